From an optimization exercise on the open Yosys and OpenROAD flow, aimed at small area, a short achievable clock period and few clock cycles; shortcuts taken in it are not production practice.
Function was checked by simulation only, so behaviour that the tests miss may differ from the original.
The runs stand in the order in which they began. Some may have run side by side, so a run need not build on the results above it, and the first need not be the original design.
Some runs may be left out. An edit can pass the tests and still lose a function that they never use.
Power and IR drop assume default switching activity.

File: flow/run.sh
#!/bin/bash
# synth_recipe.tcl (not shown) runs the flow's synth.tcl, then flattens the netlist and writes it again
# the make line also repeats each setting of config.mk as NAME=value (left out here)
make -C /OpenROAD-flow-scripts/flow DESIGN_CONFIG=/design/flow/config.mk WORK_HOME=/design/flow/orfs CLKGATE_MAP_FILE= SYNTH_SCRIPT=/design/flow/synth_recipe.tcl finish
File: flow/config.mk
export PLATFORM = sky130hd
export DESIGN_NAME = pi_dma
export DESIGN_NICKNAME = pi_dma
export VERILOG_FILES = /design/flow/design.v
export SDC_FILE = /design/flow/constraint.sdc
export NUM_CORES = 4
export LEC_CHECK = 0
export CAP_MARGIN = 20
export CORE_MARGIN = 2
export CORE_UTILIZATION = 40
export SLEW_MARGIN = 20
File: flow/constraint.sdc
create_clock -name core_clock -period 8.0 [get_ports {clk}]
set_input_delay 1.6000 -clock core_clock [delete_from_list [all_inputs] [get_ports {clk}]]
set_output_delay 1.6000 -clock core_clock [all_outputs]
set_load 0.01 [all_outputs]
File: flow/design.v
module pi_dma (
    input  wire        clk,
    input  wire        rst,             
    input  wire        reg_valid,
    input  wire        reg_we,
    input  wire [3:0]  reg_idx,         
    input  wire [31:0] reg_wdata,
    output wire        reg_ready,
    output reg         reg_rvalid,
    output reg  [31:0] reg_rdata,
    output reg         irq_out,
    input  wire [31:0] image_size,
    output reg         sys_req,
    output reg         sys_we,
    output reg  [19:0] sys_addr,
    output reg  [63:0] sys_wdata,
    output reg  [7:0]  sys_wstrb,
    input  wire        sys_gnt,
    input  wire        sys_rvalid,
    input  wire [63:0] sys_rdata,
    output reg         st_req,
    output reg         st_we,
    output reg  [11:0] st_addr,
    output reg  [63:0] st_wdata,
    output reg  [7:0]  st_wstrb,
    input  wire        st_gnt,
    input  wire        st_rvalid,
    input  wire [63:0] st_rdata,
    output reg         im_req,
    output reg  [24:0] im_addr,
    input  wire        im_gnt,
    input  wire        im_rvalid,
    input  wire [63:0] im_rdata
);
    localparam [3:0] R_DRAM = 4'd0, R_CART = 4'd1, R_RDLEN = 4'd2,
                     R_WRLEN = 4'd3, R_STATUS = 4'd4;
    localparam [2:0] S_IDLE  = 3'd0,
                     S_CALC  = 3'd1,
                     S_RREQ  = 3'd2,
                     S_RWAIT = 3'd3,
                     S_WREQ  = 3'd4,
                     S_DONE  = 3'd5;
    localparam [1:0] P_SYS = 2'd0, P_ST = 2'd1, P_IM = 2'd2;
    reg [31:0] regs [0:12];
    reg [2:0]  state;
    reg        dir_wr;          
    reg [1:0]  src_port, dst_port;
    reg [27:0] src_a, dst_a;    
    reg [24:0] n;               
    reg [24:0] cnt;             
    reg [7:0]  data_byte;
    wire [22:0] a23 = regs[R_DRAM][22:0];
    wire [27:0] a28 = regs[R_CART][27:0];
    wire [31:0] raw = dir_wr ? regs[R_WRLEN] : regs[R_RDLEN];
    wire [24:0] eff_len = ({1'b0, raw[23:0]} + 25'd8) & ~25'd7;
    wire        is_store = a28[27];
    wire        is_rsvd  = !a28[27] && ((a28 & 28'h5000000) == 28'h5000000);
    wire [14:0] st_off   = a28[14:0];
    wire [15:0] st_room  = 16'h8000 - {1'b0, st_off};
    wire [24:0] n_store  = (eff_len > {9'd0, st_room}) ? {9'd0, st_room} : eff_len;
    wire [31:0] im_room  = image_size - {4'd0, a28};
    wire [24:0] n_image  = ({4'd0, a28} >= image_size) ? 25'd0 :
                           ({7'd0, eff_len} > im_room) ? im_room[24:0] : eff_len;
    wire [24:0] n_calc   = is_store ? n_store : (is_rsvd ? eff_len : n_image);
    wire        do_copy  = (n_calc != 25'd0) && (is_store || (!is_rsvd && dir_wr));
    reg [63:0] src_word;
    always @(*) begin
        case (src_port)
            P_SYS:   src_word = sys_rdata;
            P_ST:    src_word = st_rdata;
            default: src_word = im_rdata;
        endcase
    end
    wire src_rvalid = (src_port == P_SYS) ? sys_rvalid :
                      (src_port == P_ST)  ? st_rvalid  : im_rvalid;
    wire [7:0] src_byte = src_word[8*src_a[2:0] +: 8];
    assign reg_ready = (state == S_IDLE);
    integer i;
    always @(posedge clk) begin
        if (rst) begin
            for (i = 0; i < 13; i = i + 1) regs[i] <= 32'd0;
            state      <= S_IDLE;
            irq_out    <= 1'b0;
            reg_rvalid <= 1'b0;
            reg_rdata  <= 32'd0;
            sys_req <= 1'b0; sys_we <= 1'b0; sys_addr <= 20'd0; sys_wdata <= 64'd0; sys_wstrb <= 8'd0;
            st_req  <= 1'b0; st_we  <= 1'b0; st_addr  <= 12'd0; st_wdata  <= 64'd0; st_wstrb  <= 8'd0;
            im_req  <= 1'b0; im_addr <= 25'd0;
            dir_wr <= 1'b0; src_port <= P_SYS; dst_port <= P_ST;
            src_a <= 28'd0; dst_a <= 28'd0; n <= 25'd0; cnt <= 25'd0; data_byte <= 8'd0;
        end else begin
            reg_rvalid <= 1'b0;
            case (state)
                S_IDLE: begin
                    if (reg_valid) begin
                        if (!reg_we) begin
                            reg_rvalid <= 1'b1;
                            reg_rdata  <= (reg_idx == R_STATUS || reg_idx > 4'd12) ? 32'd0 : regs[reg_idx];
                        end else if (reg_idx == R_STATUS) begin
                            if (reg_wdata[0]) begin
                                for (i = 0; i < 13; i = i + 1) regs[i] <= 32'd0;
                            end else if (reg_wdata[1]) begin
                                regs[R_STATUS] <= reg_wdata & ~32'h8;
                            end else begin
                                regs[R_STATUS] <= reg_wdata;
                            end
                            if (reg_wdata[1]) irq_out <= 1'b0;
                        end else if (reg_idx <= 4'd12) begin
                            regs[reg_idx] <= reg_wdata;
                            if (reg_idx == R_RDLEN || reg_idx == R_WRLEN) begin
                                dir_wr <= (reg_idx == R_WRLEN);
                                state  <= S_CALC;
                            end
                        end
                    end
                end
                S_CALC: begin
                    n   <= n_calc;
                    cnt <= 25'd0;
                    if (dir_wr) begin
                        src_port <= is_store ? P_ST : P_IM;
                        dst_port <= P_SYS;
                        src_a    <= is_store ? {13'd0, st_off} : a28;
                        dst_a    <= {5'd0, a23};
                    end else begin
                        src_port <= P_SYS;
                        dst_port <= P_ST;
                        src_a    <= {5'd0, a23};
                        dst_a    <= {13'd0, st_off};
                    end
                    state <= do_copy ? S_RREQ : S_DONE;
                end
                S_RREQ: begin
                    case (src_port)
                        P_SYS: begin
                            sys_req <= 1'b1; sys_we <= 1'b0; sys_addr <= src_a[22:3];
                            if (sys_req && sys_gnt) begin sys_req <= 1'b0; state <= S_RWAIT; end
                        end
                        P_ST: begin
                            st_req <= 1'b1; st_we <= 1'b0; st_addr <= src_a[14:3];
                            if (st_req && st_gnt) begin st_req <= 1'b0; state <= S_RWAIT; end
                        end
                        default: begin
                            im_req <= 1'b1; im_addr <= src_a[27:3];
                            if (im_req && im_gnt) begin im_req <= 1'b0; state <= S_RWAIT; end
                        end
                    endcase
                end
                S_RWAIT: begin
                    if (src_rvalid) begin
                        data_byte <= src_byte;
                        state     <= S_WREQ;
                    end
                end
                S_WREQ: begin
                    case (dst_port)
                        P_SYS: begin
                            sys_req <= 1'b1; sys_we <= 1'b1; sys_addr <= dst_a[22:3];
                            sys_wdata <= {8{data_byte}}; sys_wstrb <= 8'd1 << dst_a[2:0];
                            if (sys_req && sys_gnt) sys_req <= 1'b0;
                        end
                        default: begin
                            st_req <= 1'b1; st_we <= 1'b1; st_addr <= dst_a[14:3];
                            st_wdata <= {8{data_byte}}; st_wstrb <= 8'd1 << dst_a[2:0];
                            if (st_req && st_gnt) st_req <= 1'b0;
                        end
                    endcase
                    if ((dst_port == P_SYS) ? (sys_req && sys_gnt) : (st_req && st_gnt)) begin
                        sys_we <= 1'b0; st_we <= 1'b0;
                        cnt   <= cnt + 25'd1;
                        src_a <= src_a + 28'd1;
                        dst_a <= dst_a + 28'd1;
                        state <= (cnt + 25'd1 == n) ? S_DONE : S_RREQ;
                    end
                end
                S_DONE: begin
                    regs[R_DRAM]   <= regs[R_DRAM] + {7'd0, n};
                    regs[R_CART]   <= regs[R_CART] + {7'd0, n};
                    regs[R_STATUS] <= (regs[R_STATUS] & ~32'h1) | 32'h8;
                    irq_out        <= 1'b1;
                    state          <= S_IDLE;
                end
                default: state <= S_IDLE;
            endcase
        end
    end
endmodule
==> results of run 1 <==
==> area by class of cell <==
type	count	area, um^2	share of cell area [%]
clock inverters	26	323	0.616
inverters	97	364	0.695
flip-flops and latches	756	20300	38.7
diodes	8	20.0	0.0382
repair buffers	602	5790	11.1
well taps	1403	1760	3.35
multi-input cells	3008	21400	40.8
clock buffers	130	2480	4.74
==> layer usage <==
metal,vias to the layer above,track usage (%),share of wire (%)
li1,15800,-,-
met3,305,4.05,6.6
met1,16900,34.4,40
met2,1425,46.9,49
met4,6,12.0,4.8
met5,-,0,0.022
==> cells by family (layout without fill, tap and decap cells) <==
kind of cell,after synthesis,count (layout),share of synthesized area (%)
XOR/XNOR,156,156,3.15
adder cells (fa/ha/maj),127,127,3.72
AO/OA/AOI/OAI,840,840,12.1
multiplexers,308,308,12.2
other,1,105,0.00865
AND/OR/NAND/NOR,1480,1480,16.8
flip-flops,756,756,46.7
buffers and inverters,492,855,5.29
==> registers in the layout, indices dropped and copies added (netlist names), 12 cells and up <==
name,cells
sys_addr,20
regs,512
st_addr,12
n,25
dst_a,23
im_addr,25
reg_rdata,32
src_a,28
cnt,25
==> cells in the final DEF (no fill, tap or decap), types with 97 or more instances in the layout <==
cell             netlist  routed
a21oi_1              267     266
mux2i_1              126     126
o21ai_0              203     194
clkdlybuf4s50_1        0     505
mux4_2               176     176
edfxtp_1             512     512
nand2_1              407     405
dfxtp_1              244     241
conb_1                 1      97
and2_1               355     354
ha_1                 124     124
nor2_1               360     348
==> worst max-delay path, delay by kind of cell <==
kind | cells | cell delay [ns]
AOI/OAI and AO/OA | 14 | 2.89
and+or+nand+nor | 7 | 1.68
adders and majority gates | 3 | 0.86
buffers and inverters | 4 | 0.72
xor gates and xnor gates | 1 | 0.26
==> final timing paths <==
kind / slack (ns) / endpoint / startpoint / cells after the start
setup / recovery: 0.56 / state[2] / image_size[0] / 29
hold / removal: 0.45 / im_addr[10] / im_addr[10] / 2
setup reg to reg: 1.22 / state[2] / regs[1][7] / 28
hold reg to reg: 0.45 / im_addr[10] / im_addr[10] / 2
==> power groups by stage <==
stage	Clock (mW)	Sequential, mW	Combinational, mW
after floorplan	0	4.42	0.619
after global placement	0	4.44	1.09
after detailed placement	0	4.45	1.09
after CTS	4.00	4.37	1.09
after global routing	4.15	4.38	1.17
final	3.95	4.37	1.09
==> through the flow <==
stage                     setup TNS (ns)  power (mW)  instance area [um^2]  util, %
after floorplan                        0        5.04                 43700        -
after global placement                 0        5.53                 49600     46.2
after detailed placement          -0.185        5.54                 49600     46.2
after CTS                              0        9.46                 52400     48.8
after global routing                   0        9.70                 52400     48.8
final                                  0        9.41                 52400     48.8
==> results.yml, run 1 <==
run_status:
  status: "timing/DRC/antenna clean"
sta:
  slew_viol_final: 0
  whs_ns: 0.453
  timing.fmax_mhz: 134
  setup_ws_ns: 0.556
  relSlewSlack_pct: 21.7
  clock-skew-final_ns: 0.0386
  setup_viol: 0
  grt_setup_unrepaired: "false"
  worst_pin_slew_ns: 1.17
  min_period_ns: 7.44
  min_period_over_period_pct: 93.0
  hold_viol_final: 0
global_routing:
  first_global_vias: 33400
  track_usage_pct: 27.4
  grt_antenna_before_repair: 20
  grt_max_degree: 108
  overflow: 0
  grt_pass1_wl_um: 226000
clock_network:
  cts.clk_slew.worst_paths_ns: 0.06
  cts_hold_buf: 0
  post-cts-setup-buffer-count: 0
  cts_num_sinks: 756
  cts_buffers: 83
  cts_tree: "done"
  ctsResizeCount: 0
  cts_root_buffer: "clkbuf_16"
  cts_max_level: 3
  cts_buffer_depth: 3
  clk_latency_ns: 0.68
power_and_ir_drop:
  intPower_mw: 7.02
  p_seq_share_pct: 46.4
  powerDensity_nw_per_um2: 180
  p_leak_nw: 19.1
  ir_drop_mv: 0.161
  p_clk_share_pct: 42.0
  switching_share_pct: 25.4
  power_frac_comb_pct: 11.6
  switchingPower_mw: 2.39
routing:
  wirelength_um: 156000
  vias: 34400
  ant_nets: 0
  wl_per_cell_um: 25.8
  drc: 0
  drtIter0Drc: 3529
  first_pass_iters: 5
  via_per_inst: 5.71
yosys:
  synth_most_common_cell: "edfxtp_1"
  synth_common_cells: "512 x edfxtp_1, 407 x nand2_1, 360 x nor2_1"
  syn_area_per_cell_um2: 10.4
  syn_area_um2: 43400
  netlist_top_cells_area: "edfxtp_1 35%, dfxtp_1 11%, mux4_2 9.1%, and2_1 5.1%, ha_1 3.6%"
  async_flop_share_pct: 0
  yosys.area.top_type: "edfxtp_1"
  synth_seq_cells: 756
  synthCells: 4160
  ys_seq_area_share_pct: 46.7
  synth-edff-count: 512
  synth_warnings: 1
  synth_cell_type_count: 91
  synth_top_area_share_pct: 35.5
  synth_top_flop_cell: "edfxtp_1"
layout:
  drive_above_1_share_pct: 9.94
  area_growth_pct: 20.8
  fin_cells: 6030
  nets: 4945
  fillerInstances: 9800
floorplan:
  die-area_um2: 111000
  initial_core_util_pct: 40.4
  die_y_um: 333
  ios: 511
  core_area_um2: 107000
  rows: 120
  die_x_um: 333
place:
  gp_congestion: 0.972
  dp_hpwl_um: 113000
  pre_cts_slack_ns: -0.0841
  portBuffers: 510
  dp.cells: 5866
setup_path:
  arrival_ns: 8.03
  max_stage_delay_ns: 0.54
  worst-setup-path-type: "in2reg"
  crit_fanout: 11
  slowest_stage: "or4_1"
  critical_path.most_common_cell: "nand4_1"
  worst_setup_path_start_kind: "input pin"
  required_ns: 8.59
  critPathCaptureType: "flip-flop"
flow_run:
  maxCapViolations: 0
min_path:
  hold_path_class: "reg2reg"
Testbench counts, summed over its fixed seeds: cycles 362,399.
==> inputs of run 2 (changes only) <==
==> flow/design.v (replaced) <==
module pi_dma (
    input  wire        clk,
    input  wire        rst,             
    input  wire        reg_valid,
    input  wire        reg_we,
    input  wire [3:0]  reg_idx,         
    input  wire [31:0] reg_wdata,
    output wire        reg_ready,
    output reg         reg_rvalid,
    output reg  [31:0] reg_rdata,
    output reg         irq_out,
    input  wire [31:0] image_size,
    output wire        sys_req,
    output wire        sys_we,
    output wire [19:0] sys_addr,
    output wire [63:0] sys_wdata,
    output wire [7:0]  sys_wstrb,
    input  wire        sys_gnt,
    input  wire        sys_rvalid,
    input  wire [63:0] sys_rdata,
    output wire        st_req,
    output wire        st_we,
    output wire [11:0] st_addr,
    output wire [63:0] st_wdata,
    output wire [7:0]  st_wstrb,
    input  wire        st_gnt,
    input  wire        st_rvalid,
    input  wire [63:0] st_rdata,
    output wire        im_req,
    output wire [24:0] im_addr,
    input  wire        im_gnt,
    input  wire        im_rvalid,
    input  wire [63:0] im_rdata
);
    reg [31:0] r_dram, r_cart, r_rdlen, r_wrlen;
    reg [31:0] r_rsv [0:7];             
    reg        busy;
    reg [1:0]  ph;                      
    reg        dir;                     
    reg [3:0]  rd_idx;
    assign reg_ready = !busy;
    wire take = reg_valid && !busy;
    wire wr   = take && reg_we;
    wire trig = wr && (reg_idx == 4'd2 || reg_idx == 4'd3);
    wire clr_all = wr && reg_idx == 4'd4 && reg_wdata[0];
    reg [28:0] isz_q;
    reg [24:0] room_q;
    wire [27:0] a28     = r_cart[27:0];
    wire        is_st   = a28[27];
    wire        is_rsv  = !a28[27] && a28[26] && a28[24];
    wire        im_past = {1'b0, a28} >= isz_q;
    wire [28:0] im_room = isz_q - {1'b0, a28};
    wire [15:0] st_room = 16'h8000 - {1'b0, a28[14:0]};
    always @(posedge clk) begin
        isz_q  <= image_size[28:0];
        room_q <= is_st   ? {9'd0, st_room} :
                  is_rsv  ? 25'h1FFFFFF :
                  im_past ? 25'd0 :
                  (im_room[28:25] != 4'd0) ? 25'h1FFFFFF : im_room[24:0];
    end
    reg [24:0] n_q;                     
    reg        copy;                    
    reg [1:0]  src;                     
    reg [2:0]  slo, dlo;                
    reg [2:0]  rot;                     
    reg        late;                    
    reg        s_hi, d_hi;              
    reg [25:0] rd_ptr;                  
    reg [25:0] ap;                      
    reg [19:0] dout;                    
    reg        rq;                      
    reg        wp;                      
    reg [7:0]  wstrb;
    reg [1:0]  ocnt;                    
    reg [1:0]  dcnt;                    
    reg [1:0]  ri;                      
    reg        arr_first, emit_first, arr_done, emit_done;
    reg [63:0] cur;                     
    reg [55:0] prv;                     
    wire src_sys = (src == 2'd0);
    wire src_st  = (src == 2'd1);
    wire src_im  = (src == 2'd2);
    wire r_gnt = src_sys ? sys_gnt : src_st ? st_gnt : im_gnt;
    wire r_val = src_sys ? sys_rvalid : src_st ? st_rvalid : im_rvalid;
    wire [63:0] r_data = src_sys ? sys_rdata : src_st ? st_rdata : im_rdata;
    wire w_gnt = dir ? sys_gnt : st_gnt;
    wire g      = rq && r_gnt;          
    wire w_done = wp && w_gnt;          
    wire w_free = !wp || w_gnt;
    wire [28:0] end_sys = {5'd0, r_dram[23] ^ (dir ? d_hi : s_hi), r_dram[22:0]};
    wire [28:0] end_st  = {13'd0, r_cart[15] ^ (dir ? s_hi : d_hi), r_cart[14:0]};
    wire [28:0] end_im  = {r_cart[28] ^ s_hi, r_cart[27:0]};
    wire [28:0] s_end   = src_sys ? end_sys : src_st ? end_st : end_im;
    wire [28:0] d_end   = dir ? end_sys : end_st;
    wire [25:0] rd_nx  = rd_ptr + {25'd0, g};
    wire [1:0]  ri_nx  = (ri == 2'd3) ? ri : ri + {1'b0, g};
    wire [21:0] len_a  = {1'b0, (dir ? r_wrlen[23:3] : r_rdlen[23:3])};
    wire [21:0] room_w = room_q[24:3];
    wire        len_ge = len_a >= room_w;                       
    wire [3:0]  k1     = 4'd8 - {1'b0, slo};                    
    wire        ph1_n1 = (room_q[24:4] != 21'd0 || room_q[3:0] > k1) &&
                         !(len_a == 22'd0 && slo == 3'd0);
    wire [4:0]  k2     = 5'd16 - {2'd0, slo};                   
    wire        ph2_n1 = (n_q[24:4] != 21'd0) || (n_q[3:0] > k1);
    wire        ph2_n2 = (n_q[24:5] != 20'd0) || (n_q[4:0] > k2);
    wire        need_e = ({rd_nx, 3'd0} < s_end);
    wire        need   = (ph == 2'd1) ? (ri_nx == 2'd0 || (ri_nx == 2'd1 && ph1_n1)) :
                         (ph == 2'd2) ? (ri_nx == 2'd0 || (ri_nx == 2'd1 && ph2_n1) ||
                                         (ri_nx == 2'd2 && ph2_n2)) :
                         need_e;
    wire        arrive = busy && copy && r_val;
    wire        keep   = arrive && (dcnt == 2'd0);
    wire        absorb = keep && w_free;
    wire        drop   = keep && !w_free;
    wire [25:0] ap_nx  = ap + 26'd1;
    wire        last_a = (ph == 2'd2) ? ({22'd0, slo} + n_q <= 25'd8)
                                      : !({ap_nx, 3'd0} < s_end);
    wire [4:0]  nd_t   = {2'd0, dlo} + {2'd0, n_q[2:0]} + 5'd7;
    wire [4:0]  ns_t   = {2'd0, slo} + {2'd0, n_q[2:0]} + 5'd7;
    wire        flush_need = (nd_t[4:3] + {1'b0, late}) != ns_t[4:3];
    wire        em_arr = absorb && !(arr_first && late);
    wire        em_fl  = arr_done && !emit_done && flush_need && w_free;
    wire        emit   = em_arr || em_fl;
    wire        em_last = em_fl || (em_arr && last_a && !flush_need);
    wire [7:0]  fmask = 8'hFF << dlo;
    wire [2:0]  le    = dlo + n_q[2:0] - 3'd1;
    wire [7:0]  lmask = 8'hFF >> (3'd7 - le);
    wire [127:0] r_dd = {r_data, r_data};
    wire [63:0]  r_rot = r_dd[8*rot +: 64];
    wire [7:0]  psel = (rot == 3'd0) ? 8'h00 : (8'hFF >> rot);
    wire [63:0] wdat;
    genvar gb;
    generate
        for (gb = 0; gb < 8; gb = gb + 1) begin : g_lane
            if (gb < 7) begin : g_p
                assign wdat[8*gb +: 8] = psel[gb] ? prv[8*gb +: 8] : cur[8*gb +: 8];
            end else begin : g_c
                assign wdat[8*gb +: 8] = cur[8*gb +: 8];
            end
        end
    endgenerate
    wire fin = busy && (ph != 2'd1) &&
               (!copy || (emit_done && w_free && !emit)) &&
               (ocnt == 2'd0 || (ocnt == 2'd1 && r_val && !g));
    assign sys_req   = dir ? wp : (rq && src_sys);
    assign sys_we    = dir;
    assign sys_addr  = dir ? dout : rd_ptr[19:0];
    assign sys_wdata = wdat;
    assign sys_wstrb = wstrb;
    assign st_req    = dir ? (rq && src_st) : wp;
    assign st_we     = !dir;
    assign st_addr   = dir ? rd_ptr[11:0] : dout[11:0];
    assign st_wdata  = wdat;
    assign st_wstrb  = wstrb;
    assign im_req    = rq && src_im;
    assign im_addr   = rd_ptr[24:0];
    always @(*) begin
        case (rd_idx)
            4'd0:  reg_rdata = r_dram;
            4'd1:  reg_rdata = r_cart;
            4'd2:  reg_rdata = r_rdlen;
            4'd3:  reg_rdata = r_wrlen;
            4'd5:  reg_rdata = r_rsv[0];
            4'd6:  reg_rdata = r_rsv[1];
            4'd7:  reg_rdata = r_rsv[2];
            4'd8:  reg_rdata = r_rsv[3];
            4'd9:  reg_rdata = r_rsv[4];
            4'd10: reg_rdata = r_rsv[5];
            4'd11: reg_rdata = r_rsv[6];
            4'd12: reg_rdata = r_rsv[7];
            default: reg_rdata = 32'd0;
        endcase
    end
    integer i;
    always @(posedge clk) begin
        if (rst || clr_all) begin
            r_dram <= 32'd0; r_cart <= 32'd0; r_rdlen <= 32'd0; r_wrlen <= 32'd0;
            for (i = 0; i < 8; i = i + 1) r_rsv[i] <= 32'd0;
        end else if (wr) begin
            case (reg_idx)
                4'd0:  r_dram   <= reg_wdata;
                4'd1:  r_cart   <= reg_wdata;
                4'd2:  r_rdlen  <= reg_wdata;
                4'd3:  r_wrlen  <= reg_wdata;
                4'd5:  r_rsv[0] <= reg_wdata;
                4'd6:  r_rsv[1] <= reg_wdata;
                4'd7:  r_rsv[2] <= reg_wdata;
                4'd8:  r_rsv[3] <= reg_wdata;
                4'd9:  r_rsv[4] <= reg_wdata;
                4'd10: r_rsv[5] <= reg_wdata;
                4'd11: r_rsv[6] <= reg_wdata;
                4'd12: r_rsv[7] <= reg_wdata;
                default: ;
            endcase
        end else if (busy && ph == 2'd2) begin
            r_dram <= r_dram + {7'd0, n_q};
            r_cart <= r_cart + {7'd0, n_q};
        end
    end
    always @(posedge clk) begin
        if (rst) begin
            busy <= 1'b0; ph <= 2'd0; irq_out <= 1'b0; reg_rvalid <= 1'b0;
            rq <= 1'b0; wp <= 1'b0; ocnt <= 2'd0; dcnt <= 2'd0;
            copy <= 1'b0;
        end else begin
            reg_rvalid <= take && !reg_we;
            if (wr && reg_idx == 4'd4 && reg_wdata[1]) irq_out <= 1'b0;
            if (trig) begin
                busy <= 1'b1;
                ph   <= 2'd1;
                copy <= is_st || (!is_rsv && !im_past && reg_idx[0]);
                rq   <= is_st || (!is_rsv && !im_past && reg_idx[0]);
            end else if (busy) begin
                if (ph != 2'd3) ph <= ph + 2'd1;
                ocnt <= ocnt + {1'b0, g} - {1'b0, arrive};
                rq   <= copy && need && !(ocnt + {1'b0, g} - {1'b0, arrive} == 2'd2) && !drop;
                if (arrive && dcnt != 2'd0) dcnt <= dcnt - 2'd1;
                if (drop) dcnt <= ocnt - 2'd1 + {1'b0, g};
                if (emit) wp <= 1'b1;
                else if (w_done) wp <= 1'b0;
                if (fin) begin
                    busy    <= 1'b0;
                    ph      <= 2'd0;
                    irq_out <= 1'b1;
                    rq      <= 1'b0;
                end
            end
        end
    end
    always @(posedge clk) begin
        if (take && !reg_we) rd_idx <= reg_idx;
        if (trig) begin
            dir  <= reg_idx[0];
            src  <= !reg_idx[0] ? 2'd0 : is_st ? 2'd1 : 2'd2;
            slo  <= reg_idx[0] ? r_cart[2:0] : r_dram[2:0];
            dlo  <= reg_idx[0] ? r_dram[2:0] : r_cart[2:0];
            rot  <= reg_idx[0] ? (r_cart[2:0] - r_dram[2:0]) : (r_dram[2:0] - r_cart[2:0]);
            late <= reg_idx[0] ? (r_cart[2:0] > r_dram[2:0]) : (r_dram[2:0] > r_cart[2:0]);
            rd_ptr <= !reg_idx[0] ? {6'd0, r_dram[22:3]} :
                      is_st ? {14'd0, r_cart[14:3]} : {1'b0, r_cart[27:3]};
            ap     <= !reg_idx[0] ? {6'd0, r_dram[22:3]} :
                      is_st ? {14'd0, r_cart[14:3]} : {1'b0, r_cart[27:3]};
            dout   <= reg_idx[0] ? (r_dram[22:3] - 20'd1) : ({8'd0, r_cart[14:3]} - 20'd1);
            ri <= 2'd0;
            arr_first <= 1'b1; emit_first <= 1'b1; arr_done <= 1'b0; emit_done <= 1'b0;
        end else begin
            if (ph == 2'd1) n_q <= len_ge ? room_q : {len_a + 22'd1, 3'd0};
            if (ph == 2'd2) begin
                s_hi <= src_sys ? r_dram[23] : src_st ? r_cart[15] : r_cart[28];
                d_hi <= dir ? r_dram[23] : r_cart[15];
            end
            ri <= ri_nx;
            rd_ptr <= drop ? ap : rd_nx;
            if (absorb) begin
                cur <= r_rot;
                prv <= cur[55:0];
                ap  <= ap_nx;
                arr_first <= 1'b0;
                if (last_a) arr_done <= 1'b1;
            end else if (em_fl) begin
                prv <= cur[55:0];
            end
            if (emit) begin
                dout  <= dout + 20'd1;
                wstrb <= (emit_first ? fmask : 8'hFF) & (em_last ? lmask : 8'hFF);
                emit_first <= 1'b0;
                if (em_last) emit_done <= 1'b1;
            end
        end
    end
endmodule
==> run 2 against run 1 <==
Die area shrank 2.0%. Non-clock buffer count fell by 14. Clock skew down 0.010 ns. First-iteration DRC count is 33% higher. Cell area shrank 3.4%. Sequential cell count down 56. Critical path depth shrank 7. Highest routed layer unchanged. Combinational power is 14% lower. Routed wire length grew 8.0%. Synthesized cell count grew 19%.
==> results.yml, run 2 <==
floorplan:
  die_x_um: 330
  die-area_um2: 109000
  core_area_um2: 105000
  rows: 119
  initial_core_util_pct: 40.3
  die_y_um: 330
  ios: 511
power_and_ir_drop:
  powerDensity_nw_per_um2: 166
  finalPower_mw: 8.39
  p_leak_nw: 19.7
  ir_drop_mv: 0.168
layout:
  largest_register_ffs: 256
  regMostFlops: "r_rsv"
  final_common_cell: "nand2_1"
  fillerInstances: 10100
  area_growth_pct: 19.2
  reg_top3: "r_rsv: 256 flops, cur: 64 flops, prv: 56 flops"
  drive_above_1_share_pct: 7.09
  final_cell_mix: "875 x nand2_1, 523 x a21oi_1, 506 x clkdlybuf4s50_1, 482 x dfxtp_1, 345 x mux2i_1"
  fin_area_um2: 50600
  nets: 5660
routing:
  drc: 0
  wirelength_um: 168000
  wl_per_cell_um: 25.3
  via_per_inst: 5.90
  vias: 39200
  ant_nets: 0
  drtIter0Drc: 4680
  first_pass_iters: 8
setup_path:
  required_ns: 8.57
  worst-setup-path-type: "in2reg"
  arrival_ns: 6.35
  crit_fanout: 4
  worst_setup_path_start_kind: "input pin"
  ff2ff_setup_slack_ns: 2.74
  critPathCaptureType: "flip-flop"
yosys:
  synth_common_cells: "881 x nand2_1, 523 x a21oi_1, 482 x dfxtp_1"
  synth_cell_type_count: 93
  synth_most_common_cell: "nand2_1"
  synth-edff-count: 218
  syn_area_um2: 42500
  syn_area_per_cell_um2: 8.60
  synth_top_area_share_pct: 22.7
  netlist_top_cells_area: "dfxtp_1 23%, edfxtp_1 15%, mux2i_1 8.1%, nand2_1 7.8%, a21oi_1 6.2%"
  synth_top_flop_cell: "dfxtp_1"
  synth_warnings: 2
  async_flop_share_pct: 0
  synthCells: 4941
  yosys.area.top_type: "dfxtp_1"
  synth_seq_cells: 700
  ys_seq_area_share_pct: 38.1
sta:
  min_period_over_period_pct: 72.2
  timing.fmax_mhz: 173
  clock-skew-final_ns: 0.0286
  grt_setup_unrepaired: "false"
  fin_setup_tns_ns: 0
  slew_viol_final: 0
  setup_viol: 0
  setup_ws_ns: 2.22
  min_period_ns: 5.78
  relSlewSlack_pct: 24.5
  hold_viol_final: 0
  worst_pin_slew_ns: 1.13
global_routing:
  grt_antenna_before_repair: 12
  grt_pass1_wl_um: 242000
  met1_usage_pct: 42.0
  track_usage_pct: 29.7
  grt.busiest_layer: "met2"
  use_met2_pct: 44.7
  use_met3_pct: 5.94
  grt_max_degree: 100
  first_global_vias: 35900
  overflow: 0
place:
  pre_cts_slack_ns: 1.57
  gp_congestion: 0.971
  dp_hpwl_um: 121000
  placed_cell_area_um2: 48000
  portBuffers: 507
clock_network:
  clk_latency_ns: 0.67
  cts_buffer_depth: 3
  cts_root_buffer: "clkbuf_16"
  cts_max_level: 3
  post-cts-setup-buffer-count: 0
  ctsResizeCount: 0
  cts.clk_slew.worst_paths_ns: 0.06
  cts_hold_buf: 0
  cts_num_sinks: 700
  cts_buffers: 80
  cts_tree: "done"
flow_run:
  maxCapViolations: 0
run_status:
  status: "timing/DRC/antenna clean"
min_path:
  hold_path_class: "reg2reg"
-- run 2: stage by stage --
step / instances / utilization (%) / hold WS (ns)
after global routing: 6638 / 48.1 / 0.460
final: 6642 / 48.1 / 0.440
after floorplan: 4941 / - / 0.420
after detailed placement: 6488 / 45.6 / 0.432
after global placement: 6488 / 45.6 / 0.426
after CTS: 6635 / 48.1 / 0.441
-- run 2: logic make-up after synthesis --
| group | synth area share [%] |
|---|---|
| simple gates | 16.5 |
| buf+inv | 6.07 |
| xor+xnor | 3.81 |
| mux | 10.7 |
| fa+ha+maj | 6.32 |
| compound gates | 18.4 |
| flops | 38.1 |
-- run 2: cell type report --
type	instances	area, um^2	share of cell area, %
sequential	700	16200	32.0
clock inverter	34	279	0.551
timing repair buffer	588	5710	11.3
antenna	6	15.0	0.0297
multi-input combinational	3663	23800	47.1
inverter	147	552	1.09
tap	1391	1740	3.44
clock buffer	113	2290	4.52
-- run 2: final timing paths --
kind                              from  endpoint  cells after the start
worst max-delay path            st_gnt        rq                     22
worst min-delay path            cur[0]    prv[0]                      0
worst max register to register  src[0]        rq                     21
worst min register to register  cur[0]    prv[0]                      0
-- run 2: power breakdown --
part / switching, mW / internal [mW]
sequential: 0.0829 / 3.72
clock: 1.58 / 2.07
combinational: 0.525 / 0.412
total: 2.19 / 6.20
-- run 2: critical path, cell delays in order --
cell             delay (ns)
clkdlybuf4s50_1        0.49
mux2i_1                0.08
nand2_1                0.09
o211ai_1               0.19
inv_1                  0.26
ha_1                   0.26
nand4_1                0.16
nor3_1                 0.45
nand3_1                0.23
nor2_1                 0.31
nand2_1                0.12
xnor2_1                0.22
ha_1                   0.28
a21o_1                 0.16
a21o_1                 0.17
a21o_1                 0.17
a21o_1                 0.17
a21oi_1                0.15
o21ai_0                0.13
nor4_1                 0.29
nor4_1                 0.11
o32ai_1                0.27
-- run 2: routing by layer --
| metal | part of all wire [%] | vias to the layer above |
|---|---|---|
| li1 | - | 18100 |
| met1 | 43 | 18800 |
| met2 | 43 | 1947 |
| met3 | 9.7 | 303 |
| met4 | 3.8 | 12 |
| met5 | 0.045 | - |
Testbench counts for the RTL of run 2, summed over its fixed seeds: cycles 10,758.
==> inputs of run 3 (changes only) <==
==> flow/design.v (replaced) <==
module pi_dma (
    input  wire        clk,
    input  wire        rst,             
    input  wire        reg_valid,
    input  wire        reg_we,
    input  wire [3:0]  reg_idx,         
    input  wire [31:0] reg_wdata,
    output wire        reg_ready,
    output reg         reg_rvalid,
    output reg  [31:0] reg_rdata,
    output reg         irq_out,
    input  wire [31:0] image_size,
    output reg         sys_req,
    output reg         sys_we,
    output wire [19:0] sys_addr,
    output wire [63:0] sys_wdata,
    output wire [7:0]  sys_wstrb,
    input  wire        sys_gnt,
    input  wire        sys_rvalid,
    input  wire [63:0] sys_rdata,
    output reg         st_req,
    output reg         st_we,
    output wire [11:0] st_addr,
    output wire [63:0] st_wdata,
    output wire [7:0]  st_wstrb,
    input  wire        st_gnt,
    input  wire        st_rvalid,
    input  wire [63:0] st_rdata,
    output reg         im_req,
    output wire [24:0] im_addr,
    input  wire        im_gnt,
    input  wire        im_rvalid,
    input  wire [63:0] im_rdata
);
    reg [31:0] r_dram, r_cart, r_rdlen, r_wrlen;
    reg [31:0] r_rsv [0:7];             
    reg        busy;
    reg [1:0]  ph;                      
    assign reg_ready = !busy;
    wire take    = reg_valid && !busy;
    wire wr      = take && reg_we;
    wire trig    = wr && (reg_idx == 4'd2 || reg_idx == 4'd3);
    wire clr_all = wr && reg_idx == 4'd4 && reg_wdata[0];
    reg [28:0] isz_q;
    reg [24:0] room_q;
    wire [27:0] a28     = r_cart[27:0];
    wire        is_st   = a28[27];
    wire        is_rsv  = !a28[27] && a28[26] && a28[24];
    wire [29:0] im_diff = {1'b0, isz_q} - {2'b0, a28};
    wire        im_past = im_diff[29] || (im_diff[28:0] == 29'd0);
    wire [15:0] st_room = 16'h8000 - {1'b0, a28[14:0]};
    always @(posedge clk) begin
        isz_q  <= image_size[28:0];
        room_q <= is_st   ? {9'd0, st_room} :
                  is_rsv  ? 25'h1FFFFFF :
                  im_past ? 25'd0 :
                  (im_diff[28:25] != 4'd0) ? 25'h1FFFFFF : im_diff[24:0];
    end
    reg        dir;                     
    reg        copy;                    
    reg        s_sys, s_st, s_im;       
    reg [24:0] n_q;                     
    reg [2:0]  slo, dlo;                
    reg [2:0]  rot;                     
    reg [7:0]  psel;                    
    reg        late;                    
    reg [19:0] sysc;                    
    reg [24:0] cartc;                   
    reg [21:0] rrem;                    
    reg [1:0]  ri;                      
    reg        rq;                      
    reg        wp;                      
    reg [1:0]  ocnt;                    
    reg [1:0]  dcnt;                    
    reg        rd_all;                  
    reg        arr_first, emit_first, arr_done, emit_done;
    reg [63:0] cur;                     
    reg [63:0] wdata;
    reg [7:0]  wstrb;
    wire r_gnt = s_sys ? sys_gnt : s_st ? st_gnt : im_gnt;
    wire r_val = s_sys ? sys_rvalid : s_st ? st_rvalid : im_rvalid;
    wire [63:0] r_data = ({64{s_sys}} & sys_rdata) | ({64{s_st}} & st_rdata) |
                         ({64{s_im}} & im_rdata);
    wire w_gnt = dir ? sys_gnt : st_gnt;
    wire g      = rq && r_gnt;          
    wire w_done = wp && w_gnt;          
    wire w_free = !wp || w_gnt;
    wire [1:0]  ri_nx  = (ri == 2'd3) ? ri : ri + {1'b0, g};
    wire [21:0] len_a  = {1'b0, (dir ? r_wrlen[23:3] : r_rdlen[23:3])};
    wire [21:0] room_w = room_q[24:3];
    wire        len_ge = len_a >= room_w;                       
    wire [3:0]  k1     = 4'd8 - {1'b0, slo};                    
    wire        ph1_n1 = (room_q[24:4] != 21'd0 || room_q[3:0] > k1) &&
                         !(len_a == 22'd0 && slo == 3'd0);
    wire [4:0]  k2     = 5'd16 - {2'd0, slo};                   
    wire        ph2_n1 = (n_q[24:4] != 21'd0) || (n_q[3:0] > k1);
    wire        ph2_n2 = (n_q[24:5] != 20'd0) || (n_q[4:0] > k2);
    wire [21:0] ns_w   = ({19'd0, slo} + n_q + 25'd7) >> 3;     
    wire        need   = (ph == 2'd1) ? (ri_nx == 2'd0 || (ri_nx == 2'd1 && ph1_n1)) :
                         (ph == 2'd2) ? (ri_nx == 2'd0 || (ri_nx == 2'd1 && ph2_n1) ||
                                         (ri_nx == 2'd2 && ph2_n2)) :
                         (g ? (rrem != 22'd1) : (rrem != 22'd0));
    wire        arrive = busy && copy && r_val;
    wire        keep   = arrive && (dcnt == 2'd0);
    wire        absorb = keep && w_free;
    wire        drop   = keep && !w_free;
    wire        last_a = rd_all && (ocnt == 2'd1);
    wire [4:0]  nd_t   = {2'd0, dlo} + {2'd0, n_q[2:0]} + 5'd7;
    wire [4:0]  ns_t   = {2'd0, slo} + {2'd0, n_q[2:0]} + 5'd7;
    wire        flush_need = (nd_t[4:3] + {1'b0, late}) != ns_t[4:3];
    wire        em_arr = absorb && !(arr_first && late);
    wire        em_fl  = arr_done && !emit_done && flush_need && w_free;
    wire        emit   = em_arr || em_fl;
    wire        em_last = em_fl || (em_arr && last_a && !flush_need);
    wire [7:0]  fmask = 8'hFF << dlo;
    wire [2:0]  le    = dlo + n_q[2:0] - 3'd1;
    wire [7:0]  lmask = 8'hFF >> (3'd7 - le);
    wire [127:0] r_dd  = {r_data, r_data};
    wire [63:0]  r_rot = r_dd[8*rot +: 64];
    wire [63:0]  w_mix;
    genvar gb;
    generate
        for (gb = 0; gb < 8; gb = gb + 1) begin : g_lane
            assign w_mix[8*gb +: 8] = psel[gb] ? cur[8*gb +: 8] : r_rot[8*gb +: 8];
        end
    endgenerate
    wire fin = busy && (ph != 2'd1) &&
               (!copy || (emit_done && w_free && !emit)) &&
               (ocnt == 2'd0 || (ocnt == 2'd1 && r_val && !g));
    wire rq_nx = busy && !fin && copy && need && !drop &&
                 !(ocnt + {1'b0, g} - {1'b0, arrive} == 2'd2);
    wire wp_nx = emit || (wp && !w_gnt);
    assign sys_addr  = sysc;
    assign sys_wdata = wdata;
    assign sys_wstrb = wstrb;
    assign st_addr   = cartc[11:0];
    assign st_wdata  = wdata;
    assign st_wstrb  = wstrb;
    assign im_addr   = cartc;
    integer i;
    wire        zap = rst || clr_all;
    wire [31:0] wd  = zap ? 32'd0 : reg_wdata;
    wire        upd = busy && ph == 2'd2;
    always @(posedge clk) begin
        if (zap || (wr && reg_idx == 4'd0)) r_dram <= wd;
        else if (upd) r_dram <= r_dram + {7'd0, n_q};
        if (zap || (wr && reg_idx == 4'd1)) r_cart <= wd;
        else if (upd) r_cart <= r_cart + {7'd0, n_q};
        if (zap || (wr && reg_idx == 4'd2)) r_rdlen <= wd;
        if (zap || (wr && reg_idx == 4'd3)) r_wrlen <= wd;
        for (i = 0; i < 8; i = i + 1)
            if (zap || (wr && reg_idx == 4'd5 + i)) r_rsv[i] <= wd;
    end
    always @(posedge clk) begin
        case (reg_idx)
            4'd0:  reg_rdata <= r_dram;
            4'd1:  reg_rdata <= r_cart;
            4'd2:  reg_rdata <= r_rdlen;
            4'd3:  reg_rdata <= r_wrlen;
            4'd5:  reg_rdata <= r_rsv[0];
            4'd6:  reg_rdata <= r_rsv[1];
            4'd7:  reg_rdata <= r_rsv[2];
            4'd8:  reg_rdata <= r_rsv[3];
            4'd9:  reg_rdata <= r_rsv[4];
            4'd10: reg_rdata <= r_rsv[5];
            4'd11: reg_rdata <= r_rsv[6];
            4'd12: reg_rdata <= r_rsv[7];
            default: reg_rdata <= 32'd0;
        endcase
    end
    wire copy_c = is_st || (!is_rsv && !im_past && reg_idx[0]);
    always @(posedge clk) begin
        if (rst) begin
            busy <= 1'b0; ph <= 2'd0; irq_out <= 1'b0; reg_rvalid <= 1'b0;
            rq <= 1'b0; wp <= 1'b0; ocnt <= 2'd0; dcnt <= 2'd0; copy <= 1'b0;
            sys_req <= 1'b0; st_req <= 1'b0; im_req <= 1'b0;
        end else begin
            reg_rvalid <= take && !reg_we;
            if (wr && reg_idx == 4'd4 && reg_wdata[1]) irq_out <= 1'b0;
            if (trig) begin
                busy    <= 1'b1;
                ph      <= 2'd1;
                copy    <= copy_c;
                rq      <= copy_c;
                sys_req <= copy_c && !reg_idx[0];
                st_req  <= copy_c && reg_idx[0] && is_st;
                im_req  <= copy_c && reg_idx[0] && !is_st;
            end else if (busy) begin
                if (ph != 2'd3) ph <= ph + 2'd1;
                ocnt <= ocnt + {1'b0, g} - {1'b0, arrive};
                if (arrive && dcnt != 2'd0) dcnt <= dcnt - 2'd1;
                if (drop) dcnt <= ocnt - 2'd1 + {1'b0, g};
                rq      <= rq_nx;
                wp      <= wp_nx;
                sys_req <= dir ? wp_nx : rq_nx;
                st_req  <= dir ? (rq_nx && s_st) : wp_nx;
                im_req  <= rq_nx && s_im;
                if (fin) begin
                    busy    <= 1'b0;
                    ph      <= 2'd0;
                    irq_out <= 1'b1;
                end
            end
        end
    end
    always @(posedge clk) begin
        if (trig) begin
            dir    <= reg_idx[0];
            sys_we <= reg_idx[0];
            st_we  <= !reg_idx[0];
            s_sys  <= !reg_idx[0];
            s_st   <= reg_idx[0] && is_st;
            s_im   <= reg_idx[0] && !is_st;
            slo  <= reg_idx[0] ? r_cart[2:0] : r_dram[2:0];
            dlo  <= reg_idx[0] ? r_dram[2:0] : r_cart[2:0];
            rot  <= reg_idx[0] ? (r_cart[2:0] - r_dram[2:0]) : (r_dram[2:0] - r_cart[2:0]);
            psel <= reg_idx[0] ? (8'hFF >> (r_cart[2:0] - r_dram[2:0]))
                               : (8'hFF >> (r_dram[2:0] - r_cart[2:0]));
            if (r_cart[2:0] == r_dram[2:0]) psel <= 8'h00;
            late <= reg_idx[0] ? (r_cart[2:0] > r_dram[2:0]) : (r_dram[2:0] > r_cart[2:0]);
            sysc  <= r_dram[22:3];
            cartc <= is_st ? {13'd0, r_cart[14:3]} : r_cart[27:3];
            ri <= 2'd0;
            rd_all <= 1'b0;
            arr_first <= 1'b1; emit_first <= 1'b1; arr_done <= 1'b0; emit_done <= 1'b0;
        end else begin
            if (ph == 2'd1) n_q <= len_ge ? room_q : {len_a + 22'd1, 3'd0};
            ri <= ri_nx;
            if (ph == 2'd2) rrem <= ns_w - {20'd0, ri_nx};
            else if (drop) rrem <= rrem + {20'd0, ocnt};
            else rrem <= rrem - {21'd0, g};
            rd_all <= !drop && !need;
            if (!dir) begin
                if (drop) sysc <= sysc - {18'd0, ocnt};
                else if (g) sysc <= sysc + 20'd1;
                if (emit && !emit_first) cartc <= cartc + 25'd1;
            end else begin
                if (drop) cartc <= cartc - {23'd0, ocnt};
                else if (g) cartc <= cartc + 25'd1;
                if (emit && !emit_first) sysc <= sysc + 20'd1;
            end
            if (absorb) begin
                cur <= r_rot;
                arr_first <= 1'b0;
                if (last_a) arr_done <= 1'b1;
            end
            if (emit) begin
                wdata <= w_mix;
                wstrb <= (emit_first ? fmask : 8'hFF) & (em_last ? lmask : 8'hFF);
                emit_first <= 1'b0;
                if (em_last) emit_done <= 1'b1;
            end
        end
    end
endmodule
--- a/flow/config.mk
+++ b/flow/config.mk
@@ -8,4 +8,5 @@
 export CAP_MARGIN = 20
 export CORE_MARGIN = 2
 export CORE_UTILIZATION = 40
+export SETUP_SLACK_MARGIN = 4.5
 export SLEW_MARGIN = 20
==> run 3 against run 2 <==
Via count shrank 11%. Core utilization grew 4.5 points. Clock power grew 8.5%. Largest cell class is now sequential cells. Cell area grew 7.4%. Critical endpoint is now rrem[18].
==> results.yml, run 3 <==
sta:
  relSlewSlack_pct: 31.0
  whs_ns: 0.489
  clock-skew-final_ns: 0.0488
  hold_viol_final: 0
  timing.fmax_mhz: 223
  grt_setup_unrepaired: "true"
  worst_pin_slew_ns: 1.03
  setup_viol: 0
  min_period_over_period_pct: 56.2
  slew_viol_final: 0
  fin_setup_tns_ns: 0
  min_period_ns: 4.49
routing:
  vias: 35000
  drc: 0
  ant_nets: 0
  via_per_inst: 6.04
  wl_per_cell_um: 28.2
  drtIter0Drc: 3598
  first_pass_iters: 6
  wirelength_um: 164000
place:
  dp_hpwl_um: 113000
  gp_congestion: 0.929
  portBuffers: 507
  placed_cell_area_um2: 48000
setup_path:
  arrival_ns: 4.90
  ff2ff_setup_slack_ns: 3.84
  timing.rr.end: "rrem[18]"
  r2r-start: "s_st"
  worst-setup-path-type: "in2reg"
  crit_fanout: 4
  worst_setup_path_start_kind: "input pin"
  critPathCaptureType: "flip-flop"
  required_ns: 8.41
  reg2reg_depth: 18
yosys:
  synth_top_area_share_pct: 45.6
  async_flop_share_pct: 0
  synth_seq_cells: 742
  yosys.area.top_type: "edfxtp_1"
  syn_area_per_cell_um2: 11.0
  synth_top_flop_cell: "edfxtp_1"
  synth_cell_type_count: 97
  synth_most_common_cell: "edfxtp_1"
  syn_area_um2: 41700
  synth-edff-count: 634
  synth_warnings: 2
  synthCells: 3782
  netlist_top_cells_area: "edfxtp_1 46%, dfxtp_1 5.2%, ha_1 5.1%, mux2_2 4.6%, nand2_1 3.0%"
  synth_common_cells: "634 x edfxtp_1, 332 x nand2_1, 232 x o21ai_0"
  ys_seq_area_share_pct: 50.8
global_routing:
  first_global_vias: 32700
  track_usage_pct: 29.1
  overflow: 0
  grt_pass1_wl_um: 229000
  grt_max_degree: 66
  grt_antenna_before_repair: 11
clock_network:
  cts_max_level: 3
  cts_hold_buf: 0
  cts_buffer_depth: 3
  cts_tree: "done"
  clk_latency_ns: 0.67
  cts_root_buffer: "clkbuf_16"
  cts.clk_slew.worst_paths_ns: 0.06
  cts_buffers: 83
  cts_num_sinks: 742
layout:
  fin_area_um2: 54400
  multi_input_area_um2: 20400
  nets: 4792
  final_cell_mix: "634 x edfxtp_1, 492 x clkdlybuf4s50_1, 309 x nand2_1, 201 x o21ai_0, 169 x nor2_1"
  area_growth_pct: 30.3
  final_common_cell: "edfxtp_1"
  regArea_um2: 21200
  fillerInstances: 9045
  drive_above_1_share_pct: 19.2
  reg_top3: "r_rsv: 256 flops, cur: 64 flops, wdata: 64 flops"
  regMostFlops: "r_rsv"
  largest_register_ffs: 256
  final_core_util_pct: 52.5
flow_run:
  maxCapViolations: 0
min_path:
  min_from: "arr_done"
  hold_path_class: "reg2reg"
  min_to: "arr_done"
  hold_depth: 2
power_and_ir_drop:
  finalPower_mw: 11.2
  p_leak_nw: 20.2
  powerDensity_nw_per_um2: 206
  ir_drop_mv: 0.152
floorplan:
  die-area_um2: 107000
  ios: 511
  core_area_um2: 103000
  die_x_um: 327
  die_y_um: 327
  initial_core_util_pct: 40.3
  rows: 118
run_status:
  status: "timing/DRC/antenna clean"
run 3: cell types whose count changed after synthesis, sizes merged, moves of 60 or more:
cell and change:
mux2 +74, o21ai +70, nor2 -60, dfxtp -374, mux2i -262, clkbuf -132, nand2 -549, edfxtp +416
a222oi +64, a21oi -350
run 3: area by class of cell:
cell class	instances	share of cell area (%)
multi-input cells	2602	37.5
repair buffers	746	13.9
inverters	167	1.27
clock inverters	52	1.13
repair inverters	1	0.0207
clock buffers	101	4.07
diodes	5	0.0230
flip-flops and latches	742	39.0
well taps	1380	3.18
run 3: worst max path at each step:
stage	endpoint	slack (ns)	startpoint
finish	rrem[18]	3.51	im_rvalid
global route	rrem[20]	3.43	im_rvalid
CTS	rrem[20]	3.58	im_rvalid
detailed placement	rrem[20]	2.00	im_gnt
global placement	rrem[20]	2.04	im_gnt
floorplan	rrem[20]	2.95	st_rvalid
run 3: worst max-delay path, stage by stage:
cell and delay, ns:
buf_6 0.10, mux2i_4 0.17, a211oi_2 0.10, and4_1 0.21, buf_8 0.13, buf_8 0.12
a21o_1 0.20, ha_4 0.17, fa_2 0.35, a21o_1 0.18, a21oi_2 0.18, o21ai_2 0.08
a41o_1 0.24, o41ai_4 0.35, o21ai_2 0.11, buf_4 0.15, o22ai_2 0.13, xor2_1 0.24
mux2i_1 0.10
run 3: timing repair:
action / 4_1_cts / 5_1_grt
gates resized for setup: 244 / 188
hold endpoints to repair: 0 / 0
pin swaps: 73 / 71
setup buffers: 108 / 55
setup endpoints to repair: 981 / 574
gates cloned: 11 / 9
run 3: where the power goes:
part | total [mW] | leakage, nW | switching [mW] | internal (mW)
clock | 3.96 | 1.37 | 1.67 | 2.29
sequential | 4.77 | 7.17 | 0.228 | 4.54
combinational | 2.47 | 11.6 | 1.40 | 1.07
run 3: metal layers:
metal	share of wire (%)	global-route usage, %
met1	39	36.7
met3	8.8	6.27
met2	47	48.2
met4	4.7	12.4
met5	0.051	0
run 3: stage by stage:
step,std cells,setup WS (ns)
after floorplan,3782,2.95
after global placement,5454,2.04
after detailed placement,5454,2.00
after CTS,5726,3.58
after global routing,5794,3.43
final,5796,3.51
run 3: cells by family after synthesis:
logic type	after synthesis	synth area share, %
buffers and inverters	444	4.84
flip-flops	742	50.8
XOR/XNOR	178	3.78
AND/OR/NAND/NOR	996	11.7
multiplexers	255	6.63
adder cells (fa/ha/maj)	179	5.53
AO/OA/AOI/OAI	988	16.8
Testbench counts for the RTL of run 3, summed over its fixed seeds: cycles 10,758.
==> inputs of run 4 (changes only) <==
--- a/flow/config.mk
+++ b/flow/config.mk
@@ -8,5 +8,4 @@
 export CAP_MARGIN = 20
 export CORE_MARGIN = 2
 export CORE_UTILIZATION = 40
-export SETUP_SLACK_MARGIN = 4.5
 export SLEW_MARGIN = 20
==> run 4 against run 3 <==
Still clean. Worst setup slack worse by 1.9 ns. Via count is 3.9% lower. Worst hold slack worse by 0.011 ns. Die area stayed put. Largest cell class unchanged.
==> results.yml, run 4 <==
layout:
  nets: 4630
  reg_top3: "r_rsv: 256 flops, cur: 64 flops, wdata: 64 flops"
  final_cell_mix: "634 x edfxtp_1, 507 x clkdlybuf4s50_1, 332 x nand2_1, 231 x o21ai_0, 180 x nor2_1"
  area_growth_pct: 21.7
  fin_area_um2: 50800
  largest_register_ffs: 256
  regArea_um2: 21200
  fillerInstances: 9274
  regMostFlops: "r_rsv"
  multi_input_area_um2: 18600
  final_common_cell: "edfxtp_1"
  drive_above_1_share_pct: 10.8
  final_core_util_pct: 49.1
floorplan:
  die_x_um: 327
  core_area_um2: 103000
  rows: 118
  die_y_um: 327
  die-area_um2: 107000
  initial_core_util_pct: 40.3
  ios: 511
clock_network:
  cts_hold_buf: 0
  cts_tree: "done"
  post-cts-setup-buffer-count: 0
  cts_num_sinks: 742
  cts.clk_slew.worst_paths_ns: 0.07
  cts_root_buffer: "clkbuf_16"
  cts_buffer_depth: 3
  ctsResizeCount: 0
  cts_buffers: 83
  cts_max_level: 3
  clk_latency_ns: 0.69
yosys:
  synth_top_area_share_pct: 45.6
  yosys.area.top_type: "edfxtp_1"
  syn_area_um2: 41700
  synth-edff-count: 634
  synth_fa_ha_area_share_pct: 5.53
  synth_common_cells: "634 x edfxtp_1, 332 x nand2_1, 232 x o21ai_0"
  synth_warnings: 2
  synth_most_common_cell: "edfxtp_1"
  syn_area_per_cell_um2: 11.0
  synthCells: 3782
  synth_seq_cells: 742
  synth-simple-area-share_pct: 11.7
  async_flop_share_pct: 0
  ys_seq_area_share_pct: 50.8
  synth_xor_area_share_pct: 3.78
  synth_cell_type_count: 97
  netlist_top_cells_area: "edfxtp_1 46%, dfxtp_1 5.2%, ha_1 5.1%, mux2_2 4.6%, nand2_1 3.0%"
  synth_top_flop_cell: "edfxtp_1"
  synth_comb_area_leader: "compound AO/OA/AOI/OAI gates"
  synth-compound-area-share_pct: 16.8
  synthMuxAreaShare_pct: 6.63
sta:
  worst_pin_slew_ns: 1.17
  grt_setup_unrepaired: "false"
  hold_viol_final: 0
  min_period_over_period_pct: 80.1
  slew_viol_final: 0
  whs_ns: 0.478
  relSlewSlack_pct: 21.7
  setup_viol: 0
  min_period_ns: 6.41
  fin_setup_tns_ns: 0
  clock-skew-final_ns: 0.0569
  timing.fmax_mhz: 156
place:
  gp_congestion: 0.948
  dp_hpwl_um: 115000
  portBuffers: 507
  placed_cell_area_um2: 47900
setup_path:
  worst_setup_path_start_kind: "input pin"
  crit_family: "compound AO/OA/AOI/OAI gates"
  worst-setup-path-type: "in2reg"
  slowest_stage: "clkdlybuf4s50_1"
  crit_fanout: 7
  r2r-start: "s_st"
  reg2reg_depth: 17
  required_ns: 8.41
  timing.rr.end: "rrem[20]"
  critPathCaptureType: "flip-flop"
  worstPathBufferInverterCount: 1
  ff2ff_setup_slack_ns: 2.41
  max_stage_delay_ns: 0.61
  arrival_ns: 6.82
  path_cells: "clkdlybuf4s50_1, mux2i_1, a211oi_1, and4_1, nor2_1, a21o_1, ha_1, fa_1, a21o_1, a21oi_1, o21ai_0, a41o_1, o41ai_1, o21ai_0, o41ai_1, or4b_2, o211ai_1"
routing:
  first_pass_iters: 9
  vias: 33700
  ant_nets: 0
  drc: 0
  drtIter0Drc: 3804
  via_per_inst: 5.97
  wl_per_cell_um: 27.6
  wirelength_um: 156000
power_and_ir_drop:
  powerDensity_nw_per_um2: 214
  ir_drop_mv: 0.191
  p_leak_nw: 18.8
global_routing:
  track_usage_pct: 28.2
  grt_pass1_wl_um: 222000
  grt_max_degree: 73
  first_global_vias: 32100
  grt_antenna_before_repair: 12
  overflow: 0
min_path:
  min_from: "arr_first"
  hold_path_class: "reg2reg"
  hold_depth: 2
  min_to: "arr_first"
run_status:
  status: "timing/DRC/antenna clean"
flow_run:
  maxCapViolations: 0
## run 4: cell count changes in the layout (fill, tap and decap cells not counted), sizes merged, moves of 3 or more
cell           before  now
bufbuf              3    0
inv               163  170
clkdlybuf4s50     492  507
dlymetal6s2s        5    0
clkinv             38   25
nand2             335  332
buf               231   84
dlygate4sd2         4    0
## run 4: worst min-delay path: stages, from the launching register on
cell	delay (ns)
dfxtp_1	0.33
nor2_1	0.05
nor2_1	0.07
## run 4: worst max path at each step
stage	startpoint	endpoint	cells after the start
final	st_rvalid	rrem[20]	17
after CTS	st_rvalid	rrem[20]	17
after detailed placement	st_rvalid	rrem[20]	17
after global routing	st_rvalid	rrem[20]	17
after floorplan	reg_idx[3]	wdata[0]	7
after global placement	st_rvalid	rrem[20]	17
## run 4: area by class of cell
cell class              instances  area share [%]
flip-flops and latches        742            41.7
multi-input cells            2596            36.6
repair buffers                591            11.2
clock buffers                 111            4.58
well taps                    1380            3.40
inverters                     167            1.24
clock inverters                45            1.16
diodes                          5          0.0246
## run 4: per-stage QoR
step	power, mW	worst slack, ns	instances
2_1_floorplan	6.05	1.13	3782
6_report	10.9	1.59	5637
3_3_place_gp	6.86	1.15	5476
5_1_grt	11.3	1.25	5634
3_5_place_dp	6.88	1.07	5476
4_1_cts	10.9	1.77	5632
## run 4: kinds of logic (layout without fill, tap and decap cells)
group                      after synthesis  after routing
xor gates and xnor gates               178            178
AOI/OAI and AO/OA                      988            988
buffers and inverters                  444            914
adders and majority gates              179            179
other                                    0              5
DFF                                    742            742
and+or+nand+nor                        996            996
muxes                                  255            255
## run 4: report_power, final
group | leakage (nW) | switching (mW) | internal (mW)
registers | 7.17 | 0.218 | 4.54
clock network | 1.40 | 1.71 | 2.34
logic | 10.3 | 1.23 | 0.855
total | 18.8 | 3.16 | 7.73
## run 4: per-layer routing
layer  global-route usage [%]  vias to the layer above  routed length [um]
met5                        0                        -                 116
met4                     12.6                       18                7220
met3                     5.38                      304               12800
met2                     47.1                     1512               73900
met1                     35.6                    16600               61600
li1                         -                    15200                   -
==> inputs of run 5 (changes only) <==
--- a/flow/design.v
+++ b/flow/design.v
@@ -47,26 +47,27 @@
     wire        is_st   = a28[27];
     wire        is_rsv  = !a28[27] && a28[26] && a28[24];
     wire [29:0] im_diff = {1'b0, isz_q} - {2'b0, a28};
-    wire        im_past = im_diff[29] || (im_diff[28:0] == 29'd0);
     wire [15:0] st_room = 16'h8000 - {1'b0, a28[14:0]};
     always @(posedge clk) begin
         isz_q  <= image_size[28:0];
         room_q <= is_st   ? {9'd0, st_room} :
                   is_rsv  ? 25'h1FFFFFF :
-                  im_past ? 25'd0 :
+                  im_diff[29] ? 25'd0 :
                   (im_diff[28:25] != 4'd0) ? 25'h1FFFFFF : im_diff[24:0];
     end
     reg        dir;                     
     reg        copy;                    
     reg        s_sys, s_st, s_im;       
     reg [24:0] n_q;                     
+    reg [20:0] lenw;                    
     reg [2:0]  slo, dlo;                
     reg [2:0]  rot;                     
     reg [7:0]  psel;                    
     reg        late;                    
-    reg [19:0] sysc;                    
+    reg [20:0] sysc;                    
     reg [24:0] cartc;                   
     reg [21:0] rrem;                    
+    reg        gp;                      
     reg [1:0]  ri;                      
     reg        rq;                      
     reg        wp;                      
@@ -86,7 +87,7 @@
     wire w_done = wp && w_gnt;          
     wire w_free = !wp || w_gnt;
     wire [1:0]  ri_nx  = (ri == 2'd3) ? ri : ri + {1'b0, g};
-    wire [21:0] len_a  = {1'b0, (dir ? r_wrlen[23:3] : r_rdlen[23:3])};
+    wire [21:0] len_a  = {1'b0, lenw};
     wire [21:0] room_w = room_q[24:3];
     wire        len_ge = len_a >= room_w;                       
     wire [3:0]  k1     = 4'd8 - {1'b0, slo};                    
@@ -95,21 +96,37 @@
     wire [4:0]  k2     = 5'd16 - {2'd0, slo};                   
     wire        ph2_n1 = (n_q[24:4] != 21'd0) || (n_q[3:0] > k1);
     wire        ph2_n2 = (n_q[24:5] != 20'd0) || (n_q[4:0] > k2);
-    wire [21:0] ns_w   = ({19'd0, slo} + n_q + 25'd7) >> 3;     
-    wire        need   = (ph == 2'd1) ? (ri_nx == 2'd0 || (ri_nx == 2'd1 && ph1_n1)) :
-                         (ph == 2'd2) ? (ri_nx == 2'd0 || (ri_nx == 2'd1 && ph2_n1) ||
-                                         (ri_nx == 2'd2 && ph2_n2)) :
-                         (g ? (rrem != 22'd1) : (rrem != 22'd0));
-    wire        arrive = busy && copy && r_val;
+    wire [20:0] sysc_i  = sysc + 21'd1;
+    wire [24:0] cartc_i = cartc + 25'd1;
+    wire [5:0]  ns_k    = {3'd0, slo} + 6'd7 - {1'b0, ri, 3'd0};
+    wire [24:0] ns_s    = n_q + {{19{ns_k[5]}}, ns_k};
+    wire [21:0] rrem1   = rrem - 22'd1;
+    wire [21:0] rrem2   = rrem - 22'd2;
+    wire [21:0] reff    = gp ? rrem1 : rrem;
+    wire [21:0] reff1   = gp ? rrem2 : rrem1;
+    wire        nd0    = (ph == 2'd1) ? (ri == 2'd0 || (ri == 2'd1 && ph1_n1)) :
+                         (ph == 2'd2) ? (ri == 2'd0 || (ri == 2'd1 && ph2_n1) ||
+                                         (ri == 2'd2 && ph2_n2)) :
+                         (gp ? (rrem != 22'd1) : (rrem != 22'd0));
+    wire        nd1    = (ph == 2'd1) ? (ri == 2'd0 && ph1_n1) :
+                         (ph == 2'd2) ? ((ri == 2'd0 && ph2_n1) || (ri == 2'd1 && ph2_n2)) :
+                         (gp ? (rrem != 22'd2) : (rrem != 22'd1));
+    wire        need   = g ? nd1 : nd0;
+    wire        im_none = (ph == 2'd1) && s_im && (room_q == 25'd0);
+    wire        copy_e  = copy && !im_none;
+    wire        rv      = busy && r_val;
+    wire        arrive  = rv && copy;
     wire        keep   = arrive && (dcnt == 2'd0);
     wire        absorb = keep && w_free;
     wire        drop   = keep && !w_free;
     wire        last_a = rd_all && (ocnt == 2'd1);
     wire [4:0]  nd_t   = {2'd0, dlo} + {2'd0, n_q[2:0]} + 5'd7;
     wire [4:0]  ns_t   = {2'd0, slo} + {2'd0, n_q[2:0]} + 5'd7;
-    wire        flush_need = (nd_t[4:3] + {1'b0, late}) != ns_t[4:3];
+    wire        flush_c = (nd_t[4:3] + {1'b0, late}) != ns_t[4:3];
+    reg         flush_q;
+    wire        flush_need = (ph == 2'd2) ? flush_c : flush_q;
     wire        em_arr = absorb && !(arr_first && late);
-    wire        em_fl  = arr_done && !emit_done && flush_need && w_free;
+    wire        em_fl  = arr_done && !emit_done && flush_q && w_free;
     wire        emit   = em_arr || em_fl;
     wire        em_last = em_fl || (em_arr && last_a && !flush_need);
     wire [7:0]  fmask = 8'hFF << dlo;
@@ -127,10 +144,10 @@
     wire fin = busy && (ph != 2'd1) &&
                (!copy || (emit_done && w_free && !emit)) &&
                (ocnt == 2'd0 || (ocnt == 2'd1 && r_val && !g));
-    wire rq_nx = busy && !fin && copy && need && !drop &&
-                 !(ocnt + {1'b0, g} - {1'b0, arrive} == 2'd2);
+    wire oc_full = (ocnt == 2'd2) ? (g == rv) : ((ocnt == 2'd1) && g && !rv);
+    wire rq_nx = busy && !fin && copy_e && need && !drop && !oc_full;
     wire wp_nx = emit || (wp && !w_gnt);
-    assign sys_addr  = sysc;
+    assign sys_addr  = sysc[19:0];
     assign sys_wdata = wdata;
     assign sys_wstrb = wstrb;
     assign st_addr   = cartc[11:0];
@@ -168,7 +185,7 @@
             default: reg_rdata <= 32'd0;
         endcase
     end
-    wire copy_c = is_st || (!is_rsv && !im_past && reg_idx[0]);
+    wire copy_c = is_st || (!is_rsv && reg_idx[0]);
     always @(posedge clk) begin
         if (rst) begin
             busy <= 1'b0; ph <= 2'd0; irq_out <= 1'b0; reg_rvalid <= 1'b0;
@@ -187,7 +204,8 @@
                 im_req  <= copy_c && reg_idx[0] && !is_st;
             end else if (busy) begin
                 if (ph != 2'd3) ph <= ph + 2'd1;
-                ocnt <= ocnt + {1'b0, g} - {1'b0, arrive};
+                ocnt <= ocnt + {1'b0, g} - {1'b0, rv};
+                if (im_none) copy <= 1'b0;
                 if (arrive && dcnt != 2'd0) dcnt <= dcnt - 2'd1;
                 if (drop) dcnt <= ocnt - 2'd1 + {1'b0, g};
                 rq      <= rq_nx;
@@ -206,8 +224,9 @@
     always @(posedge clk) begin
         if (trig) begin
             dir    <= reg_idx[0];
-            sys_we <= reg_idx[0];
-            st_we  <= !reg_idx[0];
+            lenw   <= reg_wdata[23:3];
+            sys_we <= reg_idx == 4'd3;
+            st_we  <= reg_idx == 4'd2;
             s_sys  <= !reg_idx[0];
             s_st   <= reg_idx[0] && is_st;
             s_im   <= reg_idx[0] && !is_st;
@@ -218,7 +237,7 @@
                                : (8'hFF >> (r_dram[2:0] - r_cart[2:0]));
             if (r_cart[2:0] == r_dram[2:0]) psel <= 8'h00;
             late <= reg_idx[0] ? (r_cart[2:0] > r_dram[2:0]) : (r_dram[2:0] > r_cart[2:0]);
-            sysc  <= r_dram[22:3];
+            sysc  <= {1'b0, r_dram[22:3]};
             cartc <= is_st ? {13'd0, r_cart[14:3]} : r_cart[27:3];
             ri <= 2'd0;
             rd_all <= 1'b0;
@@ -226,18 +245,25 @@
         end else begin
             if (ph == 2'd1) n_q <= len_ge ? room_q : {len_a + 22'd1, 3'd0};
             ri <= ri_nx;
-            if (ph == 2'd2) rrem <= ns_w - {20'd0, ri_nx};
-            else if (drop) rrem <= rrem + {20'd0, ocnt};
-            else rrem <= rrem - {21'd0, g};
+            if (ph == 2'd2) begin
+                rrem    <= ns_s[24:3];
+                gp      <= g;
+                flush_q <= flush_c;
+            end else begin
+                gp <= 1'b0;
+                if (drop) rrem <= reff + {20'd0, ocnt};
+                else if (g) rrem <= reff1;
+                else rrem <= reff;
+            end
             rd_all <= !drop && !need;
             if (!dir) begin
-                if (drop) sysc <= sysc - {18'd0, ocnt};
-                else if (g) sysc <= sysc + 20'd1;
-                if (emit && !emit_first) cartc <= cartc + 25'd1;
+                if (drop) sysc <= sysc - {19'd0, ocnt};
+                else if (g) sysc <= sysc_i;
+                if (emit && !emit_first) cartc <= cartc_i;
             end else begin
                 if (drop) cartc <= cartc - {23'd0, ocnt};
-                else if (g) cartc <= cartc + 25'd1;
-                if (emit && !emit_first) sysc <= sysc + 20'd1;
+                else if (g) cartc <= cartc_i;
+                if (emit && !emit_first) sysc <= sysc_i;
             end
             if (absorb) begin
                 cur <= r_rot;
--- a/flow/config.mk
+++ b/flow/config.mk
@@ -8,4 +8,5 @@
 export CAP_MARGIN = 20
 export CORE_MARGIN = 2
 export CORE_UTILIZATION = 40
+export SETUP_SLACK_MARGIN = 5
 export SLEW_MARGIN = 20
==> run 5 against run 4 <==
Synthesized area increased by 0.37%. Still clean. Register-to-register slack improved by 2.0 ns. Sequential share of layout area decreased by 4.7 points.
==> results.yml, run 5 <==
run_status:
  status: "timing/DRC/antenna clean"
clock_network:
  cts_buffer_depth: 3
  cts_hold_buf: 0
  cts_root_buffer: "clkbuf_16"
  clk_latency_ns: 0.68
  cts_max_level: 3
  cts_tree: "done"
  cts_buffers: 83
  cts_num_sinks: 767
  cts.clk_slew.worst_paths_ns: 0.06
power_and_ir_drop:
  p_leak_nw: 23.3
  p_clk_share_pct: 34.3
  p_seq_share_pct: 42.9
  powerDensity_nw_per_um2: 191
  power_frac_comb_pct: 22.7
  finalPower_mw: 11.3
  switchingPower_mw: 3.30
  ir_drop_mv: 0.170
  switching_share_pct: 29.2
  intPower_mw: 8.02
routing:
  wl_met3_um: 14800
  ant_nets: 0
  m1WireLength_um: 67000
  drc: 0
  top_layer_used: "met5"
  wl_per_cell_um: 27.6
  via_per_inst: 5.99
  dr_wl_met2_um: 77800
  vias: 36400
  wirelength_um: 168000
  drtIter0Drc: 4165
  first_pass_iters: 11
yosys:
  synth_top_area_share_pct: 47.2
  synth_most_common_cell: "edfxtp_1"
  syn_area_per_cell_um2: 11.3
  synth_common_cells: "659 x edfxtp_1, 332 x nand2_1, 214 x o21ai_0"
  yosys.area.top_type: "edfxtp_1"
  synth_top_flop_cell: "edfxtp_1"
  netlist_top_cells_area: "edfxtp_1 47%, ha_1 5.2%, dfxtp_1 5.2%, mux2_2 4.5%, nand2_1 3.0%"
  synthCells: 3718
  syn_area_um2: 41900
  synth_cell_type_count: 91
  ys_seq_area_share_pct: 52.4
  async_flop_share_pct: 0
  synth-edff-count: 659
  synth_warnings: 2
  synth_seq_cells: 767
layout:
  regMostFlops: "r_rsv"
  final_cell_mix: "659 x edfxtp_1, 383 x buf_4, 296 x nand2_1, 147 x clkdlybuf4s50_1, 142 x a21oi_1"
  largest_register_ffs: 256
  nets: 5063
  reg_top3: "r_rsv: 256 flops, cur: 64 flops, wdata: 64 flops"
  drive_above_1_share_pct: 30.9
  area_growth_pct: 41.4
  final_common_cell: "edfxtp_1"
  fin_area_um2: 59300
setup_path:
  required_ns: 8.38
  path_cells: "inv_2, ha_4, or3b_4, or4_4, a222oi_1, buf_4, nand4_4, buf_4, buf_6, nor3_4, nor4b_4, a211o_1, o21ai_2, xor2_1, a21oi_1"
  worst_setup_path_start_kind: "flip-flop"
  arrival_ns: 3.98
  critPathCaptureType: "flip-flop"
  slowest_stage: "edfxtp_1"
  critical_path.most_common_cell: "buf_4"
  worstPathBufferInverterCount: 4
  max_stage_delay_ns: 0.43
  crit_family: "simple AND/OR/NAND/NOR gates"
  crit_fanout: 3
  worst-setup-path-type: "reg2reg"
sta:
  clock-skew-final_ns: 0.0345
  slew_viol_final: 0
  timing.fmax_mhz: 278
  fin_setup_tns_ns: 0
  hold_viol_final: 0
  grt_setup_unrepaired: "true"
  relSlewSlack_pct: 14.1
  min_period_ns: 3.59
  setup_viol: 0
  worst_pin_slew_ns: 1.29
  min_period_over_period_pct: 44.9
floorplan:
  die_y_um: 328
  die_x_um: 328
  initial_core_util_pct: 40.4
  core_area_um2: 104000
  die-area_um2: 107000
  rows: 118
  ios: 511
global_routing:
  grt_pass1_wl_um: 231000
  grt_max_degree: 68
  track_usage_pct: 29.3
  grt_antenna_before_repair: 26
  first_global_vias: 33400
  overflow: 0
place:
  dp_hpwl_um: 106000
  gp_congestion: 0.912
  portBuffers: 507
  placed_cell_area_um2: 48000
flow_run:
  maxCapViolations: 0
min_path:
  hold_path_class: "reg2reg"
==> run 5: kinds of logic (layout without fill, tap and decap cells) <==
kind of cell / after synthesis / after routing / synth area share [%]
AO/OA/AOI/OAI: 946 / 947 / 15.8
XOR/XNOR: 204 / 204 / 4.26
adder cells (fa/ha/maj): 184 / 184 / 5.62
buffers and inverters: 420 / 1377 / 4.68
flip-flops: 767 / 767 / 52.4
multiplexers: 227 / 227 / 5.92
other: 0 / 19 / 0
AND/OR/NAND/NOR: 970 / 977 / 11.3
==> run 5: per-stage QoR <==
stage	instances	hold slack, ns	util [%]	setup slack (ns)
2_1_floorplan	3718	0.426	-	3.24
3_3_place_gp	5384	0.434	46.3	2.52
3_5_place_dp	5384	0.439	46.3	2.47
4_1_cts	5911	0.452	53.7	4.43
5_1_grt	6070	0.503	57.1	4.27
6_report	6082	0.484	57.2	4.41
==> run 5: final timing paths <==
check             startpoint         to  slack (ns)  cells after the start
setup / recovery     rrem[2]   rrem[12]        4.41                     15
hold / removal     arr_first  arr_first        0.48                      2
setup reg to reg     rrem[2]   rrem[12]        4.41                     15
hold reg to reg    arr_first  arr_first        0.48                      2
==> run 5: cell type report <==
| cell class | instances | area, um^2 |
|---|---|---|
| fillers | 8527 | 44400 |
| flip-flops and latches | 767 | 22000 |
| multi-input cells | 2539 | 21500 |
| repair buffers | 1077 | 10700 |
| clock buffers | 118 | 2340 |
| well taps | 1380 | 1730 |
| inverters | 143 | 609 |
| clock inverters | 38 | 389 |
| diodes | 19 | 47.5 |
| repair inverters | 1 | 6.26 |
==> run 5: worst min-delay path, cell delays in order (launching register included) <==
cell and delay (ns):
dfxtp_1 0.33, nor2_1 0.05, nor2_1 0.07
==> run 5: power by group through the flow <==
stage / registers (mW) / logic, mW / clock network [mW]
finish: 4.86 / 2.57 / 3.88
CTS: 4.85 / 2.25 / 3.91
detailed placement: 5.01 / 1.79 / 0
floorplan: 4.85 / 1.25 / 0
global placement: 5.01 / 1.78 / 0
global route: 4.88 / 2.75 / 4.07
==> run 5: repair_timing <==
action	CTS	global route
cloned	23	16
setup endpoints to repair	1536	865
setup buffers	348	136
gates resized for setup	1109	666
pin swaps	197	289
==> run 5: per-layer routing <==
layer	vias to the layer above	global-route usage, %
li1	16000	-
met1	18000	38.8
met2	1995	47.2
met3	423	5.19
met4	10	12.7
met5	-	0
Testbench counts for the RTL of run 5, summed over its fixed seeds: cycles 10,758.
==> inputs of run 6 (changes only) <==
==> flow/flow/run.sh (new file) <==
#!/bin/bash
# Standard layout (standard.sh, unchanged synthesis), with one change:
# the port buffers that global placement inserts on every input and output
# are sky130_fd_sc_hd__buf_2 instead of the tool's default pick.
set -euo pipefail
export BUFFER_PORTS_ARGS="-buffer_cell sky130_fd_sc_hd__buf_2"
bash standard.sh > standard_make.log 2>&1
==> flow/standard.sh (new file) <==
#!/bin/bash
# synth_recipe.tcl (not shown) runs the flow's synth.tcl, then flattens the netlist and writes it again
# the make line also repeats each setting of config.mk as NAME=value (left out here)
make -C /OpenROAD-flow-scripts/flow DESIGN_CONFIG=/design/flow/config.mk WORK_HOME=/design/flow/orfs CLKGATE_MAP_FILE= SYNTH_SCRIPT=/design/flow/synth_recipe.tcl "${@:-finish}"
--- a/flow/config.mk
+++ b/flow/config.mk
@@ -10,3 +10,4 @@
 export CORE_UTILIZATION = 40
 export SETUP_SLACK_MARGIN = 5
 export SLEW_MARGIN = 20
+export TNS_END_PERCENT = 10
removed: flow/run.sh
==> run 6 against run 5 <==
Global-route usage down 1.5 points. Largest power group unchanged. Worst hold slack worse by 0.028 ns. Highest routed layer unchanged. Still clean on timing, DRC and antenna. Critical path type unchanged. Sequential power about the same.
==> results.yml, run 6 <==
sta:
  min_period_ns: 3.56
  slew_viol_final: 0
  relSlewSlack_pct: 31.9
  worst_pin_slew_ns: 1.01
  clock-skew-final_ns: 0.0277
  hold_viol_final: 0
  setup_viol: 0
  fin_setup_tns_ns: 0
  grt_setup_unrepaired: "true"
  min_period_over_period_pct: 44.5
  timing.fmax_mhz: 281
routing:
  via_per_inst: 6.00
  wl_per_cell_um: 27.0
  vias: 34700
  drc: 0
  first_pass_iters: 14
  wl_met3_um: 14400
  m1WireLength_um: 64100
  dr_wl_met2_um: 70400
  ant_nets: 0
  drtIter0Drc: 4340
  top_layer_used: "met5"
  wirelength_um: 156000
setup_path:
  critPathCaptureType: "flip-flop"
  worst-setup-path-type: "reg2reg"
  slowest_stage: "or4_4"
  crit_fanout: 4
  worst_setup_path_start_kind: "flip-flop"
  setup.worst_path.start: "rrem[2]"
  arrival_ns: 3.98
  required_ns: 8.42
  r2r-start: "rrem[2]"
  critical_path.most_common_cell: "buf_4"
  path_cells: "buf_6, or4_4, or3_1, a222oi_1, buf_4, nand4_4, or3_4, buf_4, nor3_4, o31a_1, o21ai_1, xnor2_1, o21ai_0"
  max_stage_delay_ns: 0.52
yosys:
  synth_seq_cells: 767
  synthCells: 3718
  yosys.area.top_type: "edfxtp_1"
  synth_most_common_cell: "edfxtp_1"
  synth_top_area_share_pct: 47.2
  netlist_top_cells_area: "edfxtp_1 47%, ha_1 5.2%, dfxtp_1 5.2%, mux2_2 4.5%, nand2_1 3.0%"
  synth_top_flop_cell: "edfxtp_1"
  syn_area_per_cell_um2: 11.3
  synth_cell_type_count: 91
  synth_common_cells: "659 x edfxtp_1, 332 x nand2_1, 214 x o21ai_0"
  async_flop_share_pct: 0
  synth_warnings: 2
  ys_seq_area_share_pct: 52.4
  syn_area_um2: 41900
  synth-edff-count: 659
clock_network:
  cts_max_level: 3
  cts_buffers: 87
  cts_tree: "done"
  cts.clk_slew.worst_paths_ns: 0.06
  cts_buffer_depth: 3
  cts_num_sinks: 767
  cts_root_buffer: "clkbuf_16"
  clk_latency_ns: 0.69
  cts_hold_buf: 0
floorplan:
  core_area_um2: 104000
  die_x_um: 328
  ios: 511
  rows: 118
  die_y_um: 328
  initial_core_util_pct: 40.4
  die-area_um2: 107000
layout:
  final_common_cell: "edfxtp_1"
  largest_register_ffs: 256
  fin_area_um2: 52000
  area_growth_pct: 24.0
  final_cell_mix: "659 x edfxtp_1, 501 x buf_2, 317 x nand2_1, 231 x buf_4, 187 x o21ai_0"
  nets: 4787
  reg_top3: "r_rsv: 256 flops, cur: 64 flops, wdata: 64 flops"
  drive_above_1_share_pct: 31.3
  regMostFlops: "r_rsv"
global_routing:
  track_usage_pct: 27.8
  grt_max_degree: 73
  grt_pass1_wl_um: 220000
  grt_antenna_before_repair: 13
  overflow: 0
  first_global_vias: 32100
place:
  placed_cell_area_um2: 45400
  gp_congestion: 0.935
  portBuffers: 507
  dp_hpwl_um: 103000
min_path:
  hold_path_class: "reg2reg"
  min_from: "arr_done"
power_and_ir_drop:
  powerDensity_nw_per_um2: 213
  ir_drop_mv: 0.170
  p_leak_nw: 20.0
run_status:
  status: "timing/DRC/antenna clean"
flow_run:
  maxCapViolations: 0
## run 6: changes by cell type in the layout (fill, tap and decap cells not counted), sizes merged, moves of 4 or more
| cell | change |
|---|---|
| clkdlybuf4s15 | -99 |
| diode | -14 |
| clkdlybuf4s50 | -147 |
| dlymetal6s2s | -69 |
| inv | -5 |
| nand2 | -4 |
| clkinv | +12 |
| dlygate4sd2 | -102 |
| clkbuf | -32 |
| buf | +167 |
## run 6: power by group
part / leakage [nW] / internal [mW] / switching, mW / total (mW)
registers: 7.38 / 4.65 / 0.224 / 4.87
logic: 11.3 / 0.953 / 1.28 / 2.23
clock network: 1.36 / 2.25 / 1.72 / 3.97
total: 20.0 / 7.85 / 3.22 / 11.1
## run 6: what timing repair did
item	CTS	global route
setup endpoints to repair	1044	907
pin swaps	79	94
cloned	9	5
setup buffers	140	85
gates resized for setup	262	169
## run 6: final cells by class
class | instances | area (um^2)
fillers | 9252 | 51700
flip-flops and latches | 767 | 22000
multi-input cells | 2537 | 19700
repair buffers | 798 | 5160
clock buffers | 113 | 2350
well taps | 1380 | 1730
inverters | 143 | 596
clock inverters | 48 | 454
repair inverters | 2 | 17.5
diodes | 5 | 12.5
## run 6: cell families after synthesis
logic type	Yosys count	share of synthesized area (%)
flops	767	52.4
xor+xnor	204	4.26
mux	227	5.92
buf+inv	420	4.68
simple gates	970	11.3
fa+ha+maj	184	5.62
compound gates	946	15.8
## run 6: path summary, 6_finish.rpt
check             endpoint  slack (ns)  cells past startpoint
hold reg to reg   arr_done        0.46                      1
hold / removal    arr_done        0.46                      1
setup reg to reg  rrem[20]        4.44                     13
setup / recovery  rrem[20]        4.44                     13
## run 6: layer usage
layer  global-route usage, %  vias to the layer above
met5                       0                        -
li1                        -                    15400
met1                    37.8                    17200
met2                    43.2                     1772
met3                    5.48                      351
met4                    12.3                       12
## run 6: through the flow
step	hold slack [ns]	utilization, %	power (mW)	setup slack, ns	cells
CTS	0.454	48.7	10.9	4.47	5698
detailed placement	0.440	43.8	6.70	2.88	5388
finish	0.456	50.1	11.1	4.44	5793
global placement	0.439	43.7	6.68	2.84	5387
global route	0.482	50.1	11.5	4.28	5792
floorplan	0.426	-	6.08	3.24	3718
## run 6: worst max-delay path, delay by kind of cell (launching register included)
kind / cells / cell delay, ns
buffers and inverters: 3 / 0.50
AOI/OAI and AO/OA: 4 / 0.68
DFF: 1 / 0.44
and+or+nand+nor: 5 / 1.52
xor gates and xnor gates: 1 / 0.16
==> inputs of run 7 (changes only) <==
--- a/flow/design.v
+++ b/flow/design.v
@@ -64,7 +64,7 @@
     reg [2:0]  rot;                     
     reg [7:0]  psel;                    
     reg        late;                    
-    reg [20:0] sysc;                    
+    reg [19:0] sysc;                    
     reg [24:0] cartc;                   
     reg [21:0] rrem;                    
     reg        gp;                      
@@ -96,14 +96,10 @@
     wire [4:0]  k2     = 5'd16 - {2'd0, slo};                   
     wire        ph2_n1 = (n_q[24:4] != 21'd0) || (n_q[3:0] > k1);
     wire        ph2_n2 = (n_q[24:5] != 20'd0) || (n_q[4:0] > k2);
-    wire [20:0] sysc_i  = sysc + 21'd1;
+    wire [19:0] sysc_i  = sysc + 20'd1;
     wire [24:0] cartc_i = cartc + 25'd1;
     wire [5:0]  ns_k    = {3'd0, slo} + 6'd7 - {1'b0, ri, 3'd0};
     wire [24:0] ns_s    = n_q + {{19{ns_k[5]}}, ns_k};
-    wire [21:0] rrem1   = rrem - 22'd1;
-    wire [21:0] rrem2   = rrem - 22'd2;
-    wire [21:0] reff    = gp ? rrem1 : rrem;
-    wire [21:0] reff1   = gp ? rrem2 : rrem1;
     wire        nd0    = (ph == 2'd1) ? (ri == 2'd0 || (ri == 2'd1 && ph1_n1)) :
                          (ph == 2'd2) ? (ri == 2'd0 || (ri == 2'd1 && ph2_n1) ||
                                          (ri == 2'd2 && ph2_n2)) :
@@ -237,7 +233,8 @@
                                : (8'hFF >> (r_dram[2:0] - r_cart[2:0]));
             if (r_cart[2:0] == r_dram[2:0]) psel <= 8'h00;
             late <= reg_idx[0] ? (r_cart[2:0] > r_dram[2:0]) : (r_dram[2:0] > r_cart[2:0]);
-            sysc  <= {1'b0, r_dram[22:3]};
+            sysc  <= r_dram[22:3];
+            gp    <= 1'b0;
             cartc <= is_st ? {13'd0, r_cart[14:3]} : r_cart[27:3];
             ri <= 2'd0;
             rd_all <= 1'b0;
@@ -250,14 +247,12 @@
                 gp      <= g;
                 flush_q <= flush_c;
             end else begin
-                gp <= 1'b0;
-                if (drop) rrem <= reff + {20'd0, ocnt};
-                else if (g) rrem <= reff1;
-                else rrem <= reff;
+                if (drop) rrem <= rrem + {20'd0, ocnt};
+                else if (g) rrem <= rrem - 22'd1;
             end
             rd_all <= !drop && !need;
             if (!dir) begin
-                if (drop) sysc <= sysc - {19'd0, ocnt};
+                if (drop) sysc <= sysc - {18'd0, ocnt};
                 else if (g) sysc <= sysc_i;
                 if (emit && !emit_first) cartc <= cartc_i;
             end else begin
==> run 7 against run 6 <==
Clock skew grew 0.021 ns. Clock power grew 4%. Largest cell class unchanged. Via count shrank 5.9%. Register-to-register slack lost 0.10 ns.
==> results.yml, run 7 <==
yosys:
  async_flop_share_pct: 0
  synthCells: 3576
  ys_seq_area_share_pct: 53.5
  netlist_top_cells_area: "edfxtp_1 48%, dfxtp_1 5.3%, ha_1 5.2%, mux2_2 4.5%, nand2_1 2.9%"
  synth_common_cells: "658 x edfxtp_1, 322 x nand2_1, 169 x ha_1"
  synth-edff-count: 658
  yosys.area.top_type: "edfxtp_1"
  synth_seq_cells: 767
  syn_area_per_cell_um2: 11.5
  synth_cell_type_count: 89
  syn_area_um2: 41000
  synth_top_flop_cell: "edfxtp_1"
  synth_most_common_cell: "edfxtp_1"
  synth_top_area_share_pct: 48.2
  synth_warnings: 2
floorplan:
  die-area_um2: 105000
  rows: 117
  initial_core_util_pct: 40.3
  core_area_um2: 102000
  ios: 511
  die_x_um: 324
  die_y_um: 324
layout:
  fin_cells: 5593
  reg_top3: "r_rsv: 256 flops, cur: 64 flops, wdata: 64 flops"
  multi_input_area_um2: 18600
  area_growth_pct: 22.7
  drive_above_1_share_pct: 29.9
  final_core_util_pct: 49.4
  final_cell_mix: "658 x edfxtp_1, 507 x buf_2, 308 x nand2_1, 193 x buf_4, 162 x mux2_2"
  nets: 4592
  fin_area_um2: 50300
  regMostFlops: "r_rsv"
  fillerInstances: 9132
  regArea_um2: 21900
  largest_register_ffs: 256
  final_common_cell: "edfxtp_1"
sta:
  grt_setup_unrepaired: "true"
  min_period_ns: 3.67
  setup_ws_ns: 4.33
  whs_ns: 0.452
  setup_viol: 0
  fin_setup_tns_ns: 0
  slew_viol_final: 0
  clock-skew-final_ns: 0.0489
  relSlewSlack_pct: 21.5
  timing.fmax_mhz: 273
  hold_viol_final: 0
  min_period_over_period_pct: 45.8
  worst_pin_slew_ns: 1.18
global_routing:
  overflow: 0
  grt_pass1_wl_um: 214000
  track_usage_pct: 28.4
  grt_max_degree: 70
  grt_antenna_before_repair: 21
  first_global_vias: 30700
routing:
  first_pass_iters: 8
  vias: 32700
  drtIter0Drc: 3197
  wl_per_cell_um: 27.6
  wirelength_um: 154000
  ant_nets: 0
  drc: 0
  via_per_inst: 5.85
run_status:
  status: "timing/DRC/antenna clean"
place:
  portBuffers: 507
  pre_cts_slack_ns: 2.79
  dp.cells: 5245
  placed_cell_area_um2: 44600
  gp_congestion: 0.947
  dp_hpwl_um: 106000
setup_path:
  timing.rr.end: "room_q[7]"
  arrival_ns: 4.21
  required_ns: 8.55
  reg2reg_depth: 10
  ff2ff_setup_slack_ns: 4.33
  worst_setup_path_start_kind: "flip-flop"
  crit_fanout: 8
  r2r-start: "r_cart[25]"
  worst-setup-path-type: "reg2reg"
  critPathCaptureType: "flip-flop"
power_and_ir_drop:
  ir_drop_mv: 0.193
  power_frac_comb_pct: 17.6
  intPower_mw: 7.77
  p_seq_share_pct: 44.3
  switching_share_pct: 28.0
  powerDensity_nw_per_um2: 215
  p_clk_share_pct: 38.1
  switchingPower_mw: 3.03
  finalPower_mw: 10.8
  p_leak_nw: 19.5
clock_network:
  cts_max_level: 3
  cts_root_buffer: "clkbuf_16"
  cts.clk_slew.worst_paths_ns: 0.06
  clk_latency_ns: 0.71
  cts_num_sinks: 767
  cts_buffers: 86
  cts_buffer_depth: 3
  cts_tree: "done"
min_path:
  hold_depth: 2
  min_to: "irq_out"
  min_from: "irq_out"
  hold_path_class: "reg2reg"
flow_run:
  maxCapViolations: 0
## run 7: cell count changes after synthesis, sizes merged, moves of 11 or more
cell | previous run | this run
a21oi | 188 | 164
a21o | 42 | 57
and3 | 41 | 26
clkbuf | 167 | 155
and2 | 56 | 45
o21a | 19 | 30
o31ai | 22 | 11
## run 7: layer usage
metal  GRT usage (%)  part of all wire, %
met5               0                 0.11
met1            32.3                   37
met4            18.2                  6.5
met2            47.6                   48
met3            6.95                  8.0
## run 7: cell families (layout without fill, tap and decap cells)
group,Yosys count,count (layout),share of synthesized area (%)
AOI/OAI and AO/OA,903,905,15.5
xor gates and xnor gates,196,196,4.19
adders and majority gates,181,181,5.65
buffers and inverters,411,1045,4.59
DFF,767,767,53.5
muxes,233,233,6.19
other,0,8,0
and+or+nand+nor,885,890,10.3
## run 7: timing repair
| item | in CTS | in global routing |
|---|---|---|
| endpoints found under the setup margin | 1208 | 704 |
| pin swaps | 30 | 91 |
| hold buffers | 0 | 0 |
| setup buffers | 51 | 113 |
| gates resized for setup | 100 | 197 |
| gates cloned | 7 | 2 |
## run 7: worst max-delay path: stages, from the launching register on
cell	delay (ns)
edfxtp_1	0.66
inv_1	0.26
ha_1	0.46
a21o_1	0.21
a31oi_2	0.19
o41ai_1	0.11
or3b_4	0.42
xor2_2	0.16
or4b_4	0.54
and2_4	0.21
a221o_1	0.27
## run 7: area by class of cell
cell class,count,area share [%]
timing repair buffer,740,8.99
sequential,767,43.6
clock buffer,123,4.84
inverter,145,1.14
antenna,8,0.0398
clock inverter,37,0.970
tap,1368,3.40
multi-input combinational,2405,37.0
## run 7: power groups by stage
stage,registers [mW],logic (mW),clock network [mW]
CTS,4.80,1.71,4.18
finish,4.79,1.90,4.11
floorplan,4.78,1.08,0
global placement,4.90,1.56,0
detailed placement,4.90,1.57,0
global route,4.80,2.05,4.35
## run 7: worst max-delay path by stage
stage	from	to	slack, ns	cells past startpoint
2_1_floorplan	im_rvalid	wstrb[1]	3.94	7
3_3_place_gp	reg_idx[0]	r_cart[28]	2.89	5
3_5_place_dp	reg_idx[0]	r_cart[28]	2.79	5
4_1_cts	r_cart[25]	room_q[8]	4.38	10
5_1_grt	r_cart[0]	room_q[3]	4.32	12
6_report	r_cart[25]	room_q[7]	4.33	10
Testbench counts for the RTL of run 7, summed over its fixed seeds: cycles 10,758.
==> inputs of run 8 (changes only) <==
--- a/flow/design.v
+++ b/flow/design.v
@@ -66,8 +66,7 @@
     reg        late;                    
     reg [19:0] sysc;                    
     reg [24:0] cartc;                   
-    reg [21:0] rrem;                    
-    reg        gp;                      
+    reg [2:0]  rc;                      
     reg [1:0]  ri;                      
     reg        rq;                      
     reg        wp;                      
@@ -98,15 +97,17 @@
     wire        ph2_n2 = (n_q[24:5] != 20'd0) || (n_q[4:0] > k2);
     wire [19:0] sysc_i  = sysc + 20'd1;
     wire [24:0] cartc_i = cartc + 25'd1;
-    wire [5:0]  ns_k    = {3'd0, slo} + 6'd7 - {1'b0, ri, 3'd0};
-    wire [24:0] ns_s    = n_q + {{19{ns_k[5]}}, ns_k};
+    wire [3:0]  rc_c    = {2'd0, ns_t[4:3]} - {2'd0, ri} - {3'd0, g};
+    wire [21:0] rcnt    = n_q[24:3];
+    wire [3:0]  rk0     = 4'd0 - {rc[2], rc};                   
+    wire [3:0]  rk1     = 4'd1 - {rc[2], rc};                   
     wire        nd0    = (ph == 2'd1) ? (ri == 2'd0 || (ri == 2'd1 && ph1_n1)) :
                          (ph == 2'd2) ? (ri == 2'd0 || (ri == 2'd1 && ph2_n1) ||
                                          (ri == 2'd2 && ph2_n2)) :
-                         (gp ? (rrem != 22'd1) : (rrem != 22'd0));
+                         (rcnt != {{18{rk0[3]}}, rk0});
     wire        nd1    = (ph == 2'd1) ? (ri == 2'd0 && ph1_n1) :
                          (ph == 2'd2) ? ((ri == 2'd0 && ph2_n1) || (ri == 2'd1 && ph2_n2)) :
-                         (gp ? (rrem != 22'd2) : (rrem != 22'd1));
+                         (rcnt != {{18{rk1[3]}}, rk1});
     wire        need   = g ? nd1 : nd0;
     wire        im_none = (ph == 2'd1) && s_im && (room_q == 25'd0);
     wire        copy_e  = copy && !im_none;
@@ -116,11 +117,15 @@
     wire        absorb = keep && w_free;
     wire        drop   = keep && !w_free;
     wire        last_a = rd_all && (ocnt == 2'd1);
-    wire [4:0]  nd_t   = {2'd0, dlo} + {2'd0, n_q[2:0]} + 5'd7;
     wire [4:0]  ns_t   = {2'd0, slo} + {2'd0, n_q[2:0]} + 5'd7;
-    wire        flush_c = (nd_t[4:3] + {1'b0, late}) != ns_t[4:3];
+    wire [4:0]  fd_r   = {2'd0, dlo} + {2'd0, room_q[2:0]} + 5'd7;
+    wire [4:0]  fs_r   = {2'd0, slo} + {2'd0, room_q[2:0]} + 5'd7;
+    wire [4:0]  fd_0   = {2'd0, dlo} + 5'd7;
+    wire [4:0]  fs_0   = {2'd0, slo} + 5'd7;
+    wire        fl_r   = (fd_r[4:3] + {1'b0, late}) != fs_r[4:3];
+    wire        fl_0   = (fd_0[4:3] + {1'b0, late}) != fs_0[4:3];
     reg         flush_q;
-    wire        flush_need = (ph == 2'd2) ? flush_c : flush_q;
+    wire        flush_need = flush_q;
     wire        em_arr = absorb && !(arr_first && late);
     wire        em_fl  = arr_done && !emit_done && flush_q && w_free;
     wire        emit   = em_arr || em_fl;
@@ -234,21 +239,21 @@
             if (r_cart[2:0] == r_dram[2:0]) psel <= 8'h00;
             late <= reg_idx[0] ? (r_cart[2:0] > r_dram[2:0]) : (r_dram[2:0] > r_cart[2:0]);
             sysc  <= r_dram[22:3];
-            gp    <= 1'b0;
             cartc <= is_st ? {13'd0, r_cart[14:3]} : r_cart[27:3];
             ri <= 2'd0;
             rd_all <= 1'b0;
             arr_first <= 1'b1; emit_first <= 1'b1; arr_done <= 1'b0; emit_done <= 1'b0;
         end else begin
-            if (ph == 2'd1) n_q <= len_ge ? room_q : {len_a + 22'd1, 3'd0};
+            if (ph == 2'd1) begin
+                n_q     <= len_ge ? room_q : {len_a + 22'd1, 3'd0};
+                flush_q <= len_ge ? fl_r : fl_0;
+            end
             ri <= ri_nx;
             if (ph == 2'd2) begin
-                rrem    <= ns_s[24:3];
-                gp      <= g;
-                flush_q <= flush_c;
+                rc      <= rc_c[2:0];
             end else begin
-                if (drop) rrem <= rrem + {20'd0, ocnt};
-                else if (g) rrem <= rrem - 22'd1;
+                if (drop) n_q[24:3] <= rcnt + {20'd0, ocnt};
+                else if (g && ph == 2'd3) n_q[24:3] <= rcnt - 22'd1;
             end
             rd_all <= !drop && !need;
             if (!dir) begin
==> run 8 against run 7 <==
Still clean on timing, DRC and antenna. Sequential cell count is 20 lower. Register-to-register slack better by 0.20 ns. Clock power hardly changed. Routed wire length is 6.0% lower. Sequential share of layout area is 1.3 points lower. Worst hold slack better by 0.0051 ns. Synthesized cell count is 1.1% higher. Global-route usage is 2.0 points lower. Cell area is 0.30% higher. Critical path depth is 6 higher. Critical path type unchanged. Critical endpoint is now room_q[2]. Largest cell class unchanged.
==> results.yml, run 8 <==
layout:
  nets: 4629
  final_core_util_pct: 50.3
  fin_area_um2: 50400
  multi_input_area_um2: 18600
  area_growth_pct: 24.5
  drive_above_1_share_pct: 30.7
  largest_register_ffs: 256
  regMostFlops: "r_rsv"
  final_common_cell: "edfxtp_1"
  fin_cells: 5627
  final_cell_mix: "639 x edfxtp_1, 502 x buf_2, 326 x nand2_1, 209 x buf_4, 194 x o21ai_0"
  reg_top3: "r_rsv: 256 flops, cur: 64 flops, wdata: 64 flops"
  fillerInstances: 8869
  regArea_um2: 21400
place:
  portBuffers: 507
  placed_cell_area_um2: 44000
  gp_congestion: 0.916
  dp.cells: 5256
  dp_hpwl_um: 97700
  pre_cts_slack_ns: 2.60
sta:
  setup_ws_ns: 4.53
  setup_viol: 0
  relSlewSlack_pct: 30.0
  grt_setup_unrepaired: "true"
  min_period_ns: 3.47
  slew_viol_final: 0
  fin_setup_tns_ns: 0
  clock-skew-final_ns: 0.0220
  worst_pin_slew_ns: 1.05
  whs_ns: 0.457
  hold_viol_final: 0
  timing.fmax_mhz: 288
  min_period_over_period_pct: 43.3
run_status:
  status: "timing/DRC/antenna clean"
yosys:
  synth_warnings: 2
  synth_common_cells: "639 x edfxtp_1, 341 x nand2_1, 221 x o21ai_0"
  synth_most_common_cell: "edfxtp_1"
  synth-edff-count: 639
  synth_cell_type_count: 103
  synth_top_flop_cell: "edfxtp_1"
  synthCells: 3617
  synth_seq_cells: 747
  async_flop_share_pct: 0
  ys_seq_area_share_pct: 52.7
  syn_area_per_cell_um2: 11.2
  syn_area_um2: 40500
  synth_top_area_share_pct: 47.4
  yosys.area.top_type: "edfxtp_1"
  netlist_top_cells_area: "edfxtp_1 47%, dfxtp_1 5.3%, ha_1 4.7%, mux2_2 4.5%, nand2_1 3.2%"
clock_network:
  cts_tree: "done"
  cts_num_sinks: 747
  cts_hold_buf: 0
  cts_root_buffer: "clkbuf_16"
  cts_buffers: 84
  cts.clk_slew.worst_paths_ns: 0.06
  clk_latency_ns: 0.67
  cts_max_level: 3
  cts_buffer_depth: 3
setup_path:
  arrival_ns: 4.01
  max_stage_delay_ns: 0.50
  worst_setup_path_start_kind: "flip-flop"
  crit_fanout: 7
  required_ns: 8.54
  critical_path.most_common_cell: "buf_12"
  worstPathBufferInverterCount: 5
  slowest_stage: "edfxtp_1"
  worst-setup-path-type: "reg2reg"
  path_cells: "inv_1, ha_4, a21oi_2, nor2b_1, o31a_1, o21a_1, nor4_4, a211oi_4, buf_12, buf_12, a211oi_4, a221oi_4, nor4b_4, buf_6, buf_12, o21bai_4"
  critPathCaptureType: "flip-flop"
  crit_family: "compound AO/OA/AOI/OAI gates"
floorplan:
  ios: 511
  die_x_um: 322
  initial_core_util_pct: 40.4
  rows: 116
  die-area_um2: 104000
  die_y_um: 322
  core_area_um2: 100000
routing:
  first_pass_iters: 9
  ant_nets: 0
  vias: 33000
  via_per_inst: 5.87
  drc: 0
  wirelength_um: 145000
  wl_per_cell_um: 25.8
  drtIter0Drc: 3658
global_routing:
  grt_max_degree: 69
  track_usage_pct: 26.3
  first_global_vias: 30000
  grt_antenna_before_repair: 9
  grt_pass1_wl_um: 202000
  overflow: 0
power_and_ir_drop:
  finalPower_mw: 14.0
  p_leak_nw: 19.6
  ir_drop_mv: 0.194
  powerDensity_nw_per_um2: 278
flow_run:
  maxCapViolations: 0
min_path:
  hold_path_class: "reg2reg"
[run 8: power breakdown]
part | internal (mW) | total, mW | switching, mW
sequential | 4.71 | 5.17 | 0.460
combinational | 2.13 | 4.76 | 2.63
clock | 2.41 | 4.08 | 1.67
[run 8: repair_timing]
| item | CTS | global route |
|---|---|---|
| pin swaps | 50 | 82 |
| setup buffers | 93 | 103 |
| endpoints found under the setup margin | 1076 | 1061 |
| gates resized for setup | 168 | 198 |
| gates cloned | 9 | 8 |
[run 8: final cells by class]
type	count	share of cell area (%)
sequential	747	42.3
multi-input combinational	2435	36.8
clock inverter	38	0.980
timing repair inverter	1	0.0174
clock buffer	116	4.75
tap	1357	3.37
inverter	148	1.17
timing repair buffer	781	10.5
antenna	4	0.0198
[run 8: worst register-to-register path, cell delays in order, from the launching register on]
cell	delay (ns)
edfxtp_1	0.50
inv_1	0.14
ha_4	0.23
a21oi_2	0.11
nor2b_1	0.06
o31a_1	0.30
o21a_1	0.20
nor4_4	0.35
a211oi_4	0.14
buf_12	0.15
buf_12	0.12
a211oi_4	0.20
a221oi_4	0.07
nor4b_4	0.29
buf_6	0.21
buf_12	0.17
o21bai_4	0.08
[run 8: worst paths after layout]
path | from | to | slack (ns) | cells after the start
max | r_cart[15] | room_q[2] | 4.53 | 16
min | dcnt[1] | dcnt[1] | 0.46 | 2
max reg2reg | r_cart[15] | room_q[2] | 4.53 | 16
min reg2reg | dcnt[1] | dcnt[1] | 0.46 | 2
[run 8: metal layers]
metal | vias to the layer above | routed length [um] | track usage (%)
met2 | 1634 | 66200 | 42.0
met3 | 274 | 12400 | 5.05
met1 | 16200 | 59900 | 35.1
met5 | - | 33 | 0
li1 | 14900 | - | -
met4 | 6 | 6710 | 11.1
[run 8: logic make-up after synthesis]
group | count (synthesis) | share of synthesized area [%]
muxes | 209 | 5.67
buffers and inverters | 436 | 4.95
AOI/OAI and AO/OA | 969 | 17.0
adders and majority gates | 165 | 5.26
and+or+nand+nor | 929 | 10.9
DFF | 747 | 52.7
xor gates and xnor gates | 162 | 3.50
Testbench counts for the RTL of run 8, summed over its fixed seeds: cycles 10,758.
==> inputs of run 9 (changes only) <==
--- a/flow/design.v
+++ b/flow/design.v
@@ -42,7 +42,8 @@
     wire trig    = wr && (reg_idx == 4'd2 || reg_idx == 4'd3);
     wire clr_all = wr && reg_idx == 4'd4 && reg_wdata[0];
     reg [28:0] isz_q;
-    reg [24:0] room_q;
+    reg [28:0] room_q;                  
+    reg        room_neg;                
     wire [27:0] a28     = r_cart[27:0];
     wire        is_st   = a28[27];
     wire        is_rsv  = !a28[27] && a28[26] && a28[24];
@@ -50,10 +51,9 @@
     wire [15:0] st_room = 16'h8000 - {1'b0, a28[14:0]};
     always @(posedge clk) begin
         isz_q  <= image_size[28:0];
-        room_q <= is_st   ? {9'd0, st_room} :
-                  is_rsv  ? 25'h1FFFFFF :
-                  im_diff[29] ? 25'd0 :
-                  (im_diff[28:25] != 4'd0) ? 25'h1FFFFFF : im_diff[24:0];
+        room_q   <= is_st  ? {13'd0, st_room} :
+                    is_rsv ? 29'h1FFFFFFF : im_diff[28:0];
+        room_neg <= !is_st && !is_rsv && im_diff[29];
     end
     reg        dir;                     
     reg        copy;                    
@@ -88,9 +88,10 @@
     wire [1:0]  ri_nx  = (ri == 2'd3) ? ri : ri + {1'b0, g};
     wire [21:0] len_a  = {1'b0, lenw};
     wire [21:0] room_w = room_q[24:3];
-    wire        len_ge = len_a >= room_w;                       
+    wire        room_hi = room_q[28:25] != 4'd0;
+    wire        len_ge = !room_hi && (len_a >= room_w);         
     wire [3:0]  k1     = 4'd8 - {1'b0, slo};                    
-    wire        ph1_n1 = (room_q[24:4] != 21'd0 || room_q[3:0] > k1) &&
+    wire        ph1_n1 = !room_neg && (room_q[28:4] != 25'd0 || room_q[3:0] > k1) &&
                          !(len_a == 22'd0 && slo == 3'd0);
     wire [4:0]  k2     = 5'd16 - {2'd0, slo};                   
     wire        ph2_n1 = (n_q[24:4] != 21'd0) || (n_q[3:0] > k1);
@@ -109,7 +110,7 @@
                          (ph == 2'd2) ? ((ri == 2'd0 && ph2_n1) || (ri == 2'd1 && ph2_n2)) :
                          (rcnt != {{18{rk1[3]}}, rk1});
     wire        need   = g ? nd1 : nd0;
-    wire        im_none = (ph == 2'd1) && s_im && (room_q == 25'd0);
+    wire        im_none = (ph == 2'd1) && s_im && (room_neg || room_q == 29'd0);
     wire        copy_e  = copy && !im_none;
     wire        rv      = busy && r_val;
     wire        arrive  = rv && copy;
@@ -245,7 +246,7 @@
             arr_first <= 1'b1; emit_first <= 1'b1; arr_done <= 1'b0; emit_done <= 1'b0;
         end else begin
             if (ph == 2'd1) begin
-                n_q     <= len_ge ? room_q : {len_a + 22'd1, 3'd0};
+                n_q     <= room_neg ? 25'd0 : len_ge ? room_q[24:0] : {len_a + 22'd1, 3'd0};
                 flush_q <= len_ge ? fl_r : fl_0;
             end
             ri <= ri_nx;
--- a/flow/config.mk
+++ b/flow/config.mk
@@ -8,6 +8,8 @@
 export CAP_MARGIN = 20
 export CORE_MARGIN = 2
 export CORE_UTILIZATION = 40
+export CTS_CLUSTER_DIAMETER = 150
+export CTS_CLUSTER_SIZE = 18
 export SETUP_SLACK_MARGIN = 5
 export SLEW_MARGIN = 20
 export TNS_END_PERCENT = 10
==> run 9 against run 8 <==
Still clean on timing, DRC and antenna. Clock skew increased by 0.021 ns. Maximum frequency up 8.5%. Synthesized cell count about the same. Non-clock buffer count rose by 16. Sequential share of layout area is 1.7 points higher. Power decreased by 13%. Worst hold slack worse by 0.0010 ns. Critical path type is now in2reg. Highest routed layer unchanged.
==> results.yml, run 9 <==
sta:
  slew_viol_final: 0
  timing.fmax_mhz: 313
  hold_viol_final: 0
  min_period_over_period_pct: 39.9
  min_period_ns: 3.20
  whs_ns: 0.456
  clock-skew-final_ns: 0.0428
  worst_pin_slew_ns: 0.906
  setup_ws_ns: 4.80
  fin_setup_tns_ns: 0
  relSlewSlack_pct: 39.6
  setup_viol: 0
  grt_setup_unrepaired: "true"
global_routing:
  met1_usage_pct: 37.4
  grt.busiest_layer: "met2"
  use_met3_pct: 5.01
  use_met2_pct: 42.7
  grt_max_degree: 70
  first_global_vias: 29900
  grt_antenna_before_repair: 26
  grt_pass1_wl_um: 208000
  overflow: 0
  track_usage_pct: 27.3
layout:
  fillerInstances: 9212
  regMostFlops: "r_rsv"
  drive_above_1_share_pct: 29.3
  area_growth_pct: 20.5
  nets: 4615
  final_cell_mix: "639 x edfxtp_1, 507 x buf_2, 317 x nand2_1, 236 x buf_4, 194 x o21ai_0"
  fin_area_um2: 48800
  largest_register_ffs: 256
  fin_cells: 5535
  final_core_util_pct: 48.7
  final_common_cell: "edfxtp_1"
  reg_top3: "r_rsv: 256 flops, cur: 64 flops, wdata: 64 flops"
clock_network:
  cts_tree: "done"
  cts.clk_slew.worst_paths_ns: 0.09
  cts_num_sinks: 752
  cts_max_level: 2
  cts_buffer_depth: 3
  clk_latency_ns: 0.68
  cts_hold_buf: 0
  cts_buffers: 47
  cts_root_buffer: "clkbuf_16"
power_and_ir_drop:
  p_leak_nw: 18.8
  finalPower_mw: 12.2
  powerDensity_nw_per_um2: 251
  ir_drop_mv: 0.196
setup_path:
  required_ns: 8.40
  arrival_ns: 3.60
  worst_setup_path_start_kind: "input pin"
  critPathCaptureType: "flip-flop"
  worst-setup-path-type: "in2reg"
  crit_fanout: 2
  ff2ff_setup_slack_ns: 4.83
yosys:
  yosys.area.top_type: "edfxtp_1"
  synthCells: 3620
  synth_cell_type_count: 84
  ys_seq_area_share_pct: 53.0
  synth_top_area_share_pct: 47.4
  synth_most_common_cell: "edfxtp_1"
  synth-edff-count: 639
  async_flop_share_pct: 0
  synth_seq_cells: 752
  synth_common_cells: "639 x edfxtp_1, 334 x nand2_1, 212 x o21ai_0"
  syn_area_per_cell_um2: 11.2
  netlist_top_cells_area: "edfxtp_1 47%, dfxtp_1 5.6%, ha_1 4.7%, mux2_2 4.6%, nand2_1 3.1%"
  synth_top_flop_cell: "edfxtp_1"
  syn_area_um2: 40500
  synth_warnings: 2
floorplan:
  die_y_um: 322
  die-area_um2: 104000
  rows: 116
  ios: 511
  core_area_um2: 100000
  initial_core_util_pct: 40.4
  die_x_um: 322
place:
  placed_cell_area_um2: 43800
  gp_congestion: 0.945
  dp.cells: 5196
  pre_cts_slack_ns: 3.09
  dp_hpwl_um: 102000
  portBuffers: 507
routing:
  ant_nets: 0
  vias: 33400
  drc: 0
  drtIter0Drc: 4021
  first_pass_iters: 8
  wirelength_um: 151000
  wl_per_cell_um: 27.2
  via_per_inst: 6.03
run_status:
  status: "timing/DRC/antenna clean"
flow_run:
  maxCapViolations: 0
min_path:
  hold_path_class: "reg2reg"
-- run 9: repair_timing --
action	4_1_cts	5_1_grt
endpoints found under the hold margin	0	0
pin swaps	6	89
setup buffers	72	150
gates resized for setup	104	236
endpoints found under the setup margin	1048	671
cloned	4	9
-- run 9: worst max-delay path, cell delays in order --
cell,delay [ns]
buf_2,0.09
a222oi_1,0.75
mux2_2,0.31
o21ai_0,0.20
mux2_2,0.38
mux2_2,0.26
-- run 9: cells by family (layout without fill, tap and decap cells) --
kind of cell | count (synthesis) | after routing | share of synthesized area (%)
AO/OA/AOI/OAI | 974 | 974 | 16.8
XOR/XNOR | 170 | 170 | 3.68
adder cells (fa/ha/maj) | 163 | 163 | 5.22
buffers and inverters | 434 | 1033 | 4.94
flip-flops | 752 | 752 | 53.0
multiplexers | 206 | 206 | 5.60
other | 0 | 16 | 0
AND/OR/NAND/NOR | 921 | 923 | 10.8
-- run 9: worst paths after layout --
kind / endpoint / start / cells after the start
max reg2reg: sys_req / n_q[18] / 10
min reg2reg: dcnt[1] / dcnt[1] / 2
max: wdata[8] / sys_rdata[48] / 6
min: dcnt[1] / dcnt[1] / 2
-- run 9: layout make-up --
cell class	count	area [um^2]	share of cell area, %
flip-flops and latches	752	21500	44.0
multi-input cells	2436	18400	37.7
repair buffers	797	5210	10.7
well taps	1298	1620	3.33
clock buffers	86	1370	2.80
inverters	147	602	1.23
clock inverters	2	50.0	0.103
diodes	16	40.0	0.0821
repair inverters	1	8.76	0.0180
-- run 9: layer usage --
layer | wire length [um] | vias up
li1 | - | 14900
met1 | 62000 | 16400
met2 | 68600 | 1791
met3 | 13800 | 312
met4 | 6070 | 14
met5 | 106 | -
-- run 9: power by group --
part	internal (mW)	switching, mW
combinational	1.98	2.55
sequential	4.71	0.448
clock	1.17	1.38
total	7.86	4.38
Testbench counts for the RTL of run 9, summed over its fixed seeds: cycles 10,758.
==> inputs of run 10 (changes only) <==
--- a/flow/config.mk
+++ b/flow/config.mk
@@ -10,6 +10,6 @@
 export CORE_UTILIZATION = 40
 export CTS_CLUSTER_DIAMETER = 150
 export CTS_CLUSTER_SIZE = 18
-export SETUP_SLACK_MARGIN = 5
+export SETUP_SLACK_MARGIN = 4.7
 export SLEW_MARGIN = 20
-export TNS_END_PERCENT = 10
+export TNS_END_PERCENT = 30
==> run 10 against run 9 <==
Critical path depth increased by 5. Critical path type unchanged. Clock power hardly changed. Combinational power is 14% lower. Synthesized area unchanged. Largest cell class unchanged. Power is 5.1% lower. Still clean on timing, DRC and antenna. Register-to-register slack got worse by 0.18 ns. Clock-buffer cell count shrank 4. Worst hold slack better by 0.0024 ns. Sequential share of layout area grew 1.5 points. Highest routed layer unchanged. First-iteration DRC count decreased by 3.7%.
==> results.yml, run 10 <==
sta:
  worst_pin_slew_ns: 1.07
  timing.fmax_mhz: 291
  fin_setup_tns_ns: 0
  slew_viol_final: 0
  setup_viol: 0
  clock-skew-final_ns: 0.0232
  hold_viol_final: 0
  grt_setup_unrepaired: "true"
  whs_ns: 0.458
  relSlewSlack_pct: 28.7
  min_period_over_period_pct: 42.9
  min_period_ns: 3.43
global_routing:
  track_usage_pct: 26.8
  overflow: 0
  grt_max_degree: 68
  first_global_vias: 29300
  grt_pass1_wl_um: 204000
  grt_antenna_before_repair: 19
floorplan:
  die_x_um: 322
  die-area_um2: 104000
  ios: 511
  core_area_um2: 100000
  die_y_um: 322
  initial_core_util_pct: 40.4
  rows: 116
routing:
  drtIter0Drc: 3873
  vias: 32800
  via_per_inst: 6.03
  wl_per_cell_um: 27.2
  wirelength_um: 148000
  drc: 0
  ant_nets: 0
  first_pass_iters: 9
layout:
  multi_input_area_um2: 17700
  final_cell_mix: "639 x edfxtp_1, 506 x buf_2, 321 x nand2_1, 208 x o21ai_0, 191 x a21oi_1"
  regMostFlops: "r_rsv"
  drive_above_1_share_pct: 25.5
  fin_area_um2: 47200
  regArea_um2: 21500
  final_common_cell: "edfxtp_1"
  final_core_util_pct: 47.1
  nets: 4528
  fillerInstances: 9286
  reg_top3: "r_rsv: 256 flops, cur: 64 flops, wdata: 64 flops"
  area_growth_pct: 16.5
  largest_register_ffs: 256
clock_network:
  cts_root_buffer: "clkbuf_16"
  cts_buffer_depth: 3
  cts_buffers: 47
  cts_num_sinks: 752
  clk_latency_ns: 0.65
  cts.clk_slew.worst_paths_ns: 0.09
  cts_tree: "done"
  cts_max_level: 2
yosys:
  netlist_top_cells_area: "edfxtp_1 47%, dfxtp_1 5.6%, ha_1 4.7%, mux2_2 4.6%, nand2_1 3.1%"
  synth_top_flop_cell: "edfxtp_1"
  synth_cell_type_count: 84
  synth_common_cells: "639 x edfxtp_1, 334 x nand2_1, 212 x o21ai_0"
  yosys.area.top_type: "edfxtp_1"
  async_flop_share_pct: 0
  ys_seq_area_share_pct: 53.0
  syn_area_um2: 40500
  synth_seq_cells: 752
  syn_area_per_cell_um2: 11.2
  synth_top_area_share_pct: 47.4
  synth-edff-count: 639
  synthCells: 3620
  synth_most_common_cell: "edfxtp_1"
  synth_warnings: 2
setup_path:
  crit_fanout: 37
  worst-setup-path-type: "in2reg"
  path_cells: "buf_6, inv_2, nand2_2, nor3_4, buf_12, o21ai_4, bufinv_16, buf_16, nor2_1, a221o_1, a22o_1"
  slowest_stage: "a221o_1"
  worstPathBufferInverterCount: 5
  crit_family: "buffers and inverters"
  critPathCaptureType: "flip-flop"
  required_ns: 8.40
  max_stage_delay_ns: 0.35
  arrival_ns: 3.83
  worst_setup_path_start_kind: "input pin"
place:
  placed_cell_area_um2: 43800
  portBuffers: 507
  gp_congestion: 0.935
  dp_hpwl_um: 101000
power_and_ir_drop:
  powerDensity_nw_per_um2: 247
  ir_drop_mv: 0.176
  p_leak_nw: 18.2
min_path:
  hold_path_class: "reg2reg"
run_status:
  status: "timing/DRC/antenna clean"
flow_run:
  maxCapViolations: 0
-- run 10: cell counts after synthesis --
No cell type changed its count.
-- run 10: cells by family after synthesis --
group	count (synthesis)	share of synthesized area [%]
buf+inv	434	4.94
simple gates	921	10.8
flops	752	53.0
compound gates	974	16.8
xor+xnor	170	3.68
mux	206	5.60
fa+ha+maj	163	5.22
-- run 10: worst min-delay path, cell delays in order (launching register included) --
cell	delay (ns)
dfxtp_1	0.32
nand2_1	0.05
a21oi_1	0.05
-- run 10: final cells by class --
type	instances	area share (%)
sequential	752	45.5
timing repair inverter	4	0.0584
tap	1298	3.44
timing repair buffer	707	9.19
inverter	147	1.26
clock buffer	82	2.77
multi-input combinational	2436	37.6
antenna	11	0.0584
clock inverter	4	0.159
-- run 10: power by group --
group | switching (mW) | leakage, nW | internal, mW
Combinational | 2.20 | 10.3 | 1.70
Sequential | 0.491 | 7.26 | 4.72
Clock | 1.39 | 0.655 | 1.13
Total | 4.08 | 18.2 | 7.55
-- run 10: per-stage QoR --
stage	instances	power, mW	setup slack (ns)
5_1_grt	5433	12.2	4.48
6_report	5441	11.6	4.57
2_1_floorplan	3620	7.44	3.28
3_5_place_dp	5199	8.58	2.16
4_1_cts	5316	11.1	4.38
3_3_place_gp	5199	8.56	2.26
-- run 10: final timing paths --
check	start	to	slack [ns]	depth (start not counted)
min reg2reg	dcnt[1]	dcnt[1]	0.46	2
min	dcnt[1]	dcnt[1]	0.46	2
max	reg_idx[0]	sysc[4]	4.57	11
max reg2reg	n_q[0]	r_cart[26]	4.65	13
-- run 10: repair_timing --
action / CTS / global route
pin swaps: 5 / 19
setup endpoints to repair: 865 / 302
resized for setup: 52 / 100
hold buffers: 0 / 0
setup buffers: 23 / 111
cloned: 8 / 3
-- run 10: metal layers --
metal	global-route usage, %	share of wire [%]
met2	41.7	45
met4	10.6	4.2
met5	0	0.037
met3	5.41	9.4
met1	36.6	41
==> inputs of run 11 (changes only) <==
--- a/flow/design.v
+++ b/flow/design.v
@@ -5,7 +5,7 @@
     input  wire        reg_we,
     input  wire [3:0]  reg_idx,         
     input  wire [31:0] reg_wdata,
-    output wire        reg_ready,
+    output reg         reg_ready,       
     output reg         reg_rvalid,
     output reg  [31:0] reg_rdata,
     output reg         irq_out,
@@ -35,8 +35,7 @@
     reg [31:0] r_dram, r_cart, r_rdlen, r_wrlen;
     reg [31:0] r_rsv [0:7];             
     reg        busy;
-    reg [1:0]  ph;                      
-    assign reg_ready = !busy;
+    reg        ph1, ph2, ph3;           
     wire take    = reg_valid && !busy;
     wire wr      = take && reg_we;
     wire trig    = wr && (reg_idx == 4'd2 || reg_idx == 4'd3);
@@ -59,7 +58,7 @@
     reg        copy;                    
     reg        s_sys, s_st, s_im;       
     reg [24:0] n_q;                     
-    reg [20:0] lenw;                    
+    reg [21:0] lenp1;                   
     reg [2:0]  slo, dlo;                
     reg [2:0]  rot;                     
     reg [7:0]  psel;                    
@@ -86,13 +85,12 @@
     wire w_done = wp && w_gnt;          
     wire w_free = !wp || w_gnt;
     wire [1:0]  ri_nx  = (ri == 2'd3) ? ri : ri + {1'b0, g};
-    wire [21:0] len_a  = {1'b0, lenw};
     wire [21:0] room_w = room_q[24:3];
     wire        room_hi = room_q[28:25] != 4'd0;
-    wire        len_ge = !room_hi && (len_a >= room_w);         
+    wire        len_ge = !room_hi && (lenp1 > room_w);          
     wire [3:0]  k1     = 4'd8 - {1'b0, slo};                    
     wire        ph1_n1 = !room_neg && (room_q[28:4] != 25'd0 || room_q[3:0] > k1) &&
-                         !(len_a == 22'd0 && slo == 3'd0);
+                         !(lenp1 == 22'd1 && slo == 3'd0);
     wire [4:0]  k2     = 5'd16 - {2'd0, slo};                   
     wire        ph2_n1 = (n_q[24:4] != 21'd0) || (n_q[3:0] > k1);
     wire        ph2_n2 = (n_q[24:5] != 20'd0) || (n_q[4:0] > k2);
@@ -102,15 +100,15 @@
     wire [21:0] rcnt    = n_q[24:3];
     wire [3:0]  rk0     = 4'd0 - {rc[2], rc};                   
     wire [3:0]  rk1     = 4'd1 - {rc[2], rc};                   
-    wire        nd0    = (ph == 2'd1) ? (ri == 2'd0 || (ri == 2'd1 && ph1_n1)) :
-                         (ph == 2'd2) ? (ri == 2'd0 || (ri == 2'd1 && ph2_n1) ||
+    wire        nd0    = ph1 ? (ri == 2'd0 || (ri == 2'd1 && ph1_n1)) :
+                         ph2 ? (ri == 2'd0 || (ri == 2'd1 && ph2_n1) ||
                                          (ri == 2'd2 && ph2_n2)) :
                          (rcnt != {{18{rk0[3]}}, rk0});
-    wire        nd1    = (ph == 2'd1) ? (ri == 2'd0 && ph1_n1) :
-                         (ph == 2'd2) ? ((ri == 2'd0 && ph2_n1) || (ri == 2'd1 && ph2_n2)) :
+    wire        nd1    = ph1 ? (ri == 2'd0 && ph1_n1) :
+                         ph2 ? ((ri == 2'd0 && ph2_n1) || (ri == 2'd1 && ph2_n2)) :
                          (rcnt != {{18{rk1[3]}}, rk1});
     wire        need   = g ? nd1 : nd0;
-    wire        im_none = (ph == 2'd1) && s_im && (room_neg || room_q == 29'd0);
+    wire        im_none = ph1 && s_im && (room_neg || room_q == 29'd0);
     wire        copy_e  = copy && !im_none;
     wire        rv      = busy && r_val;
     wire        arrive  = rv && copy;
@@ -143,7 +141,7 @@
             assign w_mix[8*gb +: 8] = psel[gb] ? cur[8*gb +: 8] : r_rot[8*gb +: 8];
         end
     endgenerate
-    wire fin = busy && (ph != 2'd1) &&
+    wire fin = busy && !ph1 && !ph2 &&
                (!copy || (emit_done && w_free && !emit)) &&
                (ocnt == 2'd0 || (ocnt == 2'd1 && r_val && !g));
     wire oc_full = (ocnt == 2'd2) ? (g == rv) : ((ocnt == 2'd1) && g && !rv);
@@ -159,12 +157,23 @@
     integer i;
     wire        zap = rst || clr_all;
     wire [31:0] wd  = zap ? 32'd0 : reg_wdata;
-    wire        upd = busy && ph == 2'd2;
-    always @(posedge clk) begin
+    reg         upd_hi, cy_d, cy_c;
+    wire [16:0] lo_d = {1'b0, r_dram[15:0]} + {1'b0, n_q[15:0]};
+    wire [16:0] lo_c = {1'b0, r_cart[15:0]} + {1'b0, n_q[15:0]};
+    wire [15:0] hi_d = r_dram[31:16] + {7'd0, n_q[24:16]} + {15'd0, cy_d};
+    wire [15:0] hi_c = r_cart[31:16] + {7'd0, n_q[24:16]} + {15'd0, cy_c};
+    always @(posedge clk) begin
+        upd_hi <= ph2;
+        if (ph2) begin
+            cy_d <= lo_d[16];
+            cy_c <= lo_c[16];
+        end
         if (zap || (wr && reg_idx == 4'd0)) r_dram <= wd;
-        else if (upd) r_dram <= r_dram + {7'd0, n_q};
+        else if (ph2) r_dram[15:0] <= lo_d[15:0];
+        else if (upd_hi) r_dram[31:16] <= hi_d;
         if (zap || (wr && reg_idx == 4'd1)) r_cart <= wd;
-        else if (upd) r_cart <= r_cart + {7'd0, n_q};
+        else if (ph2) r_cart[15:0] <= lo_c[15:0];
+        else if (upd_hi) r_cart[31:16] <= hi_c;
         if (zap || (wr && reg_idx == 4'd2)) r_rdlen <= wd;
         if (zap || (wr && reg_idx == 4'd3)) r_wrlen <= wd;
         for (i = 0; i < 8; i = i + 1)
@@ -190,22 +199,26 @@
     wire copy_c = is_st || (!is_rsv && reg_idx[0]);
     always @(posedge clk) begin
         if (rst) begin
-            busy <= 1'b0; ph <= 2'd0; irq_out <= 1'b0; reg_rvalid <= 1'b0;
+            busy <= 1'b0; ph1 <= 1'b0; ph2 <= 1'b0; ph3 <= 1'b0;
+            irq_out <= 1'b0; reg_rvalid <= 1'b0; reg_ready <= 1'b1;
             rq <= 1'b0; wp <= 1'b0; ocnt <= 2'd0; dcnt <= 2'd0; copy <= 1'b0;
             sys_req <= 1'b0; st_req <= 1'b0; im_req <= 1'b0;
         end else begin
             reg_rvalid <= take && !reg_we;
+            reg_ready  <= busy ? fin : !trig;
             if (wr && reg_idx == 4'd4 && reg_wdata[1]) irq_out <= 1'b0;
             if (trig) begin
                 busy    <= 1'b1;
-                ph      <= 2'd1;
+                ph1     <= 1'b1;
                 copy    <= copy_c;
                 rq      <= copy_c;
                 sys_req <= copy_c && !reg_idx[0];
                 st_req  <= copy_c && reg_idx[0] && is_st;
                 im_req  <= copy_c && reg_idx[0] && !is_st;
             end else if (busy) begin
-                if (ph != 2'd3) ph <= ph + 2'd1;
+                ph1 <= 1'b0;
+                ph2 <= ph1;
+                if (ph2) ph3 <= 1'b1;
                 ocnt <= ocnt + {1'b0, g} - {1'b0, rv};
                 if (im_none) copy <= 1'b0;
                 if (arrive && dcnt != 2'd0) dcnt <= dcnt - 2'd1;
@@ -217,7 +230,8 @@
                 im_req  <= rq_nx && s_im;
                 if (fin) begin
                     busy    <= 1'b0;
-                    ph      <= 2'd0;
+                    ph2     <= 1'b0;
+                    ph3     <= 1'b0;
                     irq_out <= 1'b1;
                 end
             end
@@ -226,7 +240,7 @@
     always @(posedge clk) begin
         if (trig) begin
             dir    <= reg_idx[0];
-            lenw   <= reg_wdata[23:3];
+            lenp1  <= {1'b0, reg_wdata[23:3]} + 22'd1;
             sys_we <= reg_idx == 4'd3;
             st_we  <= reg_idx == 4'd2;
             s_sys  <= !reg_idx[0];
@@ -245,24 +259,24 @@
             rd_all <= 1'b0;
             arr_first <= 1'b1; emit_first <= 1'b1; arr_done <= 1'b0; emit_done <= 1'b0;
         end else begin
-            if (ph == 2'd1) begin
-                n_q     <= room_neg ? 25'd0 : len_ge ? room_q[24:0] : {len_a + 22'd1, 3'd0};
+            if (ph1) begin
+                n_q     <= room_neg ? 25'd0 : len_ge ? room_q[24:0] : {lenp1, 3'd0};
                 flush_q <= len_ge ? fl_r : fl_0;
             end
             ri <= ri_nx;
-            if (ph == 2'd2) begin
+            if (ph2) begin
                 rc      <= rc_c[2:0];
             end else begin
-                if (drop) n_q[24:3] <= rcnt + {20'd0, ocnt};
-                else if (g && ph == 2'd3) n_q[24:3] <= rcnt - 22'd1;
+                if (drop) n_q[24:3] <= ocnt[1] ? rcnt + 22'd2 : rcnt + 22'd1;
+                else if (g && ph3) n_q[24:3] <= rcnt - 22'd1;
             end
             rd_all <= !drop && !need;
             if (!dir) begin
-                if (drop) sysc <= sysc - {18'd0, ocnt};
+                if (drop) sysc <= ocnt[1] ? sysc - 20'd2 : sysc - 20'd1;
                 else if (g) sysc <= sysc_i;
                 if (emit && !emit_first) cartc <= cartc_i;
             end else begin
-                if (drop) cartc <= cartc - {23'd0, ocnt};
+                if (drop) cartc <= ocnt[1] ? cartc - 25'd2 : cartc - 25'd1;
                 else if (g) cartc <= cartc_i;
                 if (emit && !emit_first) sysc <= sysc_i;
             end
--- a/flow/config.mk
+++ b/flow/config.mk
@@ -10,6 +10,6 @@
 export CORE_UTILIZATION = 40
 export CTS_CLUSTER_DIAMETER = 150
 export CTS_CLUSTER_SIZE = 18
-export SETUP_SLACK_MARGIN = 4.7
+export SETUP_SLACK_MARGIN = 5
 export SLEW_MARGIN = 20
-export TNS_END_PERCENT = 30
+export TNS_END_PERCENT = 10
==> run 11 against run 10 <==
Critical path type unchanged. Synthesized area increased by 0.15%. Critical endpoint is now wdata[21]. Routed wire length down 5.2%. Worst hold slack improved by 0.00076 ns. Sequential power about the same. Power shrank 3.8%. Still clean on timing, DRC and antenna. Maximum frequency up 8.8%. Global-route usage shrank 1.2 points. Die area is 0.15% higher. Final cell count grew 0.66%. Clock-buffer cell count increased by 5.
==> results.yml, run 11 <==
clock_network:
  clk_latency_ns: 0.65
  cts_max_level: 2
  cts_num_sinks: 758
  cts.clk_slew.worst_paths_ns: 0.08
  cts_buffer_depth: 3
  cts_tree: "done"
  cts_hold_buf: 0
  cts_root_buffer: "clkbuf_16"
  cts_buffers: 48
place:
  dp.cells: 5213
  gp_congestion: 0.917
  portBuffers: 507
  placed_cell_area_um2: 43900
  dp_hpwl_um: 94600
min_path:
  hold_path_class: "reg2reg"
  min_from: "arr_done"
  min_to: "arr_done"
  hold_depth: 1
setup_path:
  timing.rr.end: "room_q[28]"
  arrival_ns: 3.55
  required_ns: 8.39
  critPathCaptureType: "flip-flop"
  ff2ff_setup_slack_ns: 4.93
  reg2reg_depth: 12
  r2r-start: "r_cart[0]"
  path_cells: "buf_2, a222oi_1, mux2_2, o21ai_0, mux2_2, mux2_2"
  slowest_stage: "a222oi_1"
  max_stage_delay_ns: 0.83
  worst-setup-path-type: "in2reg"
  critical_path.most_common_cell: "mux2_2"
  crit_fanout: 2
  worst_setup_path_start_kind: "input pin"
routing:
  wirelength_um: 140000
  via_per_inst: 5.87
  vias: 32100
  ant_nets: 0
  drc: 0
  drtIter0Drc: 3529
  wl_per_cell_um: 25.6
  first_pass_iters: 7
global_routing:
  grt_pass1_wl_um: 197000
  first_global_vias: 29300
  grt_antenna_before_repair: 21
  grt_max_degree: 70
  track_usage_pct: 25.6
  overflow: 0
floorplan:
  die-area_um2: 104000
  die_y_um: 322
  core_area_um2: 100000
  die_x_um: 322
  rows: 116
  initial_core_util_pct: 40.4
  ios: 511
sta:
  min_period_over_period_pct: 39.5
  grt_setup_unrepaired: "true"
  fin_setup_tns_ns: 0
  relSlewSlack_pct: 28.5
  hold_viol_final: 0
  clock-skew-final_ns: 0.0350
  worst_pin_slew_ns: 1.06
  slew_viol_final: 0
  min_period_ns: 3.16
  whs_ns: 0.459
  timing.fmax_mhz: 317
  setup_viol: 0
yosys:
  synth_common_cells: "642 x edfxtp_1, 303 x nand2_1, 218 x o21ai_0"
  synthCells: 3574
  syn_area_per_cell_um2: 11.3
  yosys.area.top_type: "edfxtp_1"
  async_flop_share_pct: 0
  synth_warnings: 2
  synth_seq_cells: 758
  synth_top_flop_cell: "edfxtp_1"
  synth-edff-count: 642
  ys_seq_area_share_pct: 53.3
  netlist_top_cells_area: "edfxtp_1 48%, dfxtp_1 5.7%, mux2_2 4.8%, ha_1 4.8%, nand2_1 2.8%"
  synth_top_area_share_pct: 47.6
  synth_cell_type_count: 88
  synth_most_common_cell: "edfxtp_1"
  syn_area_um2: 40500
power_and_ir_drop:
  powerDensity_nw_per_um2: 233
  finalPower_mw: 11.2
  p_leak_nw: 18.4
  ir_drop_mv: 0.179
layout:
  reg_top3: "r_rsv: 256 flops, cur: 64 flops, wdata: 64 flops"
  area_growth_pct: 18.3
  fin_cells: 5477
  final_cell_mix: "642 x edfxtp_1, 506 x buf_2, 284 x nand2_1, 201 x o21ai_0, 177 x buf_4"
  largest_register_ffs: 256
  fin_area_um2: 47900
  nets: 4506
  regMostFlops: "r_rsv"
  final_common_cell: "edfxtp_1"
  drive_above_1_share_pct: 27.8
run_status:
  status: "timing/DRC/antenna clean"
flow_run:
  maxCapViolations: 0
[run 11: worst max path at each step]
stage | from | end
5_1_grt | reg_idx[1] | r_cart[0]
2_1_floorplan | im_rvalid | cartc[0]
4_1_cts | r_cart[6] | room_q[18]
3_5_place_dp | reg_idx[0] | wdata[40]
6_report | sys_rdata[29] | wdata[21]
3_3_place_gp | reg_idx[0] | wdata[43]
[run 11: critical path, delay by kind of cell]
| family | cells | cell delay, ns |
|---|---|---|
| multiplexers | 3 | 0.90 |
| AO/OA/AOI/OAI | 2 | 0.94 |
| buffers and inverters | 1 | 0.09 |
[run 11: where the power goes]
group / switching (mW) / internal [mW]
clock: 1.40 / 1.17
sequential: 0.441 / 4.74
combinational: 1.91 / 1.52
total: 3.74 / 7.44
[run 11: logic make-up after synthesis]
family,Yosys count,synth area share (%)
adders and majority gates,166,5.32
DFF,758,53.3
muxes,224,6.07
buffers and inverters,430,5.04
and+or+nand+nor,919,11.0
xor gates and xnor gates,170,3.67
AOI/OAI and AO/OA,907,15.6
[run 11: timing repair]
| item | in CTS | in global routing |
|---|---|---|
| setup endpoints to repair | 1152 | 682 |
| endpoints found under the hold margin | 0 | 0 |
| pin swaps | 22 | 69 |
| gates cloned | 9 | 4 |
| setup buffers | 62 | 90 |
| resized for setup | 122 | 148 |
[run 11: area by class of cell]
type	instances	area, um^2
antenna	9	22.5
clock buffer	87	1370
clock inverter	3	62.6
fill	9152	52300
inverter	142	557
multi-input combinational	2386	17800
sequential	758	21600
tap	1357	1700
timing repair buffer	732	4760
timing repair inverter	3	22.5
[run 11: metal layers]
metal	vias up	part of all wire (%)	wire, um	GRT usage (%)
met5	-	0.068	95	0
met4	12	3.3	4690	8.11
met3	205	8.2	11500	3.96
met2	1490	47	65900	42.2
met1	15900	41	58000	34.5
li1	14500	-	-	-
[run 11: metrics by stage]
stage / setup WS, ns / utilization (%)
2_1_floorplan: 3.75 / -
3_3_place_gp: 2.59 / 43.8
3_5_place_dp: 2.53 / 43.8
4_1_cts: 4.82 / 46.4
5_1_grt: 4.77 / 47.8
6_report: 4.84 / 47.8
Testbench counts for the RTL of run 11, summed over its fixed seeds: cycles 10,803.
==> inputs of run 12 (changes only) <==
--- a/flow/config.mk
+++ b/flow/config.mk
@@ -12,4 +12,4 @@
 export CTS_CLUSTER_SIZE = 18
 export SETUP_SLACK_MARGIN = 5
 export SLEW_MARGIN = 20
-export TNS_END_PERCENT = 10
+export TNS_END_PERCENT = 25
==> run 12 against run 11 <==
Clock power about the same. Combinational power about the same. Worst setup slack got worse by 0.080 ns. Synthesized cell count unchanged. Power about the same. First-iteration DRC count increased by 10%. Cell area increased by 0.28%. Critical path type unchanged. Highest routed layer unchanged.
==> results.yml, run 12 <==
sta:
  worst_pin_slew_ns: 1.02
  setup_viol: 0
  hold_viol_final: 0
  grt_setup_unrepaired: "true"
  timing.fmax_mhz: 309
  fin_setup_tns_ns: 0
  clock-skew-final_ns: 0.0285
  relSlewSlack_pct: 31.5
  min_period_ns: 3.24
  min_period_over_period_pct: 40.5
  slew_viol_final: 0
yosys:
  synth_seq_cells: 758
  synth_top_flop_cell: "edfxtp_1"
  netlist_top_cells_area: "edfxtp_1 48%, dfxtp_1 5.7%, mux2_2 4.8%, ha_1 4.8%, nand2_1 2.8%"
  synth_top_area_share_pct: 47.6
  synth-edff-count: 642
  syn_area_per_cell_um2: 11.3
  synth_warnings: 2
  synth_cell_type_count: 88
  async_flop_share_pct: 0
  ys_seq_area_share_pct: 53.3
  synth_common_cells: "642 x edfxtp_1, 303 x nand2_1, 218 x o21ai_0"
  yosys.area.top_type: "edfxtp_1"
  synth_most_common_cell: "edfxtp_1"
  syn_area_um2: 40500
  synthCells: 3574
floorplan:
  initial_core_util_pct: 40.4
  die_y_um: 322
  rows: 116
  die-area_um2: 104000
  core_area_um2: 100000
  ios: 511
  die_x_um: 322
setup_path:
  critPathCaptureType: "flip-flop"
  crit_fanout: 5
  worst-setup-path-type: "in2reg"
  arrival_ns: 3.73
  required_ns: 8.49
  worst_setup_path_start_kind: "input pin"
run_status:
  status: "timing/DRC/antenna clean"
global_routing:
  grt_pass1_wl_um: 197000
  grt_max_degree: 70
  first_global_vias: 29400
  grt_antenna_before_repair: 25
  track_usage_pct: 25.4
  overflow: 0
clock_network:
  cts_buffers: 48
  clk_latency_ns: 0.65
  cts_root_buffer: "clkbuf_16"
  cts_buffer_depth: 3
  cts_hold_buf: 0
  cts.clk_slew.worst_paths_ns: 0.09
  cts_max_level: 2
  cts_num_sinks: 758
  cts_tree: "done"
min_path:
  hold_path_class: "reg2reg"
layout:
  regMostFlops: "r_rsv"
  final_cell_mix: "642 x edfxtp_1, 504 x buf_2, 283 x nand2_1, 194 x o21ai_0, 192 x buf_4"
  drive_above_1_share_pct: 28.3
  nets: 4520
  final_common_cell: "edfxtp_1"
  reg_top3: "r_rsv: 256 flops, cur: 64 flops, wdata: 64 flops"
  area_growth_pct: 18.6
  largest_register_ffs: 256
place:
  gp_congestion: 0.913
  dp_hpwl_um: 94700
  portBuffers: 507
power_and_ir_drop:
  ir_drop_mv: 0.173
  p_leak_nw: 18.5
  finalPower_mw: 11.2
  powerDensity_nw_per_um2: 233
routing:
  first_pass_iters: 7
  drtIter0Drc: 3884
  via_per_inst: 5.86
  vias: 32200
  ant_nets: 0
  wl_per_cell_um: 25.3
  wirelength_um: 139000
  drc: 0
flow_run:
  maxCapViolations: 0
[run 12: final cells by class]
type	instances	area (um^2)
fillers	9110	52200
flip-flops and latches	758	21600
multi-input cells	2390	18000
repair buffers	744	4730
well taps	1357	1700
clock buffers	86	1340
inverters	142	574
clock inverters	4	61.3
diodes	11	27.5
repair inverters	1	16.3
[run 12: kinds of logic after synthesis]
logic type | share of synthesized area, %
AO/OA/AOI/OAI | 15.6
XOR/XNOR | 3.67
adder cells (fa/ha/maj) | 5.32
buffers and inverters | 5.04
flip-flops | 53.3
multiplexers | 6.07
AND/OR/NAND/NOR | 11.0
[run 12: layer usage]
metal / global-route usage, % / up-vias / wire (um) / part of all wire, %
li1: - / 14600 / - / -
met1: 34.0 / 15800 / 56700 / 41
met2: 40.4 / 1505 / 64500 / 46
met3: 5.17 / 217 / 12300 / 8.9
met4: 10.4 / 14 / 5300 / 3.8
met5: 0 / - / 94 / 0.068
[run 12: critical path: stages]
cell and delay, ns:
buf_6 0.09, mux2_4 0.29, o2111ai_4 0.30, buf_6 0.16
nor2_4 0.06, buf_4 0.16, clkbuf_16 0.16, or3_1 0.38
a311oi_1 0.35, a21oi_1 0.08, o21ai_0 0.09
[run 12: path summary, 6_finish.rpt]
| check | from | slack [ns] | cells after the start | endpoint |
|---|---|---|---|---|
| hold reg to reg | arr_done | 0.47 | 1 | arr_done |
| hold / removal | arr_done | 0.47 | 1 | arr_done |
| setup reg to reg | r_cart[1] | 4.88 | 11 | r_cart[14] |
| setup / recovery | im_rvalid | 4.76 | 11 | n_q[19] |
[run 12: repair_timing]
| action | 4_1_cts | 5_1_grt |
|---|---|---|
| hold endpoints to repair | 0 | 0 |
| pin swaps | 25 | 73 |
| endpoints found under the setup margin | 1132 | 792 |
| gates resized for setup | 133 | 158 |
| gates cloned | 5 | 4 |
| setup buffers | 75 | 96 |
[run 12: where the power goes]
part           internal [mW]  leakage [nW]  switching (mW)
Sequential              4.74          7.32           0.446
Clock                   1.16         0.665            1.39
Combinational           1.53          10.5            1.92
Total                   7.43          18.5            3.75
[run 12: through the flow]
step                      instance area [um^2]  instances  hold WS, ns  utilization, %  setup slack [ns]
final                                    48100       5493        0.465            47.9              4.76
after global routing                     48100       5490        0.480            47.9              4.73
after CTS                                46600       5382        0.462            46.5              4.77
after detailed placement                 44000       5212        0.442            43.9              2.51
after global placement                   44000       5211        0.431            43.9              2.58
after floorplan                          40800       3574        0.374               -              3.75
==> inputs of run 13 (changes only) <==
--- a/flow/design.v
+++ b/flow/design.v
@@ -78,8 +78,7 @@
     reg [7:0]  wstrb;
     wire r_gnt = s_sys ? sys_gnt : s_st ? st_gnt : im_gnt;
     wire r_val = s_sys ? sys_rvalid : s_st ? st_rvalid : im_rvalid;
-    wire [63:0] r_data = ({64{s_sys}} & sys_rdata) | ({64{s_st}} & st_rdata) |
-                         ({64{s_im}} & im_rdata);
+    wire [63:0] r_data = s_sys ? sys_rdata : s_st ? st_rdata : im_rdata;
     wire w_gnt = dir ? sys_gnt : st_gnt;
     wire g      = rq && r_gnt;          
     wire w_done = wp && w_gnt;          
--- a/flow/config.mk
+++ b/flow/config.mk
@@ -12,4 +12,4 @@
 export CTS_CLUSTER_SIZE = 18
 export SETUP_SLACK_MARGIN = 5
 export SLEW_MARGIN = 20
-export TNS_END_PERCENT = 25
+export TNS_END_PERCENT = 10
==> run 13 against run 12 <==
Still clean on timing, DRC and antenna. Combinational power down 6.4%. Worst hold slack hardly changed. Cell area is 0.92% lower. Critical endpoint is now sys_req. Worst setup slack worse by 0.072 ns. Synthesized area is 0.61% higher. Routed wire length fell by 0.80%. Sequential cell count unchanged. Global-route usage decreased by 0.38 points.
==> results.yml, run 13 <==
floorplan:
  ios: 511
  die-area_um2: 105000
  die_y_um: 323
  initial_core_util_pct: 40.2
  die_x_um: 323
  core_area_um2: 101000
  rows: 117
setup_path:
  r2r-start: "r_cart[1]"
  crit_fanout: 4
  ff2ff_setup_slack_ns: 4.79
  reg2reg_depth: 14
  worst_setup_path_start_kind: "input pin"
  setup.worst_path.start: "im_gnt"
  worst-setup-path-type: "in2reg"
  critPathCaptureType: "flip-flop"
  required_ns: 8.56
  slowest_stage: "or4_4"
  timing.rr.end: "room_q[27]"
  max_stage_delay_ns: 0.50
  worstPathBufferInverterCount: 2
  path_cells: "buf_6, mux2_4, o211a_4, buf_6, nand4_1, o2bb2ai_2, nand4_1, o2111ai_2, or4_4, mux2_4, a211oi_2"
  arrival_ns: 3.87
  crit_family: "simple AND/OR/NAND/NOR gates"
global_routing:
  grt_max_degree: 77
  overflow: 0
  first_global_vias: 28900
  grt_antenna_before_repair: 25
  track_usage_pct: 25.1
  grt_pass1_wl_um: 193000
layout:
  final_cell_mix: "642 x edfxtp_1, 502 x buf_2, 272 x mux2i_1, 232 x nand2_1, 210 x a21oi_1"
  regMostFlops: "r_rsv"
  fin_cells: 5443
  reg_top3: "r_rsv: 256 flops, cur: 64 flops, wdata: 64 flops"
  largest_register_ffs: 256
  final_common_cell: "edfxtp_1"
  drive_above_1_share_pct: 23.8
  nets: 4463
  area_growth_pct: 16.8
power_and_ir_drop:
  ir_drop_mv: 0.186
  p_leak_nw: 18.8
  finalPower_mw: 11.0
  powerDensity_nw_per_um2: 232
yosys:
  netlist_top_cells_area: "edfxtp_1 47%, mux2i_1 6.7%, dfxtp_1 5.7%, ha_1 4.7%, a21oi_1 2.7%"
  syn_area_per_cell_um2: 11.4
  synth_top_area_share_pct: 47.3
  synth-edff-count: 642
  ys_seq_area_share_pct: 53.0
  synth_most_common_cell: "edfxtp_1"
  synth_warnings: 2
  syn_area_um2: 40800
  async_flop_share_pct: 0
  yosys.area.top_type: "edfxtp_1"
  synth_top_flop_cell: "edfxtp_1"
  synth_common_cells: "642 x edfxtp_1, 275 x mux2i_1, 241 x nand2_1"
  synth_cell_type_count: 85
  synthCells: 3588
  synth_seq_cells: 758
place:
  dp_hpwl_um: 95000
  pre_cts_slack_ns: 2.77
  portBuffers: 507
  dp.cells: 5241
  gp_congestion: 0.922
min_path:
  hold_depth: 2
  min_to: "arr_done"
  hold_path_class: "reg2reg"
  min_from: "arr_done"
sta:
  setup_ws_ns: 4.69
  clock-skew-final_ns: 0.0659
  setup_viol: 0
  fin_setup_tns_ns: 0
  relSlewSlack_pct: 22.5
  worst_pin_slew_ns: 1.16
  hold_viol_final: 0
  whs_ns: 0.465
  timing.fmax_mhz: 302
  min_period_ns: 3.31
  min_period_over_period_pct: 41.4
  slew_viol_final: 0
  grt_setup_unrepaired: "true"
routing:
  drc: 0
  via_per_inst: 5.73
  first_pass_iters: 6
  drtIter0Drc: 2862
  wirelength_um: 138000
  vias: 31200
  ant_nets: 0
  wl_per_cell_um: 25.3
clock_network:
  cts_buffers: 48
  cts_buffer_depth: 3
  cts_num_sinks: 758
  cts_max_level: 2
  cts_tree: "done"
  clk_latency_ns: 0.69
  cts.clk_slew.worst_paths_ns: 0.09
  cts_root_buffer: "clkbuf_16"
  cts_hold_buf: 0
run_status:
  status: "timing/DRC/antenna clean"
flow_run:
  maxCapViolations: 0
==> run 13: cell count changes in the layout (fill, tap and decap cells not counted), moves of 8 or more <==
cell | previous run | this run
a21oi_1 | 148 | 210
a222oi_1 | 68 | 7
a22oi_1 | 24 | 14
a31oi_1 | 28 | 39
buf_4 | 192 | 128
mux2_2 | 173 | 78
mux2i_1 | 49 | 272
nand2_1 | 283 | 232
nor2_1 | 157 | 195
o21ai_0 | 194 | 127
o21ai_1 | 15 | 7
or3_1 | 22 | 14
==> run 13: cells by family (layout without fill, tap and decap cells) <==
logic type	Yosys count	count (layout)	share of synthesized area (%)
DFF	758	758	53.0
buffers and inverters	433	908	4.79
muxes	356	356	8.99
other	0	7	0
and+or+nand+nor	865	869	10.3
adders and majority gates	166	166	5.29
AOI/OAI and AO/OA	840	841	14.0
xor gates and xnor gates	170	170	3.65
==> run 13: metal layers <==
metal	routed length [um]	part of all wire (%)	vias to the layer above	global-route usage (%)
met5	172	0.12	-	0
met4	5040	3.7	26	8.66
met3	12000	8.7	229	5.48
met2	64900	47	1256	41.5
met1	55800	40	15300	32.4
li1	-	-	14400	-
==> run 13: power breakdown <==
| part | switching (mW) | internal [mW] | leakage [nW] | total, mW |
|---|---|---|---|---|
| logic | 1.80 | 1.42 | 10.8 | 3.23 |
| registers | 0.513 | 4.75 | 7.25 | 5.26 |
| clock network | 1.40 | 1.16 | 0.676 | 2.56 |
==> run 13: through the flow <==
step                area [um^2]  utilization, %
floorplan                 40900               -
global placement          44200            43.6
detailed placement        44200            43.6
CTS                       46700            46.0
global route              47600            46.9
finish                    47600            47.0
==> run 13: timing repair <==
| action | 4_1_cts | 5_1_grt |
|---|---|---|
| gates resized for setup | 117 | 122 |
| setup buffers | 44 | 51 |
| endpoints found under the setup margin | 993 | 925 |
| pin swaps | 28 | 42 |
| cloned | 5 | 5 |
==> run 13: worst reg2reg max path, delay by kind of cell, from the launching register on <==
kind / cells / cell delay, ns
AO/OA/AOI/OAI: 5 / 1.29
buffers and inverters: 4 / 0.57
adder cells (fa/ha/maj): 1 / 0.19
flip-flops: 1 / 0.37
AND/OR/NAND/NOR: 4 / 0.74
==> run 13: how the worst max path moves through the flow <==
stage,endpoint,slack (ns),cells past startpoint
6_report,sys_req,4.69,11
4_1_cts,room_q[28],4.74,11
3_5_place_dp,wdata[44],2.77,9
2_1_floorplan,wdata[0],4.04,7
5_1_grt,r_rsv[4][1],4.67,7
3_3_place_gp,wdata[44],2.86,9
==> run 13: area by class of cell <==
class / count / area, um^2
Multi-Input combinational cell: 2402 / 18100
Fill cell: 9469 / 53800
Antenna cell: 7 / 17.5
Clock inverter: 4 / 96.3
Tap cell: 1368 / 1710
Timing Repair Buffer: 668 / 4140
Clock buffer: 86 / 1340
Sequential cell: 758 / 21600
Inverter: 150 / 589
Testbench counts for the RTL of run 13, summed over its fixed seeds: cycles 10,803.
==> inputs of run 14 (changes only) <==
==> flow/flow/run.sh (replaced) <==
#!/bin/bash
# Standard layout (standard.sh, unchanged synthesis), with one change:
# the port buffers that global placement inserts on every input and output
# are sky130_fd_sc_hd__buf_1 instead of the tool's default pick.
set -euo pipefail
export BUFFER_PORTS_ARGS="-buffer_cell sky130_fd_sc_hd__buf_1"
bash standard.sh > standard_make.log 2>&1
==> run 14 against run 13 <==
Still clean on timing, DRC and antenna. Synthesized cell count unchanged. Sequential power about the same. Register-to-register slack about the same. Cell area increased by 1.0%. Non-clock buffer count increased by 76. Clock skew about the same. Sequential share of layout area decreased by 0.46 points. Die area unchanged. First-iteration DRC count increased by 18%. Critical path type unchanged. Largest power group unchanged.
==> results.yml, run 14 <==
run_status:
  status: "timing/DRC/antenna clean"
setup_path:
  reg2reg_depth: 13
  worst-setup-path-type: "in2reg"
  setup.worst_path.start: "st_gnt"
  critPathCaptureType: "flip-flop"
  arrival_ns: 3.93
  required_ns: 8.55
  ff2ff_setup_slack_ns: 4.79
  r2r-start: "r_cart[1]"
  crit_fanout: 5
  critPathCapture: "sys_req"
  worst_setup_path_start_kind: "input pin"
  timing.rr.end: "room_q[27]"
clock_network:
  cts_buffer_depth: 3
  clk_latency_ns: 0.69
  cts_root_buffer: "clkbuf_16"
  cts_num_sinks: 758
  cts_tree: "done"
  cts_max_level: 2
  cts.clk_slew.worst_paths_ns: 0.08
  cts_buffers: 48
global_routing:
  overflow: 0
  grt_pass1_wl_um: 193000
  first_global_vias: 28800
  grt_antenna_before_repair: 21
  grt_max_degree: 76
  track_usage_pct: 25.1
sta:
  setup_ws_ns: 4.63
  hold_viol_final: 0
  fin_setup_tns_ns: 0
  grt_setup_unrepaired: "true"
  worst_pin_slew_ns: 1.11
  setup_viol: 0
  min_period_over_period_pct: 42.2
  relSlewSlack_pct: 26.0
  clock-skew-final_ns: 0.0659
  min_period_ns: 3.37
  slew_viol_final: 0
  timing.fmax_mhz: 296
floorplan:
  initial_core_util_pct: 40.2
  die_y_um: 323
  die-area_um2: 105000
  core_area_um2: 101000
  ios: 511
  die_x_um: 323
  rows: 117
min_path:
  min_from: "arr_done"
  hold_path_class: "reg2reg"
yosys:
  synth_seq_cells: 758
  synth_warnings: 2
  synth-edff-count: 642
  synth_cell_type_count: 85
  syn_area_per_cell_um2: 11.4
  yosys.area.top_type: "edfxtp_1"
  synth_most_common_cell: "edfxtp_1"
  syn_area_um2: 40800
  synth_top_area_share_pct: 47.3
  netlist_top_cells_area: "edfxtp_1 47%, mux2i_1 6.7%, dfxtp_1 5.7%, ha_1 4.7%, a21oi_1 2.7%"
  async_flop_share_pct: 0
  synth_common_cells: "642 x edfxtp_1, 275 x mux2i_1, 241 x nand2_1"
  synthCells: 3588
  ys_seq_area_share_pct: 53.0
  synth_top_flop_cell: "edfxtp_1"
place:
  portBuffers: 507
  dp_hpwl_um: 94300
  pre_cts_slack_ns: 2.43
  gp_congestion: 0.923
  dp.cells: 5244
layout:
  final_cell_mix: "642 x edfxtp_1, 502 x buf_1, 274 x mux2i_1, 226 x nand2_1, 204 x a21oi_1"
  fin_cells: 5517
  largest_register_ffs: 256
  drive_above_1_share_pct: 14.1
  reg_top3: "r_rsv: 256 flops, cur: 64 flops, wdata: 64 flops"
  final_common_cell: "edfxtp_1"
  fillerInstances: 9242
  area_growth_pct: 18.0
  nets: 4538
  regMostFlops: "r_rsv"
power_and_ir_drop:
  ir_drop_mv: 0.192
  p_leak_nw: 17.9
  powerDensity_nw_per_um2: 231
  finalPower_mw: 11.1
routing:
  drtIter0Drc: 3372
  wl_per_cell_um: 25.5
  via_per_inst: 5.78
  drc: 0
  first_pass_iters: 6
  vias: 31900
  ant_nets: 0
  wirelength_um: 141000
flow_run:
  maxCapViolations: 0
-- run 14: cell counts after synthesis --
No cell type changed its count.
-- run 14: final cells by class --
class                   count  area (um^2)  share of cell area, %
flip-flops and latches    758        21600                   44.9
multi-input cells        2401        18400                   38.3
repair buffers            744         4330                   9.01
well taps                1368         1710                   3.56
clock buffers              86         1340                   2.79
inverters                 150          584                   1.21
clock inverters             4         96.3                  0.200
diodes                      6         15.0                 0.0312
-- run 14: layer usage --
| layer | share of wire, % | wire length [um] | up-vias | track usage [%] |
|---|---|---|---|---|
| li1 | - | - | 14500 | - |
| met1 | 41 | 57500 | 15700 | 33.2 |
| met5 | 0.092 | 130 | - | 0 |
| met2 | 47 | 66400 | 1423 | 41.4 |
| met4 | 3.0 | 4230 | 22 | 7.52 |
| met3 | 8.7 | 12300 | 209 | 5.13 |
-- run 14: kinds of logic after synthesis --
family | count (synthesis) | synth area share (%)
AND/OR/NAND/NOR | 865 | 10.3
AO/OA/AOI/OAI | 840 | 14.0
flip-flops | 758 | 53.0
buffers and inverters | 433 | 4.79
multiplexers | 356 | 8.99
XOR/XNOR | 170 | 3.65
adder cells (fa/ha/maj) | 166 | 5.29
-- run 14: how the worst min path moves through the flow --
stage | to | slack [ns] | cells past startpoint
after floorplan | upd_hi | 0.39 | 0
after global placement | arr_done | 0.45 | 2
after detailed placement | arr_done | 0.46 | 2
after CTS | arr_done | 0.48 | 2
after global routing | reg_rdata[28] | 0.51 | 2
final | arr_done | 0.47 | 2
-- run 14: repair_timing --
action,CTS,global route
hold buffers,0,0
gates cloned,4,11
setup buffers,43,119
pin swaps,23,93
resized for setup,112,240
setup endpoints to repair,1133,708
-- run 14: where the power goes --
| group | switching (mW) | total (mW) | internal, mW |
|---|---|---|---|
| logic | 1.86 | 3.31 | 1.44 |
| clock network | 1.41 | 2.57 | 1.16 |
| registers | 0.492 | 5.24 | 4.74 |
-- run 14: per-stage QoR --
step	utilization (%)	hold slack, ns	area [um^2]
after floorplan	-	0.392	40900
after global placement	43.0	0.449	43600
after detailed placement	43.0	0.458	43600
after CTS	45.3	0.478	46000
after global routing	47.4	0.510	48100
final	47.4	0.473	48100
-- run 14: worst max-delay path, stage by stage --
cell and delay (ns):
buf_6 0.10, mux2_4 0.25, o211a_4 0.27, buf_12 0.14, nand4_1 0.12, o2bb2ai_2 0.10
nand4_1 0.20, o2111ai_4 0.18, or4_4 0.49, mux2_4 0.29, a211oi_2 0.17
==> inputs of run 15 (changes only) <==
==> flow/flow/run.sh (replaced) <==
#!/bin/bash
# Standard layout (standard.sh, unchanged synthesis), with one change:
# the port buffers that global placement inserts on every input and output
# are sky130_fd_sc_hd__buf_2 instead of the tool's default pick.
set -euo pipefail
export BUFFER_PORTS_ARGS="-buffer_cell sky130_fd_sc_hd__buf_2"
bash standard.sh > standard_make.log 2>&1
--- a/flow/config.mk
+++ b/flow/config.mk
@@ -12,4 +12,4 @@
 export CTS_CLUSTER_SIZE = 18
 export SETUP_SLACK_MARGIN = 5
 export SLEW_MARGIN = 20
-export TNS_END_PERCENT = 10
+export TNS_END_PERCENT = 15
==> run 15 against run 14 <==
Cell area is 1.3% lower. Die area unchanged. Sequential power hardly changed. Power decreased by 0.49%. Critical path type is now reg2reg. Largest cell class unchanged. Largest power group unchanged.
==> results.yml, run 15 <==
sta:
  worst_pin_slew_ns: 1.08
  hold_viol_final: 0
  grt_setup_unrepaired: "true"
  fin_setup_tns_ns: 0
  min_period_ns: 3.37
  slew_viol_final: 0
  min_period_over_period_pct: 42.1
  timing.fmax_mhz: 297
  clock-skew-final_ns: 0.0562
  setup_viol: 0
  relSlewSlack_pct: 28.0
global_routing:
  track_usage_pct: 25.2
  first_global_vias: 28800
  grt_antenna_before_repair: 23
  grt_max_degree: 82
  grt_pass1_wl_um: 194000
  overflow: 0
setup_path:
  max_stage_delay_ns: 0.46
  arrival_ns: 3.89
  worstPathBufferInverterCount: 1
  reg2reg_depth: 12
  required_ns: 8.52
  worst_setup_path_start_kind: "flip-flop"
  worst-setup-path-type: "reg2reg"
  crit_family: "compound AO/OA/AOI/OAI gates"
  path_cells: "buf_4, ha_1, fa_1, nor2b_1, o31a_1, o21ai_1, a2111o_1, a311o_1, a31oi_2, a31oi_1, xnor2_1, a21oi_1"
  critPathCaptureType: "flip-flop"
  slowest_stage: "a2111o_1"
  crit_fanout: 4
  path_depth: 12
place:
  portBuffers: 507
  gp_congestion: 0.923
  dp.cells: 5235
  dp_hpwl_um: 95300
clock_network:
  cts_buffers: 48
  cts_root_buffer: "clkbuf_16"
  cts_num_sinks: 758
  cts_hold_buf: 0
  clk_latency_ns: 0.69
  cts_max_level: 2
  cts_tree: "done"
  cts_buffer_depth: 3
  cts.clk_slew.worst_paths_ns: 0.09
floorplan:
  die_y_um: 323
  ios: 511
  core_area_um2: 101000
  die_x_um: 323
  initial_core_util_pct: 40.2
  rows: 117
  die-area_um2: 105000
yosys:
  synth_top_area_share_pct: 47.3
  synth_cell_type_count: 85
  synth_warnings: 2
  syn_area_um2: 40800
  netlist_top_cells_area: "edfxtp_1 47%, mux2i_1 6.7%, dfxtp_1 5.7%, ha_1 4.7%, a21oi_1 2.7%"
  syn_area_per_cell_um2: 11.4
  async_flop_share_pct: 0
  synth_seq_cells: 758
  yosys.area.top_type: "edfxtp_1"
  synthCells: 3588
  synth-edff-count: 642
  synth_most_common_cell: "edfxtp_1"
  synth_top_flop_cell: "edfxtp_1"
  ys_seq_area_share_pct: 53.0
  synth_common_cells: "642 x edfxtp_1, 275 x mux2i_1, 241 x nand2_1"
min_path:
  hold_depth: 2
  hold_path_class: "reg2reg"
routing:
  wl_per_cell_um: 25.5
  first_pass_iters: 7
  drc: 0
  vias: 31400
  via_per_inst: 5.77
  wirelength_um: 139000
  ant_nets: 0
  drtIter0Drc: 3284
layout:
  area_growth_pct: 16.5
  reg_top3: "r_rsv: 256 flops, cur: 64 flops, wdata: 64 flops"
  fin_cells: 5441
  multi_input_area_um2: 18100
  final_core_util_pct: 46.8
  final_common_cell: "edfxtp_1"
  drive_above_1_share_pct: 23.4
  regMostFlops: "r_rsv"
  final_cell_mix: "642 x edfxtp_1, 503 x buf_2, 274 x mux2i_1, 228 x nand2_1, 215 x a21oi_1"
  largest_register_ffs: 256
  regArea_um2: 21600
  fillerInstances: 9414
  nets: 4458
power_and_ir_drop:
  p_leak_nw: 18.7
  powerDensity_nw_per_um2: 233
  ir_drop_mv: 0.197
flow_run:
  maxCapViolations: 0
run_status:
  status: "timing/DRC/antenna clean"
run 15: cell count changes in the layout (fill, tap and decap cells not counted), sizes merged:
| cell | previous run | this run |
|---|---|---|
| and2 | 49 | 52 |
| and3 | 33 | 34 |
| buf | 733 | 655 |
| clkbuf | 92 | 85 |
| clkinv | 2 | 3 |
| clkinvlp | 3 | 4 |
| diode | 6 | 10 |
| inv | 149 | 148 |
| nand3 | 106 | 105 |
| nor2 | 212 | 213 |
run 15: what timing repair did:
| item | in CTS | in global routing |
|---|---|---|
| resized for setup | 88 | 117 |
| cloned | 8 | 5 |
| endpoints found under the setup margin | 1061 | 912 |
| setup buffers | 46 | 47 |
| pin swaps | 16 | 29 |
run 15: routing by layer:
metal  vias up  wire length [um]  track usage (%)
met5         -               171                0
met4        26              4990             8.62
met3       213             12000             5.14
met2      1366             64800             41.6
met1     15400             56500             32.9
li1      14400                 -                -
run 15: cell families (layout without fill, tap and decap cells):
logic type / count (synthesis) / after routing / share of synthesized area [%]
and+or+nand+nor: 865 / 872 / 10.3
AOI/OAI and AO/OA: 840 / 841 / 14.0
DFF: 758 / 758 / 53.0
buffers and inverters: 433 / 900 / 4.79
muxes: 356 / 356 / 8.99
xor gates and xnor gates: 170 / 170 / 3.65
adders and majority gates: 166 / 166 / 5.29
other: 0 / 10 / 0
run 15: worst paths after layout:
check	from	slack (ns)	endpoint
worst max register to register	r_cart[0]	4.63	room_q[28]
worst min register to register	arr_done	0.48	arr_done
worst max-delay path	r_cart[0]	4.63	room_q[28]
worst min-delay path	arr_done	0.48	arr_done
run 15: report_power, final:
part	internal [mW]	switching (mW)	leakage, nW	total (mW)
Combinational	1.41	1.78	10.8	3.20
Sequential	4.75	0.525	7.25	5.27
Clock	1.16	1.43	0.679	2.59
Total	7.32	3.74	18.7	11.1
run 15: worst min-delay path, stage by stage, from the launching register on:
cell and delay (ns):
dfxtp_1 0.34, nand2_1 0.05, o21ai_0 0.06
run 15: area by class of cell:
type / count / share of cell area [%]
diodes: 10 / 0.0527
clock buffers: 85 / 2.82
flip-flops and latches: 758 / 45.5
inverters: 150 / 1.23
clock inverters: 5 / 0.226
repair buffers: 660 / 8.55
well taps: 1368 / 3.60
multi-input cells: 2405 / 38.1
run 15: through the flow:
step                      hold WS (ns)  setup WS, ns  area, um^2  power [mW]
after floorplan                  0.392          4.04       41000        7.21
after global placement           0.445          2.74       44200        8.17
after detailed placement         0.463          2.66       44200        8.22
after CTS                        0.483          4.70       46600        10.9
after global routing             0.517          4.53       47500        11.6
final                            0.481          4.63       47500        11.1
==> inputs of run 16 (changes only) <==
--- a/flow/design.v
+++ b/flow/design.v
@@ -78,7 +78,8 @@
     reg [7:0]  wstrb;
     wire r_gnt = s_sys ? sys_gnt : s_st ? st_gnt : im_gnt;
     wire r_val = s_sys ? sys_rvalid : s_st ? st_rvalid : im_rvalid;
-    wire [63:0] r_data = s_sys ? sys_rdata : s_st ? st_rdata : im_rdata;
+    wire [63:0] r_data = ({64{s_sys}} & sys_rdata) | ({64{s_st}} & st_rdata) |
+                         ({64{s_im}} & im_rdata);
     wire w_gnt = dir ? sys_gnt : st_gnt;
     wire g      = rq && r_gnt;          
     wire w_done = wp && w_gnt;          
==> run 16 against run 15 <==
Still clean. Sequential power is 2% lower. Via count is 3.5% higher. Clock skew about the same. Sequential share of layout area fell by 0.91 points. Clock power barely moved. Register-to-register slack better by 0.23 ns. Routed wire length up 1.9%. Core utilization is 1.5 points higher. Die area decreased by 0.60%. Synthesized cell count fell by 0.39%. Synthesized area decreased by 0.61%. Maximum frequency grew 5.6%. Critical path type is now in2reg. Largest cell class unchanged.
==> results.yml, run 16 <==
run_status:
  status: "timing/DRC/antenna clean"
routing:
  top_layer_used: "met5"
  drtIter0Drc: 3754
  vias: 32500
  dr_wl_met2_um: 65300
  wirelength_um: 141000
  via_per_inst: 5.88
  wl_per_cell_um: 25.6
  m1WireLength_um: 58900
  drc: 0
  ant_nets: 0
  first_pass_iters: 10
  wl_met3_um: 11900
global_routing:
  overflow: 0
  track_usage_pct: 25.5
  grt_antenna_before_repair: 20
  first_global_vias: 29200
  grt_pass1_wl_um: 197000
  grt_max_degree: 67
setup_path:
  setup.worst_path.start: "im_rvalid"
  required_ns: 8.41
  critical_path.most_common_cell: "buf_6"
  arrival_ns: 3.60
  max_stage_delay_ns: 0.35
  critPathCaptureType: "flip-flop"
  ff2ff_setup_slack_ns: 4.86
  reg2reg_depth: 8
  worst_setup_path_start_kind: "input pin"
  r2r-start: "cartc[7]"
  path_cells: "buf_6, mux2_4, o2111ai_4, nor2_4, buf_6, buf_4, bufbuf_16, nand2_1, o21ai_0, a222oi_1, a21oi_1"
  timing.rr.end: "cartc[22]"
  slowest_stage: "o2111ai_4"
  critPathCapture: "n_q[9]"
  crit_fanout: 18
  worst-setup-path-type: "in2reg"
sta:
  slew_viol_final: 0
  setup_ws_ns: 4.81
  fin_setup_tns_ns: 0
  grt_setup_unrepaired: "true"
  relSlewSlack_pct: 28.0
  min_period_ns: 3.19
  clock-skew-final_ns: 0.0563
  min_period_over_period_pct: 39.9
  worst_pin_slew_ns: 1.07
  setup_viol: 0
  hold_viol_final: 0
  timing.fmax_mhz: 313
yosys:
  synthCells: 3574
  syn_area_um2: 40500
  netlist_top_cells_area: "edfxtp_1 48%, dfxtp_1 5.7%, mux2_2 4.8%, ha_1 4.8%, nand2_1 2.8%"
  synth_warnings: 2
  yosys.area.top_type: "edfxtp_1"
  synth_seq_cells: 758
  synth_top_area_share_pct: 47.6
  synth_cell_type_count: 88
  synth_most_common_cell: "edfxtp_1"
  async_flop_share_pct: 0
  synth_top_flop_cell: "edfxtp_1"
  ys_seq_area_share_pct: 53.3
  synth_common_cells: "642 x edfxtp_1, 303 x nand2_1, 218 x o21ai_0"
  synth-edff-count: 642
  syn_area_per_cell_um2: 11.3
clock_network:
  cts_num_sinks: 758
  clk_latency_ns: 0.68
  cts.clk_slew.worst_paths_ns: 0.09
  cts_tree: "done"
  cts_max_level: 2
  cts_hold_buf: 0
  cts_buffer_depth: 3
  cts_buffers: 48
  cts_root_buffer: "clkbuf_16"
place:
  dp_hpwl_um: 95400
  portBuffers: 507
  pre_cts_slack_ns: 2.60
  gp_congestion: 0.904
layout:
  fillerInstances: 9096
  regMostFlops: "r_rsv"
  area_growth_pct: 19.6
  final_common_cell: "edfxtp_1"
  largest_register_ffs: 256
  final_cell_mix: "642 x edfxtp_1, 504 x buf_2, 284 x nand2_1, 212 x buf_4, 201 x o21ai_0"
  nets: 4551
  drive_above_1_share_pct: 28.7
  reg_top3: "r_rsv: 256 flops, cur: 64 flops, wdata: 64 flops"
floorplan:
  core_area_um2: 100000
  die-area_um2: 104000
  die_y_um: 322
  ios: 511
  die_x_um: 322
  initial_core_util_pct: 40.4
  rows: 116
power_and_ir_drop:
  powerDensity_nw_per_um2: 233
  ir_drop_mv: 0.222
  p_leak_nw: 18.7
min_path:
  hold_path_class: "reg2reg"
flow_run:
  maxCapViolations: 0
run 16: cell count changes after synthesis, sizes merged, moves of 8 or more:
cell	before	now
clkbuf	153	165
o311ai	8	0
mux2i	275	50
nand2	241	303
nor2	212	178
mux2	81	174
o21ai	142	219
a31oi	43	32
a22oi	14	26
a222oi	7	68
a21oi	224	170
inv	149	138
run 16: repair_timing:
action                      CTS  global route
cloned                       10             8
setup endpoints to repair  1138           519
gates resized for setup     130           163
hold endpoints to repair      0             0
setup buffers                76           118
pin swaps                    26            78
run 16: logic make-up (layout without fill, tap and decap cells):
group           Yosys count  in the layout  synth area share [%]
simple gates            919            920                  11.0
compound gates          907            908                  15.6
flops                   758            758                  53.3
buf+inv                 430           1010                  5.04
mux                     224            224                  6.07
xor+xnor                170            170                  3.67
fa+ha+maj               166            166                  5.32
other cells               0             13                     0
run 16: final cells by class:
cell class | instances | area [um^2] | share of cell area, %
tap | 1357 | 1700 | 3.50
clock buffer | 86 | 1340 | 2.77
multi-input combinational | 2388 | 18000 | 37.0
timing repair buffer | 776 | 5170 | 10.7
antenna | 13 | 32.5 | 0.0671
inverter | 142 | 566 | 1.17
clock inverter | 4 | 82.6 | 0.170
timing repair inverter | 2 | 27.5 | 0.0568
sequential | 758 | 21600 | 44.6
run 16: metrics by stage:
step	cells	hold WS (ns)	power (mW)	area, um^2	util, %
finish	5526	0.462	11.3	48500	48.3
global route	5524	0.489	11.8	48500	48.3
CTS	5387	0.457	10.9	46700	46.6
detailed placement	5211	0.437	8.17	43900	43.8
global placement	5210	0.429	8.13	43900	43.8
floorplan	3574	0.374	7.24	40700	-
run 16: report_power, final:
part | total (mW) | switching (mW) | internal (mW)
sequential | 5.18 | 0.436 | 4.74
clock | 2.57 | 1.41 | 1.16
combinational | 3.53 | 1.95 | 1.59
run 16: worst min-delay path by stage:
stage | cells past startpoint | slack [ns] | start | endpoint
6_report | 1 | 0.46 | arr_done | arr_done
5_1_grt | 1 | 0.49 | arr_done | arr_done
4_1_cts | 1 | 0.46 | arr_done | arr_done
3_5_place_dp | 1 | 0.44 | arr_done | arr_done
3_3_place_gp | 1 | 0.43 | arr_done | arr_done
2_1_floorplan | 0 | 0.37 | ph2 | upd_hi
run 16: metal layers:
metal  up-vias  global-route usage (%)
li1      14600                       -
met1     16100                    34.7
met2      1528                    41.2
met3       208                    3.95
met4        10                    8.74
met5         -                       0
run 16: worst max-delay path, delay by kind of cell:
kind | cells | cell delay, ns
AO/OA/AOI/OAI | 4 | 0.84
buffers and inverters | 4 | 0.69
multiplexers | 1 | 0.30
AND/OR/NAND/NOR | 2 | 0.15
Testbench counts for the RTL of run 16, summed over its fixed seeds: cycles 10,803.

afterwards: timing with drivers on the ports:
In the flow no input, the clock included, has a driving cell. The finished layouts below were timed again as built, in two steps. Step 1, drivers: a clkbuf_16 drives clk and a buf_2 each remaining input, both assumed. Step 2 also shifts input and output timing later by t, the mid clock arrival at the registers, as if the neighbouring blocks saw the same clock. Three values: no drivers, after step 1, after step 2; two values: the first two.
run	t, ns	slack for setup (ns)	worst setup path at the end
run 1	0.734	0.556 / 0.605 / -0.128	input to register
run 2	0.733	2.224 / 2.265 / 1.532	input to register
run 3	0.730	3.507 / 3.542 / 2.811	input to register
run 4	0.734	1.589 / 1.629 / 0.895	input to register
run 5	0.737	4.407 / 4.407 / 3.745	input to register
run 6	0.744	4.436 / 4.436 / 3.773	input to register
run 7	0.764	4.334 / 4.334 / 3.812	input to register
run 8	0.730	4.533 / 4.533 / 3.926	input to register
run 9	0.727	4.804 / 4.802 / 4.075	input to register
run 10	0.714	4.565 / 4.576 / 3.862	input to register
run 11	0.703	4.843 / 4.832 / 4.129	input to register
run 12	0.703	4.763 / 4.796 / 4.093	input to register
run 13	0.732	4.691 / 4.561 / 3.829	input to register
run 14	0.726	4.626 / 4.661 / 3.934	input to register
run 15	0.730	4.630 / 4.550 / 3.820	input to register
run 16	0.718	4.810 / 4.804 / 4.086	input to register
Met with ideal ports but missed after step 2: setup timing in run 1. For run 13, which loses most, drivers alone change the setup slack by -0.130 ns; drivers and shift together by -0.862 ns.
